What follows belongs to an exercise in optimizing a design on an open flow for small area, a short achievable clock period and few clock cycles per item; a production flow would make more cautious choices.
Where RTL was checked, it was by simulation tests only, not by an equivalence proof against the original.
Order is by start time. A run may have started before the one above it ended, and the first run may already hold edits.
Not every run is shown, and edits may drop behaviour that the tests do not exercise.
Only the layout flow was run in runs 2 to 6, 9 to 14, 16, 21 and 24 to 29; the RTL was not checked for function there.
Power and IR drop assume default switching activity.

[flow/run.sh]
#!/bin/bash
# synth_recipe.tcl (not shown) runs the flow's synth.tcl, then flattens the netlist and writes it again
# the make line also repeats each setting of config.mk as NAME=value (left out here)
make -C /OpenROAD-flow-scripts/flow DESIGN_CONFIG=/design/flow/config.mk WORK_HOME=/design/flow/orfs CLKGATE_MAP_FILE= SYNTH_SCRIPT=/design/flow/synth_recipe.tcl finish
[flow/config.mk]
export PLATFORM = sky130hd
export DESIGN_NAME = isg_qmod_unit
export DESIGN_NICKNAME = isg_qmod_unit
export VERILOG_FILES = /design/flow/design.v
export SDC_FILE = /design/flow/constraint.sdc
export NUM_CORES = 4
export LEC_CHECK = 0
export CAP_MARGIN = 20
export CORE_MARGIN = 2
export CORE_UTILIZATION = 40
export PLACE_DENSITY = 0.6
export SLEW_MARGIN = 20
[flow/constraint.sdc]
create_clock -name core_clock -period 11.0 [get_ports {clk}]
set_input_delay 2.2000 -clock core_clock [delete_from_list [all_inputs] [get_ports {clk}]]
set_output_delay 2.2000 -clock core_clock [all_outputs]
set_load 0.01 [all_outputs]
[flow/design.v]
module isg_qmod_unit (
    input  wire        clk,
    input  wire        rst,         
    input  wire        start,       
    input  wire        op,          
    input  wire        variant,     
    input  wire        bit_in,      
    input  wire [31:0] coef_in,     
    input  wire [31:0] qstep,       
    output wire        ready,
    output reg         done,        
    output reg  [63:0] coef_out,    
    output reg         bit_out      
);
    localparam [1:0] S_IDLE = 2'd0,
                     S_DIV  = 2'd1,
                     S_FIX  = 2'd2,
                     S_MUL  = 2'd3;
    localparam integer NW = 34;     
    reg  [1:0]     state;
    reg  [5:0]     count;
    reg            op_r;
    reg            bit_r;
    reg            neg_r;           
    reg  [31:0]    q_r;             
    reg  [32:0]    d_r;             
    reg  [NW-1:0]  quo;             
    reg  [NW-1:0]  rem;             
    reg  signed [35:0] k_r;         
    wire [31:0]        q_eff   = variant ? 32'h0001_0000 : qstep;
    wire signed [35:0] c_ext   = {{4{coef_in[31]}}, coef_in};
    wire signed [35:0] num     = op ? ((c_ext <<< 1) + $signed({4'd0, q_eff}))
                                    : c_ext;
    wire [35:0]        num_mag = num[35] ? -num : num;
    wire [NW:0]  rem_sh = {rem, quo[NW-1]};
    wire [NW:0]  trial  = rem_sh - {2'b00, d_r};
    wire         fits   = ~trial[NW];
    wire               delta = bit_r ^ k_r[0];
    wire signed [36:0] k_mod = k_r + $signed({36'd0, delta});
    wire signed [69:0] prod  = $signed({1'b0, q_r}) * k_mod;
    assign ready = (state == S_IDLE);
    always @(posedge clk) begin
        if (rst) begin
            state <= S_IDLE;
            done  <= 1'b0;
        end else begin
            done <= 1'b0;
            case (state)
                S_IDLE: begin
                    if (start) begin
                        op_r  <= op;
                        bit_r <= bit_in;
                        neg_r <= num[35];
                        q_r   <= q_eff;
                        d_r   <= op ? {q_eff, 1'b0} : {1'b0, q_eff};
                        quo   <= num_mag[NW-1:0];
                        rem   <= {NW{1'b0}};
                        count <= NW[5:0];
                        state <= S_DIV;
                    end
                end
                S_DIV: begin
                    if (fits)
                        rem <= trial[NW-1:0];
                    else
                        rem <= rem_sh[NW-1:0];
                    quo   <= {quo[NW-2:0], fits};
                    count <= count - 6'd1;
                    if (count == 6'd1)
                        state <= S_FIX;
                end
                S_FIX: begin
                    if (neg_r)
                        k_r <= (rem != {NW{1'b0}}) ? -$signed({2'b00, quo}) - 36'sd1
                                                   : -$signed({2'b00, quo});
                    else
                        k_r <= $signed({2'b00, quo});
                    state <= S_MUL;
                end
                S_MUL: begin
                    if (op_r)
                        bit_out  <= k_r[0];
                    else
                        coef_out <= prod[63:0];
                    done  <= 1'b1;
                    state <= S_IDLE;
                end
                default: state <= S_IDLE;
            endcase
        end
    end
endmodule
==> summary.md, run 1 <==
| Metric | Value |
|---|---|
| Result of the run | finished clean |
| Worst path buffer plus inverter count | 3 |
| Via/cell ratio | 5.16 |
| Initial Util | 40.2% |
| Antenna Diode Count | 0 |
| Nature of the critical path endpoint | flip-flop |
| Launch point of the worst hold path | state[1] |
| Minimum setup slack after placement | 0.225 ns |
| Critical Path Slowest Stage Cell | or4_1 |
| Number of max-capacitance violations reported | 0 |
| Clock tree from TritonCTS | done |
| # H-tree levels | 2 |
| Pin count of the biggest net entering global routing | 71 |
| IO Pins | 137 |
| Number of instances in the synthesized netlist | 5992 |
| Register clock-pin slew on the reported worst setup and hold paths | 0.06 ns |
| Wire length per cell after detailed routing | 19.7 microns |
| Syn-to-layout area delta | 8.68% |
| Cell repeated most along the worst path | fa_1 |
| Depth of the worst hold-timing path | 2 |
| Final standard cell area without fillers | 61500 sq um |
| Total routing resource utilization after global routing | 22.1% |
| Area of the die | 144000 sq um |
| Final wirelength | 155000 microns |
| NumNets Final | 7448 |
| Total congestion overflow after global routing | 0 |
| Number of buffers created by CTS | 36 |
| Xor-xnor portion of the synthesized cell area | 3.49% |
| Post-CTS Setup Repair Bufs | 0 |
| Critical path fanouts, max | 26 |
| Distinct cell type count of the synthesized netlist | 99 |
| Measured slew at the worst slew-check pin | 1.25 ns |
| Remaining design rule violation count | 0 |
| Starting DRC count in detailed routing | 2636 |
| Worst slew margin relative to its limit | 16.5% |
| Worst-case reg-to-reg path depth | 30 |
| Setup violations, final | 0 |
| Vias in the first global route | 43417 |
| Area share of and/or/nand/nor cells after synthesis | 18.0% |
| Port Buffer Count | 136 |
| Portion of the post-synthesis area used by sequential elements | 13.0% |
| Flop and latch count out of synthesis | 246 |
| Clock root buffer master | clkbuf_16 |
| Met2 WL | 71200 microns |
| Worst clock skew | 0.0627 ns |
| Mean post-synth cell area | 9.44 sq um |
| Count of clock tree sinks | 246 |
| Wire length the detailed router placed on met1 | 70700 microns |
| Fraction of layout cells with a size suffix above 1 | 4.88% |
| Clock buffer depth | 3 |
| Cell area after synthesis | 56600 sq um |
| Wire length of the first global-routing pass | 251000 microns |
| Max Used Layer | met5 |
| Worst hold path class | reg -> reg |
| Beginning of the critical path | k_r[0] |
| Type of the setup path with the least slack | reg -> reg |
| RSZ-0062 raised after global routing | no |
| Arrival time at the worst endpoint | 10.90 ns |
| Shortest clock period the worst path allows after layout | 10.56 ns |
| Resize count post-CTS | 0 |
| Synthesis Warnings | 1 |
| Largest cells by area after synthesis | fa_1 (41%), edfxtp_1 (13%), and2_1 (8.7%), inv_1 (7.9%), ha_1 (5.8%) |
| Source-to-sink clock delay at the later pin of the worst-skew pair | 0.64 ns |
| Number of flops mapped to enable cells by yosys | 243 |
| Combinational family with the most area after synthesis | adder cells |
| CTS Hold Bufs | 0 |
| Peak Freq | 94.7 MHz |
| Remaining antenna violation count | 0 |
| Capturing point of the worst reg2reg path | coef_out[62] |
| Vertical extent of the die | 380 microns |
| Fraction of registers with async set/reset | 0% |
| Kind of cell with the highest combined delay on the critical path | adder cells |
| Hold Vio Cnt, Final | 0 |
| Number of fill cells | 13726 |
| Compound-Gate Fraction of Synth Area | 7.49% |
| Min setup slack post-route | 0.444 ns |
| Area share of the largest cell type after synthesis | 41.1% |
| Endpoint required time on the critical path | 11.34 ns |
| Worst r2r src | k_r[0] |
| Placer's final routability congestion estimate | 0.909 |
| Routed length on met3 | 8670 microns |
| Area after DPL | 60200 sq um |
| Worst-case hold path end point | state[1] |
| Antenna violations before repair | 6 |
| Post-synthesis share of cell area spent on full adders, half adders and majority gates | 47.0% |
| Fin crit share | 96.0% |
| Estimated wirelength of the detail-placed design | 124000 microns |
| Post-synthesis net count | 7488 |
| Largest stage delay, worst path | 0.70 ns |
| Via count | 40577 |
| Synth area leader | fa_1 |
| Reg2reg setup slack | 0.44 ns |
| Leading register cell type out of synthesis | edfxtp_1 |
| Post-synthesis mux area share | 0.922% |
| Number of placement rows | 138 |
| Core area | 141000 sq um |
| Max Transition Viols Final | 0 |
| Length of the first detailed-routing pass in iterations | 5 |
| Die Span X | 380 microns |
| Type of element launching the critical path | flip-flop |
kinds of logic after synthesis:
group	count (synthesis)
and+or+nand+nor	1897
buffers and inverters	1514
adders and majority gates	1427
AOI/OAI and AO/OA	639
DFF	246
xor gates and xnor gates	221
muxes	48
area by class of cell:
cell class / count / area, sq um / area share, %
sequential: 246 / 7360 / 12.0
multi-input combinational: 4232 / 43900 / 71.4
inverter: 1198 / 4500 / 7.31
clock inverter: 23 / 323 / 0.525
timing repair buffer: 238 / 2130 / 3.47
clock buffer: 42 / 923 / 1.50
tap: 1890 / 2360 / 3.85
layout by cell type, fill, tap and decap left out, types with 25 or more instances in the layout:
cell	count
inv_1	1198
fa_1	1163
and2_1	783
nand2_1	517
ha_1	262
edfxtp_1	243
a21oi_1	163
o21ai_0	147
nor2_1	139
clkdlybuf4s50_1	135
xnor2_1	133
buf_4	100
nor2b_1	99
nand3_1	92
a21o_1	63
nor3_1	54
xor2_1	50
clkbuf_16	36
mux2_2	33
nand2b_1	32
o211ai_1	32
nand4_1	31
nor4_1	25
how the worst max path moves through the flow:
stage	to	slack, ns	cells after the start
after floorplan	coef_out[63]	1.58	33
after CTS	coef_out[62]	0.15	30
after global routing	coef_out[62]	0.003	30
after detailed placement	coef_out[62]	0.22	30
after global placement	coef_out[57]	-0.04	33
final	coef_out[62]	0.44	30
metrics by stage:
step	instances	hold slack, ns	setup TNS, ns	utilization [%]
floorplan	5992	0.502	0	-
global placement	7802	0.545	-0.0405	42.7
detailed placement	7804	0.560	0	42.7
CTS	7869	0.573	0	43.6
global route	7869	0.615	0	43.6
finish	7869	0.563	0	43.6
state kept, by name, indices dropped and copies added (netlist names), 2 cells and up:
register	count
coef_out	64
count	6
d_r	33
k_r	36
q_r	32
quo	34
rem	34
state	2
Yosys cell counts, types with 16 or more instances:
master and count:
nor2b_1 103, nand3_1 92, ha_1 263, a31oi_1 24
edfxtp_1 243, nor4_1 26, or4_1 16, xnor2_1 154
o211ai_1 32, nand2b_1 32, clkbuf_1 290, and2_1 783
nor2_1 140, a21oi_1 164, mux2_2 33, fa_1 1163
a21o_1 63, xor2_1 64, o21a_1 24, nor3_1 54
o21ai_0 148, or3_1 22, and3_1 21, inv_1 1198
nand2_1 517, o21bai_1 16, a211oi_1 24, o31ai_1 17
nand4_1 31
worst reg2reg max path: cells and delay by family, from the launching register on:
kind / cells / cell delay (ns)
compound gates: 9 / 2.69
xor+xnor: 2 / 0.43
flops: 1 / 0.44
buf+inv: 3 / 0.54
fa+ha+maj: 11 / 4.82
simple gates: 5 / 1.37
per-layer routing:
layer | global-route usage, % | vias to the layer above
met3 | 2.59 | 178
met4 | 6.28 | 2
met1 | 31.3 | 20912
li1 | - | 18356
met2 | 35.7 | 1129
met5 | 0 | -
Testbench counts, summed over its fixed seeds: cycles 148,008, items 4,000.
Power of run 1 is not shown: default switching activity piles up to over one toggle a cycle in this logic, so the estimate is an artifact.
==> run 2: changes to the inputs <==
==> flow/design.v (replaced) <==
module isg_qmod_unit (
    input  wire        clk,
    input  wire        rst,         
    input  wire        start,       
    input  wire        op,          
    input  wire        variant,     
    input  wire        bit_in,      
    input  wire [31:0] coef_in,     
    input  wire [31:0] qstep,       
    output wire        ready,
    output reg         done,        
    output wire [63:0] coef_out,    
    output reg         bit_out      
);
    wire [31:0] q_in = variant ? 32'h0001_0000 : qstep;
    wire        s_in = coef_in[31];
    wire [30:0] m_in = coef_in[30:0] ^ {31{s_in}};
    wire [31:0] M_in = op ? {m_in, s_in} : {1'b0, m_in};
    reg [5:0] blm, blq;
    integer i;
    always @* begin
        blm = 6'd0;
        blq = 6'd0;
        for (i = 0; i < 32; i = i + 1) begin
            if (M_in[i]) blm = i + 1;
            if (q_in[i]) blq = i + 1;
        end
    end
    wire [5:0] dbl  = blm - blq;
    wire [4:0] sh_in = (blm <= blq) ? 5'd0 : (dbl[5] ? 5'd31 : dbl[4:0]);
    wire [31:0] d_in = q_in << sh_in;
    reg        v;           
    reg        first;       
    reg [4:0]  cnt;         
    reg        bitr, sr;
    reg        qprev;       
    reg [31:0] remr;        
    reg [31:0] dr;          
    reg [33:0] acc;         
    wire last = (cnt == 5'd0);
    assign ready = ~v | last;
    wire [32:0] t  = {1'b0, remr} - {1'b0, dr};
    wire        qb = ~t[32];
    wire [33:0] a    = first ? 34'd0 : acc;
    wire [33:0] dsel = (last & ~bitr) ? {1'b0, dr, 1'b0} : {2'b00, dr};
    wire [33:0] sum  = a + (dsel ^ {34{sr}}) + {33'd0, sr};
    wire        take = qb | (last & bitr);
    always @(posedge clk) begin
        acc     <= take ? sum : a;
        bit_out <= (~first & qprev) ^ qb;
        qprev   <= qb;
        if (ready) begin
            remr <= M_in;
            dr   <= d_in;
            bitr <= bit_in;
            sr   <= s_in;
            cnt  <= sh_in;
        end else begin
            remr <= qb ? t[31:0] : remr;
            dr   <= {1'b0, dr[31:1]};
            cnt  <= cnt - 5'd1;
        end
        if (rst) begin
            v     <= 1'b0;
            done  <= 1'b0;
            first <= 1'b0;
        end else begin
            done  <= v & last;
            first <= ready & start;
            if (ready)
                v <= start;
        end
    end
    assign coef_out = {{30{acc[33]}}, acc};
endmodule
==> summary.md, run 2 <==
| Metric | Value |
|---|---|
| Remaining design rule violation count | 0 |
| Total congestion overflow after global routing | 0 |
| Power per cell area | 338 nW/um^2 |
| Distinct cell type count of the synthesized netlist | 96 |
| Initial Util | 40.6% |
| Number of placement rows | 63 |
| Peak Freq | 120 MHz |
| Mean post-synth cell area | 7.94 sq um |
| Leak Pwr | 5.35 nW |
| Worst path buffer plus inverter count | 2 |
| CTS Hold Bufs | 0 |
| Port Buffer Count | 136 |
| Leading register cell type out of synthesis | dfxtp_1 |
| Fin crit share | 76.0% |
| Largest registers | acc (34), dr (32), remr (32) |
| Via count | 11593 |
| Die Span X | 178 microns |
| Source-to-sink clock delay at the later pin of the worst-skew pair | 0.37 ns |
| Measured slew at the worst slew-check pin | 1.04 ns |
| Worst slew margin relative to its limit | 30.5% |
| Most common library cell in the layout ignoring fill and taps | clkdlybuf4s50_1 |
| Vertical extent of the die | 178 microns |
| Fraction of layout cells with a size suffix above 1 | 5.51% |
| Number of buffers created by CTS | 9 |
| Hold Vio Cnt, Final | 0 |
| Wire length per cell after detailed routing | 18.8 microns |
| Number of max-capacitance violations reported | 0 |
| Number of instances in the synthesized netlist | 1521 |
| Kind of cell with the highest combined delay on the critical path | compound AO/OA/AOI/OAI gates |
| Setup violations, final | 0 |
| Worst clock skew | 0.0139 ns |
| Cell with the most instances after synthesis | nand2_1 |
| Vias in the first global route | 10739 |
| Final wirelength | 37000 microns |
| Remaining antenna violation count | 0 |
| Area used by multi-input combinational logic | 8720 sq um |
| Total Neg Setup Slack | 0 ns |
| IO Pins | 137 |
| Shortest clock period the worst path allows after layout | 8.36 ns |
| Max Transition Viols Final | 0 |
| Synth area leader | dfxtp_1 |
| Critical Path Slowest Stage Cell | o21ai_1 |
| Count of clock tree sinks | 110 |
| Result of the run | finished clean |
| Critical path fanouts, max | 66 |
| Core area | 29700 sq um |
| Register with the highest flop count | acc |
| Antenna violations before repair | 0 |
| Post-synthesis net count | 1665 |
| Resize count post-CTS | 0 |
| Portion of the post-synthesis area used by sequential elements | 21.1% |
| Number of fill cells | 2942 |
| Clock root buffer master | clkbuf_16 |
| Via/cell ratio | 5.88 |
| Endpoint required time on the critical path | 11.26 ns |
| # H-tree levels | 3 |
| Largest stage delay, worst path | 0.96 ns |
| Synthesis Warnings | 1 |
| Sequential cell area | 2540 sq um |
| Post-CTS Setup Repair Bufs | 0 |
| RSZ-0062 raised after global routing | no |
| Starting DRC count in detailed routing | 1037 |
| Fraction of the core area covered by cells at the end of the flow | 46.3% |
| Pin count of the biggest net entering global routing | 76 |
| Flop and latch count out of synthesis | 110 |
| Flip-flop count of the largest register after layout | 34 |
| Length of the first detailed-routing pass in iterations | 6 |
| Area of the die | 31600 sq um |
| Final Total Pwr | 4.65 mW |
| Highest-count cells in the layout ignoring fill and taps | clkdlybuf4s50_1 (134), nand2_1 (118), a21oi_1 (114) |
| Number of flops mapped to enable cells by yosys | 34 |
| NumNets Final | 1719 |
| Syn-to-layout area delta | 13.9% |
| Total routing resource utilization after global routing | 22.9% |
| Antenna Diode Count | 0 |
| Nature of the critical path endpoint | flip-flop |
| Largest cells by area after synthesis | dfxtp_1 (13%), edfxtp_1 (8.5%), mux2i_1 (7.5%), ha_1 (7.4%), xnor2_1 (6.7%) |
| Clock tree from TritonCTS | done |
| Estimated wirelength of the detail-placed design | 28700 microns |
| Worst hold path class | reg -> reg |
| Most common library cells after synthesis | nand2_1 (119), a21oi_1 (114), o21ai_0 (108) |
| Fraction of registers with async set/reset | 0% |
| Type of element launching the critical path | input pin |
| Max VDD drop | 151 uV |
| Type of the setup path with the least slack | in -> reg |
| Clock buffer depth | 2 |
| Cell area after synthesis | 12100 sq um |
| Wire length of the first global-routing pass | 57900 microns |
| Area share of the largest cell type after synthesis | 12.6% |
| Register clock-pin slew on the reported worst setup and hold paths | 0.08 ns |
| Arrival time at the worst endpoint | 8.62 ns |
| Placer's final routability congestion estimate | 0.957 |
| Worst-path cell chain | buf_2 -> buf_4 -> nand2_1 -> mux2i_1 -> a21boi_0 -> o31a_1 -> o31ai_1 -> a21oi_1 -> o31ai_1 -> nand2_1 -> a311oi_1 -> ha_1 -> nor2b_1 -> o211ai_1 -> o211ai_1 -> o21ai_1 -> nor2_1 -> a222oi_1 -> mux2i_1 -> a221o_1 |
==> run 2: cell types whose count changed after synthesis, moves of 49 or more <==
cell / change
edfxtp_1: -209
xnor2_1: -61
clkbuf_1: -249
ha_1: -192
a21oi_1: -50
fa_1: -1160
nor2b_1: -49
mux2i_1: +76
dfxtp_1: +73
and2_1: -774
nand3_1: -68
nand2_1: -398
inv_1: -1127
==> run 2: worst paths after layout <==
path | cells past startpoint | end | startpoint | slack (ns)
worst min-delay path | 1 | cnt[0] | cnt[0] | 0.50
worst max register to register | 17 | acc[22] | cnt[0] | 5.95
worst max-delay path | 20 | dr[30] | coef_in[31] | 2.64
worst min register to register | 1 | cnt[0] | cnt[0] | 0.50
==> run 2: metal layers <==
| layer | up-vias | GRT usage, % | part of all wire [%] |
|---|---|---|---|
| li1 | 5668 | - | - |
| met1 | 5403 | 33.0 | 48 |
| met2 | 461 | 35.8 | 44 |
| met3 | 61 | 2.40 | 5.7 |
| met4 | 0 | 7.07 | 2.4 |
| met5 | - | 0 | 0 |
==> run 2: cell type report <==
class                           count  share of cell area (%)
Clock buffer                       11                    1.69
Clock inverter                      5                   0.437
Inverter                           73                    1.99
Multi-Input combinational cell   1235                    63.4
Sequential cell                   110                    18.5
Tap cell                          390                    3.55
Timing Repair Buffer              146                    10.5
==> run 2: cells by family (layout without fill, tap and decap cells) <==
group | Yosys count | count (layout) | share of synthesized area, %
buf+inv | 176 | 235 | 6.87
mux | 119 | 119 | 10.2
compound gates | 476 | 476 | 27.0
simple gates | 442 | 442 | 18.1
xor+xnor | 124 | 124 | 8.99
fa+ha+maj | 74 | 74 | 7.85
flops | 110 | 110 | 21.1
==> run 2: power breakdown <==
group	internal (mW)	leakage, nW	switching, mW	total [mW]
clock	0.178	0.135	0.164	0.342
combinational	1.55	4.23	1.94	3.49
sequential	0.667	0.989	0.149	0.815
total	2.40	5.35	2.25	4.65
==> run 2: per-stage QoR <==
step	cell area, sq um	setup WS [ns]	instances	hold slack, ns
after floorplan	12100	4.32	1521	0.440
after global placement	13400	2.60	1953	0.481
after detailed placement	13400	2.34	1953	0.490
after CTS	13700	2.72	1969	0.503
after global routing	13800	2.01	1970	0.530
final	13800	2.64	1970	0.497
==> run 3: changes to the inputs <==
--- a/flow/config.mk
+++ b/flow/config.mk
@@ -7,2 +7,3 @@
 export LEC_CHECK = 0
+export ABC_CLOCK_PERIOD_IN_PS = 5000
 export CAP_MARGIN = 20
@@ -11,2 +12,3 @@
 export PLACE_DENSITY = 0.6
+export SETUP_SLACK_MARGIN = 5
 export SLEW_MARGIN = 20
==> summary.md, run 3 <==
| Metric | Value |
|---|---|
| Syn-to-layout area delta | 31.4% |
| Leading register cell type out of synthesis | dfxtp_1 |
| Power per cell area | 316 nW/um^2 |
| Mean post-synth cell area | 7.94 sq um |
| Clock root buffer master | clkbuf_16 |
| Area of the die | 31600 sq um |
| IO Pins | 137 |
| Fraction of the core area covered by cells at the end of the flow | 53.4% |
| Highest-count cells in the layout ignoring fill and taps | clkdlybuf4s50_1 (113), nand2_1 (109), a21oi_1 (105) |
| Worst-case reg-to-reg path depth | 16 |
| Number of flops mapped to enable cells by yosys | 34 |
| Synthesis Warnings | 1 |
| Source-to-sink clock delay at the later pin of the worst-skew pair | 0.36 ns |
| Starting DRC count in detailed routing | 1024 |
| Worst hold path class | reg -> reg |
| Core area | 29700 sq um |
| Largest registers | acc (34), dr (32), remr (32) |
| Setup violations, final | 0 |
| Antenna Diode Count | 0 |
| Vertical extent of the die | 178 microns |
| Worst r2r src | cnt[0] |
| Number of instances in the synthesized netlist | 1521 |
| Number of buffers created by CTS | 9 |
| Min setup slack post-route | 4.38 ns |
| Type of the setup path with the least slack | in -> reg |
| Total Neg Setup Slack | 0 ns |
| Cell area after synthesis | 12100 sq um |
| Estimated wirelength of the detail-placed design | 29300 microns |
| Remaining design rule violation count | 0 |
| Critical path fanouts, max | 6 |
| Type of element launching the critical path | input pin |
| RSZ-0062 raised after global routing | yes |
| Number of fill cells | 2772 |
| Antenna violations before repair | 0 |
| Area used by multi-input combinational logic | 9680 sq um |
| Register with the highest flop count | acc |
| Placer's final routability congestion estimate | 0.945 |
| NumNets Final | 1842 |
| Portion of the post-synthesis area used by sequential elements | 21.1% |
| Largest cells by area after synthesis | dfxtp_1 (13%), edfxtp_1 (8.5%), mux2i_1 (7.5%), ha_1 (7.4%), xnor2_1 (6.7%) |
| Total routing resource utilization after global routing | 25.1% |
| Arrival time at the worst endpoint | 6.87 ns |
| Via/cell ratio | 5.89 |
| Cell with the most instances after synthesis | nand2_1 |
| Count of clock tree sinks | 110 |
| Wire length per cell after detailed routing | 19.4 microns |
| Area share of the largest cell type after synthesis | 12.6% |
| Launch point of the worst hold path | cnt[4] |
| Leak Pwr | 6.28 nW |
| Fraction of registers with async set/reset | 0% |
| Measured slew at the worst slew-check pin | 1.07 ns |
| Max Transition Viols Final | 0 |
| Register clock-pin slew on the reported worst setup and hold paths | 0.07 ns |
| Nature of the critical path endpoint | flip-flop |
| Distinct cell type count of the synthesized netlist | 96 |
| Remaining antenna violation count | 0 |
| Most common library cell in the layout ignoring fill and taps | clkdlybuf4s50_1 |
| Worst-case hold path end point | cnt[4] |
| Fin crit share | 60.2% |
| Reg2reg setup slack | 5.60 ns |
| Final Total Pwr | 5.01 mW |
| Minimum setup slack after placement | 2.75 ns |
| Synth area leader | dfxtp_1 |
| Port Buffer Count | 136 |
| Post-synthesis net count | 1665 |
| Worst clock skew | 0.00874 ns |
| Clock tree from TritonCTS | done |
| Die Span X | 178 microns |
| Flip-flop count of the largest register after layout | 34 |
| Initial Util | 40.6% |
| Shortest clock period the worst path allows after layout | 6.62 ns |
| Capturing point of the worst reg2reg path | acc[28] |
| Wire length of the first global-routing pass | 63000 microns |
| Endpoint required time on the critical path | 11.24 ns |
| Clock buffer depth | 2 |
| Depth of the worst hold-timing path | 2 |
| CTS Hold Bufs | 0 |
| Via count | 12320 |
| Pin count of the biggest net entering global routing | 79 |
| Flop and latch count out of synthesis | 110 |
| # H-tree levels | 3 |
| Most common library cells after synthesis | nand2_1 (119), a21oi_1 (114), o21ai_0 (108) |
| Worst slew margin relative to its limit | 28.7% |
| Number of max-capacitance violations reported | 0 |
| Final wirelength | 40700 microns |
| Vias in the first global route | 11504 |
| Hold Vio Cnt, Final | 0 |
| Fraction of layout cells with a size suffix above 1 | 20.1% |
| Total congestion overflow after global routing | 0 |
| Peak Freq | 151 MHz |
| Result of the run | finished clean |
| Number of placement rows | 63 |
| Length of the first detailed-routing pass in iterations | 8 |
| Max VDD drop | 137 uV |
| Sequential cell area | 2540 sq um |
[run 3: cell counts after synthesis]
No cell type changed its count.
[run 3: cell type report]
type / instances / share of cell area, %
well taps: 390 / 3.07
flip-flops and latches: 110 / 16.0
clock inverters: 6 / 0.370
repair buffers: 265 / 16.4
clock buffers: 10 / 1.44
inverters: 73 / 1.76
multi-input cells: 1239 / 61.0
[run 3: through the flow]
stage / hold WS (ns) / instance area [sq um] / instances
floorplan: 0.440 / 12300 / 1521
detailed placement: 0.465 / 13600 / 1955
finish: 0.484 / 15900 / 2093
global placement: 0.466 / 13600 / 1955
CTS: 0.482 / 15400 / 2071
global route: 0.536 / 15900 / 2093
[run 3: routing by layer]
| layer | wire length (microns) | vias to the layer above | global-route usage (%) |
|---|---|---|---|
| li1 | - | 5914 | - |
| met1 | 18200 | 5763 | 35.0 |
| met2 | 18400 | 540 | 39.3 |
| met3 | 2810 | 103 | 3.92 |
| met4 | 1300 | 0 | 8.57 |
| met5 | 0 | - | 0 |
[run 3: where the power goes]
part / internal [mW] / switching (mW)
clock network: 0.177 / 0.155
registers: 0.666 / 0.151
logic: 1.77 / 2.09
total: 2.61 / 2.40
[run 3: worst max path at each step]
stage / from / to / slack, ns
2_1_floorplan: coef_in[31] / dr[30] / 4.59
4_1_cts: coef_in[31] / dr[29] / 4.44
3_5_place_dp: op / dr[28] / 2.75
5_1_grt: coef_in[31] / dr[26] / 4.18
6_report: coef_in[31] / dr[29] / 4.38
3_3_place_gp: op / dr[28] / 2.93
[run 3: logic make-up after synthesis]
group                    Yosys count  synth area share [%]
AO/OA/AOI/OAI                    476                  27.0
adder cells (fa/ha/maj)           74                  7.85
AND/OR/NAND/NOR                  442                  18.1
multiplexers                     119                  10.2
flip-flops                       110                  21.1
buffers and inverters            176                  6.87
XOR/XNOR                         124                  8.99
[run 3: critical path, cell delays in order]
cell and delay (ns):
buf_8 0.11, buf_12 0.12, buf_4 0.13, nand2_1 0.09, mux2i_2 0.10, buf_4 0.14
buf_4 0.13, buf_4 0.13, buf_4 0.12, buf_4 0.12, buf_4 0.13, a21oi_2 0.19
o21ai_0 0.11, a21oi_1 0.19, nor2_1 0.07, nor2_1 0.11, ha_1 0.32, o21a_2 0.30
o211a_4 0.18, a2111oi_4 0.43, nor2_2 0.11, buf_6 0.16, or3_1 0.32, o2111a_1 0.16
a211oi_2 0.31, mux2i_1 0.15, o221a_1 0.22
[run 3: timing repair]
action	CTS	global route
setup buffers	92	21
gates cloned	8	1
gates resized for setup	182	69
pin swaps	68	38
setup endpoints to repair	37	35
==> run 4: changes to the inputs <==
--- a/flow/design.v
+++ b/flow/design.v
@@ -18,15 +18,7 @@
     wire [31:0] M_in = op ? {m_in, s_in} : {1'b0, m_in};
-    reg [5:0] blm, blq;
-    integer i;
-    always @* begin
-        blm = 6'd0;
-        blq = 6'd0;
-        for (i = 0; i < 32; i = i + 1) begin
-            if (M_in[i]) blm = i + 1;
-            if (q_in[i]) blq = i + 1;
-        end
-    end
-    wire [5:0] dbl  = blm - blq;
-    wire [4:0] sh_in = (blm <= blq) ? 5'd0 : (dbl[5] ? 5'd31 : dbl[4:0]);
-    wire [31:0] d_in = q_in << sh_in;
+    wire [4:0] im, iq;
+    msb32 u_msbm (.x(M_in), .idx(im));
+    msb32 u_msbq (.x(q_in), .idx(iq));
+    wire [5:0] dbl   = {1'b0, im} - {1'b0, iq};
+    wire [4:0] sh_in = dbl[5] ? 5'd0 : dbl[4:0];
     reg        v;           
@@ -38,2 +30,3 @@
     reg [31:0] dr;          
+    reg [4:0]  shr;         
     reg [33:0] acc;         
@@ -41,6 +34,7 @@
     assign ready = ~v | last;
-    wire [32:0] t  = {1'b0, remr} - {1'b0, dr};
+    wire [31:0] d  = dr << (first ? shr : 5'd0);
+    wire [32:0] t  = {1'b0, remr} - {1'b0, d};
     wire        qb = ~t[32];
     wire [33:0] a    = first ? 34'd0 : acc;
-    wire [33:0] dsel = (last & ~bitr) ? {1'b0, dr, 1'b0} : {2'b00, dr};
+    wire [33:0] dsel = (last & ~bitr) ? {1'b0, d, 1'b0} : {2'b00, d};
     wire [33:0] sum  = a + (dsel ^ {34{sr}}) + {33'd0, sr};
@@ -53,3 +47,4 @@
             remr <= M_in;
-            dr   <= d_in;
+            dr   <= q_in;
+            shr  <= sh_in;
             bitr <= bit_in;
@@ -59,3 +54,3 @@
             remr <= qb ? t[31:0] : remr;
-            dr   <= {1'b0, dr[31:1]};
+            dr   <= {1'b0, d[31:1]};
             cnt  <= cnt - 5'd1;
@@ -75 +70,15 @@
 endmodule
+module msb32 (
+    input  wire [31:0] x,
+    output wire [4:0]  idx
+);
+    wire [15:0] x1 = idx[4] ? x[31:16] : x[15:0];
+    wire [7:0]  x2 = idx[3] ? x1[15:8] : x1[7:0];
+    wire [3:0]  x3 = idx[2] ? x2[7:4]  : x2[3:0];
+    wire [1:0]  x4 = idx[1] ? x3[3:2]  : x3[1:0];
+    assign idx[4] = |x[31:16];
+    assign idx[3] = |x1[15:8];
+    assign idx[2] = |x2[7:4];
+    assign idx[1] = |x3[3:2];
+    assign idx[0] = x4[1];
+endmodule
==> summary.md, run 4 <==
| Metric | Value |
|---|---|
| Source-to-sink clock delay at the later pin of the worst-skew pair | 0.43 ns |
| RSZ-0062 raised after global routing | yes |
| Type of the setup path with the least slack | in -> reg |
| Vias in the first global route | 10141 |
| Clock buffer depth | 2 |
| Via count | 11143 |
| Minimum setup slack after placement | 3.80 ns |
| Via/cell ratio | 5.68 |
| Number of buffers created by CTS | 17 |
| Endpoint required time on the critical path | 11.32 ns |
| Remaining design rule violation count | 0 |
| Vertical extent of the die | 175 microns |
| Die Span X | 175 microns |
| Register clock-pin slew on the reported worst setup and hold paths | 0.07 ns |
| Flip-flop count of the largest register after layout | 34 |
| Leading register cell type out of synthesis | dfxtp_1 |
| Antenna Diode Count | 0 |
| Number of placement rows | 62 |
| Count of clock tree sinks | 115 |
| # H-tree levels | 4 |
| Synthesis Warnings | 1 |
| Largest registers | acc (34), dr (32), remr (32) |
| Fin crit share | 54.7% |
| Worst hold path class | reg -> reg |
| Max VDD drop | 147 uV |
| Starting DRC count in detailed routing | 1012 |
| Result of the run | finished clean |
| Depth of the worst hold-timing path | 1 |
| Register with the highest flop count | acc |
| Core area | 28800 sq um |
| Shortest clock period the worst path allows after layout | 6.02 ns |
| Reg2reg setup slack | 5.42 ns |
| Worst r2r src | shr[0] |
| Power per cell area | 337 nW/um^2 |
| Pin count of the biggest net entering global routing | 96 |
| Port Buffer Count | 136 |
| Number of flops mapped to enable cells by yosys | 39 |
| Arrival time at the worst endpoint | 6.34 ns |
| Post-synthesis net count | 1605 |
| Clock root buffer master | clkbuf_16 |
| Peak Freq | 166 MHz |
| Wire length per cell after detailed routing | 18.8 microns |
| IO Pins | 137 |
| Total Neg Setup Slack | 0 ns |
| Total congestion overflow after global routing | 0 |
| Nature of the critical path endpoint | flip-flop |
| Setup violations, final | 0 |
| Highest-count cells in the layout ignoring fill and taps | nand2_1 (134), mux2i_1 (123), a21oi_1 (106), o21ai_0 (106), clkdlybuf4s50_1 (103) |
| Worst clock skew | 0.0108 ns |
| Remaining antenna violation count | 0 |
| Capturing point of the worst reg2reg path | acc[30] |
| Min setup slack post-route | 4.98 ns |
| Distinct cell type count of the synthesized netlist | 82 |
| Leak Pwr | 6.28 nW |
| Most common library cell in the layout ignoring fill and taps | nand2_1 |
| Max Transition Viols Final | 0 |
| Synth area leader | dfxtp_1 |
| Area share of the largest cell type after synthesis | 13.0% |
| Total routing resource utilization after global routing | 23.2% |
| Syn-to-layout area delta | 24.4% |
| Cell area after synthesis | 11700 sq um |
| Length of the first detailed-routing pass in iterations | 5 |
| Launch point of the worst hold path | v |
| NumNets Final | 1709 |
| Most common library cells after synthesis | mux2i_1 (136), nand2_1 (135), o21ai_0 (115) |
| Wire length of the first global-routing pass | 55800 microns |
| Mean post-synth cell area | 8.01 sq um |
| Worst-case hold path end point | done |
| CTS Hold Bufs | 0 |
| Number of instances in the synthesized netlist | 1462 |
| Clock tree from TritonCTS | done |
| Number of max-capacitance violations reported | 0 |
| Cell with the most instances after synthesis | mux2i_1 |
| Fraction of layout cells with a size suffix above 1 | 12.3% |
| Initial Util | 40.7% |
| Placer's final routability congestion estimate | 0.941 |
| Largest cells by area after synthesis | dfxtp_1 (13%), mux2i_1 (12%), edfxtp_1 (10%), ha_1 (7.6%), xnor2_1 (5.3%) |
| Area of the die | 30700 sq um |
| Type of element launching the critical path | input pin |
| Critical path fanouts, max | 7 |
| Final Total Pwr | 4.91 mW |
| Flop and latch count out of synthesis | 115 |
| Worst slew margin relative to its limit | 33.1% |
| Fraction of registers with async set/reset | 0% |
| Estimated wirelength of the detail-placed design | 27300 microns |
| Fraction of the core area covered by cells at the end of the flow | 50.6% |
| Measured slew at the worst slew-check pin | 0.999 ns |
| Final wirelength | 36900 microns |
| Antenna violations before repair | 0 |
| Portion of the post-synthesis area used by sequential elements | 23.0% |
| Hold Vio Cnt, Final | 0 |
| Worst-case reg-to-reg path depth | 19 |
-- run 4: kinds of logic (layout without fill, tap and decap cells) --
kind of cell / after synthesis / after routing / share of synthesized area, %
and+or+nand+nor: 455 / 455 / 19.2
AOI/OAI and AO/OA: 388 / 388 / 20.7
muxes: 156 / 156 / 13.7
buffers and inverters: 151 / 268 / 6.24
xor gates and xnor gates: 124 / 124 / 9.28
DFF: 115 / 115 / 23.0
adders and majority gates: 73 / 73 / 7.93
-- run 4: critical path, stage by stage --
cell      delay, ns
buf_8          0.10
buf_12         0.13
buf_8          0.13
buf_4          0.13
buf_4          0.12
mux2i_1        0.17
mux2i_1        0.33
o21ai_1        0.17
o31ai_2        0.34
nand2b_1       0.11
nand3_2        0.14
nand2b_4       0.17
a211oi_1       0.04
o21ai_0        0.16
o211ai_1       0.15
o21ai_2        0.16
ha_2           0.20
inv_2          0.05
ha_4           0.16
nand2_2        0.08
o31ai_4        0.07
or3_4          0.39
a221o_1        0.37
mux2_4         0.27
-- run 4: timing repair --
item | in CTS | in global routing
gates resized for setup | 52 | 83
pin swaps | 8 | 17
gates cloned | 1 | 3
hold endpoints to repair | 0 | 0
endpoints found under the setup margin | 76 | 71
setup buffers | 12 | 25
-- run 4: per-layer routing --
layer	part of all wire [%]	track usage, %
met1	45	31.3
met2	45	36.9
met3	6.6	4.31
met4	3.3	8.58
met5	0	0
-- run 4: layout make-up --
cell class | instances | area [sq um]
inverters | 46 | 175
clock inverters | 14 | 150
clock buffers | 18 | 450
fillers | 2699 | 14200
multi-input cells | 1196 | 8670
well taps | 384 | 480
repair buffers | 190 | 1940
flip-flops and latches | 115 | 2700
-- run 4: where the power goes --
part	leakage, nW	switching (mW)	internal (mW)
registers	1.05	0.108	0.683
clock network	0.302	0.247	0.336
logic	4.93	1.98	1.55
-- run 4: through the flow --
step	cell area [sq um]	instances	hold WS (ns)
4_1_cts	14000	1935	0.479
3_5_place_dp	13100	1890	0.470
3_3_place_gp	13100	1890	0.469
2_1_floorplan	11800	1462	0.449
5_1_grt	14600	1963	0.496
6_report	14600	1963	0.478
-- run 4: worst max-delay path by stage --
stage / start / end / slack [ns] / depth (start not counted)
6_report: op / cnt[4] / 4.98 / 24
5_1_grt: op / cnt[4] / 4.83 / 24
4_1_cts: qstep[26] / cnt[4] / 5.00 / 21
3_5_place_dp: op / cnt[4] / 3.80 / 19
3_3_place_gp: op / cnt[4] / 3.92 / 19
2_1_floorplan: op / cnt[4] / 4.89 / 20
==> run 5: changes to the inputs <==
--- a/flow/config.mk
+++ b/flow/config.mk
@@ -7,3 +7,3 @@
 export LEC_CHECK = 0
-export ABC_CLOCK_PERIOD_IN_PS = 5000
+export ABC_AREA = 1
 export CAP_MARGIN = 20
==> summary.md, run 5 <==
| Metric | Value |
|---|---|
| Pin count of the biggest net entering global routing | 70 |
| Via count | 12467 |
| Synthesis Warnings | 1 |
| Vertical extent of the die | 176 microns |
| Flip-flop count of the largest register after layout | 34 |
| # H-tree levels | 4 |
| Antenna Diode Count | 0 |
| Total Neg Setup Slack | 0 ns |
| Via/cell ratio | 5.20 |
| Hold Vio Cnt, Final | 0 |
| Number of max-capacitance violations reported | 0 |
| Leading register cell type out of synthesis | dfxtp_1 |
| Die Span X | 176 microns |
| Length of the first detailed-routing pass in iterations | 5 |
| Final wirelength | 39800 microns |
| Total routing resource utilization after global routing | 25.3% |
| Largest registers | acc (34), dr (32), remr (32) |
| Placer's final routability congestion estimate | 0.968 |
| Critical path fanouts, max | 24 |
| Fraction of layout cells with a size suffix above 1 | 5.38% |
| Setup violations, final | 0 |
| Flop and latch count out of synthesis | 115 |
| Number of instances in the synthesized netlist | 1928 |
| Worst hold path class | reg -> reg |
| Endpoint required time on the critical path | 11.18 ns |
| Fraction of the core area covered by cells at the end of the flow | 47.3% |
| Highest-count cells in the layout ignoring fill and taps | nand2_1 (547), o21ai_0 (237), inv_1 (228) |
| Remaining design rule violation count | 0 |
| Number of fill cells | 3128 |
| CTS Hold Bufs | 0 |
| Source-to-sink clock delay at the later pin of the worst-skew pair | 0.43 ns |
| Estimated wirelength of the detail-placed design | 31300 microns |
| Register with the highest flop count | acc |
| Wire length per cell after detailed routing | 16.6 microns |
| Total congestion overflow after global routing | 0 |
| Measured slew at the worst slew-check pin | 0.961 ns |
| Clock root buffer master | clkbuf_16 |
| Worst-path cell chain | dlymetal6s2s_1 -> inv_4 -> nand2_1 -> nand4_1 -> nor2_1 -> nand2_2 -> inv_2 -> a21boi_0 -> nand2_1 -> nor2_2 -> nand3_1 -> nand2_1 -> nor2_1 -> nand2_1 -> inv_1 -> a21oi_1 -> o21bai_1 -> ha_1 -> inv_1 -> ha_1 -> inv_1 -> nand2_1 -> xor2_1 -> nor2_1 |
| Clock tree from TritonCTS | done |
| Vias in the first global route | 11389 |
| Post-synthesis net count | 2071 |
| Minimum setup slack after placement | 3.92 ns |
| Critical Path Slowest Stage Cell | dlymetal6s2s_1 |
| Synth area leader | nand2_1 |
| Register clock-pin slew on the reported worst setup and hold paths | 0.06 ns |
| Syn-to-layout area delta | 17.4% |
| Type of element launching the critical path | input pin |
| Cell repeated most along the worst path | nand2_1 |
| Peak Freq | 182 MHz |
| Type of the setup path with the least slack | in -> reg |
| Port Buffer Count | 136 |
| RSZ-0062 raised after global routing | no |
| Worst clock skew | 0.0102 ns |
| Number of buffers created by CTS | 17 |
| Clock buffer depth | 2 |
| Number of placement rows | 63 |
| Cell with the most instances after synthesis | nand2_1 |
| Fin crit share | 49.9% |
| Distinct cell type count of the synthesized netlist | 50 |
| Cell area after synthesis | 11900 sq um |
| Worst Hold Slack | 0.464 ns |
| Most common library cells after synthesis | nand2_1 (547), o21ai_0 (239), inv_1 (230) |
| Mean post-synth cell area | 6.17 sq um |
| Area of the die | 31100 sq um |
| Starting DRC count in detailed routing | 1056 |
| Number of flops mapped to enable cells by yosys | 39 |
| Antenna violations before repair | 0 |
| Max Transition Viols Final | 0 |
| Area share of the largest cell type after synthesis | 17.3% |
| Largest cells by area after synthesis | nand2_1 (17%), dfxtp_1 (13%), o21ai_0 (10%), edfxtp_1 (9.9%), ha_1 (7.5%) |
| Most common library cell in the layout ignoring fill and taps | nand2_1 |
| Fraction of registers with async set/reset | 0% |
| Remaining antenna violation count | 0 |
| NumNets Final | 2137 |
| IO Pins | 137 |
| Arrival time at the worst endpoint | 5.67 ns |
| Result of the run | finished clean |
| Core area | 29500 sq um |
| Nature of the critical path endpoint | flip-flop |
| Shortest clock period the worst path allows after layout | 5.49 ns |
| Largest stage delay, worst path | 0.44 ns |
| Portion of the post-synthesis area used by sequential elements | 22.6% |
| Initial Util | 40.3% |
| Worst slew margin relative to its limit | 35.5% |
| Count of clock tree sinks | 115 |
| Min setup slack post-route | 5.51 ns |
| Wire length of the first global-routing pass | 61200 microns |
run 5: cell count changes after synthesis, moves of 24 or more:
cell	delta
mux2i_1	-125
a21o_1	-24
o21ai_0	+124
nand2_1	+412
inv_1	+185
xnor2_1	-34
nor2_1	+48
nor2b_1	-47
nand3_1	+63
run 5: repair_timing:
action | CTS | global route
setup buffers | 0 | 1
resized for setup | 5 | 17
setup endpoints to repair | 19 | 24
cloned | 0 | 1
run 5: critical path, delay by kind of cell:
kind	cells	cell delay (ns)
AOI/OAI and AO/OA	3	0.45
xor gates and xnor gates	1	0.20
adders and majority gates	2	0.38
buffers and inverters	6	1.08
and+or+nand+nor	12	1.33
run 5: path summary, 6_finish.rpt:
kind                start  endpoint  slack (ns)  cells after the start
setup / recovery  variant    shr[2]        5.51                     24
hold / removal          v      done        0.46                      2
setup reg to reg    first   acc[28]        5.55                     33
hold reg to reg         v      done        0.46                      2
run 5: area by class of cell:
class	instances	area [sq um]	share of cell area (%)
Sequential cell	115	2690	19.3
Clock buffer	22	485	3.48
Clock inverter	10	128	0.914
Multi-Input combinational cell	1462	7730	55.4
Inverter	244	931	6.67
Tap cell	390	488	3.50
Timing Repair Buffer	153	1500	10.7
Timing Repair inverter	1	5.00	0.0359
run 5: logic make-up (layout without fill, tap and decap cells):
family	after synthesis	after routing	synth area share, %
adder cells (fa/ha/maj)	73	73	7.81
AND/OR/NAND/NOR	872	872	30.4
XOR/XNOR	101	101	7.44
flip-flops	115	115	22.6
multiplexers	11	11	0.926
buffers and inverters	351	430	12.6
AO/OA/AOI/OAI	405	405	18.3
run 5: metal layers:
metal / wire (microns) / vias up / GRT usage (%) / part of all wire, %
met1: 17800 / 5616 / 32.6 / 45
li1: - / 6363 / - / -
met4: 1190 / 0 / 9.13 / 3.0
met5: 0 / - / 0 / 0
met3: 2330 / 68 / 4.07 / 5.8
met2: 18500 / 420 / 42.6 / 46
run 5: per-stage QoR:
| stage | cells | cell area (sq um) |
|---|---|---|
| floorplan | 1928 | 11900 |
| global placement | 2363 | 13300 |
| finish | 2397 | 14000 |
| global route | 2397 | 14000 |
| CTS | 2395 | 13900 |
| detailed placement | 2363 | 13300 |
Power of run 5 is not shown: the default activity estimate is doubtful for this run.
==> run 6: changes to the inputs <==
--- a/flow/design.v
+++ b/flow/design.v
@@ -17,3 +17,3 @@
     wire [30:0] m_in = coef_in[30:0] ^ {31{s_in}};
-    wire [31:0] M_in = op ? {m_in, s_in} : {1'b0, m_in};
+    wire [31:0] M_in = {m_in, s_in};
     wire [4:0] im, iq;
@@ -21,37 +21,41 @@
     msb32 u_msbq (.x(q_in), .idx(iq));
-    wire [5:0] dbl   = {1'b0, im} - {1'b0, iq};
-    wire [4:0] sh_in = dbl[5] ? 5'd0 : dbl[4:0];
+    wire [5:0]  dbl   = {1'b0, im} + {1'b1, ~iq} + {5'd0, op};    
+    wire [3:0]  c_in  = dbl[5] ? 4'd0 : dbl[4:1];      
+    wire [32:0] d_in  = {1'b0, q_in} << {c_in, ~op};
     reg        v;           
     reg        first;       
-    reg [4:0]  cnt;         
+    reg [3:0]  cnt;         
     reg        bitr, sr;
-    reg        qprev;       
     reg [31:0] remr;        
-    reg [31:0] dr;          
-    reg [4:0]  shr;         
+    reg [32:0] dr;          
     reg [33:0] acc;         
-    wire last = (cnt == 5'd0);
+    wire last = (cnt == 4'd0);
     assign ready = ~v | last;
-    wire [31:0] d  = dr << (first ? shr : 5'd0);
-    wire [32:0] t  = {1'b0, remr} - {1'b0, d};
-    wire        qb = ~t[32];
+    wire [34:0] t1 = {3'b000, remr} - {1'b0, dr, 1'b0};
+    wire        q1 = ~t1[34];
+    wire [31:0] r1 = q1 ? t1[31:0] : remr;
+    wire [33:0] t2 = {2'b00, r1} - {1'b0, dr};
+    wire        q2 = ~t2[33];
+    wire [31:0] r2 = q2 ? t2[31:0] : r1;
+    wire [33:0] S    = {34{sr}};
     wire [33:0] a    = first ? 34'd0 : acc;
-    wire [33:0] dsel = (last & ~bitr) ? {1'b0, d, 1'b0} : {2'b00, d};
-    wire [33:0] sum  = a + (dsel ^ {34{sr}}) + {33'd0, sr};
-    wire        take = qb | (last & bitr);
+    wire [33:0] sum1 = a + ({1'b0, dr} ^ S) + {33'd0, sr};
+    wire [33:0] p1   = q1 ? sum1 : a;
+    wire        lb0  = last & ~bitr;
+    wire [33:0] b2   = lb0 ? {1'b0, dr} : {2'b00, dr[32:1]};
+    wire [33:0] sum2 = p1 + (b2 ^ S) + {33'd0, sr};
+    wire        take = q2 | (last & bitr);
     always @(posedge clk) begin
-        acc     <= take ? sum : a;
-        bit_out <= (~first & qprev) ^ qb;
-        qprev   <= qb;
+        acc     <= take ? sum2 : p1;
+        bit_out <= q1 ^ q2;
         if (ready) begin
             remr <= M_in;
-            dr   <= q_in;
-            shr  <= sh_in;
+            dr   <= d_in;
             bitr <= bit_in;
             sr   <= s_in;
-            cnt  <= sh_in;
+            cnt  <= c_in;
         end else begin
-            remr <= qb ? t[31:0] : remr;
-            dr   <= {1'b0, d[31:1]};
-            cnt  <= cnt - 5'd1;
+            remr <= r2;
+            dr   <= {2'b00, dr[32:2]};
+            cnt  <= cnt - 4'd1;
         end
==> summary.md, run 6 <==
| Metric | Value |
|---|---|
| Result of the run | finished clean |
| Register clock-pin slew on the reported worst setup and hold paths | 0.07 ns |
| Area share of the largest cell type after synthesis | 16.1% |
| Worst r2r src | dr[0] |
| Antenna Diode Count | 0 |
| Worst Hold Slack | 0.473 ns |
| NumNets Final | 2887 |
| Depth of the worst hold-timing path | 2 |
| Endpoint required time on the critical path | 11.25 ns |
| Synthesis Warnings | 1 |
| Pin count of the biggest net entering global routing | 67 |
| Remaining design rule violation count | 0 |
| Worst clock skew | 0.0112 ns |
| Largest registers | acc (34), dr (33), remr (32) |
| Type of the setup path with the least slack | in -> reg |
| Post-synthesis net count | 2731 |
| Area of the die | 40000 sq um |
| Syn-to-layout area delta | 24.8% |
| Setup violations, final | 0 |
| Highest-count cells in the layout ignoring fill and taps | nand2_1 (620), inv_1 (273), nor2_1 (189) |
| Clock buffer depth | 2 |
| Total routing resource utilization after global routing | 29.1% |
| Port Buffer Count | 136 |
| Fraction of registers with async set/reset | 0% |
| Antenna violations before repair | 0 |
| Flop and latch count out of synthesis | 109 |
| RSZ-0062 raised after global routing | yes |
| Number of placement rows | 71 |
| Wire length per cell after detailed routing | 18.3 microns |
| Minimum setup slack after placement | 3.14 ns |
| Distinct cell type count of the synthesized netlist | 63 |
| # H-tree levels | 3 |
| Leading register cell type out of synthesis | dfxtp_1 |
| Via/cell ratio | 5.36 |
| Remaining antenna violation count | 0 |
| Most common library cells after synthesis | nand2_1 (658), inv_1 (279), nor2_1 (207) |
| Min setup slack post-route | 4.94 ns |
| Vertical extent of the die | 200 microns |
| Die Span X | 200 microns |
| Max Transition Viols Final | 0 |
| Worst hold path class | reg -> reg |
| Register with the highest flop count | acc |
| Fraction of the core area covered by cells at the end of the flow | 50.8% |
| Capturing point of the worst reg2reg path | remr[12] |
| Estimated wirelength of the detail-placed design | 46300 microns |
| Wire length of the first global-routing pass | 89800 microns |
| Number of instances in the synthesized netlist | 2524 |
| Via count | 17118 |
| Placer's final routability congestion estimate | 0.936 |
| Number of max-capacitance violations reported | 0 |
| Starting DRC count in detailed routing | 1122 |
| IO Pins | 137 |
| Vias in the first global route | 16045 |
| Peak Freq | 165 MHz |
| Largest cells by area after synthesis | nand2_1 (16%), dfxtp_1 (14%), ha_1 (11%), xor2_1 (7.0%), inv_1 (6.8%) |
| Hold Vio Cnt, Final | 0 |
| Clock root buffer master | clkbuf_16 |
| Worst-case hold path end point | done |
| Portion of the post-synthesis area used by sequential elements | 14.4% |
| Cell area after synthesis | 15400 sq um |
| Worst-case reg-to-reg path depth | 30 |
| Number of flops mapped to enable cells by yosys | 3 |
| Count of clock tree sinks | 109 |
| Reg2reg setup slack | 5.37 ns |
| Launch point of the worst hold path | v |
| Fraction of layout cells with a size suffix above 1 | 13.7% |
| Most common library cell in the layout ignoring fill and taps | nand2_1 |
| Type of element launching the critical path | input pin |
| Source-to-sink clock delay at the later pin of the worst-skew pair | 0.39 ns |
| Critical path fanouts, max | 7 |
| Total Neg Setup Slack | 0 ns |
| Measured slew at the worst slew-check pin | 0.939 ns |
| Worst slew margin relative to its limit | 37.4% |
| Clock tree from TritonCTS | done |
| Length of the first detailed-routing pass in iterations | 5 |
| Synth area leader | nand2_1 |
| Number of buffers created by CTS | 9 |
| Arrival time at the worst endpoint | 6.32 ns |
| Cell with the most instances after synthesis | nand2_1 |
| Shortest clock period the worst path allows after layout | 6.06 ns |
| Flip-flop count of the largest register after layout | 34 |
| Nature of the critical path endpoint | flip-flop |
| Mean post-synth cell area | 6.09 sq um |
| Total congestion overflow after global routing | 0 |
| Core area | 37800 sq um |
| Fin crit share | 55.1% |
| Final wirelength | 58400 microns |
| Initial Util | 40.7% |
[run 6: cell types whose count changed in the layout (fill, tap and decap cells not counted), sizes merged, moves of 30 or more]
cell	previous run	this run
nand2	557	670
buf	16	124
a21oi	100	181
xor2	64	128
nor2	151	214
ha	71	132
inv	240	295
edfxtp	39	3
xnor2	37	72
clkdlybuf4s50	133	102
dfxtp	76	106
[run 6: per-stage QoR]
step	area [sq um]	instances
floorplan	15400	2524
global placement	16900	3067
detailed placement	16900	3067
CTS	18500	3168
global route	19200	3196
finish	19200	3196
[run 6: cell type report]
type | count | area, sq um
sequential | 109 | 2210
multi-input combinational | 2005 | 12400
clock buffer | 13 | 250
timing repair inverter | 2 | 15.0
clock inverter | 3 | 21.3
timing repair buffer | 256 | 2470
fill | 3878 | 18600
tap | 511 | 639
inverter | 297 | 1190
[run 6: timing repair]
action                                  CTS  global route
gates cloned                              9             2
gates resized for setup                 227           145
setup buffers                            76            26
hold buffers                              0             0
pin swaps                                71            76
endpoints found under the setup margin  103            91
[run 6: worst max-delay path by stage]
stage | end | slack [ns] | cells after the start | from
6_report | dr[27] | 4.94 | 25 | coef_in[27]
5_1_grt | dr[24] | 4.74 | 34 | variant
4_1_cts | dr[27] | 5.00 | 25 | coef_in[27]
3_5_place_dp | dr[28] | 3.14 | 29 | variant
3_3_place_gp | dr[28] | 3.26 | 27 | variant
2_1_floorplan | dr[29] | 4.95 | 30 | coef_in[31]
[run 6: layer usage]
layer / vias to the layer above / GRT usage, % / part of all wire [%]
li1: 8635 / - / -
met1: 7852 / 39.2 / 46
met4: 0 / 9.19 / 3.0
met5: - / 0 / 0
met2: 538 / 48.9 / 46
met3: 93 / 2.82 / 5.1
[run 6: critical path, cell delays in order]
cell and delay [ns]:
dlygate4sd2_1 0.26, xnor2_2 0.17, nand3_2 0.11, nor2_4 0.05, nand2_4 0.12, inv_8 0.06
a21oi_4 0.16, nand2_2 0.08, nor3_4 0.21, nand2_4 0.14, a21oi_2 0.14, nor2_2 0.07
buf_4 0.13, a31oi_1 0.13, o21bai_1 0.09, ha_1 0.32, a21oi_4 0.18, fa_1 0.45
nor2_4 0.24, buf_12 0.15, buf_16 0.12, mux2i_4 0.28, mux2i_4 0.12, o21ai_4 0.23
o221ai_2 0.11
[run 6: cells by family (layout without fill, tap and decap cells)]
family                   count (synthesis)  count (layout)  synth area share (%)
AND/OR/NAND/NOR                       1046            1048                  27.8
AO/OA/AOI/OAI                          611             611                  22.8
buffers and inverters                  412             571                  11.2
XOR/XNOR                               200             200                  11.8
adder cells (fa/ha/maj)                137             137                  11.4
flip-flops                             109             109                  14.4
multiplexers                             9               9                 0.594
Power of run 6 is not shown: default switching activity piles up to over one toggle a cycle in this logic, so the estimate is an artifact.
==> run 7: changes to the inputs <==
--- a/flow/design.v
+++ b/flow/design.v
@@ -17,3 +17,3 @@
     wire [30:0] m_in = coef_in[30:0] ^ {31{s_in}};
-    wire [31:0] M_in = {m_in, s_in};
+    wire [31:0] M_in = op ? {m_in, s_in} : {1'b0, m_in};
     wire [4:0] im, iq;
@@ -21,5 +21,5 @@
     msb32 u_msbq (.x(q_in), .idx(iq));
-    wire [5:0]  dbl   = {1'b0, im} + {1'b1, ~iq} + {5'd0, op};    
+    wire [5:0]  dbl   = {1'b0, im} - {1'b0, iq};
     wire [3:0]  c_in  = dbl[5] ? 4'd0 : dbl[4:1];      
-    wire [32:0] d_in  = {1'b0, q_in} << {c_in, ~op};
+    wire [31:0] d_in  = q_in << {c_in, 1'b0};
     reg        v;           
@@ -29,3 +29,3 @@
     reg [31:0] remr;        
-    reg [32:0] dr;          
+    reg [31:0] dr;          
     reg [33:0] acc;         
@@ -33,7 +33,7 @@
     assign ready = ~v | last;
-    wire [34:0] t1 = {3'b000, remr} - {1'b0, dr, 1'b0};
-    wire        q1 = ~t1[34];
+    wire [33:0] t1 = {2'b00, remr} - {1'b0, dr, 1'b0};
+    wire        q1 = ~t1[33];
     wire [31:0] r1 = q1 ? t1[31:0] : remr;
-    wire [33:0] t2 = {2'b00, r1} - {1'b0, dr};
-    wire        q2 = ~t2[33];
+    wire [32:0] t2 = {1'b0, r1} - {1'b0, dr};
+    wire        q2 = ~t2[32];
     wire [31:0] r2 = q2 ? t2[31:0] : r1;
@@ -41,6 +41,6 @@
     wire [33:0] a    = first ? 34'd0 : acc;
-    wire [33:0] sum1 = a + ({1'b0, dr} ^ S) + {33'd0, sr};
+    wire [33:0] sum1 = a + ({1'b0, dr, 1'b0} ^ S) + {33'd0, sr};
     wire [33:0] p1   = q1 ? sum1 : a;
     wire        lb0  = last & ~bitr;
-    wire [33:0] b2   = lb0 ? {1'b0, dr} : {2'b00, dr[32:1]};
+    wire [33:0] b2   = lb0 ? {1'b0, dr, 1'b0} : {2'b00, dr};
     wire [33:0] sum2 = p1 + (b2 ^ S) + {33'd0, sr};
@@ -58,3 +58,3 @@
             remr <= r2;
-            dr   <= {2'b00, dr[32:2]};
+            dr   <= {2'b00, dr[31:2]};
             cnt  <= cnt - 4'd1;
==> summary.md, run 7 <==
| Metric | Value |
|---|---|
| Result of the run | finished clean |
| Register with the highest flop count | acc |
| Worst r2r src | remr[1] |
| Most common library cells after synthesis | nand2_1 (624), nand3_1 (301), inv_1 (244) |
| Number of buffers created by CTS | 9 |
| Kind of cell with the highest combined delay on the critical path | simple AND/OR/NAND/NOR gates |
| Shortest clock period the worst path allows after layout | 5.89 ns |
| Wire length per cell after detailed routing | 18.4 microns |
| Portion of the post-synthesis area used by sequential elements | 14.7% |
| Peak Freq | 170 MHz |
| Number of instances in the synthesized netlist | 2454 |
| Wire length of the first global-routing pass | 83000 microns |
| Distinct cell type count of the synthesized netlist | 54 |
| NumNets Final | 2779 |
| Remaining design rule violation count | 0 |
| Arrival time at the worst endpoint | 6.21 ns |
| Count of clock tree sinks | 108 |
| Clock buffer depth | 2 |
| CTS Hold Bufs | 0 |
| Pin count of the biggest net entering global routing | 64 |
| Cell repeated most along the worst path | nand3_1 |
| Flip-flop count of the largest register after layout | 34 |
| Worst slew margin relative to its limit | 43.5% |
| Launch point of the worst hold path | cnt[2] |
| Hold Vio Cnt, Final | 0 |
| Area share of the largest cell type after synthesis | 15.8% |
| # H-tree levels | 3 |
| Highest-count cells in the layout ignoring fill and taps | nand2_1 (582), inv_1 (237), nand3_1 (227) |
| Clock tree from TritonCTS | done |
| Die Span X | 197 microns |
| Total Neg Setup Slack | 0 ns |
| Worst hold path class | reg -> reg |
| Port Buffer Count | 136 |
| Syn-to-layout area delta | 24.3% |
| Source-to-sink clock delay at the later pin of the worst-skew pair | 0.39 ns |
| Most common library cell in the layout ignoring fill and taps | nand2_1 |
| Worst path buffer plus inverter count | 5 |
| Measured slew at the worst slew-check pin | 0.847 ns |
| Estimated wirelength of the detail-placed design | 41400 microns |
| Largest stage delay, worst path | 0.55 ns |
| Leading register cell type out of synthesis | dfxtp_1 |
| Vias in the first global route | 15501 |
| Via count | 16954 |
| Largest registers | acc (34), dr (32), remr (32) |
| Flop and latch count out of synthesis | 108 |
| Worst clock skew | 0.0182 ns |
| Critical path fanouts, max | 8 |
| Mean post-synth cell area | 6.06 sq um |
| Vertical extent of the die | 197 microns |
| Reg2reg setup slack | 5.42 ns |
| IO Pins | 137 |
| Synthesis Warnings | 1 |
| Type of the setup path with the least slack | in -> reg |
| Via/cell ratio | 5.57 |
| Synth area leader | nand2_1 |
| Placer's final routability congestion estimate | 0.953 |
| Largest cells by area after synthesis | nand2_1 (16%), dfxtp_1 (14%), ha_1 (11%), nand3_1 (10%), xor2_1 (7.0%) |
| Core area | 36600 sq um |
| Length of the first detailed-routing pass in iterations | 7 |
| Initial Util | 40.6% |
| Type of element launching the critical path | input pin |
| Area of the die | 38700 sq um |
| Number of flops mapped to enable cells by yosys | 3 |
| Number of max-capacitance violations reported | 0 |
| Cell area after synthesis | 14900 sq um |
| Max Transition Viols Final | 0 |
| Total congestion overflow after global routing | 0 |
| Beginning of the critical path | coef_in[19] |
| Endpoint required time on the critical path | 11.32 ns |
| Antenna violations before repair | 0 |
| Fraction of registers with async set/reset | 0% |
| Post-synthesis net count | 2662 |
| Final wirelength | 56000 microns |
| Clock root buffer master | clkbuf_16 |
| Number of placement rows | 70 |
| Fin crit share | 53.5% |
| Fraction of layout cells with a size suffix above 1 | 11.9% |
| Critical Path Slowest Stage Cell | fa_2 |
| Total routing resource utilization after global routing | 27.2% |
| Cell with the most instances after synthesis | nand2_1 |
| Antenna Diode Count | 0 |
| Starting DRC count in detailed routing | 1659 |
| Remaining antenna violation count | 0 |
| RSZ-0062 raised after global routing | no |
| Register clock-pin slew on the reported worst setup and hold paths | 0.09 ns |
| Nature of the critical path endpoint | flip-flop |
| Setup violations, final | 0 |
[run 7: cell types whose count changed after synthesis, sizes merged, moves of 8 or more]
cell	before	now
nand2	669	628
nand3	95	302
a21oi	181	166
o22ai	17	2
xor2	128	118
o21bai	21	6
inv	295	248
o211ai	19	10
nor2	213	173
o21ai	274	218
nand3b	11	3
[run 7: area by class of cell]
type                            instances  area, sq um
Clock buffer                           10          250
Clock inverter                          6         51.3
Fill cell                            3781        18100
Inverter                              248          983
Multi-Input combinational cell       1986        12100
Sequential cell                       108         2200
Tap cell                              468          586
Timing Repair Buffer                  211         2260
Timing Repair inverter                  7         51.3
[run 7: through the flow]
stage	area [sq um]	hold slack, ns	util, %	cells	setup slack, ns
global route	18500	0.610	50.5	3044	4.92
detailed placement	16300	0.555	44.5	2947	2.37
global placement	16300	0.555	44.5	2947	2.45
floorplan	14900	0.422	-	2454	5.24
CTS	17200	0.573	47.0	3003	5.00
finish	18500	0.570	50.5	3044	5.11
[run 7: worst paths after layout]
check | end | cells past startpoint
min | cnt[2] | 3
max reg2reg | remr[8] | 38
min reg2reg | cnt[2] | 3
max | dr[25] | 29
[run 7: kinds of logic after synthesis]
| group | count (synthesis) | share of synthesized area [%] |
|---|---|---|
| DFF | 108 | 14.7 |
| and+or+nand+nor | 1149 | 32.6 |
| xor gates and xnor gates | 195 | 11.5 |
| AOI/OAI and AO/OA | 491 | 18.6 |
| muxes | 2 | 0.135 |
| adders and majority gates | 138 | 11.8 |
| buffers and inverters | 371 | 10.6 |
[run 7: what timing repair did]
item	in CTS	in global routing
pin swaps	17	43
gates cloned	15	11
setup buffers	25	29
gates resized for setup	84	194
endpoints found under the setup margin	104	103
[run 7: tightest hold or removal path, stage by stage, from the launching register on]
cell	delay [ns]
dfxtp_1	0.35
xor2_1	0.07
nand2_1	0.06
o21ai_1	0.05
[run 7: per-layer routing]
| layer | wire (microns) | track usage (%) | share of wire (%) |
|---|---|---|---|
| met1 | 25000 | 37.5 | 45 |
| met2 | 24500 | 43.3 | 44 |
| met3 | 4230 | 2.96 | 7.5 |
| met4 | 2240 | 10.5 | 4.0 |
| met5 | 0 | 0 | 0 |
Testbench counts for the RTL of run 7, summed over its fixed seeds: cycles 6,723, items 4,000.
Power of run 7 is left out for the same reason.
==> run 8: changes to the inputs <==
--- a/flow/config.mk
+++ b/flow/config.mk
@@ -12,3 +12,3 @@
 export PLACE_DENSITY = 0.6
-export SETUP_SLACK_MARGIN = 5
+export SETUP_SLACK_MARGIN = 4
 export SLEW_MARGIN = 20
==> summary.md, run 8 <==
| Metric | Value |
|---|---|
| Result of the run | finished clean |
| Mean post-synth cell area | 6.06 sq um |
| Depth of the worst hold-timing path | 3 |
| Endpoint required time on the critical path | 11.32 ns |
| Max Transition Viols Final | 0 |
| Vertical extent of the die | 197 microns |
| Peak Freq | 150 MHz |
| Total Neg Setup Slack | 0 ns |
| Wire length per cell after detailed routing | 17.6 microns |
| Flip-flop count of the largest register after layout | 34 |
| Measured slew at the worst slew-check pin | 0.848 ns |
| Die Span X | 197 microns |
| Number of max-capacitance violations reported | 0 |
| Core area | 36600 sq um |
| Number of fill cells | 3955 |
| Nature of the critical path endpoint | flip-flop |
| Area share of the largest cell type after synthesis | 15.8% |
| Most common library cells after synthesis | nand2_1 (624), nand3_1 (301), inv_1 (244) |
| Vias in the first global route | 15249 |
| Largest cells by area after synthesis | nand2_1 (16%), dfxtp_1 (14%), ha_1 (11%), nand3_1 (10%), xor2_1 (7.0%) |
| Number of flops mapped to enable cells by yosys | 3 |
| Worst clock skew | 0.0165 ns |
| Placer's final routability congestion estimate | 0.953 |
| Area after DPL | 16300 sq um |
| Syn-to-layout area delta | 14.1% |
| Type of the setup path with the least slack | in -> reg |
| Critical path fanouts, max | 34 |
| NumNets Final | 2722 |
| Largest stage delay, worst path | 0.66 ns |
| Highest-count cells in the layout ignoring fill and taps | nand2_1 (619), nand3_1 (300), inv_1 (240) |
| Cell area after synthesis | 14900 sq um |
| Distinct cell type count of the synthesized netlist | 54 |
| Total routing resource utilization after global routing | 26.5% |
| Launch point of the worst hold path | cnt[2] |
| Synth area leader | nand2_1 |
| Fin crit share | 60.7% |
| RSZ-0062 raised after global routing | no |
| Number of placement rows | 70 |
| Reg2reg setup slack | 4.64 ns |
| Starting DRC count in detailed routing | 1643 |
| Portion of the post-synthesis area used by sequential elements | 14.7% |
| Initial Util | 40.6% |
| Worst slew margin relative to its limit | 43.4% |
| Clock buffer depth | 2 |
| Register with the highest flop count | acc |
| Worst hold path class | reg -> reg |
| IO Pins | 137 |
| Final standard cell area without fillers | 17000 sq um |
| Total congestion overflow after global routing | 0 |
| Via/cell ratio | 5.48 |
| Estimated wirelength of the detail-placed design | 41400 microns |
| Clock root buffer master | clkbuf_16 |
| # H-tree levels | 3 |
| Antenna violations before repair | 0 |
| Cell with the most instances after synthesis | nand2_1 |
| Capturing point of the worst reg2reg path | remr[0] |
| Number of buffers created by CTS | 9 |
| Fraction of the core area covered by cells at the end of the flow | 46.4% |
| Synthesis Warnings | 1 |
| Hold Vio Cnt, Final | 0 |
| Flop and latch count out of synthesis | 108 |
| Shortest clock period the worst path allows after layout | 6.67 ns |
| Pin count of the biggest net entering global routing | 64 |
| Arrival time at the worst endpoint | 7.00 ns |
| Area used by multi-input combinational logic | 11300 sq um |
| Worst-case reg-to-reg path depth | 35 |
| Count of clock tree sinks | 108 |
| CTS Hold Bufs | 0 |
| Area of the die | 38700 sq um |
| Source-to-sink clock delay at the later pin of the worst-skew pair | 0.39 ns |
| Wire length of the first global-routing pass | 81100 microns |
| Fraction of registers with async set/reset | 0% |
| Post-synthesis net count | 2662 |
| Kind of cell with the highest combined delay on the critical path | simple AND/OR/NAND/NOR gates |
| Antenna Diode Count | 0 |
| Critical Path Slowest Stage Cell | fa_2 |
| Leading register cell type out of synthesis | dfxtp_1 |
| Remaining design rule violation count | 0 |
| Fraction of layout cells with a size suffix above 1 | 4.09% |
| Length of the first detailed-routing pass in iterations | 9 |
| Most common library cell in the layout ignoring fill and taps | nand2_1 |
| Register clock-pin slew on the reported worst setup and hold paths | 0.08 ns |
| Via count | 16357 |
| Worst Hold Slack | 0.570 ns |
| Clock tree from TritonCTS | done |
| Sequential cell area | 2190 sq um |
| Final wirelength | 52500 microns |
| Largest registers | acc (34), dr (32), remr (32) |
| Port Buffer Count | 136 |
| Remaining antenna violation count | 0 |
| Worst path buffer plus inverter count | 6 |
| Type of element launching the critical path | input pin |
| Worst r2r src | dr[0] |
| Worst-case hold path end point | cnt[2] |
| Total number of cells along the worst setup path | 28 |
| Number of instances in the synthesized netlist | 2454 |
| Setup violations, final | 0 |
-- run 8: cell type report --
class / count / share of cell area [%]
multi-input combinational: 1978 / 66.3
timing repair inverter: 6 / 0.229
clock buffer: 10 / 1.47
sequential: 108 / 12.9
clock inverter: 6 / 0.302
tap: 468 / 3.45
inverter: 248 / 5.66
timing repair buffer: 163 / 9.62
-- run 8: metrics by stage --
stage                     cells  setup slack, ns
after floorplan            2454             5.24
after global placement     2947             2.45
after detailed placement   2947             2.37
after CTS                  2974             4.02
after global routing       2987             4.02
final                      2987             4.33
-- run 8: cells by family after synthesis --
group / count (synthesis) / synth area share [%]
buf+inv: 371 / 10.6
mux: 2 / 0.135
simple gates: 1149 / 32.6
fa+ha+maj: 138 / 11.8
xor+xnor: 195 / 11.5
compound gates: 491 / 18.6
flops: 108 / 14.7
-- run 8: worst max path at each step --
stage                  end  slack (ns)        start
finish              dr[25]        4.33  coef_in[31]
global route         dr[9]        4.02      variant
CTS                 dr[18]        4.02  coef_in[31]
detailed placement  dr[14]        2.37           op
global placement    dr[17]        2.45           op
floorplan           dr[14]        5.24           op
-- run 8: metal layers --
metal	track usage, %	up-vias	part of all wire [%]
met2	42.2	666	43
li1	-	8292	-
met4	9.97	0	3.5
met1	36.5	7308	45
met5	0	-	0
met3	3.44	91	8.1
-- run 8: worst register-to-register path: cells and delay by family (launching register included) --
kind,cells,cell delay (ns)
buffers and inverters,7,0.93
DFF,1,0.47
and+or+nand+nor,17,1.85
adders and majority gates,3,1.07
AOI/OAI and AO/OA,8,1.85
-- run 8: repair_timing --
action	4_1_cts	5_1_grt
pin swaps	0	5
endpoints found under the setup margin	74	101
setup buffers	8	6
gates resized for setup	20	35
gates cloned	3	6
Power of run 8 is left out for the same reason.
==> run 9: changes to the inputs <==
--- a/flow/design.v
+++ b/flow/design.v
@@ -39,9 +39,9 @@
     wire [31:0] r2 = q2 ? t2[31:0] : r1;
-    wire [33:0] S    = {34{sr}};
+    wire [33:0] ds   = {1'b0, dr, 1'b0} ^ {34{sr}};
     wire [33:0] a    = first ? 34'd0 : acc;
-    wire [33:0] sum1 = a + ({1'b0, dr, 1'b0} ^ S) + {33'd0, sr};
+    wire [33:0] sum1 = a + ds + {33'd0, sr};
     wire [33:0] p1   = q1 ? sum1 : a;
     wire        lb0  = last & ~bitr;
-    wire [33:0] b2   = lb0 ? {1'b0, dr, 1'b0} : {2'b00, dr};
-    wire [33:0] sum2 = p1 + (b2 ^ S) + {33'd0, sr};
+    wire [33:0] b2   = lb0 ? ds : {sr, ds[33:1]};
+    wire [33:0] sum2 = p1 + b2 + {33'd0, sr};
     wire        take = q2 | (last & bitr);
@@ -78,11 +78,30 @@
 );
-    wire [15:0] x1 = idx[4] ? x[31:16] : x[15:0];
-    wire [7:0]  x2 = idx[3] ? x1[15:8] : x1[7:0];
-    wire [3:0]  x3 = idx[2] ? x2[7:4]  : x2[3:0];
-    wire [1:0]  x4 = idx[1] ? x3[3:2]  : x3[1:0];
-    assign idx[4] = |x[31:16];
-    assign idx[3] = |x1[15:8];
-    assign idx[2] = |x2[7:4];
-    assign idx[1] = |x3[3:2];
-    assign idx[0] = x4[1];
+    wire [1:0]  o8;     
+    wire [15:0] o2;     
+    wire [7:0]  o4;     
+    wire [3:0]  o8b;    
+    genvar k;
+    generate
+        for (k = 0; k < 16; k = k + 1) begin : g2
+            assign o2[k] = x[2*k+1] | x[2*k];
+        end
+        for (k = 0; k < 8; k = k + 1) begin : g4
+            assign o4[k] = o2[2*k+1] | o2[2*k];
+        end
+        for (k = 0; k < 4; k = k + 1) begin : g8
+            assign o8b[k] = o4[2*k+1] | o4[2*k];
+        end
+    endgenerate
+    assign o8 = {o8b[3] | o8b[2], o8b[1] | o8b[0]};
+    wire [15:0] hi1;    
+    generate
+        for (k = 0; k < 16; k = k + 1) begin : gh
+            assign hi1[k] = x[2*k+1];
+        end
+    endgenerate
+    assign idx[4] = o8[1];
+    assign idx[3] = o8b[{idx[4], 1'b1}];
+    assign idx[2] = o4[{idx[4:3], 1'b1}];
+    assign idx[1] = o2[{idx[4:2], 1'b1}];
+    assign idx[0] = hi1[idx[4:1]];
 endmodule
--- a/flow/config.mk
+++ b/flow/config.mk
@@ -8,3 +8,3 @@
 export ABC_AREA = 1
-export CAP_MARGIN = 20
+export CAP_MARGIN = 0
 export CORE_MARGIN = 2
@@ -12,3 +12,3 @@
 export PLACE_DENSITY = 0.6
-export SETUP_SLACK_MARGIN = 4
-export SLEW_MARGIN = 20
+export SETUP_SLACK_MARGIN = 5
+export SLEW_MARGIN = 0
==> summary.md, run 9 <==
| Metric | Value |
|---|---|
| Result of the run | finished clean |
| Synthesis Warnings | 1 |
| Leading register cell type out of synthesis | dfxtp_1 |
| Placer's final routability congestion estimate | 0.945 |
| Syn-to-layout area delta | 30.9% |
| Wire length per cell after detailed routing | 17.3 microns |
| Wire length of the first global-routing pass | 80800 microns |
| Total Neg Setup Slack | 0 ns |
| Largest stage delay, worst path | 0.37 ns |
| Initial Util | 40.5% |
| Register with the highest flop count | acc |
| Clock root buffer master | clkbuf_16 |
| Number of max-capacitance violations reported | 0 |
| Worst slew margin relative to its limit | 43.7% |
| Cell with the most instances after synthesis | nand2_1 |
| Most common library cells after synthesis | nand2_1 (575), nand3_1 (321), inv_1 (311) |
| Worst hold path class | reg -> reg |
| Via count | 16843 |
| Type of the setup path with the least slack | in -> reg |
| Die Span X | 197 microns |
| Total congestion overflow after global routing | 0 |
| Setup violations, final | 0 |
| Largest registers | acc (34), dr (32), remr (32) |
| Number of flops mapped to enable cells by yosys | 3 |
| Port Buffer Count | 136 |
| Measured slew at the worst slew-check pin | 0.843 ns |
| Vias in the first global route | 15237 |
| Critical path fanouts, max | 8 |
| Highest-count cells in the layout ignoring fill and taps | nand2_1 (490), inv_1 (294), nand3_1 (269) |
| Clock buffer depth | 2 |
| Arrival time at the worst endpoint | 6.29 ns |
| Fin crit share | 54.2% |
| Critical Path Slowest Stage Cell | fa_2 |
| Area after DPL | 16200 sq um |
| Kind of cell with the highest combined delay on the critical path | simple AND/OR/NAND/NOR gates |
| Estimated wirelength of the detail-placed design | 38100 microns |
| Area of the die | 38600 sq um |
| Most common library cell in the layout ignoring fill and taps | nand2_1 |
| Length of the first detailed-routing pass in iterations | 6 |
| Clock tree from TritonCTS | done |
| Starting DRC count in detailed routing | 1505 |
| Cell area after synthesis | 14800 sq um |
| Shortest clock period the worst path allows after layout | 5.97 ns |
| Area share of the largest cell type after synthesis | 14.5% |
| Vertical extent of the die | 197 microns |
| Hold Vio Cnt, Final | 0 |
| Count of clock tree sinks | 108 |
| Number of instances in the synthesized netlist | 2423 |
| Number of buffers created by CTS | 9 |
| Post-synthesis net count | 2633 |
| Reg2reg setup slack | 5.22 ns |
| NumNets Final | 2831 |
| Total routing resource utilization after global routing | 26.0% |
| Mean post-synth cell area | 6.12 sq um |
| Antenna Diode Count | 0 |
| Worst path buffer plus inverter count | 5 |
| Fraction of layout cells with a size suffix above 1 | 19.1% |
| Distinct cell type count of the synthesized netlist | 59 |
| Largest cells by area after synthesis | nand2_1 (15%), dfxtp_1 (14%), ha_1 (11%), nand3_1 (11%), inv_1 (7.9%) |
| Final wirelength | 53600 microns |
| Flip-flop count of the largest register after layout | 34 |
| Peak Freq | 168 MHz |
| Flop and latch count out of synthesis | 108 |
| Remaining antenna violation count | 0 |
| Max Transition Viols Final | 0 |
| Remaining design rule violation count | 0 |
| Type of element launching the critical path | input pin |
| Pin count of the biggest net entering global routing | 67 |
| Final standard cell area without fillers | 19400 sq um |
| CTS Hold Bufs | 0 |
| Antenna violations before repair | 0 |
| Source-to-sink clock delay at the later pin of the worst-skew pair | 0.38 ns |
| IO Pins | 137 |
| Nature of the critical path endpoint | flip-flop |
| Endpoint required time on the critical path | 11.32 ns |
| Worst clock skew | 0.0155 ns |
| RSZ-0062 raised after global routing | yes |
| Core area | 36600 sq um |
| # H-tree levels | 3 |
| Number of placement rows | 70 |
| Register clock-pin slew on the reported worst setup and hold paths | 0.09 ns |
| Portion of the post-synthesis area used by sequential elements | 14.8% |
| Synth area leader | nand2_1 |
| Via/cell ratio | 5.44 |
| Fraction of registers with async set/reset | 0% |
==> run 9: cell types whose count changed in the layout (fill, tap and decap cells not counted), moves of 30 or more <==
cell | previous run | this run
nand3_1 | 300 | 269
o21ai_0 | 201 | 151
buf_4 | 19 | 130
dlymetal6s2s_1 | 0 | 30
nand3_2 | 2 | 59
nand2_1 | 619 | 490
clkdlybuf4s50_1 | 135 | 102
xor2_1 | 118 | 63
nand2_2 | 5 | 84
inv_1 | 240 | 294
nor2_1 | 161 | 112
==> run 9: tightest hold or removal path: cells and delay by family (launching register included) <==
kind | cells | cell delay (ns)
flops | 1 | 0.31
simple gates | 1 | 0.07
buf+inv | 1 | 0.09
==> run 9: cell families after synthesis <==
| logic type | Yosys count | share of synthesized area [%] |
|---|---|---|
| flip-flops | 108 | 14.8 |
| buffers and inverters | 437 | 12.8 |
| adder cells (fa/ha/maj) | 140 | 12.1 |
| AND/OR/NAND/NOR | 1111 | 33.2 |
| AO/OA/AOI/OAI | 474 | 18.1 |
| multiplexers | 1 | 0.0675 |
| XOR/XNOR | 152 | 8.97 |
==> run 9: worst paths after layout <==
kind / from / depth (start not counted) / to
worst max register to register: dr[0] / 41 / remr[10]
worst min register to register: v / 2 / done
worst min-delay path: v / 2 / done
worst max-delay path: coef_in[31] / 30 / dr[27]
==> run 9: area by class of cell <==
cell class / count / area (sq um)
Fill cell: 3641 / 17200
Multi-Input combinational cell: 1880 / 11900
Timing Repair Buffer: 299 / 3100
Sequential cell: 108 / 2200
Inverter: 320 / 1290
Tap cell: 468 / 586
Clock buffer: 9 / 225
Clock inverter: 7 / 90.1
Timing Repair inverter: 3 / 21.3
==> run 9: what timing repair did <==
| item | 4_1_cts | 5_1_grt |
|---|---|---|
| cloned | 12 | 5 |
| gates resized for setup | 133 | 293 |
| pin swaps | 38 | 115 |
| setup buffers | 57 | 82 |
| setup endpoints to repair | 104 | 101 |
==> run 9: through the flow <==
stage	utilization [%]	std cells	setup WS (ns)	hold slack, ns
6_report	53.0	3094	5.03	0.517
5_1_grt	53.0	3094	4.89	0.544
4_1_cts	48.3	3007	4.98	0.513
3_5_place_dp	44.2	2922	3.23	0.499
3_3_place_gp	44.2	2922	3.22	0.484
2_1_floorplan	-	2423	5.06	0.422
==> run 9: per-layer routing <==
layer | part of all wire (%) | GRT usage [%] | routed length [microns] | vias up
met2 | 46 | 43.5 | 24600 | 559
met5 | 0 | 0 | 0 | -
li1 | - | - | - | 8418
met4 | 3.1 | 7.30 | 1640 | 0
met1 | 45 | 35.5 | 24400 | 7779
met3 | 5.6 | 2.75 | 2980 | 87
Power of run 9 is left out for the same reason.
==> run 10: changes to the inputs <==
--- a/flow/config.mk
+++ b/flow/config.mk
@@ -8,7 +8,7 @@
 export ABC_AREA = 1
-export CAP_MARGIN = 0
+export CAP_MARGIN = 20
 export CORE_MARGIN = 2
-export CORE_UTILIZATION = 40
-export PLACE_DENSITY = 0.6
+export CORE_UTILIZATION = 60
+export PLACE_DENSITY = 0.75
 export SETUP_SLACK_MARGIN = 5
-export SLEW_MARGIN = 0
+export SLEW_MARGIN = 20
==> summary.md, run 10 <==
| Metric | Value |
|---|---|
| Result of the run | finished clean |
| Number of fill cells | 1907 |
| Arrival time at the worst endpoint | 6.16 ns |
| Launch point of the worst hold path | v |
| Initial Util | 61.0% |
| Number of instances in the synthesized netlist | 2423 |
| NumNets Final | 2790 |
| Clock tree from TritonCTS | done |
| Cell area after synthesis | 14800 sq um |
| Clock root buffer master | clkbuf_16 |
| Endpoint required time on the critical path | 11.30 ns |
| Via/cell ratio | 6.01 |
| Pin count of the biggest net entering global routing | 67 |
| Wire length per cell after detailed routing | 17.9 microns |
| Total Neg Setup Slack | 0 ns |
| Vias in the first global route | 15302 |
| Portion of the post-synthesis area used by sequential elements | 14.8% |
| Estimated wirelength of the detail-placed design | 35400 microns |
| Largest cells by area after synthesis | nand2_1 (15%), dfxtp_1 (14%), ha_1 (11%), nand3_1 (11%), inv_1 (7.9%) |
| Max Transition Viols Final | 0 |
| Fraction of layout cells with a size suffix above 1 | 16.4% |
| Synthesis Warnings | 1 |
| Worst hold path class | reg -> reg |
| Syn-to-layout area delta | 25.9% |
| Worst r2r src | dr[6] |
| Register clock-pin slew on the reported worst setup and hold paths | 0.08 ns |
| Port Buffer Count | 136 |
| Register with the highest flop count | acc |
| Total routing resource utilization after global routing | 35.4% |
| Worst slew margin relative to its limit | 44.7% |
| Shortest clock period the worst path allows after layout | 5.86 ns |
| Fraction of registers with async set/reset | 0% |
| Nature of the critical path endpoint | flip-flop |
| Kind of cell with the highest combined delay on the critical path | simple AND/OR/NAND/NOR gates |
| Starting DRC count in detailed routing | 1890 |
| Most common library cell in the layout ignoring fill and taps | nand2_1 |
| Antenna violations before repair | 0 |
| Beginning of the critical path | coef_in[31] |
| Length of the first detailed-routing pass in iterations | 8 |
| Mean post-synth cell area | 6.12 sq um |
| Hold Vio Cnt, Final | 0 |
| Type of the setup path with the least slack | in -> reg |
| Flop and latch count out of synthesis | 108 |
| Number of max-capacitance violations reported | 0 |
| Distinct cell type count of the synthesized netlist | 59 |
| Most common library cells after synthesis | nand2_1 (575), nand3_1 (321), inv_1 (311) |
| Via count | 17494 |
| Critical path fanouts, max | 22 |
| Placer's final routability congestion estimate | 0.979 |
| Worst path buffer plus inverter count | 7 |
| Wire length of the first global-routing pass | 74800 microns |
| Final wirelength | 52000 microns |
| Count of clock tree sinks | 108 |
| Core area | 24300 sq um |
| Remaining antenna violation count | 0 |
| Die Span X | 161 microns |
| Number of placement rows | 57 |
| Cell repeated most along the worst path | nand3_1 |
| Post-synthesis net count | 2633 |
| Fin crit share | 53.3% |
| Measured slew at the worst slew-check pin | 0.828 ns |
| Type of element launching the critical path | input pin |
| Area of the die | 26000 sq um |
| Largest registers | acc (34), dr (32), remr (32) |
| Number of buffers created by CTS | 9 |
| Setup violations, final | 0 |
| Largest stage delay, worst path | 0.41 ns |
| Number of flops mapped to enable cells by yosys | 3 |
| Cell with the most instances after synthesis | nand2_1 |
| CTS Hold Bufs | 0 |
| Worst clock skew | 0.0223 ns |
| Area share of the largest cell type after synthesis | 14.5% |
| Total congestion overflow after global routing | 0 |
| Synth area leader | nand2_1 |
| Peak Freq | 171 MHz |
| Clock buffer depth | 2 |
| Flip-flop count of the largest register after layout | 34 |
| Antenna Diode Count | 0 |
| Critical Path Slowest Stage Cell | fa_2 |
| IO Pins | 137 |
| Source-to-sink clock delay at the later pin of the worst-skew pair | 0.39 ns |
| Leading register cell type out of synthesis | dfxtp_1 |
| Highest-count cells in the layout ignoring fill and taps | nand2_1 (502), inv_1 (298), nand3_1 (287) |
| Vertical extent of the die | 161 microns |
| Remaining design rule violation count | 0 |
| # H-tree levels | 3 |
| RSZ-0062 raised after global routing | yes |
[run 10: cell counts after synthesis]
Identical to the previous run, type by type.
[run 10: area by class of cell]
type	count	area (sq um)	area share, %
Multi-Input combinational cell	1880	11800	63.1
Timing Repair Buffer	259	2700	14.5
Clock buffer	10	239	1.28
Sequential cell	108	2200	11.8
Tap cell	324	405	2.17
Clock inverter	6	57.6	0.308
Inverter	320	1270	6.80
Timing Repair inverter	2	15.0	0.0804
[run 10: worst paths after layout]
kind	depth (start not counted)	slack, ns	to
worst max-delay path	31	5.14	dr[5]
worst min-delay path	2	0.49	done
worst max register to register	44	5.15	acc[32]
worst min register to register	2	0.49	done
[run 10: routing by layer]
layer	track usage, %	wire length (microns)	part of all wire, %	up-vias
li1	-	-	-	8335
met1	45.2	20700	40	7990
met2	58.5	23400	45	974
met3	4.85	4970	9.6	195
met4	18.3	3000	5.8	0
met5	0	0	0	-
[run 10: worst min-delay path, cell delays in order, from the launching register on]
cell     delay [ns]
dfxtp_1        0.30
inv_1          0.08
nor3_1         0.06
[run 10: through the flow]
| stage | util [%] | instance area [sq um] | hold slack, ns | std cells | setup slack [ns] |
|---|---|---|---|---|---|
| after floorplan | - | 14800 | 0.422 | 2423 | 5.06 |
| after global placement | 65.8 | 16000 | 0.461 | 2778 | 2.90 |
| after detailed placement | 65.8 | 16000 | 0.460 | 2778 | 2.82 |
| after CTS | 70.5 | 17100 | 0.473 | 2833 | 4.97 |
| after global routing | 76.8 | 18700 | 0.537 | 2909 | 4.74 |
| final | 76.8 | 18700 | 0.487 | 2909 | 5.14 |
[run 10: logic make-up (layout without fill, tap and decap cells)]
family	after synthesis	in the layout	share of synthesized area, %
and+or+nand+nor	1111	1113	33.2
AOI/OAI and AO/OA	474	474	18.1
buffers and inverters	437	597	12.8
xor gates and xnor gates	152	152	8.97
adders and majority gates	140	140	12.1
DFF	108	108	14.8
muxes	1	1	0.0675
[run 10: what timing repair did]
item                                    CTS  global route
pin swaps                                24           109
endpoints found under the setup margin  104           102
setup buffers                            30            71
cloned                                    9             5
gates resized for setup                 115           263
Power of run 10 is left out for the same reason.
==> run 11: changes to the inputs <==
--- a/flow/config.mk
+++ b/flow/config.mk
@@ -10,4 +10,4 @@
 export CORE_MARGIN = 2
-export CORE_UTILIZATION = 60
-export PLACE_DENSITY = 0.75
+export CORE_UTILIZATION = 40
+export PLACE_DENSITY = 0.6
 export SETUP_SLACK_MARGIN = 5
==> summary.md, run 11 <==
| Metric | Value |
|---|---|
| Estimated wirelength of the detail-placed design | 38100 microns |
| Peak Freq | 169 MHz |
| Core area | 36600 sq um |
| Largest registers | acc (34), dr (32), remr (32) |
| Min setup slack post-route | 5.10 ns |
| Number of instances in the synthesized netlist | 2423 |
| Remaining antenna violation count | 0 |
| Via/cell ratio | 5.47 |
| Number of max-capacitance violations reported | 0 |
| Cell with the most instances after synthesis | nand2_1 |
| Fin crit share | 53.7% |
| Total routing resource utilization after global routing | 26.1% |
| Depth of the worst hold-timing path | 2 |
| Shortest clock period the worst path allows after layout | 5.90 ns |
| Synthesis Warnings | 1 |
| Hold Vio Cnt, Final | 0 |
| Area share of the largest cell type after synthesis | 14.5% |
| Worst-case reg-to-reg path depth | 40 |
| Endpoint required time on the critical path | 11.31 ns |
| Type of the setup path with the least slack | in -> reg |
| Register clock-pin slew on the reported worst setup and hold paths | 0.09 ns |
| Arrival time at the worst endpoint | 6.21 ns |
| Post-synthesis net count | 2633 |
| Antenna Diode Count | 0 |
| Setup violations, final | 0 |
| Minimum setup slack after placement | 3.44 ns |
| Cell area after synthesis | 14800 sq um |
| Worst-case hold path end point | done |
| Most common library cells after synthesis | nand2_1 (575), nand3_1 (321), inv_1 (311) |
| Number of placement rows | 70 |
| Wire length per cell after detailed routing | 17.3 microns |
| Via count | 16793 |
| Distinct cell type count of the synthesized netlist | 59 |
| Number of buffers created by CTS | 9 |
| Most common library cell in the layout ignoring fill and taps | nand2_1 |
| Capturing point of the worst reg2reg path | remr[10] |
| Source-to-sink clock delay at the later pin of the worst-skew pair | 0.38 ns |
| Total congestion overflow after global routing | 0 |
| Total Neg Setup Slack | 0 ns |
| Leading register cell type out of synthesis | dfxtp_1 |
| Result of the run | finished clean |
| Cell repeated most along the worst path | nand2_1 |
| Largest stage delay, worst path | 0.36 ns |
| Clock tree from TritonCTS | done |
| Die Span X | 197 microns |
| Largest cells by area after synthesis | nand2_1 (15%), dfxtp_1 (14%), ha_1 (11%), nand3_1 (11%), inv_1 (7.9%) |
| Highest-count cells in the layout ignoring fill and taps | nand2_1 (522), nand3_1 (304), inv_1 (299) |
| Synth area leader | nand2_1 |
| Syn-to-layout area delta | 26.4% |
| Nature of the critical path endpoint | flip-flop |
| Number of flops mapped to enable cells by yosys | 3 |
| Count of clock tree sinks | 108 |
| Remaining design rule violation count | 0 |
| Critical Path Slowest Stage Cell | fa_2 |
| Placer's final routability congestion estimate | 0.945 |
| Launch point of the worst hold path | v |
| Initial Util | 40.5% |
| IO Pins | 137 |
| Final wirelength | 53200 microns |
| Max Transition Viols Final | 0 |
| Wire length of the first global-routing pass | 80800 microns |
| Type of element launching the critical path | input pin |
| Clock buffer depth | 2 |
| Length of the first detailed-routing pass in iterations | 6 |
| Starting DRC count in detailed routing | 1441 |
| Port Buffer Count | 136 |
| Vertical extent of the die | 197 microns |
| Fraction of the core area covered by cells at the end of the flow | 51.2% |
| Worst slew margin relative to its limit | 43.8% |
| Worst Hold Slack | 0.514 ns |
| Worst hold path class | reg -> reg |
| Area of the die | 38600 sq um |
| Kind of cell with the highest combined delay on the critical path | simple AND/OR/NAND/NOR gates |
| Worst path buffer plus inverter count | 6 |
| Mean post-synth cell area | 6.12 sq um |
| Clock root buffer master | clkbuf_16 |
| NumNets Final | 2807 |
| Flop and latch count out of synthesis | 108 |
| Worst r2r src | dr[0] |
| Register with the highest flop count | acc |
| # H-tree levels | 3 |
| Worst clock skew | 0.0150 ns |
| Flip-flop count of the largest register after layout | 34 |
| Reg2reg setup slack | 5.16 ns |
| Vias in the first global route | 15232 |
| RSZ-0062 raised after global routing | yes |
| Portion of the post-synthesis area used by sequential elements | 14.8% |
| Fraction of layout cells with a size suffix above 1 | 15.2% |
| Antenna violations before repair | 1 |
| Measured slew at the worst slew-check pin | 0.842 ns |
| Fraction of registers with async set/reset | 0% |
| Pin count of the biggest net entering global routing | 67 |
| Critical path fanouts, max | 22 |
run 11: cell counts after synthesis:
Identical to the previous run, type by type.
run 11: worst min-delay path: cells and delay by family, from the launching register on:
kind          cells  cell delay [ns]
flops             1             0.31
simple gates      1             0.07
buf+inv           1             0.09
run 11: final cells by class:
| class | count | area, sq um |
|---|---|---|
| clock buffers | 9 | 225 |
| clock inverters | 7 | 90.1 |
| inverters | 320 | 1270 |
| repair inverters | 5 | 41.3 |
| multi-input cells | 1884 | 11600 |
| fillers | 3795 | 17900 |
| well taps | 468 | 586 |
| flip-flops and latches | 108 | 2200 |
| repair buffers | 269 | 2730 |
run 11: routing by layer:
layer	global-route usage [%]	part of all wire [%]
met3	3.42	6.8
met5	0	0
met2	43.4	46
met4	7.69	2.7
met1	35.3	45
run 11: timing repair:
item / 4_1_cts / 5_1_grt
hold buffers: 0 / 0
endpoints found under the setup margin: 104 / 102
gates cloned: 14 / 6
setup buffers: 53 / 59
pin swaps: 24 / 85
gates resized for setup: 114 / 180
run 11: through the flow:
step           std cells  instance area, sq um
5_1_grt             3070                 18700
3_5_place_dp        2922                 16200
6_report            3070                 18700
2_1_floorplan       2423                 14800
3_3_place_gp        2922                 16200
4_1_cts             3005                 17600
run 11: worst max-delay path by stage:
stage,start,end,slack [ns],cells past startpoint
3_5_place_dp,op,dr[12],3.44,27
4_1_cts,sr,acc[33],5.00,31
3_3_place_gp,variant,dr[11],3.22,27
6_report,coef_in[31],dr[5],5.10,32
5_1_grt,remr[1],remr[20],4.88,42
2_1_floorplan,dr[0],acc[32],5.06,46
run 11: kinds of logic (layout without fill, tap and decap cells):
group	Yosys count	after routing	synth area share, %
flip-flops	108	108	14.8
AND/OR/NAND/NOR	1111	1117	33.2
XOR/XNOR	152	152	8.97
adder cells (fa/ha/maj)	140	140	12.1
multiplexers	1	1	0.0675
AO/OA/AOI/OAI	474	474	18.1
buffers and inverters	437	610	12.8
Power of run 11 is left out for the same reason.
==> run 12: changes to the inputs <==
--- a/flow/config.mk
+++ b/flow/config.mk
@@ -14 +14,2 @@
 export SLEW_MARGIN = 20
+export TNS_END_PERCENT = 10
==> summary.md, run 12 <==
| Metric | Value |
|---|---|
| Result of the run | finished clean |
| Most common library cell in the layout ignoring fill and taps | nand2_1 |
| Total congestion overflow after global routing | 0 |
| Register with the highest flop count | acc |
| Number of instances in the synthesized netlist | 2423 |
| Worst-case reg-to-reg path depth | 40 |
| RSZ-0062 raised after global routing | yes |
| Worst clock skew | 0.0138 ns |
| Antenna Diode Count | 0 |
| Via/cell ratio | 5.45 |
| Syn-to-layout area delta | 26.5% |
| Length of the first detailed-routing pass in iterations | 5 |
| Area of the die | 38600 sq um |
| Min setup slack post-route | 5.01 ns |
| Placer's final routability congestion estimate | 0.945 |
| Worst hold path class | reg -> reg |
| Pin count of the biggest net entering global routing | 67 |
| Wire length per cell after detailed routing | 17.3 microns |
| Estimated wirelength of the detail-placed design | 38100 microns |
| Fraction of registers with async set/reset | 0% |
| Die Span X | 197 microns |
| Cell with the most instances after synthesis | nand2_1 |
| Endpoint required time on the critical path | 11.31 ns |
| Capturing point of the worst reg2reg path | remr[8] |
| Area share of the largest cell type after synthesis | 14.5% |
| Largest registers | acc (34), dr (32), remr (32) |
| Flip-flop count of the largest register after layout | 34 |
| Met2 Track Usage GR | 43.1% |
| Max Transition Viols Final | 0 |
| Worst Hold Slack | 0.515 ns |
| Synth area leader | nand2_1 |
| Cell area after synthesis | 14800 sq um |
| Largest cells by area after synthesis | nand2_1 (15%), dfxtp_1 (14%), ha_1 (11%), nand3_1 (11%), inv_1 (7.9%) |
| Wire length of the first global-routing pass | 79600 microns |
| Cell repeated most along the worst path | nand2_1 |
| Number of buffers created by CTS | 9 |
| IO Pins | 137 |
| Peak Freq | 167 MHz |
| Total routing resource utilization after global routing | 25.7% |
| Met1 Track Usage GR | 34.9% |
| # H-tree levels | 3 |
| Clock buffer depth | 2 |
| Post-Layout Cell Count | 3063 |
| Most common library cells after synthesis | nand2_1 (575), nand3_1 (321), inv_1 (311) |
| Number of placement rows | 70 |
| Grt met3 use | 3.03% |
| Remaining antenna violation count | 0 |
| Vertical extent of the die | 197 microns |
| Clock root buffer master | clkbuf_16 |
| Setup violations, final | 0 |
| Critical Path Slowest Stage Cell | clkdlybuf4s50_1 |
| Measured slew at the worst slew-check pin | 0.842 ns |
| Leading register cell type out of synthesis | dfxtp_1 |
| Final wirelength | 53000 microns |
| Nature of the critical path endpoint | flip-flop |
| Portion of the post-synthesis area used by sequential elements | 14.8% |
| Starting DRC count in detailed routing | 1505 |
| Mean post-synth cell area | 6.12 sq um |
| Port Buffer Count | 136 |
| Beginning of the critical path | coef_in[29] |
| Highest-count cells in the layout ignoring fill and taps | nand2_1 (531), inv_1 (297), nand3_1 (286) |
| Number of flops mapped to enable cells by yosys | 3 |
| Core area | 36600 sq um |
| Type of element launching the critical path | input pin |
| Worst r2r src | dr[5] |
| Critical path fanouts, max | 8 |
| Hold Vio Cnt, Final | 0 |
| Register clock-pin slew on the reported worst setup and hold paths | 0.09 ns |
| Post-synthesis net count | 2633 |
| Count of clock tree sinks | 108 |
| Shortest clock period the worst path allows after layout | 5.99 ns |
| Reg2reg setup slack | 5.20 ns |
| Flop and latch count out of synthesis | 108 |
| Cells after DPL | 2922 |
| Synthesis Warnings | 1 |
| GRT Max-Usage Layer | met2 |
| Minimum setup slack after placement | 3.44 ns |
| NumNets Final | 2800 |
| Source-to-sink clock delay at the later pin of the worst-skew pair | 0.38 ns |
| Capturing element of the worst setup path | dr[5] |
| Fraction of layout cells with a size suffix above 1 | 15.3% |
| CTS Hold Bufs | 0 |
| Initial Util | 40.5% |
| Largest stage delay, worst path | 0.49 ns |
| Vias in the first global route | 15053 |
| Arrival time at the worst endpoint | 6.30 ns |
| Clock tree from TritonCTS | done |
| Fin crit share | 54.5% |
| Distinct cell type count of the synthesized netlist | 59 |
| Via count | 16707 |
| Antenna violations before repair | 0 |
| Number of max-capacitance violations reported | 0 |
| Type of the setup path with the least slack | in -> reg |
| Total Neg Setup Slack | 0 ns |
| Remaining design rule violation count | 0 |
| Worst slew margin relative to its limit | 43.8% |
run 12: cell counts after synthesis:
No cell type changed its count.
run 12: layout make-up:
class	instances	area, sq um
Fill cell	3786	17800
Multi-Input combinational cell	1883	11700
Timing Repair Buffer	263	2670
Sequential cell	108	2200
Inverter	320	1280
Tap cell	468	586
Clock buffer	9	225
Clock inverter	7	90.1
Timing Repair inverter	5	48.8
run 12: worst max-delay path: cells and delay by family:
kind | cells | cell delay, ns
buf+inv | 5 | 0.95
fa+ha+maj | 1 | 0.38
simple gates | 18 | 1.77
compound gates | 5 | 0.78
xor+xnor | 1 | 0.19
run 12: through the flow:
stage | util (%) | instance area [sq um]
floorplan | - | 14800
global route | 51.3 | 18800
detailed placement | 44.2 | 16200
finish | 51.3 | 18800
CTS | 47.7 | 17500
global placement | 44.2 | 16200
run 12: worst min-delay path by stage:
stage / depth (start not counted) / start / slack (ns) / end
2_1_floorplan: 2 / v / 0.42 / done
3_3_place_gp: 2 / v / 0.48 / done
3_5_place_dp: 2 / v / 0.50 / done
4_1_cts: 2 / v / 0.51 / done
5_1_grt: 2 / v / 0.54 / done
6_report: 2 / v / 0.51 / done
run 12: timing repair:
action                     CTS  global route
resized for setup          102           203
pin swaps                   20            84
setup buffers               46            60
setup endpoints to repair  104           102
cloned                      10             9
run 12: kinds of logic (layout without fill, tap and decap cells):
kind of cell | after synthesis | after routing | share of synthesized area [%]
and+or+nand+nor | 1111 | 1116 | 33.2
muxes | 1 | 1 | 0.0675
buffers and inverters | 437 | 604 | 12.8
AOI/OAI and AO/OA | 474 | 474 | 18.1
xor gates and xnor gates | 152 | 152 | 8.97
DFF | 108 | 108 | 14.8
adders and majority gates | 140 | 140 | 12.1
run 12: routing by layer:
layer  routed length (microns)  vias up  share of wire (%)
li1                          -     8359                  -
met1                     23900     7725                 45
met2                     24200      549                 46
met3                      3390       74                6.4
met4                      1480        0                2.8
met5                         0        -                  0
Power of run 12 is left out for the same reason.
==> run 13: changes to the inputs <==
--- a/flow/design.v
+++ b/flow/design.v
@@ -21,41 +21,37 @@
     msb32 u_msbq (.x(q_in), .idx(iq));
-    wire [5:0]  dbl   = {1'b0, im} - {1'b0, iq};
-    wire [3:0]  c_in  = dbl[5] ? 4'd0 : dbl[4:1];      
-    wire [31:0] d_in  = q_in << {c_in, 1'b0};
+    wire [5:0] dbl   = {1'b0, im} - {1'b0, iq};
+    wire [4:0] sh_in = dbl[5] ? 5'd0 : dbl[4:0];
     reg        v;           
     reg        first;       
-    reg [3:0]  cnt;         
+    reg [4:0]  cnt;         
     reg        bitr, sr;
+    reg        qprev;       
     reg [31:0] remr;        
     reg [31:0] dr;          
+    reg [4:0]  shr;         
     reg [33:0] acc;         
-    wire last = (cnt == 4'd0);
+    wire last = (cnt == 5'd0);
     assign ready = ~v | last;
-    wire [33:0] t1 = {2'b00, remr} - {1'b0, dr, 1'b0};
-    wire        q1 = ~t1[33];
-    wire [31:0] r1 = q1 ? t1[31:0] : remr;
-    wire [32:0] t2 = {1'b0, r1} - {1'b0, dr};
-    wire        q2 = ~t2[32];
-    wire [31:0] r2 = q2 ? t2[31:0] : r1;
-    wire [33:0] ds   = {1'b0, dr, 1'b0} ^ {34{sr}};
+    wire [31:0] d  = dr << (first ? shr : 5'd0);
+    wire [32:0] t  = {1'b0, remr} - {1'b0, d};
+    wire        qb = ~t[32];
     wire [33:0] a    = first ? 34'd0 : acc;
-    wire [33:0] sum1 = a + ds + {33'd0, sr};
-    wire [33:0] p1   = q1 ? sum1 : a;
-    wire        lb0  = last & ~bitr;
-    wire [33:0] b2   = lb0 ? ds : {sr, ds[33:1]};
-    wire [33:0] sum2 = p1 + b2 + {33'd0, sr};
-    wire        take = q2 | (last & bitr);
+    wire [33:0] dsel = (last & ~bitr) ? {1'b0, d, 1'b0} : {2'b00, d};
+    wire [33:0] sum  = a + (dsel ^ {34{sr}}) + {33'd0, sr};
+    wire        take = qb | (last & bitr);
     always @(posedge clk) begin
-        acc     <= take ? sum2 : p1;
-        bit_out <= q1 ^ q2;
+        acc     <= take ? sum : a;
+        bit_out <= (~first & qprev) ^ qb;
+        qprev   <= qb;
         if (ready) begin
             remr <= M_in;
-            dr   <= d_in;
+            dr   <= q_in;
+            shr  <= sh_in;
             bitr <= bit_in;
             sr   <= s_in;
-            cnt  <= c_in;
+            cnt  <= sh_in;
         end else begin
-            remr <= r2;
-            dr   <= {2'b00, dr[31:2]};
-            cnt  <= cnt - 4'd1;
+            remr <= qb ? t[31:0] : remr;
+            dr   <= {1'b0, d[31:1]};
+            cnt  <= cnt - 5'd1;
         end
--- a/flow/config.mk
+++ b/flow/config.mk
@@ -14,2 +14 @@
 export SLEW_MARGIN = 20
-export TNS_END_PERCENT = 10
==> summary.md, run 13 <==
| Metric | Value |
|---|---|
| Result of the run | finished clean |
| Highest-count cells in the layout ignoring fill and taps | nand2_1 (509), inv_1 (261), o21ai_0 (238) |
| Measured slew at the worst slew-check pin | 0.928 ns |
| Type of the setup path with the least slack | in -> reg |
| Number of placement rows | 63 |
| Critical path fanouts, max | 9 |
| Worst clock skew | 0.0121 ns |
| Total routing resource utilization after global routing | 24.7% |
| Initial Util | 40.6% |
| Worst-case reg-to-reg path depth | 22 |
| Total Neg Setup Slack | 0 ns |
| Most common library cells after synthesis | nand2_1 (514), inv_1 (263), o21ai_0 (243) |
| Area share of the largest cell type after synthesis | 16.0% |
| Largest registers | acc (34), dr (32), remr (32) |
| Die Span X | 178 microns |
| Wire length of the first global-routing pass | 61100 microns |
| Post-Layout Cell Count | 2449 |
| Distinct cell type count of the synthesized netlist | 54 |
| Estimated wirelength of the detail-placed design | 30900 microns |
| Beginning of the critical path | qstep[16] |
| Flip-flop count of the largest register after layout | 34 |
| Nature of the critical path endpoint | flip-flop |
| CTS Hold Bufs | 0 |
| Worst hold path class | reg -> reg |
| Met1 Track Usage GR | 32.5% |
| Placer's final routability congestion estimate | 0.975 |
| Total congestion overflow after global routing | 0 |
| Fin crit share | 52.2% |
| Syn-to-layout area delta | 18.6% |
| Largest cells by area after synthesis | nand2_1 (16%), dfxtp_1 (13%), o21ai_0 (10%), edfxtp_1 (9.7%), inv_1 (8.2%) |
| Number of instances in the synthesized netlist | 1972 |
| Arrival time at the worst endpoint | 6.02 ns |
| Grt met3 use | 3.17% |
| Shortest clock period the worst path allows after layout | 5.74 ns |
| Capturing element of the worst setup path | cnt[4] |
| Antenna violations before repair | 0 |
| Flop and latch count out of synthesis | 115 |
| Remaining antenna violation count | 0 |
| Starting DRC count in detailed routing | 1043 |
| Antenna Diode Count | 0 |
| Capturing point of the worst reg2reg path | acc[32] |
| Number of buffers created by CTS | 17 |
| RSZ-0062 raised after global routing | no |
| Endpoint required time on the critical path | 11.28 ns |
| Source-to-sink clock delay at the later pin of the worst-skew pair | 0.43 ns |
| Area of the die | 31600 sq um |
| # H-tree levels | 4 |
| Final standard cell area without fillers | 14300 sq um |
| Vertical extent of the die | 178 microns |
| Clock root buffer master | clkbuf_16 |
| Number of max-capacitance violations reported | 0 |
| Final wirelength | 39300 microns |
| Worst r2r src | first |
| Peak Freq | 174 MHz |
| Type of element launching the critical path | input pin |
| Cell area after synthesis | 12100 sq um |
| Largest stage delay, worst path | 0.40 ns |
| Fraction of layout cells with a size suffix above 1 | 5.83% |
| NumNets Final | 2190 |
| Cell with the most instances after synthesis | nand2_1 |
| Remaining design rule violation count | 0 |
| Pin count of the biggest net entering global routing | 81 |
| Critical Path Slowest Stage Cell | fa_1 |
| Mean post-synth cell area | 6.12 sq um |
| Length of the first detailed-routing pass in iterations | 6 |
| Clock tree from TritonCTS | done |
| Vias in the first global route | 11532 |
| IO Pins | 137 |
| Core area | 29700 sq um |
| Worst slew margin relative to its limit | 37.5% |
| Number of fill cells | 3129 |
| Wire length per cell after detailed routing | 16.0 microns |
| Synth area leader | nand2_1 |
| Setup violations, final | 0 |
| Number of flops mapped to enable cells by yosys | 39 |
| Max Transition Viols Final | 0 |
| Synthesis Warnings | 1 |
| Most common library cell in the layout ignoring fill and taps | nand2_1 |
| Cells after DPL | 2410 |
| Met2 Track Usage GR | 41.4% |
| Post-synthesis net count | 2116 |
| GRT Max-Usage Layer | met2 |
| Leading register cell type out of synthesis | dfxtp_1 |
| Via/cell ratio | 5.16 |
| Register with the highest flop count | acc |
| Hold Vio Cnt, Final | 0 |
| Portion of the post-synthesis area used by sequential elements | 22.3% |
| Via count | 12643 |
| Reg2reg setup slack | 5.46 ns |
| Port Buffer Count | 136 |
| Worst Hold Slack | 0.504 ns |
| Cell repeated most along the worst path | nand3_1 |
| Area after DPL | 13500 sq um |
| Clock buffer depth | 2 |
| Register clock-pin slew on the reported worst setup and hold paths | 0.06 ns |
| Count of clock tree sinks | 115 |
| Fraction of registers with async set/reset | 0% |
-- run 13: how the worst min path moves through the flow --
stage | depth (start not counted) | slack, ns | to | start
5_1_grt | 2 | 0.54 | bit_out | qprev
3_3_place_gp | 1 | 0.49 | cnt[0] | cnt[0]
6_report | 1 | 0.50 | cnt[0] | cnt[0]
3_5_place_dp | 1 | 0.49 | cnt[0] | cnt[0]
4_1_cts | 1 | 0.51 | cnt[0] | cnt[0]
2_1_floorplan | 2 | 0.42 | done | v
-- run 13: stage by stage --
step,setup slack [ns],utilization [%]
final,5.26,48.2
after global routing,5.00,48.2
after CTS,4.98,47.8
after detailed placement,4.05,45.4
after global placement,4.15,45.4
after floorplan,5.55,-
-- run 13: cell families after synthesis --
group | count (synthesis) | synth area share [%]
simple gates | 902 | 31.3
xor+xnor | 90 | 6.53
buf+inv | 378 | 13.3
mux | 4 | 0.332
compound gates | 409 | 18.4
fa+ha+maj | 74 | 7.86
flops | 115 | 22.3
-- run 13: cell type report --
cell class,count,area (sq um),area share (%)
Multi-Input combinational cell,1479,7860,54.9
Sequential cell,115,2690,18.8
Timing Repair Buffer,159,1610,11.3
Inverter,273,1050,7.36
Clock buffer,24,503,3.51
Tap cell,390,488,3.41
Clock inverter,8,97.6,0.682
Timing Repair inverter,1,5.00,0.0350
-- run 13: what timing repair did --
item,in CTS,in global routing
resized for setup,21,30
pin swaps,0,3
cloned,1,2
setup endpoints to repair,18,36
setup buffers,3,1
-- run 13: metal layers --
layer  vias up  share of wire [%]  wire, microns
met1      5684                 45          17700
met5         -                  0              0
li1       6518                  -              -
met3        64                5.5           2160
met4         0                2.9           1150
met2       377                 46          18200
-- run 13: critical path: cells and delay by family --
kind	cells	cell delay (ns)
buffers and inverters	4	0.65
adders and majority gates	2	0.55
AOI/OAI and AO/OA	4	0.64
and+or+nand+nor	17	1.80
xor gates and xnor gates	1	0.17
Power of run 13 is not shown: the default activity estimate is doubtful for this run.
==> run 14: changes to the inputs <==
--- a/flow/design.v
+++ b/flow/design.v
@@ -21,5 +21,10 @@
     msb32 u_msbq (.x(q_in), .idx(iq));
-    wire [5:0] dbl   = {1'b0, im} - {1'b0, iq};
-    wire [4:0] sh_in = dbl[5] ? 5'd0 : dbl[4:0];
-    reg        v;           
+    reg        v0;
+    reg [31:0] m0, q0;
+    reg [4:0]  im0, iq0;
+    reg        bit0, s0;
+    wire [5:0] dbl = {1'b0, im0} - {1'b0, iq0};
+    wire [4:0] sh0 = dbl[5] ? 5'd0 : dbl[4:0];
+    wire       one0 = (im0 <= iq0);         
+    reg        v1;          
     reg        first;       
@@ -30,11 +35,10 @@
     reg [31:0] dr;          
-    reg [4:0]  shr;         
     reg [33:0] acc;         
-    wire last = (cnt == 5'd0);
-    assign ready = ~v | last;
-    wire [31:0] d  = dr << (first ? shr : 5'd0);
-    wire [32:0] t  = {1'b0, remr} - {1'b0, d};
+    wire last  = (cnt == 5'd0);
+    wire free1 = ~v1 | last;                
+    assign ready = v0 ? one0 : (~v1 | (cnt[4:1] == 4'd0));
+    wire [32:0] t  = {1'b0, remr} - {1'b0, dr};
     wire        qb = ~t[32];
     wire [33:0] a    = first ? 34'd0 : acc;
-    wire [33:0] dsel = (last & ~bitr) ? {1'b0, d, 1'b0} : {2'b00, d};
+    wire [33:0] dsel = (last & ~bitr) ? {1'b0, dr, 1'b0} : {2'b00, dr};
     wire [33:0] sum  = a + (dsel ^ {34{sr}}) + {33'd0, sr};
@@ -42,2 +46,8 @@
     always @(posedge clk) begin
+        m0      <= M_in;
+        q0      <= q_in;
+        im0     <= im;
+        iq0     <= iq;
+        bit0    <= bit_in;
+        s0      <= s_in;
         acc     <= take ? sum : a;
@@ -45,12 +55,11 @@
         qprev   <= qb;
-        if (ready) begin
-            remr <= M_in;
-            dr   <= q_in;
-            shr  <= sh_in;
-            bitr <= bit_in;
-            sr   <= s_in;
-            cnt  <= sh_in;
+        if (free1) begin
+            remr <= m0;
+            dr   <= q0 << sh0;
+            bitr <= bit0;
+            sr   <= s0;
+            cnt  <= sh0;
         end else begin
             remr <= qb ? t[31:0] : remr;
-            dr   <= {1'b0, d[31:1]};
+            dr   <= {1'b0, dr[31:1]};
             cnt  <= cnt - 5'd1;
@@ -58,3 +67,4 @@
         if (rst) begin
-            v     <= 1'b0;
+            v0    <= 1'b0;
+            v1    <= 1'b0;
             done  <= 1'b0;
@@ -62,6 +72,7 @@
         end else begin
-            done  <= v & last;
-            first <= ready & start;
-            if (ready)
-                v <= start;
+            v0    <= ready & start;
+            done  <= v1 & last;
+            first <= free1 & v0;
+            if (free1)
+                v1 <= v0;
         end
==> summary.md, run 14 <==
| Metric | Value |
|---|---|
| Result of the run | finished clean |
| # H-tree levels | 4 |
| Synthesis Warnings | 1 |
| Via count | 12727 |
| Total number of cells along the worst setup path | 20 |
| Endpoint required time on the critical path | 11.34 ns |
| Reg2reg setup slack | 6.48 ns |
| Largest cells by area after synthesis | dfxtp_1 (23%), nand2_1 (13%), edfxtp_1 (7.5%), inv_1 (7.2%), nand3_1 (6.8%) |
| Count of clock tree sinks | 187 |
| Remaining antenna violation count | 0 |
| Synth area leader | dfxtp_1 |
| Area used by multi-input combinational logic | 7900 sq um |
| Clock root buffer master | clkbuf_16 |
| Most common library cells after synthesis | nand2_1 (454), inv_1 (259), nand3_1 (184) |
| RSZ-0062 raised after global routing | no |
| Critical Path Slowest Stage Cell | clkdlybuf4s50_1 |
| Number of placement rows | 67 |
| Register with the highest flop count | acc |
| Wire length per cell after detailed routing | 14.6 microns |
| Highest-count cells in the layout ignoring fill and taps | nand2_1 (454), inv_1 (259), nand3_1 (184) |
| Type of the setup path with the least slack | in -> reg |
| CTS Hold Bufs | 0 |
| Post-CTS Setup Repair Bufs | 0 |
| Resize count post-CTS | 0 |
| Worst-case hold path end point | done |
| Kind of cell with the highest combined delay on the critical path | simple AND/OR/NAND/NOR gates |
| Core area | 33400 sq um |
| Total Neg Setup Slack | 0 ns |
| Launch point of the worst hold path | v1 |
| Vertical extent of the die | 188 microns |
| Flip-flop count of the largest register after layout | 34 |
| Type of element launching the critical path | input pin |
| Number of flops mapped to enable cells by yosys | 34 |
| Fraction of registers with async set/reset | 0% |
| Via/cell ratio | 5.04 |
| Critical path fanouts, max | 33 |
| Measured slew at the worst slew-check pin | 0.969 ns |
| Depth of the worst hold-timing path | 2 |
| Source-to-sink clock delay at the later pin of the worst-skew pair | 0.45 ns |
| Mean post-synth cell area | 6.78 sq um |
| Worst-case reg-to-reg path depth | 21 |
| Arrival time at the worst endpoint | 5.18 ns |
| Length of the first detailed-routing pass in iterations | 5 |
| Shortest clock period the worst path allows after layout | 4.84 ns |
| Nature of the critical path endpoint | flip-flop |
| Post-synthesis net count | 2143 |
| Antenna violations before repair | 0 |
| Pin count of the biggest net entering global routing | 93 |
| Worst slew margin relative to its limit | 35.3% |
| Worst-path cell chain | clkdlybuf4s50_1 -> buf_4 -> inv_2 -> nand2_1 -> nand3_1 -> nand2_1 -> nand2_1 -> nor2_1 -> nand2_1 -> nand2_1 -> nand2_1 -> inv_1 -> nand3_2 -> and2_1 -> nand2_2 -> nand3_1 -> nand3_1 -> nand3_1 -> nand2_1 -> nand2_1 |
| Cell with the most instances after synthesis | nand2_1 |
| Wire length of the first global-routing pass | 59900 microns |
| Largest stage delay, worst path | 0.45 ns |
| Cell repeated most along the worst path | nand2_1 |
| Worst clock skew | 0.0107 ns |
| Max Transition Viols Final | 0 |
| Number of fill cells | 3446 |
| Sequential cell area | 4080 sq um |
| Most common library cell in the layout ignoring fill and taps | nand2_1 |
| Number of instances in the synthesized netlist | 1999 |
| Clock buffer depth | 2 |
| Area share of the largest cell type after synthesis | 22.6% |
| Estimated wirelength of the detail-placed design | 29200 microns |
| Fraction of layout cells with a size suffix above 1 | 5.63% |
| Worst hold path class | reg -> reg |
| Antenna Diode Count | 0 |
| Final wirelength | 36800 microns |
| Number of max-capacitance violations reported | 0 |
| Syn-to-layout area delta | 15.3% |
| Starting DRC count in detailed routing | 959 |
| Portion of the post-synthesis area used by sequential elements | 30.1% |
| Total routing resource utilization after global routing | 20.8% |
| Number of buffers created by CTS | 17 |
| NumNets Final | 2208 |
| Hold Vio Cnt, Final | 0 |
| Die Span X | 188 microns |
| Cell area after synthesis | 13600 sq um |
| Peak Freq | 207 MHz |
| Leading register cell type out of synthesis | dfxtp_1 |
| Worst path buffer plus inverter count | 4 |
| Worst Hold Slack | 0.500 ns |
| Remaining design rule violation count | 0 |
| Distinct cell type count of the synthesized netlist | 55 |
| Capturing point of the worst reg2reg path | acc[24] |
| Clock tree from TritonCTS | done |
| Area of the die | 35400 sq um |
| Worst r2r src | cnt[0] |
| Initial Util | 40.5% |
| IO Pins | 137 |
| Setup violations, final | 0 |
| Placer's final routability congestion estimate | 0.918 |
| Vias in the first global route | 11859 |
| Flop and latch count out of synthesis | 187 |
| Total congestion overflow after global routing | 0 |
| Register clock-pin slew on the reported worst setup and hold paths | 0.07 ns |
| Port Buffer Count | 136 |
| Fin crit share | 44.0% |
[run 14: changes by cell type in the layout (fill, tap and decap cells not counted), sizes merged, moves of 7 or more]
cell and change:
a21oi -8, nand2 -56, nand3 +27, nand4 +7, o21a +8, nor2 -17, or2 +17, o211ai +31
o21ai -58, dfxtp +77, o22ai +8, buf -7
[run 14: per-layer routing]
layer  vias up  routed length, microns  global-route usage (%)
li1       6671                       -                       -
met1      5663                   18500                    30.2
met2       341                   15800                    32.2
met3        52                    1630                    2.66
met4         0                     872                    6.00
met5         -                       0                       0
[run 14: how the worst max path moves through the flow]
stage	end	slack (ns)	from
2_1_floorplan	im0[0]	6.84	op
3_3_place_gp	im0[0]	5.83	op
3_5_place_dp	im0[0]	5.73	coef_in[31]
4_1_cts	im0[0]	6.20	coef_in[31]
5_1_grt	iq0[0]	5.78	variant
6_report	im0[0]	6.16	coef_in[31]
[run 14: worst reg2reg max path, cell delays in order (launching register included)]
cell	delay, ns
dfxtp_1	0.30
inv_1	0.11
ha_1	0.17
nand2_1	0.09
nor2_2	0.33
nand2_2	0.07
buf_4	0.29
nand2_1	0.13
o21ai_0	0.09
xor2_1	0.21
fa_1	0.44
nand3b_1	0.17
nand2_1	0.12
a21oi_1	0.11
o21bai_1	0.18
a21oi_1	0.14
o21ai_0	0.45
a21boi_0	0.24
o21ai_0	0.39
a21oi_1	0.14
xor2_1	0.16
o21ai_0	0.15
[run 14: cell type report]
class | instances | area share, %
multi-input combinational | 1442 | 50.6
sequential | 187 | 26.1
timing repair buffer | 150 | 9.39
inverter | 266 | 6.39
tap | 448 | 3.59
clock buffer | 20 | 3.13
clock inverter | 12 | 0.769
[run 14: logic make-up (layout without fill, tap and decap cells)]
group                    after synthesis  after routing  share of synthesized area [%]
AND/OR/NAND/NOR                      882            882                           28.5
buffers and inverters                370            448                           11.7
flip-flops                           187            187                           30.1
AO/OA/AOI/OAI                        392            392                           16.6
adder cells (fa/ha/maj)               74             74                           7.00
multiplexers                           1              1                         0.0739
XOR/XNOR                              93             93                           6.01
[run 14: through the flow]
| step | area (sq um) | setup slack (ns) | std cells | util (%) |
|---|---|---|---|---|
| after floorplan | 13600 | 6.84 | 1999 | - |
| after global placement | 15000 | 5.83 | 2493 | 44.9 |
| after detailed placement | 15000 | 5.73 | 2493 | 44.9 |
| after CTS | 15600 | 6.20 | 2525 | 46.7 |
| after global routing | 15600 | 5.78 | 2525 | 46.7 |
| final | 15600 | 6.16 | 2525 | 46.7 |
Power of run 14 is not shown: the default activity estimate is doubtful for this run.
==> run 15: changes to the inputs <==
==> flow/design.v: back to that of run 7 <==
--- a/flow/config.mk
+++ b/flow/config.mk
@@ -8,2 +8,3 @@
 export ABC_AREA = 1
+export ABC_CLOCK_PERIOD_IN_PS = 6000
 export CAP_MARGIN = 20
==> summary.md, run 15 <==
| Metric | Value |
|---|---|
| Number of placement rows | 70 |
| Via/cell ratio | 5.57 |
| Cell with the most instances after synthesis | nand2_1 |
| Fraction of the core area covered by cells at the end of the flow | 50.5% |
| Min setup slack post-route | 5.11 ns |
| Peak Freq | 170 MHz |
| Post-synthesis share of cell area spent on full adders, half adders and majority gates | 11.8% |
| # H-tree levels | 3 |
| Fraction of layout cells with a size suffix above 1 | 11.9% |
| Combinational family with the most area after synthesis | simple AND/OR/NAND/NOR gates |
| Result of the run | finished clean |
| Port Buffer Count | 136 |
| Worst clock skew | 0.0182 ns |
| Synthesis Warnings | 1 |
| Type of element launching the critical path | input pin |
| Total congestion overflow after global routing | 0 |
| Worst hold path class | reg -> reg |
| Largest stage delay, worst path | 0.55 ns |
| IO Pins | 137 |
| Clock tree from TritonCTS | done |
| Compound-Gate Fraction of Synth Area | 18.6% |
| Most common library cell in the layout ignoring fill and taps | nand2_1 |
| Fin crit share | 53.5% |
| Critical Path Slowest Stage Cell | fa_2 |
| Wire length per cell after detailed routing | 18.4 microns |
| Worst slew margin relative to its limit | 43.5% |
| Met2 WL | 24500 microns |
| Shortest clock period the worst path allows after layout | 5.89 ns |
| Worst path buffer plus inverter count | 5 |
| Arrival time at the worst endpoint | 6.21 ns |
| Setup violations, final | 0 |
| Remaining antenna violation count | 0 |
| Max Used Layer | met4 |
| Hold Vio Cnt, Final | 0 |
| Number of flops mapped to enable cells by yosys | 3 |
| Max Transition Viols Final | 0 |
| Flop and latch count out of synthesis | 108 |
| Total Neg Setup Slack | 0 ns |
| Minimum setup slack after placement | 2.37 ns |
| Final wirelength | 56000 microns |
| Measured slew at the worst slew-check pin | 0.847 ns |
| Number of instances in the synthesized netlist | 2454 |
| Cell area after synthesis | 14900 sq um |
| Distinct cell type count of the synthesized netlist | 54 |
| Total routing resource utilization after global routing | 27.2% |
| Die Span X | 197 microns |
| Placer's final routability congestion estimate | 0.953 |
| Pin count of the biggest net entering global routing | 64 |
| RSZ-0062 raised after global routing | no |
| Count of clock tree sinks | 108 |
| Wire length the detailed router placed on met1 | 25000 microns |
| Portion of the post-synthesis area used by sequential elements | 14.7% |
| Length of the first detailed-routing pass in iterations | 7 |
| Via count | 16954 |
| Estimated wirelength of the detail-placed design | 41400 microns |
| Most common library cells after synthesis | nand2_1 (624), nand3_1 (301), inv_1 (244) |
| Largest registers | acc (34), dr (32), remr (32) |
| Area share of the largest cell type after synthesis | 15.8% |
| Post-Layout Cell Count | 3044 |
| Initial Util | 40.6% |
| Clock buffer depth | 2 |
| Source-to-sink clock delay at the later pin of the worst-skew pair | 0.39 ns |
| Cells after DPL | 2947 |
| Endpoint required time on the critical path | 11.32 ns |
| Xor-xnor portion of the synthesized cell area | 11.5% |
| Vias in the first global route | 15501 |
| Remaining design rule violation count | 0 |
| Starting DRC count in detailed routing | 1659 |
| Register clock-pin slew on the reported worst setup and hold paths | 0.09 ns |
| Area of the die | 38700 sq um |
| Antenna violations before repair | 0 |
| Wire length of the first global-routing pass | 83000 microns |
| Leading register cell type out of synthesis | dfxtp_1 |
| Kind of cell with the highest combined delay on the critical path | simple AND/OR/NAND/NOR gates |
| Largest cells by area after synthesis | nand2_1 (16%), dfxtp_1 (14%), ha_1 (11%), nand3_1 (10%), xor2_1 (7.0%) |
| Post-synthesis net count | 2662 |
| Flip-flop count of the largest register after layout | 34 |
| Synth area leader | nand2_1 |
| Type of the setup path with the least slack | in -> reg |
| Core area | 36600 sq um |
| Nature of the critical path endpoint | flip-flop |
| Vertical extent of the die | 197 microns |
| Mean post-synth cell area | 6.06 sq um |
| Routed length on met3 | 4230 microns |
| Syn-to-layout area delta | 24.3% |
| Critical path fanouts, max | 8 |
| Post-synthesis mux area share | 0.135% |
| Number of buffers created by CTS | 9 |
| Fraction of registers with async set/reset | 0% |
| Clock root buffer master | clkbuf_16 |
| NumNets Final | 2779 |
| Antenna Diode Count | 0 |
| Register with the highest flop count | acc |
| Area share of and/or/nand/nor cells after synthesis | 32.6% |
| Number of max-capacitance violations reported | 0 |
| Cell repeated most along the worst path | nand3_1 |
| Highest-count cells in the layout ignoring fill and taps | nand2_1 (582), inv_1 (237), nand3_1 (227) |
run 15: cell count changes after synthesis, moves of 20 or more:
cell,previous run,this run
nor2_1,145,165
edfxtp_1,34,3
a21oi_1,86,164
dfxtp_1,153,105
o211ai_1,39,10
nand3_1,184,301
nand2_1,454,624
o21ai_0,176,202
xnor2_1,34,77
ha_1,71,134
xor2_1,59,118
run 15: final timing paths:
check                    from       to  slack (ns)  cells after the start
setup / recovery  coef_in[19]   dr[25]        5.11                     29
hold / removal         cnt[2]   cnt[2]        0.57                      3
setup reg to reg      remr[1]  remr[8]        5.42                     38
hold reg to reg        cnt[2]   cnt[2]        0.57                      3
run 15: area by class of cell:
class	instances	area (sq um)
inverters	248	983
flip-flops and latches	108	2200
repair inverters	7	51.3
fillers	3781	18100
repair buffers	211	2260
clock buffers	10	250
well taps	468	586
clock inverters	6	51.3
multi-input cells	1986	12100
run 15: cells by family (layout without fill, tap and decap cells):
kind of cell | after synthesis | count (layout)
compound gates | 491 | 491
xor+xnor | 195 | 195
fa+ha+maj | 138 | 138
buf+inv | 371 | 482
flops | 108 | 108
mux | 2 | 2
simple gates | 1149 | 1160
run 15: metal layers:
layer / GRT usage (%) / vias up
met5: 0 / -
met4: 10.5 / 0
met3: 2.96 / 125
met2: 43.3 / 706
met1: 37.5 / 7692
li1: - / 8431
run 15: tightest hold or removal path, delay by kind of cell, from the launching register on:
kind             cells  cell delay (ns)
AND/OR/NAND/NOR      1             0.06
XOR/XNOR             1             0.07
flip-flops           1             0.35
AO/OA/AOI/OAI        1             0.05
run 15: what timing repair did:
item / CTS / global route
resized for setup: 84 / 194
cloned: 15 / 11
hold endpoints to repair: 0 / 0
endpoints found under the setup margin: 104 / 103
hold buffers: 0 / 0
pin swaps: 17 / 43
setup buffers: 25 / 29
run 15: stage by stage:
stage | cell area [sq um] | hold slack, ns
3_5_place_dp | 16300 | 0.555
6_report | 18500 | 0.570
5_1_grt | 18500 | 0.610
4_1_cts | 17200 | 0.573
2_1_floorplan | 14900 | 0.422
3_3_place_gp | 16300 | 0.555
Testbench counts for the RTL of run 15, summed over its fixed seeds: cycles 6,723, items 4,000.
Power of run 15 is not shown: default switching activity piles up to over one toggle a cycle in this logic, so the estimate is an artifact.
==> run 16: changes to the inputs <==
==> flow/design.v (replaced) <==
module isg_qmod_unit (
    input  wire        clk,
    input  wire        rst,         
    input  wire        start,       
    input  wire        op,          
    input  wire        variant,     
    input  wire        bit_in,      
    input  wire [31:0] coef_in,     
    input  wire [31:0] qstep,       
    output wire        ready,
    output reg         done,        
    output wire [63:0] coef_out,    
    output reg         bit_out      
);
    wire [31:0] q_in = variant ? 32'h0001_0000 : qstep;
    wire        s_in = coef_in[31];
    wire [30:0] m_in = coef_in[30:0] ^ {31{s_in}};
    wire [31:0] M_in = op ? {m_in, s_in} : {1'b0, m_in};
    wire [4:0] im, iq;
    msb32 u_msbm (.x(M_in), .idx(im));
    msb32 u_msbq (.x(q_in), .idx(iq));
    reg        v0;
    reg [31:0] m0, q0;
    reg [4:0]  im0, iq0;
    reg        bit0, s0;
    wire [5:0] dbl  = {1'b0, im0} - {1'b0, iq0};
    wire [3:0] c0   = dbl[5] ? 4'd0 : dbl[4:1];
    wire       one0 = (c0 == 4'd0);          
    reg        v1;          
    reg        first;       
    reg [3:0]  cnt;         
    reg        bitr, sr;
    reg [31:0] remr;        
    reg [31:0] dr;          
    reg [33:0] acc;         
    wire last  = (cnt == 4'd0);
    wire free1 = ~v1 | last;                
    assign ready = v0 ? one0 : (~v1 | (cnt[3:1] == 3'd0));
    wire [35:0] ta = {4'd0, remr} - {3'd0, dr, 1'b0};
    wire [35:0] tb = {4'd0, remr} - {4'd0, dr};
    wire [35:0] tc = {4'd0, remr} - {3'd0, dr, 1'b0} - {4'd0, dr};
    wire        q1 = ~ta[35];
    wire        q2 = q1 ? ~tc[35] : ~tb[35];
    wire [31:0] r2 = q1 ? (q2 ? tc[31:0] : ta[31:0])
                        : (q2 ? tb[31:0] : remr);
    wire [33:0] S    = {34{sr}};
    wire [33:0] a    = first ? 34'd0 : acc;
    wire [33:0] ds   = {1'b0, dr, 1'b0} ^ S;           
    wire [33:0] sum1 = a + ds + {33'd0, sr};
    wire [33:0] p1   = q1 ? sum1 : a;
    wire        lb0  = last & ~bitr;
    wire [33:0] b2   = lb0 ? ds : {sr, ds[33:1]};      
    wire [33:0] sum2 = p1 + b2 + {33'd0, sr};
    wire        take = q2 | (last & bitr);
    wire [33:0] acc_n = take ? sum2 : p1;
    always @(posedge clk) begin
        m0      <= M_in;
        q0      <= q_in;
        im0     <= im;
        iq0     <= iq;
        bit0    <= bit_in;
        s0      <= s_in;
        acc     <= acc_n;
        bit_out <= q1 ^ q2;
        if (free1) begin
            remr <= m0;
            dr   <= q0 << {c0, 1'b0};
            bitr <= bit0;
            sr   <= s0;
            cnt  <= c0;
        end else begin
            remr <= r2;
            dr   <= {2'b00, dr[31:2]};
            cnt  <= cnt - 4'd1;
        end
        if (rst) begin
            v0    <= 1'b0;
            v1    <= 1'b0;
            done  <= 1'b0;
            first <= 1'b0;
        end else begin
            v0    <= ready & start;
            done  <= v1 & last;
            first <= free1 & v0;
            if (free1)
                v1 <= v0;
        end
    end
    assign coef_out = {{30{acc[33]}}, acc};
endmodule
module msb32 (
    input  wire [31:0] x,
    output wire [4:0]  idx
);
    wire [1:0]  o8;     
    wire [15:0] o2;     
    wire [7:0]  o4;     
    wire [3:0]  o8b;    
    genvar k;
    generate
        for (k = 0; k < 16; k = k + 1) begin : g2
            assign o2[k] = x[2*k+1] | x[2*k];
        end
        for (k = 0; k < 8; k = k + 1) begin : g4
            assign o4[k] = o2[2*k+1] | o2[2*k];
        end
        for (k = 0; k < 4; k = k + 1) begin : g8
            assign o8b[k] = o4[2*k+1] | o4[2*k];
        end
    endgenerate
    assign o8 = {o8b[3] | o8b[2], o8b[1] | o8b[0]};
    wire [15:0] hi1;    
    generate
        for (k = 0; k < 16; k = k + 1) begin : gh
            assign hi1[k] = x[2*k+1];
        end
    endgenerate
    assign idx[4] = o8[1];
    assign idx[3] = o8b[{idx[4], 1'b1}];
    assign idx[2] = o4[{idx[4:3], 1'b1}];
    assign idx[1] = o2[{idx[4:2], 1'b1}];
    assign idx[0] = hi1[idx[4:1]];
endmodule
--- a/flow/config.mk
+++ b/flow/config.mk
@@ -8,3 +8,2 @@
 export ABC_AREA = 1
-export ABC_CLOCK_PERIOD_IN_PS = 6000
 export CAP_MARGIN = 20
==> summary.md, run 16 <==
| Metric | Value |
|---|---|
| Result of the run | finished clean |
| Total routing resource utilization after global routing | 26.0% |
| Starting DRC count in detailed routing | 1509 |
| Via/cell ratio | 5.37 |
| Cell repeated most along the worst path | nand2_1 |
| Sequential cell area | 4040 sq um |
| Setup violations, final | 0 |
| Clock root buffer master | clkbuf_16 |
| Largest cells by area after synthesis | dfxtp_1 (16%), nand2_1 (13%), ha_1 (11%), inv_1 (8.4%), a21oi_1 (7.0%) |
| Antenna violations before repair | 0 |
| Largest stage delay, worst path | 0.59 ns |
| Number of buffers created by CTS | 17 |
| Vertical extent of the die | 223 microns |
| Flop and latch count out of synthesis | 185 |
| Pin count of the biggest net entering global routing | 71 |
| Mean post-synth cell area | 6.37 sq um |
| Worst path buffer plus inverter count | 4 |
| Flip-flop count of the largest register after layout | 34 |
| Source-to-sink clock delay at the later pin of the worst-skew pair | 0.50 ns |
| Clock tree from TritonCTS | done |
| Remaining antenna violation count | 0 |
| Type of the setup path with the least slack | reg -> out |
| Remaining design rule violation count | 0 |
| Fin crit share | 51.7% |
| Clock buffer depth | 2 |
| Type of element launching the critical path | flip-flop |
| Fraction of the core area covered by cells at the end of the flow | 45.3% |
| Shortest clock period the worst path allows after layout | 5.69 ns |
| NumNets Final | 3325 |
| Number of fill cells | 5081 |
| Via count | 19934 |
| IO Pins | 137 |
| Die Span X | 223 microns |
| Final wirelength | 65000 microns |
| Critical path fanouts, max | 7 |
| Leading register cell type out of synthesis | dfxtp_1 |
| Most common library cells after synthesis | nand2_1 (674), inv_1 (429), a21oi_1 (270) |
| Worst r2r src | remr[1] |
| Area share of the largest cell type after synthesis | 15.7% |
| Register with the highest flop count | acc |
| Portion of the post-synthesis area used by sequential elements | 21.1% |
| Fraction of layout cells with a size suffix above 1 | 4.30% |
| Cell area after synthesis | 19200 sq um |
| Synth area leader | dfxtp_1 |
| Fraction of registers with async set/reset | 0% |
| Area used by multi-input combinational logic | 12900 sq um |
| Wire length of the first global-routing pass | 102000 microns |
| Worst-path cell chain | inv_1 -> ha_1 -> nand2_1 -> nand2_1 -> a31oi_1 -> or2_1 -> nand2_1 -> a21o_1 -> nand3_4 -> clkinvlp_4 -> nor2_4 -> clkinvlp_4 -> o31ai_2 -> clkdlybuf4s50_1 |
| RSZ-0062 raised after global routing | yes |
| Estimated wirelength of the detail-placed design | 53100 microns |
| Hold Vio Cnt, Final | 0 |
| Placer's final routability congestion estimate | 1.02 |
| Initial Util | 40.4% |
| Endpoint required time on the critical path | 8.80 ns |
| Cell with the most instances after synthesis | nand2_1 |
| Total congestion overflow after global routing | 0 |
| Arrival time at the worst endpoint | 3.49 ns |
| Peak Freq | 176 MHz |
| Most common library cell in the layout ignoring fill and taps | nand2_1 |
| Launch point of the worst hold path | s0 |
| Area of the die | 49800 sq um |
| Core area | 47500 sq um |
| Syn-to-layout area delta | 12.1% |
| Synthesis Warnings | 1 |
| Worst hold path class | reg -> reg |
| Antenna Diode Count | 0 |
| Measured slew at the worst slew-check pin | 1.01 ns |
| Length of the first detailed-routing pass in iterations | 8 |
| Nature of the critical path endpoint | primary output |
| Worst Hold Slack | 0.417 ns |
| Total Neg Setup Slack | 0 ns |
| Number of placement rows | 80 |
| Vias in the first global route | 18990 |
| Number of instances in the synthesized netlist | 3017 |
| Worst clock skew | 0.0136 ns |
| # H-tree levels | 4 |
| Post-synthesis net count | 3259 |
| Highest-count cells in the layout ignoring fill and taps | nand2_1 (673), inv_1 (427), a21oi_1 (269) |
| Critical Path Slowest Stage Cell | clkdlybuf4s50_1 |
| Kind of cell with the highest combined delay on the critical path | buffers and inverters |
| Number of max-capacitance violations reported | 0 |
| Distinct cell type count of the synthesized netlist | 63 |
| Worst slew margin relative to its limit | 32.4% |
| Port Buffer Count | 136 |
| Register clock-pin slew on the reported worst setup and hold paths | 0.08 ns |
| Number of flops mapped to enable cells by yosys | 34 |
| Count of clock tree sinks | 185 |
| Wire length per cell after detailed routing | 17.5 microns |
| Max Transition Viols Final | 0 |
| Beginning of the critical path | iq0[2] |
## run 16: changes by cell type in the layout (fill, tap and decap cells not counted), moves of 46 or more
cell | previous run | this run
nand2_1 | 582 | 673
nor2_1 | 149 | 265
inv_1 | 237 | 427
o21ai_0 | 195 | 241
nand3_2 | 60 | 7
dfxtp_1 | 101 | 151
nand3_1 | 227 | 177
a21oi_1 | 159 | 269
## run 16: cell families (layout without fill, tap and decap cells)
| group | after synthesis | in the layout | synth area share [%] |
|---|---|---|---|
| AOI/OAI and AO/OA | 689 | 689 | 20.0 |
| xor gates and xnor gates | 178 | 178 | 8.12 |
| adders and majority gates | 172 | 172 | 11.4 |
| buffers and inverters | 556 | 634 | 12.1 |
| DFF | 185 | 185 | 21.1 |
| muxes | 3 | 3 | 0.156 |
| and+or+nand+nor | 1234 | 1234 | 27.1 |
## run 16: cell type report
| class | instances | share of cell area [%] |
|---|---|---|
| repair buffers | 161 | 7.21 |
| clock buffers | 18 | 1.99 |
| inverters | 442 | 7.80 |
| flip-flops and latches | 185 | 18.8 |
| clock inverters | 13 | 0.697 |
| multi-input cells | 2276 | 59.9 |
| well taps | 615 | 3.57 |
## run 16: final timing paths
path,to,slack (ns),cells after the start
worst min-delay path,sr,0.42,0
worst max-delay path,ready,5.31,14
worst min register to register,sr,0.42,0
worst max register to register,acc[5],5.40,23
## run 16: what timing repair did
action | CTS | global route
pin swaps | 0 | 2
setup buffers | 0 | 10
gates resized for setup | 3 | 19
cloned | 0 | 0
hold buffers | 0 | 0
setup endpoints to repair | 27 | 87
## run 16: through the flow
step	std cells	worst slack (ns)	cell area (sq um)
finish	3710	5.31	21500
global route	3710	4.98	21500
CTS	3700	4.84	21400
detailed placement	3669	4.85	20800
global placement	3669	4.97	20800
floorplan	3017	6.11	19200
## run 16: per-layer routing
metal  global-route usage (%)  wire length, microns  share of wire, %  vias up
met1                     33.9                 29300                45     9213
met2                     44.0                 30200                46      624
met5                        0                     0                 0        -
met3                     3.65                  3570               5.5      112
met4                     8.96                  1910               2.9        0
li1                         -                     -                 -     9985
Power of run 16 is left out for the same reason.
==> run 17: changes to the inputs <==
==> flow/design.v: back to that of run 7 <==
--- a/flow/config.mk
+++ b/flow/config.mk
@@ -10,4 +10,4 @@
 export CORE_MARGIN = 2
-export CORE_UTILIZATION = 40
-export PLACE_DENSITY = 0.6
+export CORE_UTILIZATION = 50
+export PLACE_DENSITY = 0.7
 export SETUP_SLACK_MARGIN = 5
==> summary.md, run 17 <==
| Metric | Value |
|---|---|
| Result of the run | finished clean |
| Post-synthesis net count | 2662 |
| Core area | 29500 sq um |
| Wire length per cell after detailed routing | 17.8 microns |
| Arrival time at the worst endpoint | 6.14 ns |
| Type of the setup path with the least slack | in -> reg |
| Setup violations, final | 0 |
| Via count | 17079 |
| Antenna violations before repair | 0 |
| Type of element launching the critical path | input pin |
| Pin count of the biggest net entering global routing | 64 |
| Remaining design rule violation count | 0 |
| Length of the first detailed-routing pass in iterations | 6 |
| Reg2reg setup slack | 5.32 ns |
| Peak Freq | 171 MHz |
| Final wirelength | 53000 microns |
| Clock tree from TritonCTS | done |
| IO Pins | 137 |
| Clock root buffer master | clkbuf_16 |
| RSZ-0062 raised after global routing | yes |
| Critical path fanouts, max | 11 |
| Synthesis Warnings | 1 |
| Initial Util | 50.4% |
| Area share of the largest cell type after synthesis | 15.8% |
| Depth of the worst hold-timing path | 2 |
| Die Span X | 176 microns |
| Port Buffer Count | 136 |
| Number of buffers created by CTS | 9 |
| Register clock-pin slew on the reported worst setup and hold paths | 0.09 ns |
| Synth area leader | nand2_1 |
| Most common library cell in the layout ignoring fill and taps | nand2_1 |
| Number of instances in the synthesized netlist | 2454 |
| Worst slew margin relative to its limit | 39.5% |
| Source-to-sink clock delay at the later pin of the worst-skew pair | 0.38 ns |
| Register with the highest flop count | acc |
| Launch point of the worst hold path | v |
| Starting DRC count in detailed routing | 1723 |
| Worst hold path class | reg -> reg |
| Fraction of registers with async set/reset | 0% |
| Wire length of the first global-routing pass | 79400 microns |
| Number of flops mapped to enable cells by yosys | 3 |
| Number of fill cells | 2830 |
| Worst-case reg-to-reg path depth | 36 |
| Number of placement rows | 63 |
| Largest registers | acc (34), dr (32), remr (32) |
| Worst r2r src | dr[7] |
| Total congestion overflow after global routing | 0 |
| Cell with the most instances after synthesis | nand2_1 |
| Area of the die | 31100 sq um |
| Remaining antenna violation count | 0 |
| Placer's final routability congestion estimate | 0.975 |
| Total Neg Setup Slack | 0 ns |
| Nature of the critical path endpoint | flip-flop |
| Mean post-synth cell area | 6.06 sq um |
| Antenna Diode Count | 0 |
| Estimated wirelength of the detail-placed design | 39000 microns |
| Total routing resource utilization after global routing | 32.1% |
| NumNets Final | 2787 |
| Kind of cell with the highest combined delay on the critical path | simple AND/OR/NAND/NOR gates |
| CTS Hold Bufs | 0 |
| Shortest clock period the worst path allows after layout | 5.86 ns |
| Worst path buffer plus inverter count | 5 |
| Minimum setup slack after placement | 2.46 ns |
| Max Transition Viols Final | 0 |
| Fin crit share | 53.3% |
| Number of max-capacitance violations reported | 0 |
| Fraction of layout cells with a size suffix above 1 | 11.7% |
| Via/cell ratio | 5.74 |
| Flip-flop count of the largest register after layout | 34 |
| Cell area after synthesis | 14900 sq um |
| Flop and latch count out of synthesis | 108 |
| Largest stage delay, worst path | 0.49 ns |
| Critical Path Slowest Stage Cell | clkdlybuf4s50_1 |
| Endpoint required time on the critical path | 11.28 ns |
| Worst clock skew | 0.0132 ns |
| Worst-case hold path end point | done |
| Portion of the post-synthesis area used by sequential elements | 14.7% |
| Measured slew at the worst slew-check pin | 0.906 ns |
| Clock buffer depth | 2 |
| Hold Vio Cnt, Final | 0 |
| Count of clock tree sinks | 108 |
| Capturing point of the worst reg2reg path | remr[24] |
| Distinct cell type count of the synthesized netlist | 54 |
| Largest cells by area after synthesis | nand2_1 (16%), dfxtp_1 (14%), ha_1 (11%), nand3_1 (10%), xor2_1 (7.0%) |
| Min setup slack post-route | 5.14 ns |
| Cell repeated most along the worst path | nand3_1 |
| # H-tree levels | 3 |
| Leading register cell type out of synthesis | dfxtp_1 |
| Most common library cells after synthesis | nand2_1 (624), nand3_1 (301), inv_1 (244) |
| Vias in the first global route | 15067 |
| Vertical extent of the die | 176 microns |
| Syn-to-layout area delta | 23.2% |
| Highest-count cells in the layout ignoring fill and taps | nand2_1 (587), inv_1 (237), nand3_1 (230) |
[run 17: worst max-delay path by stage]
| stage | from | to | cells after the start |
|---|---|---|---|
| after floorplan | op | dr[14] | 28 |
| after global placement | op | dr[17] | 26 |
| after detailed placement | op | dr[14] | 26 |
| after CTS | coef_in[15] | dr[12] | 28 |
| after global routing | variant | dr[15] | 30 |
| final | coef_in[29] | dr[25] | 28 |
[run 17: what timing repair did]
| item | CTS | global route |
|---|---|---|
| pin swaps | 18 | 53 |
| resized for setup | 89 | 181 |
| cloned | 15 | 9 |
| hold endpoints to repair | 0 | 0 |
| setup buffers | 30 | 34 |
| setup endpoints to repair | 104 | 101 |
[run 17: layout make-up]
type | instances | area [sq um] | area share (%)
multi-input combinational | 1985 | 12000 | 65.2
timing repair buffer | 220 | 2340 | 12.7
sequential | 108 | 2200 | 12.0
inverter | 248 | 991 | 5.41
tap | 390 | 488 | 2.66
clock buffer | 10 | 239 | 1.30
clock inverter | 6 | 62.6 | 0.341
timing repair inverter | 7 | 57.6 | 0.314
[run 17: worst register-to-register path, delay by kind of cell, from the launching register on]
family	cells	cell delay, ns
buffers and inverters	9	1.21
AND/OR/NAND/NOR	16	1.83
AO/OA/AOI/OAI	9	1.46
flip-flops	1	0.41
adder cells (fa/ha/maj)	2	0.70
[run 17: kinds of logic (layout without fill, tap and decap cells)]
family	Yosys count	in the layout	synth area share, %
compound gates	491	491	18.6
xor+xnor	195	195	11.5
fa+ha+maj	138	138	11.8
buf+inv	371	491	10.6
flops	108	108	14.7
mux	2	2	0.135
simple gates	1149	1159	32.6
[run 17: routing by layer]
layer	global-route usage (%)	wire [microns]	part of all wire, %
met1	44.4	23300	44
met2	50.6	23300	44
met3	3.45	4120	7.8
met4	13.2	2260	4.3
met5	0	0	0
[run 17: through the flow]
stage	util, %	cells	hold slack (ns)	instance area [sq um]
3_3_place_gp	54.9	2870	0.501	16200
5_1_grt	62.2	2974	0.551	18300
3_5_place_dp	54.9	2870	0.502	16200
4_1_cts	58.4	2931	0.512	17200
2_1_floorplan	-	2454	0.422	14900
6_report	62.2	2974	0.524	18300
Testbench counts for the RTL of run 17, summed over its fixed seeds: cycles 6,723, items 4,000.
Power of run 17 is left out for the same reason.
==> run 18: changes to the inputs <==
--- a/flow/config.mk
+++ b/flow/config.mk
@@ -10,4 +10,4 @@
 export CORE_MARGIN = 2
-export CORE_UTILIZATION = 50
-export PLACE_DENSITY = 0.7
+export CORE_UTILIZATION = 55
+export PLACE_DENSITY = 0.75
 export SETUP_SLACK_MARGIN = 5
==> summary.md, run 18 <==
| Metric | Value |
|---|---|
| Core area | 26700 sq um |
| Count of clock tree sinks | 108 |
| Worst slew margin relative to its limit | 34.4% |
| Reg2reg setup slack | 5.23 ns |
| Distinct cell type count of the synthesized netlist | 54 |
| Clock tree from TritonCTS | done |
| Register with the highest flop count | acc |
| Initial Util | 55.6% |
| Portion of the post-synthesis area used by sequential elements | 14.7% |
| Total routing resource utilization after global routing | 34.6% |
| Post-synthesis net count | 2662 |
| Synth area leader | nand2_1 |
| Post-synthesis mux area share | 0.135% |
| RSZ-0062 raised after global routing | no |
| Fin crit share | 53.5% |
| Placer's final routability congestion estimate | 1.00 |
| Type of element launching the critical path | input pin |
| Antenna violations before repair | 0 |
| Clock root buffer master | clkbuf_16 |
| Fraction of layout cells with a size suffix above 1 | 14.3% |
| Worst hold path class | reg -> reg |
| Sequential cell area | 2200 sq um |
| Combinational family with the most area after synthesis | simple AND/OR/NAND/NOR gates |
| Worst-case reg-to-reg path depth | 31 |
| Number of buffers created by CTS | 9 |
| Setup violations, final | 0 |
| Number of max-capacitance violations reported | 0 |
| Most common library cells after synthesis | nand2_1 (624), nand3_1 (301), inv_1 (244) |
| Max Transition Viols Final | 0 |
| Via count | 17552 |
| Xor-xnor portion of the synthesized cell area | 11.5% |
| NumNets Final | 2777 |
| Area used by multi-input combinational logic | 12400 sq um |
| Worst r2r src | dr[17] |
| Flip-flop count of the largest register after layout | 34 |
| Measured slew at the worst slew-check pin | 0.983 ns |
| Area share of the largest cell type after synthesis | 15.8% |
| Endpoint required time on the critical path | 11.26 ns |
| Worst clock skew | 0.0152 ns |
| Peak Freq | 170 MHz |
| Source-to-sink clock delay at the later pin of the worst-skew pair | 0.38 ns |
| Die Span X | 168 microns |
| Total congestion overflow after global routing | 0 |
| Nature of the critical path endpoint | flip-flop |
| Cell area after synthesis | 14900 sq um |
| Mean post-synth cell area | 6.06 sq um |
| Total Neg Setup Slack | 0 ns |
| Remaining design rule violation count | 0 |
| Result of the run | finished clean |
| Vias in the first global route | 15327 |
| Most common library cell in the layout ignoring fill and taps | nand2_1 |
| Highest-count cells in the layout ignoring fill and taps | nand2_1 (564), inv_1 (236), o21ai_0 (192) |
| Wire length of the first global-routing pass | 79700 microns |
| Number of instances in the synthesized netlist | 2454 |
| Register clock-pin slew on the reported worst setup and hold paths | 0.09 ns |
| Largest registers | acc (34), dr (32), remr (32) |
| Fraction of registers with async set/reset | 0% |
| Final wirelength | 54000 microns |
| Via/cell ratio | 6.02 |
| Type of the setup path with the least slack | in -> reg |
| Synthesis Warnings | 1 |
| Post-synthesis share of cell area spent on full adders, half adders and majority gates | 11.8% |
| Length of the first detailed-routing pass in iterations | 8 |
| Pin count of the biggest net entering global routing | 64 |
| IO Pins | 137 |
| Number of flops mapped to enable cells by yosys | 3 |
| Flop and latch count out of synthesis | 108 |
| Compound-Gate Fraction of Synth Area | 18.6% |
| Hold Vio Cnt, Final | 0 |
| Shortest clock period the worst path allows after layout | 5.89 ns |
| Area share of and/or/nand/nor cells after synthesis | 32.6% |
| Arrival time at the worst endpoint | 6.14 ns |
| Cell with the most instances after synthesis | nand2_1 |
| Wire length per cell after detailed routing | 18.5 microns |
| Port Buffer Count | 136 |
| Remaining antenna violation count | 0 |
| Number of placement rows | 60 |
| Critical path fanouts, max | 17 |
| Syn-to-layout area delta | 25.3% |
| Area of the die | 28400 sq um |
| # H-tree levels | 3 |
| Starting DRC count in detailed routing | 1985 |
| Vertical extent of the die | 168 microns |
| Clock buffer depth | 2 |
| Estimated wirelength of the detail-placed design | 38400 microns |
| Largest cells by area after synthesis | nand2_1 (16%), dfxtp_1 (14%), ha_1 (11%), nand3_1 (10%), xor2_1 (7.0%) |
| Beginning of the critical path | coef_in[31] |
| Leading register cell type out of synthesis | dfxtp_1 |
| Number of fill cells | 2324 |
| Antenna Diode Count | 0 |
| Capturing element of the worst setup path | dr[25] |
| Capturing point of the worst reg2reg path | remr[0] |
[run 18: area by class of cell]
class | instances | area share (%)
repair inverters | 9 | 0.349
flip-flops and latches | 108 | 11.8
inverters | 248 | 5.27
clock buffers | 9 | 1.21
repair buffers | 205 | 12.0
well taps | 341 | 2.29
multi-input cells | 1988 | 66.7
clock inverters | 7 | 0.363
[run 18: worst min path at each step]
stage          startpoint  endpoint  slack [ns]  cells after the start
3_3_place_gp            v      done        0.48                      2
6_report                v      done        0.50                      2
5_1_grt                 v      done        0.52                      2
4_1_cts                 v      done        0.50                      2
3_5_place_dp            v      done        0.49                      2
2_1_floorplan           v      done        0.42                      2
[run 18: per-stage QoR]
stage	util (%)	cell area, sq um	worst slack (ns)	cells	hold WS (ns)
detailed placement	60.4	16100	2.55	2822	0.487
CTS	63.6	17000	4.99	2871	0.502
floorplan	-	14900	5.24	2454	0.422
global route	69.7	18600	4.91	2915	0.525
global placement	60.4	16100	2.64	2822	0.480
finish	69.7	18600	5.11	2915	0.504
[run 18: what timing repair did]
item                       CTS  global route
setup endpoints to repair  104           104
hold endpoints to repair     0             0
hold buffers                 0             0
setup buffers               17            31
pin swaps                   13            68
gates cloned                16            13
gates resized for setup     87           285
[run 18: critical path: stages]
cell	delay, ns
clkbuf_2	0.13
bufbuf_16	0.31
xor2_1	0.17
o21ai_0	0.51
nand3_1	0.15
nand2_1	0.15
nand2_2	0.07
nor2_4	0.23
nand3_2	0.11
nand2_2	0.11
nor2_4	0.05
a21boi_4	0.15
nand2_1	0.08
nand2_2	0.09
inv_2	0.05
fa_2	0.62
clkinvlp_4	0.14
buf_12	0.19
nand2_8	0.10
nand2_1	0.11
nand3_1	0.11
nand3_1	0.10
nand3_2	0.12
nand3_1	0.07
[run 18: kinds of logic after synthesis]
family / Yosys count
flops: 108
fa+ha+maj: 138
buf+inv: 371
xor+xnor: 195
mux: 2
compound gates: 491
simple gates: 1149
[run 18: per-layer routing]
| metal | global-route usage (%) | wire (microns) | vias up |
|---|---|---|---|
| li1 | - | - | 8414 |
| met4 | 13.7 | 3110 | 0 |
| met2 | 55.2 | 23500 | 1006 |
| met1 | 47.2 | 22400 | 7901 |
| met3 | 4.98 | 4960 | 231 |
| met5 | 0 | 0 | - |
Power of run 18 is left out for the same reason.
==> run 19: changes to the inputs <==
==> flow/flow/run.sh (new file) <==
#!/bin/bash
set -e
export BUFFER_PORTS_ARGS="-buffer_cell sky130_fd_sc_hd__buf_2"
bash standard.sh > standard.log 2>&1
==> flow/standard.sh (new file) <==
#!/bin/bash
# synth_recipe.tcl (not shown) runs the flow's synth.tcl, then flattens the netlist and writes it again
# the make line also repeats each setting of config.mk as NAME=value (left out here)
make -C /OpenROAD-flow-scripts/flow DESIGN_CONFIG=/design/flow/config.mk WORK_HOME=/design/flow/orfs CLKGATE_MAP_FILE= SYNTH_SCRIPT=/design/flow/synth_recipe.tcl "${@:-finish}"
--- a/flow/config.mk
+++ b/flow/config.mk
@@ -10,4 +10,4 @@
 export CORE_MARGIN = 2
-export CORE_UTILIZATION = 55
-export PLACE_DENSITY = 0.75
+export CORE_UTILIZATION = 50
+export PLACE_DENSITY = 0.7
 export SETUP_SLACK_MARGIN = 5
removed: flow/run.sh
==> summary.md, run 19 <==
| Metric | Value |
|---|---|
| Highest-count cells in the layout ignoring fill and taps | nand2_1 (611), nand3_1 (295), inv_1 (236) |
| Area share of the largest cell type after synthesis | 15.8% |
| Estimated wirelength of the detail-placed design | 38300 microns |
| Fin crit share | 52.7% |
| Worst-case reg-to-reg path depth | 35 |
| Starting DRC count in detailed routing | 1897 |
| Count of clock tree sinks | 108 |
| Area of the die | 31100 sq um |
| Via count | 16784 |
| Cells after DPL | 2869 |
| Portion of the post-synthesis area used by sequential elements | 14.7% |
| Wire length of the first global-routing pass | 77700 microns |
| Largest registers | acc (34), dr (32), remr (32) |
| Total routing resource utilization after global routing | 31.1% |
| Nature of the critical path endpoint | flip-flop |
| Critical Path Slowest Stage Cell | ha_1 |
| Number of flops mapped to enable cells by yosys | 3 |
| Type of the setup path with the least slack | reg -> reg |
| Largest stage delay, worst path | 0.42 ns |
| Port Buffer Count | 136 |
| Final wirelength | 50100 microns |
| Area after DPL | 15500 sq um |
| Antenna Diode Count | 0 |
| Leading register cell type out of synthesis | dfxtp_1 |
| Vertical extent of the die | 176 microns |
| Placer's final routability congestion estimate | 0.962 |
| Beginning of the critical path | dr[5] |
| Clock tree from TritonCTS | done |
| Clock root buffer master | clkbuf_16 |
| Length of the first detailed-routing pass in iterations | 5 |
| Worst clock skew | 0.0114 ns |
| Fraction of layout cells with a size suffix above 1 | 11.9% |
| Endpoint required time on the critical path | 11.30 ns |
| Largest cells by area after synthesis | nand2_1 (16%), dfxtp_1 (14%), ha_1 (11%), nand3_1 (10%), xor2_1 (7.0%) |
| NumNets Final | 2742 |
| Most common library cells after synthesis | nand2_1 (624), nand3_1 (301), inv_1 (244) |
| Reg2reg setup slack | 5.20 ns |
| Hold Vio Cnt, Final | 0 |
| Total congestion overflow after global routing | 0 |
| Post-synthesis net count | 2662 |
| Final standard cell area without fillers | 16600 sq um |
| Setup violations, final | 0 |
| Arrival time at the worst endpoint | 6.10 ns |
| Syn-to-layout area delta | 11.8% |
| Cell repeated most along the worst path | nand2_1 |
| Depth of the worst hold-timing path | 2 |
| Launch point of the worst hold path | v |
| Die Span X | 176 microns |
| Fraction of registers with async set/reset | 0% |
| Number of fill cells | 3046 |
| IO Pins | 137 |
| Antenna violations before repair | 0 |
| Measured slew at the worst slew-check pin | 0.769 ns |
| Vias in the first global route | 14874 |
| Source-to-sink clock delay at the later pin of the worst-skew pair | 0.38 ns |
| Via/cell ratio | 5.73 |
| Synthesis Warnings | 1 |
| Synth area leader | nand2_1 |
| Core area | 29500 sq um |
| # H-tree levels | 3 |
| Post-Layout Cell Count | 2929 |
| Peak Freq | 172 MHz |
| Cell with the most instances after synthesis | nand2_1 |
| Flip-flop count of the largest register after layout | 34 |
| Flop and latch count out of synthesis | 108 |
| Max Transition Viols Final | 0 |
| Number of instances in the synthesized netlist | 2454 |
| Shortest clock period the worst path allows after layout | 5.80 ns |
| CTS Hold Bufs | 0 |
| Worst-case hold path end point | done |
| Result of the run | finished clean |
| Distinct cell type count of the synthesized netlist | 54 |
| Pin count of the biggest net entering global routing | 64 |
| Register clock-pin slew on the reported worst setup and hold paths | 0.08 ns |
| Wire length per cell after detailed routing | 17.1 microns |
| Number of placement rows | 63 |
| Type of element launching the critical path | flip-flop |
| RSZ-0062 raised after global routing | yes |
| Capturing point of the worst reg2reg path | remr[16] |
| Number of max-capacitance violations reported | 0 |
| Clock buffer depth | 2 |
| Cell area after synthesis | 14900 sq um |
| Number of buffers created by CTS | 9 |
| Worst r2r src | dr[5] |
| Worst hold path class | reg -> reg |
| Mean post-synth cell area | 6.06 sq um |
| Total Neg Setup Slack | 0 ns |
| Initial Util | 50.4% |
| Remaining design rule violation count | 0 |
| Register with the highest flop count | acc |
| Critical path fanouts, max | 23 |
| Remaining antenna violation count | 0 |
| Worst slew margin relative to its limit | 48.5% |
| Most common library cell in the layout ignoring fill and taps | nand2_1 |
run 19: cell types whose count changed in the layout (fill, tap and decap cells not counted), sizes merged, moves of 2 or more:
cell / before / now
clkdlybuf4s50: 128 / 0
buf: 63 / 179
clkbuf: 17 / 11
nor2: 176 / 174
dlymetal6s2s: 5 / 0
clkinv: 6 / 3
nand2: 636 / 632
run 19: logic make-up (layout without fill, tap and decap cells):
kind of cell / after synthesis / after routing / share of synthesized area (%)
simple gates: 1149 / 1155 / 32.6
compound gates: 491 / 491 / 18.6
buf+inv: 371 / 450 / 10.6
xor+xnor: 195 / 195 / 11.5
fa+ha+maj: 138 / 138 / 11.8
flops: 108 / 108 / 14.7
mux: 2 / 2 / 0.135
run 19: what timing repair did:
action | CTS | global route
gates resized for setup | 45 | 77
endpoints found under the setup margin | 103 | 103
setup buffers | 14 | 18
gates cloned | 4 | 8
pin swaps | 6 | 20
run 19: metrics by stage:
| step | setup WS [ns] | util [%] | hold WS [ns] |
|---|---|---|---|
| after floorplan | 5.24 | - | 0.422 |
| after global placement | 3.23 | 52.6 | 0.504 |
| after detailed placement | 3.19 | 52.6 | 0.519 |
| after CTS | 4.98 | 54.6 | 0.534 |
| after global routing | 4.89 | 56.4 | 0.550 |
| final | 5.20 | 56.4 | 0.556 |
run 19: worst max path at each step:
stage / endpoint / depth (start not counted)
2_1_floorplan: dr[14] / 28
3_3_place_gp: dr[25] / 27
3_5_place_dp: dr[15] / 27
4_1_cts: acc[32] / 35
5_1_grt: acc[32] / 31
6_report: remr[16] / 35
run 19: cell type report:
cell class	instances	area, sq um	area share [%]
Clock buffer	10	239	1.44
Tap cell	390	488	2.94
Timing Repair Buffer	180	1100	6.61
Multi-Input combinational cell	1981	11500	69.3
Inverter	248	973	5.86
Sequential cell	108	2200	13.2
Clock inverter	6	62.6	0.376
Timing Repair inverter	6	38.8	0.233
run 19: critical path: cells and delay by family (launching register included):
family                     cells  cell delay, ns
and+or+nand+nor               15            1.77
AOI/OAI and AO/OA             10            1.72
buffers and inverters          8            1.00
adders and majority gates      2            0.80
DFF                            1            0.38
run 19: metal layers:
layer  vias up  part of all wire [%]  global-route usage [%]
met4         0                   3.4                    10.8
met5         -                     0                       0
met3        92                   8.0                    3.14
met1      7586                    44                    43.7
li1       8325                     -                       -
met2       781                    44                    49.6
Power of run 19 is left out for the same reason.
==> run 20: changes to the inputs <==
==> flow/flow/run.sh (replaced) <==
#!/bin/bash
set -e
export BUFFER_PORTS_ARGS="-buffer_cell sky130_fd_sc_hd__buf_1"
bash standard.sh > standard.log 2>&1
==> summary.md, run 20 <==
| Metric | Value |
|---|---|
| Result of the run | finished clean |
| Final wirelength | 51000 microns |
| Total congestion overflow after global routing | 0 |
| Vias in the first global route | 15028 |
| Placer's final routability congestion estimate | 0.960 |
| Number of instances in the synthesized netlist | 2454 |
| Highest-count cells in the layout ignoring fill and taps | nand2_1 (608), nand3_1 (292), inv_1 (237) |
| Synthesis Warnings | 1 |
| Kind of cell with the highest combined delay on the critical path | simple AND/OR/NAND/NOR gates |
| # H-tree levels | 3 |
| Clock tree from TritonCTS | done |
| Clock root buffer master | clkbuf_16 |
| Fin crit share | 53.2% |
| Nature of the critical path endpoint | flip-flop |
| Remaining design rule violation count | 0 |
| Setup violations, final | 0 |
| Die Span X | 176 microns |
| Arrival time at the worst endpoint | 6.19 ns |
| Max Transition Viols Final | 0 |
| Wire length of the first global-routing pass | 77900 microns |
| Core area | 29500 sq um |
| Hold Vio Cnt, Final | 0 |
| Pin count of the biggest net entering global routing | 64 |
| Initial Util | 50.4% |
| Shortest clock period the worst path allows after layout | 5.86 ns |
| Cell with the most instances after synthesis | nand2_1 |
| Most common library cell in the layout ignoring fill and taps | nand2_1 |
| Number of fill cells | 3010 |
| Port Buffer Count | 136 |
| Flip-flop count of the largest register after layout | 34 |
| Number of buffers created by CTS | 9 |
| Total routing resource utilization after global routing | 31.2% |
| Count of clock tree sinks | 108 |
| Total Neg Setup Slack | 0 ns |
| Type of the setup path with the least slack | in -> reg |
| Remaining antenna violation count | 0 |
| Clock buffer depth | 2 |
| Total number of cells along the worst setup path | 28 |
| Launch point of the worst hold path | cnt[3] |
| Leading register cell type out of synthesis | dfxtp_1 |
| Antenna Diode Count | 0 |
| Cell area after synthesis | 14900 sq um |
| RSZ-0062 raised after global routing | yes |
| Estimated wirelength of the detail-placed design | 38400 microns |
| Endpoint required time on the critical path | 11.34 ns |
| Syn-to-layout area delta | 12.3% |
| Depth of the worst hold-timing path | 2 |
| IO Pins | 137 |
| Fraction of registers with async set/reset | 0% |
| Most common library cells after synthesis | nand2_1 (624), nand3_1 (301), inv_1 (244) |
| Vertical extent of the die | 176 microns |
| Type of element launching the critical path | input pin |
| Capturing point of the worst reg2reg path | remr[0] |
| Via/cell ratio | 5.76 |
| Portion of the post-synthesis area used by sequential elements | 14.7% |
| Largest cells by area after synthesis | nand2_1 (16%), dfxtp_1 (14%), ha_1 (11%), nand3_1 (10%), xor2_1 (7.0%) |
| Antenna violations before repair | 0 |
| Area of the die | 31100 sq um |
| Mean post-synth cell area | 6.06 sq um |
| CTS Hold Bufs | 0 |
| Critical path fanouts, max | 34 |
| Via count | 16943 |
| Number of max-capacitance violations reported | 0 |
| Largest stage delay, worst path | 0.57 ns |
| Distinct cell type count of the synthesized netlist | 54 |
| Register with the highest flop count | acc |
| Worst hold path class | reg -> reg |
| Critical Path Slowest Stage Cell | fa_2 |
| Number of placement rows | 63 |
| Area share of the largest cell type after synthesis | 15.8% |
| Worst clock skew | 0.0179 ns |
| Cell repeated most along the worst path | nand3_1 |
| Post-synthesis net count | 2662 |
| Worst r2r src | dr[7] |
| Register clock-pin slew on the reported worst setup and hold paths | 0.09 ns |
| Fraction of layout cells with a size suffix above 1 | 7.17% |
| Worst-case hold path end point | cnt[3] |
| Synth area leader | nand2_1 |
| Peak Freq | 171 MHz |
| Beginning of the critical path | coef_in[31] |
| Number of flops mapped to enable cells by yosys | 3 |
| Wire length per cell after detailed routing | 17.3 microns |
| Measured slew at the worst slew-check pin | 0.812 ns |
| Largest registers | acc (34), dr (32), remr (32) |
| Reg2reg setup slack | 5.24 ns |
| Worst-case reg-to-reg path depth | 34 |
| NumNets Final | 2756 |
| Flop and latch count out of synthesis | 108 |
| Length of the first detailed-routing pass in iterations | 6 |
| Worst path buffer plus inverter count | 6 |
| Starting DRC count in detailed routing | 1861 |
| Source-to-sink clock delay at the later pin of the worst-skew pair | 0.39 ns |
| Area after DPL | 15400 sq um |
| Worst slew margin relative to its limit | 45.8% |
| Final standard cell area without fillers | 16700 sq um |
[run 20: changes by cell type in the layout (fill, tap and decap cells not counted), moves of 4 or more]
cell / delta
o21ai_0: -4
clkinv_8: +4
clkbuf_16: +4
buf_1: +134
buf_2: -131
buf_4: +5
[run 20: area by class of cell]
| cell class | count | area (sq um) | area share (%) |
|---|---|---|---|
| flip-flops and latches | 108 | 2200 | 13.2 |
| clock buffers | 9 | 225 | 1.35 |
| multi-input cells | 1981 | 11500 | 69.0 |
| repair buffers | 192 | 1120 | 6.68 |
| repair inverters | 8 | 60.1 | 0.360 |
| inverters | 248 | 996 | 5.96 |
| clock inverters | 7 | 86.3 | 0.517 |
| well taps | 390 | 488 | 2.92 |
[run 20: cells by family (layout without fill, tap and decap cells)]
| family | count (synthesis) | in the layout | share of synthesized area (%) |
|---|---|---|---|
| and+or+nand+nor | 1149 | 1155 | 32.6 |
| AOI/OAI and AO/OA | 491 | 491 | 18.6 |
| buffers and inverters | 371 | 464 | 10.6 |
| xor gates and xnor gates | 195 | 195 | 11.5 |
| adders and majority gates | 138 | 138 | 11.8 |
| DFF | 108 | 108 | 14.7 |
| muxes | 2 | 2 | 0.135 |
[run 20: worst reg2reg max path: cells and delay by family, from the launching register on]
family / cells / cell delay [ns]
DFF: 1 / 0.40
buffers and inverters: 7 / 0.89
and+or+nand+nor: 16 / 1.99
adders and majority gates: 2 / 0.75
AOI/OAI and AO/OA: 9 / 1.57
[run 20: what timing repair did]
| item | in CTS | in global routing |
|---|---|---|
| cloned | 8 | 10 |
| setup buffers | 11 | 27 |
| resized for setup | 60 | 84 |
| endpoints found under the hold margin | 0 | 0 |
| endpoints found under the setup margin | 104 | 101 |
| pin swaps | 6 | 22 |
[run 20: worst max path at each step]
stage,to
3_3_place_gp,dr[25]
4_1_cts,dr[14]
3_5_place_dp,dr[14]
2_1_floorplan,dr[14]
6_report,dr[27]
5_1_grt,remr[0]
[run 20: per-layer routing]
metal	global-route usage, %	wire, microns	share of wire [%]
met1	42.8	22200	44
met2	49.7	22400	44
met3	3.94	4250	8.3
met4	12.2	2140	4.2
met5	0	0	0
[run 20: stage by stage]
stage,setup slack (ns),cells,utilization (%),hold WS (ns)
final,5.14,2943,56.6,0.566
after global routing,4.93,2943,56.6,0.595
after CTS,5.00,2906,54.4,0.565
after detailed placement,3.09,2871,52.1,0.551
after global placement,3.07,2871,52.1,0.543
after floorplan,5.24,2454,-,0.422
Power of run 20 is left out for the same reason.
==> run 21: changes to the inputs <==
==> flow/design.v: back to that of run 14 <==
==> flow/flow/run.sh (replaced) <==
#!/bin/bash
set -e
export BUFFER_PORTS_ARGS="-buffer_cell sky130_fd_sc_hd__buf_2"
bash standard.sh > standard.log 2>&1
==> summary.md, run 21 <==
| Metric | Value |
|---|---|
| Arrival time at the worst endpoint | 5.13 ns |
| Total congestion overflow after global routing | 0 |
| Number of max-capacitance violations reported | 0 |
| Pin count of the biggest net entering global routing | 88 |
| Shortest clock period the worst path allows after layout | 4.82 ns |
| Worst slew margin relative to its limit | 38.9% |
| Via count | 12748 |
| Syn-to-layout area delta | 8.94% |
| Number of flops mapped to enable cells by yosys | 34 |
| Final standard cell area without fillers | 14800 sq um |
| Peak Freq | 208 MHz |
| Measured slew at the worst slew-check pin | 0.915 ns |
| Cells after DPL | 2381 |
| Routed length on met3 | 1890 microns |
| Core area | 26800 sq um |
| Min setup slack post-route | 6.18 ns |
| Synth area leader | dfxtp_1 |
| Fraction of layout cells with a size suffix above 1 | 12.0% |
| Endpoint required time on the critical path | 11.31 ns |
| Max Transition Viols Final | 0 |
| Beginning of the critical path | cnt[0] |
| Source-to-sink clock delay at the later pin of the worst-skew pair | 0.44 ns |
| Cell repeated most along the worst path | o21ai_0 |
| Register clock-pin slew on the reported worst setup and hold paths | 0.08 ns |
| Worst path buffer plus inverter count | 1 |
| Antenna violations before repair | 0 |
| Length of the first detailed-routing pass in iterations | 5 |
| Post-synthesis net count | 2143 |
| Total routing resource utilization after global routing | 24.7% |
| Result of the run | finished clean |
| Antenna Diode Count | 0 |
| Area of the die | 28400 sq um |
| RSZ-0062 raised after global routing | no |
| Wire length of the first global-routing pass | 56900 microns |
| Hold Vio Cnt, Final | 0 |
| CTS Hold Bufs | 0 |
| Count of clock tree sinks | 187 |
| Worst-path cell chain | inv_1 -> ha_1 -> nand2_1 -> nor2_2 -> nand2_2 -> nand2_1 -> o21ai_0 -> xor2_1 -> fa_1 -> nand3b_1 -> nand2_1 -> a21oi_1 -> o21bai_1 -> a21oi_1 -> o21ai_0 -> a21boi_0 -> o21ai_0 -> a21oi_1 -> xor2_1 -> o21ai_0 |
| Vias in the first global route | 11569 |
| Port Buffer Count | 136 |
| Critical path fanouts, max | 64 |
| Flip-flop count of the largest register after layout | 34 |
| Launch point of the worst hold path | bit0 |
| Area after DPL | 14200 sq um |
| Type of element launching the critical path | flip-flop |
| Worst clock skew | 0.00945 ns |
| Initial Util | 50.6% |
| Resize count post-CTS | 0 |
| Worst hold path class | reg -> reg |
| Max Used Layer | met4 |
| Type of the setup path with the least slack | reg -> reg |
| IO Pins | 137 |
| Post-Layout Cell Count | 2413 |
| Clock root buffer master | clkbuf_16 |
| Register with the highest flop count | acc |
| Post-CTS Setup Repair Bufs | 0 |
| Synthesis Warnings | 1 |
| Placer's final routability congestion estimate | 0.914 |
| Kind of cell with the highest combined delay on the critical path | compound AO/OA/AOI/OAI gates |
| Distinct cell type count of the synthesized netlist | 55 |
| Setup violations, final | 0 |
| Flop and latch count out of synthesis | 187 |
| Leading register cell type out of synthesis | dfxtp_1 |
| Wire length the detailed router placed on met1 | 16900 microns |
| Worst r2r src | cnt[0] |
| Most common library cell in the layout ignoring fill and taps | nand2_1 |
| Most common library cells after synthesis | nand2_1 (454), inv_1 (259), nand3_1 (184) |
| Nature of the critical path endpoint | flip-flop |
| Starting DRC count in detailed routing | 1108 |
| NumNets Final | 2203 |
| Highest-count cells in the layout ignoring fill and taps | nand2_1 (454), inv_1 (259), nand3_1 (184) |
| Remaining antenna violation count | 0 |
| Remaining design rule violation count | 0 |
| # H-tree levels | 4 |
| Mean post-synth cell area | 6.78 sq um |
| Largest stage delay, worst path | 0.58 ns |
| Total Neg Setup Slack | 0 ns |
| Portion of the post-synthesis area used by sequential elements | 30.1% |
| Number of buffers created by CTS | 17 |
| Die Span X | 169 microns |
| Area share of the largest cell type after synthesis | 22.6% |
| Fraction of registers with async set/reset | 0% |
| Largest cells by area after synthesis | dfxtp_1 (23%), nand2_1 (13%), edfxtp_1 (7.5%), inv_1 (7.2%), nand3_1 (6.8%) |
| Cell area after synthesis | 13600 sq um |
| Minimum setup slack after placement | 5.94 ns |
| Clock buffer depth | 2 |
| Fin crit share | 43.8% |
| Met2 WL | 15500 microns |
| Number of placement rows | 60 |
| Final wirelength | 35200 microns |
| Vertical extent of the die | 169 microns |
| Estimated wirelength of the detail-placed design | 28000 microns |
| Number of instances in the synthesized netlist | 1999 |
| Wire length per cell after detailed routing | 14.6 microns |
| Via/cell ratio | 5.28 |
| Cell with the most instances after synthesis | nand2_1 |
| Critical Path Slowest Stage Cell | nand2_2 |
| Clock tree from TritonCTS | done |
run 21: layer usage:
layer  vias to the layer above  global-route usage (%)
met2                       357                    39.3
met5                         -                       0
li1                       6674                       -
met3                        52                    2.78
met4                         0                    8.58
met1                      5665                    34.8
run 21: per-stage QoR:
stage / hold WS (ns) / util, %
finish: 0.408 / 55.1
global route: 0.411 / 55.1
CTS: 0.407 / 55.1
detailed placement: 0.392 / 52.8
global placement: 0.389 / 52.8
floorplan: 0.386 / -
run 21: path summary, 6_finish.rpt:
check                 end  slack [ns]  depth (start not counted)
setup / recovery  acc[24]        6.18                         20
hold / removal       bitr        0.41                          0
setup reg to reg  acc[24]        6.18                         20
hold reg to reg      bitr        0.41                          0
run 21: final cells by class:
| class | count | area, sq um |
|---|---|---|
| fillers | 2681 | 12000 |
| multi-input cells | 1442 | 7900 |
| flip-flops and latches | 187 | 4080 |
| inverters | 266 | 998 |
| repair buffers | 145 | 748 |
| well taps | 341 | 427 |
| clock buffers | 17 | 425 |
| clock inverters | 15 | 178 |
run 21: logic make-up after synthesis:
kind of cell               after synthesis  share of synthesized area [%]
xor gates and xnor gates                93                           6.01
DFF                                    187                           30.1
muxes                                    1                         0.0739
AOI/OAI and AO/OA                      392                           16.6
adders and majority gates               74                           7.00
and+or+nand+nor                        882                           28.5
buffers and inverters                  370                           11.7
Power of run 21 is not shown: the default activity estimate is doubtful for this run.
==> run 22: changes to the inputs <==
==> flow/design.v: back to that of run 7 <==
--- a/flow/config.mk
+++ b/flow/config.mk
@@ -10,4 +10,4 @@
 export CORE_MARGIN = 2
-export CORE_UTILIZATION = 50
-export PLACE_DENSITY = 0.7
+export CORE_UTILIZATION = 40
+export PLACE_DENSITY = 0.6
 export SETUP_SLACK_MARGIN = 5
==> summary.md, run 22 <==
| Metric | Value |
|---|---|
| Estimated wirelength of the detail-placed design | 40000 microns |
| Area of the die | 38700 sq um |
| Number of buffers created by CTS | 9 |
| Worst-case reg-to-reg path depth | 36 |
| Critical path fanouts, max | 34 |
| Fin crit share | 52.5% |
| Portion of the post-synthesis area used by sequential elements | 14.7% |
| Post-Layout Cell Count | 3010 |
| Setup violations, final | 0 |
| Post-synthesis net count | 2662 |
| Die Span X | 197 microns |
| Cells after DPL | 2947 |
| Endpoint required time on the critical path | 11.31 ns |
| Type of element launching the critical path | input pin |
| Cell with the most instances after synthesis | nand2_1 |
| Hold Vio Cnt, Final | 0 |
| Depth of the worst hold-timing path | 2 |
| Launch point of the worst hold path | v |
| Remaining antenna violation count | 0 |
| Mean post-synth cell area | 6.06 sq um |
| Final wirelength | 52000 microns |
| Synth area leader | nand2_1 |
| Count of clock tree sinks | 108 |
| Clock tree from TritonCTS | done |
| Beginning of the critical path | coef_in[31] |
| Initial Util | 40.6% |
| Via count | 16480 |
| Worst-case hold path end point | done |
| Most common library cells after synthesis | nand2_1 (624), nand3_1 (301), inv_1 (244) |
| Met1 Track Usage GR | 36.5% |
| Total routing resource utilization after global routing | 25.7% |
| Total Neg Setup Slack | 0 ns |
| Length of the first detailed-routing pass in iterations | 6 |
| # H-tree levels | 3 |
| Largest cells by area after synthesis | nand2_1 (16%), dfxtp_1 (14%), ha_1 (11%), nand3_1 (10%), xor2_1 (7.0%) |
| Register with the highest flop count | acc |
| Core area | 36600 sq um |
| Cell area after synthesis | 14900 sq um |
| Leading register cell type out of synthesis | dfxtp_1 |
| Fraction of registers with async set/reset | 0% |
| Worst slew margin relative to its limit | 49.2% |
| Flop and latch count out of synthesis | 108 |
| Result of the run | finished clean |
| Placer's final routability congestion estimate | 0.997 |
| Syn-to-layout area delta | 14.0% |
| Port Buffer Count | 136 |
| Most common library cell in the layout ignoring fill and taps | nand2_1 |
| Starting DRC count in detailed routing | 1586 |
| NumNets Final | 2745 |
| Area share of the largest cell type after synthesis | 15.8% |
| Largest registers | acc (34), dr (32), remr (32) |
| Shortest clock period the worst path allows after layout | 5.77 ns |
| Wire length of the first global-routing pass | 79400 microns |
| Peak Freq | 173 MHz |
| Nature of the critical path endpoint | flip-flop |
| Distinct cell type count of the synthesized netlist | 54 |
| Worst hold path class | reg -> reg |
| Number of max-capacitance violations reported | 0 |
| Synthesis Warnings | 1 |
| Met2 Track Usage GR | 40.2% |
| Capturing point of the worst reg2reg path | remr[0] |
| Measured slew at the worst slew-check pin | 0.753 ns |
| Remaining design rule violation count | 0 |
| Antenna Diode Count | 0 |
| Arrival time at the worst endpoint | 6.08 ns |
| Via/cell ratio | 5.48 |
| Highest-count cells in the layout ignoring fill and taps | nand2_1 (608), nand3_1 (284), inv_1 (239) |
| Fraction of layout cells with a size suffix above 1 | 12.3% |
| Reg2reg setup slack | 5.35 ns |
| Vias in the first global route | 14942 |
| Pin count of the biggest net entering global routing | 64 |
| Number of placement rows | 70 |
| Source-to-sink clock delay at the later pin of the worst-skew pair | 0.38 ns |
| Clock buffer depth | 2 |
| Worst clock skew | 0.0131 ns |
| Type of the setup path with the least slack | in -> reg |
| Grt met3 use | 3.13% |
| Flip-flop count of the largest register after layout | 34 |
| RSZ-0062 raised after global routing | yes |
| Worst r2r src | dr[0] |
| Max Transition Viols Final | 0 |
| Antenna violations before repair | 0 |
| CTS Hold Bufs | 0 |
| Vertical extent of the die | 197 microns |
| Number of instances in the synthesized netlist | 2454 |
| Total congestion overflow after global routing | 0 |
| GRT Max-Usage Layer | met2 |
| Clock root buffer master | clkbuf_16 |
| IO Pins | 137 |
| Worst Hold Slack | 0.483 ns |
| Register clock-pin slew on the reported worst setup and hold paths | 0.09 ns |
| Number of flops mapped to enable cells by yosys | 3 |
| Wire length per cell after detailed routing | 17.3 microns |
[run 22: cell families (layout without fill, tap and decap cells)]
logic type / Yosys count / in the layout / share of synthesized area (%)
AND/OR/NAND/NOR: 1149 / 1155 / 32.6
AO/OA/AOI/OAI: 491 / 491 / 18.6
buffers and inverters: 371 / 453 / 10.6
XOR/XNOR: 195 / 195 / 11.5
adder cells (fa/ha/maj): 138 / 138 / 11.8
flip-flops: 108 / 108 / 14.7
multiplexers: 2 / 2 / 0.135
[run 22: through the flow]
stage               util (%)  setup slack (ns)  cell area (sq um)
floorplan                  -              5.24              14900
global placement        42.6              3.16              15600
detailed placement      42.6              3.11              15600
CTS                     44.4              4.99              16300
global route            46.3              4.94              17000
finish                  46.3              5.23              17000
[run 22: worst max-delay path by stage]
stage          endpoint  depth (start not counted)  slack, ns
2_1_floorplan    dr[14]                         28       5.24
3_3_place_gp     dr[14]                         29       3.16
3_5_place_dp     dr[14]                         29       3.11
4_1_cts          dr[14]                         27       4.99
5_1_grt          dr[15]                         27       4.94
6_report         dr[14]                         28       5.23
[run 22: routing by layer]
metal  up-vias  share of wire (%)  routed length [microns]
met5         -                  0                        0
met4         0                3.3                     1700
met3        94                6.8                     3550
met2       595                 43                    22600
met1      7461                 46                    24200
li1       8330                  -                        -
[run 22: layout make-up]
class                      instances  area (sq um)
tap                              468           586
inverter                         248           977
clock inverter                     7           100
timing repair buffer             183          1300
timing repair inverter             6          38.8
fill                            3910         19700
sequential                       108          2200
multi-input combinational       1981         11500
clock buffer                       9           225
[run 22: repair_timing]
action                                  CTS  global route
endpoints found under the setup margin  104           102
resized for setup                        48            94
cloned                                    5            13
pin swaps                                 3            23
setup buffers                             9            20
[run 22: worst max-delay path, cell delays in order]
cell and delay, ns:
buf_12 0.15, or2_2 0.31, nand3_1 0.07, nand2_1 0.09, nor2_1 0.09, nand2_1 0.09, nor2_4 0.23, nand2_4 0.12
nand2_1 0.09, nand2_1 0.08, nand2_1 0.12, nor2_4 0.07, nand3_1 0.08, nand2_1 0.09, nor2_4 0.15, a21boi_4 0.20
nand2_1 0.08, nand2_2 0.09, inv_1 0.06, fa_2 0.61, clkinvlp_4 0.12, buf_12 0.16, clkbuf_16 0.16, nand3_1 0.10
nand3_1 0.11, nand3_1 0.14, nand3_2 0.11, o21ai_1 0.09
Testbench counts for the RTL of run 22, summed over its fixed seeds: cycles 6,723, items 4,000.
Power of run 22 is left out: the tool's default activity adds up to more than one toggle a clock period on the data nets, which glitch-free logic cannot reach.
==> run 23: changes to the inputs <==
--- a/flow/config.mk
+++ b/flow/config.mk
@@ -10,4 +10,5 @@
 export CORE_MARGIN = 2
-export CORE_UTILIZATION = 40
-export PLACE_DENSITY = 0.6
+export CORE_UTILIZATION = 50
+export GPL_ROUTABILITY_DRIVEN = 0
+export PLACE_DENSITY = 0.7
 export SETUP_SLACK_MARGIN = 5
==> summary.md, run 23 <==
| Metric | Value |
|---|---|
| Result of the run | finished clean |
| Via count | 17036 |
| Vias in the first global route | 15073 |
| Wire length the detailed router placed on met1 | 21600 microns |
| Number of placement rows | 63 |
| Estimated wirelength of the detail-placed design | 37400 microns |
| Fin crit share | 53.5% |
| Leading register cell type out of synthesis | dfxtp_1 |
| Endpoint required time on the critical path | 11.28 ns |
| Antenna violations before repair | 0 |
| Peak Freq | 170 MHz |
| Area of the die | 31100 sq um |
| Highest-count cells in the layout ignoring fill and taps | nand2_1 (607), nand3_1 (282), inv_1 (238) |
| Register with the highest flop count | acc |
| Wire length of the first global-routing pass | 76400 microns |
| Area share of and/or/nand/nor cells after synthesis | 32.6% |
| Hold Vio Cnt, Final | 0 |
| Clock root buffer master | clkbuf_16 |
| Total congestion overflow after global routing | 0 |
| Kind of cell with the highest combined delay on the critical path | simple AND/OR/NAND/NOR gates |
| Number of fill cells | 2948 |
| Vertical extent of the die | 176 microns |
| Register clock-pin slew on the reported worst setup and hold paths | 0.09 ns |
| Shortest clock period the worst path allows after layout | 5.88 ns |
| Post-synthesis share of cell area spent on full adders, half adders and majority gates | 11.8% |
| Source-to-sink clock delay at the later pin of the worst-skew pair | 0.39 ns |
| Most common library cell in the layout ignoring fill and taps | nand2_1 |
| Fraction of registers with async set/reset | 0% |
| Remaining antenna violation count | 0 |
| Setup violations, final | 0 |
| Compound-Gate Fraction of Synth Area | 18.6% |
| Starting DRC count in detailed routing | 2046 |
| Largest cells by area after synthesis | nand2_1 (16%), dfxtp_1 (14%), ha_1 (11%), nand3_1 (10%), xor2_1 (7.0%) |
| Minimum setup slack after placement | 3.17 ns |
| Length of the first detailed-routing pass in iterations | 11 |
| Number of instances in the synthesized netlist | 2454 |
| Core area | 29500 sq um |
| Area after DPL | 15500 sq um |
| Via/cell ratio | 5.80 |
| Syn-to-layout area delta | 12.8% |
| Clock buffer depth | 2 |
| Total Neg Setup Slack | 0 ns |
| Final wirelength | 50100 microns |
| Number of buffers created by CTS | 9 |
| Fraction of layout cells with a size suffix above 1 | 12.6% |
| Cells after DPL | 2869 |
| Area used by multi-input combinational logic | 11600 sq um |
| Worst hold path class | reg -> reg |
| NumNets Final | 2750 |
| Clock tree from TritonCTS | done |
| Area share of the largest cell type after synthesis | 15.8% |
| Antenna Diode Count | 0 |
| Cell with the most instances after synthesis | nand2_1 |
| Number of max-capacitance violations reported | 0 |
| Arrival time at the worst endpoint | 6.17 ns |
| Sequential cell area | 2200 sq um |
| Port Buffer Count | 136 |
| Flip-flop count of the largest register after layout | 34 |
| Post-synthesis net count | 2662 |
| IO Pins | 137 |
| Worst clock skew | 0.0173 ns |
| Max Used Layer | met5 |
| Total routing resource utilization after global routing | 30.5% |
| Routed length on met3 | 4620 microns |
| Worst slew margin relative to its limit | 54.0% |
| Count of clock tree sinks | 108 |
| Distinct cell type count of the synthesized netlist | 54 |
| Wire length per cell after detailed routing | 17.0 microns |
| Critical Path Slowest Stage Cell | fa_2 |
| Pin count of the biggest net entering global routing | 64 |
| Xor-xnor portion of the synthesized cell area | 11.5% |
| Min setup slack post-route | 5.12 ns |
| Type of element launching the critical path | input pin |
| Met2 WL | 21400 microns |
| Mean post-synth cell area | 6.06 sq um |
| Max Transition Viols Final | 0 |
| # H-tree levels | 3 |
| Final standard cell area without fillers | 16800 sq um |
| Largest registers | acc (34), dr (32), remr (32) |
| Cell repeated most along the worst path | nand3_1 |
| Initial Util | 50.4% |
| Portion of the post-synthesis area used by sequential elements | 14.7% |
| Most common library cells after synthesis | nand2_1 (624), nand3_1 (301), inv_1 (244) |
| Measured slew at the worst slew-check pin | 0.687 ns |
| Type of the setup path with the least slack | in -> reg |
| Die Span X | 176 microns |
| Critical path fanouts, max | 34 |
| Combinational family with the most area after synthesis | simple AND/OR/NAND/NOR gates |
| Synth area leader | nand2_1 |
| Flop and latch count out of synthesis | 108 |
| Post-Layout Cell Count | 2937 |
| Remaining design rule violation count | 0 |
| Cell area after synthesis | 14900 sq um |
| Largest stage delay, worst path | 0.49 ns |
| Number of flops mapped to enable cells by yosys | 3 |
| Nature of the critical path endpoint | flip-flop |
| Synthesis Warnings | 1 |
| Worst path buffer plus inverter count | 6 |
| Post-synthesis mux area share | 0.135% |
| RSZ-0062 raised after global routing | yes |
## run 23: changes by cell type in the layout (fill, tap and decap cells not counted), sizes merged
cell,change
buf,+7
clkbuf,-3
clkinvlp,+2
inv,-2
bufbuf,-1
bufinv,-1
clkinv,+1
nand2,+1
nand3,+1
## run 23: final cells by class
class | instances | area share [%]
multi-input combinational | 1983 | 69.0
timing repair buffer | 186 | 7.13
clock inverter | 7 | 0.403
tap | 390 | 2.91
sequential | 108 | 13.1
inverter | 248 | 5.85
clock buffer | 9 | 1.34
timing repair inverter | 6 | 0.246
## run 23: path summary, 6_finish.rpt
| kind | startpoint | endpoint | slack (ns) | cells past startpoint |
|---|---|---|---|---|
| worst max-delay path | coef_in[31] | dr[17] | 5.12 | 29 |
| worst max register to register | dr[7] | remr[31] | 5.26 | 34 |
| worst min-delay path | v | done | 0.53 | 2 |
| worst min register to register | v | done | 0.53 | 2 |
## run 23: logic make-up (layout without fill, tap and decap cells)
| logic type | after synthesis | count (layout) |
|---|---|---|
| AND/OR/NAND/NOR | 1149 | 1157 |
| AO/OA/AOI/OAI | 491 | 491 |
| buffers and inverters | 371 | 456 |
| XOR/XNOR | 195 | 195 |
| adder cells (fa/ha/maj) | 138 | 138 |
| flip-flops | 108 | 108 |
| multiplexers | 2 | 2 |
## run 23: worst reg2reg max path: cells and delay by family (launching register included)
family,cells,cell delay [ns]
simple gates,16,2.03
compound gates,9,1.60
buf+inv,7,0.87
fa+ha+maj,2,0.76
flops,1,0.42
## run 23: metal layers
metal  global-route usage, %  up-vias
li1                        -     8332
met1                    42.5     7617
met2                    47.4      910
met3                    3.49      173
met4                    13.3        4
met5                       0        -
## run 23: timing repair
item | CTS | global route
endpoints found under the setup margin | 103 | 102
resized for setup | 51 | 95
cloned | 4 | 13
hold buffers | 0 | 0
setup buffers | 11 | 24
pin swaps | 5 | 22
## run 23: through the flow
stage               utilization, %  hold WS (ns)
finish                        56.9         0.534
detailed placement            52.6         0.501
CTS                           54.5         0.517
floorplan                        -         0.422
global route                  56.9         0.547
global placement              52.6         0.502
Power of run 23 is left out for the same reason.
==> run 24: changes to the inputs <==
==> flow/design.v: back to that of run 14 <==
==> flow/flow/run.sh (replaced) <==
#!/bin/bash
set -e
export BUFFER_PORTS_ARGS="-buffer_cell sky130_fd_sc_hd__buf_2"
export SETUP_SLACK_MARGIN=6.5
bash standard.sh > standard.log 2>&1
--- a/flow/config.mk
+++ b/flow/config.mk
@@ -11,5 +11,3 @@
 export CORE_UTILIZATION = 50
-export GPL_ROUTABILITY_DRIVEN = 0
 export PLACE_DENSITY = 0.7
-export SETUP_SLACK_MARGIN = 5
 export SLEW_MARGIN = 20
==> summary.md, run 24 <==
| Metric | Value |
|---|---|
| Result of the run | finished clean |
| Antenna violations before repair | 0 |
| Wire length per cell after detailed routing | 14.5 microns |
| IO Pins | 137 |
| Remaining design rule violation count | 0 |
| Syn-to-layout area delta | 9.70% |
| Number of buffers created by CTS | 17 |
| Type of the setup path with the least slack | reg -> out |
| Final wirelength | 35100 microns |
| Area of the die | 28400 sq um |
| Source-to-sink clock delay at the later pin of the worst-skew pair | 0.44 ns |
| Remaining antenna violation count | 0 |
| Fraction of the core area covered by cells at the end of the flow | 55.5% |
| Most common library cells after synthesis | nand2_1 (454), inv_1 (259), nand3_1 (184) |
| # H-tree levels | 4 |
| Leading register cell type out of synthesis | dfxtp_1 |
| Fin crit share | 39.2% |
| Pin count of the biggest net entering global routing | 88 |
| Mean post-synth cell area | 6.78 sq um |
| Worst r2r src | cnt[0] |
| Estimated wirelength of the detail-placed design | 28000 microns |
| Initial Util | 50.6% |
| Number of max-capacitance violations reported | 0 |
| Cell with the most instances after synthesis | nand2_1 |
| Vias in the first global route | 11574 |
| Cells after DPL | 2381 |
| RSZ-0062 raised after global routing | yes |
| Portion of the post-synthesis area used by sequential elements | 30.1% |
| Launch point of the worst hold path | bit0 |
| Clock tree from TritonCTS | done |
| Worst-case reg-to-reg path depth | 20 |
| Worst hold path class | reg -> reg |
| Number of placement rows | 60 |
| Worst clock skew | 0.0133 ns |
| Area after DPL | 14200 sq um |
| Endpoint required time on the critical path | 8.80 ns |
| Distinct cell type count of the synthesized netlist | 55 |
| Setup violations, final | 0 |
| Core area | 26800 sq um |
| Fraction of registers with async set/reset | 0% |
| CTS Hold Bufs | 0 |
| Hold Vio Cnt, Final | 0 |
| Arrival time at the worst endpoint | 2.11 ns |
| Shortest clock period the worst path allows after layout | 4.31 ns |
| Critical path fanouts, max | 3 |
| Number of flops mapped to enable cells by yosys | 34 |
| Wire length of the first global-routing pass | 56900 microns |
| Port Buffer Count | 136 |
| NumNets Final | 2207 |
| Capturing point of the worst reg2reg path | acc[24] |
| Flip-flop count of the largest register after layout | 34 |
| Register clock-pin slew on the reported worst setup and hold paths | 0.08 ns |
| Peak Freq | 232 MHz |
| Via/cell ratio | 5.27 |
| Post-Layout Cell Count | 2417 |
| Register with the highest flop count | acc |
| Number of fill cells | 2665 |
| Count of clock tree sinks | 187 |
| Most common library cell in the layout ignoring fill and taps | nand2_1 |
| Starting DRC count in detailed routing | 988 |
| Highest-count cells in the layout ignoring fill and taps | nand2_1 (451), inv_1 (258), nand3_1 (184) |
| Largest cells by area after synthesis | dfxtp_1 (23%), nand2_1 (13%), edfxtp_1 (7.5%), inv_1 (7.2%), nand3_1 (6.8%) |
| Placer's final routability congestion estimate | 0.914 |
| Flop and latch count out of synthesis | 187 |
| Reg2reg setup slack | 6.88 ns |
| Depth of the worst hold-timing path | 0 |
| Fraction of layout cells with a size suffix above 1 | 12.4% |
| Synth area leader | dfxtp_1 |
| Worst slew margin relative to its limit | 39.4% |
| Measured slew at the worst slew-check pin | 0.908 ns |
| Synthesis Warnings | 1 |
| Area share of the largest cell type after synthesis | 22.6% |
| Clock buffer depth | 2 |
| Total congestion overflow after global routing | 0 |
| Type of element launching the critical path | flip-flop |
| Worst-case hold path end point | bitr |
| Vertical extent of the die | 169 microns |
| Via count | 12743 |
| Antenna Diode Count | 0 |
| Post-synthesis net count | 2143 |
| Clock root buffer master | clkbuf_16 |
| Total routing resource utilization after global routing | 24.7% |
| Die Span X | 169 microns |
| Nature of the critical path endpoint | primary output |
| Cell area after synthesis | 13600 sq um |
| Max Transition Viols Final | 0 |
| Final standard cell area without fillers | 14900 sq um |
| Length of the first detailed-routing pass in iterations | 8 |
| Total Neg Setup Slack | 0 ns |
| Number of instances in the synthesized netlist | 1999 |
-- run 24: cell count changes in the layout (fill, tap and decap cells not counted), moves of 19 or more --
cell	before	now
dfxtp_1	103	153
xor2_1	118	59
xnor2_1	77	34
a21oi_1	162	85
edfxtp_1	3	34
ha_1	131	71
or2_2	12	31
buf_4	39	12
nand3_1	282	184
o21ai_0	198	175
inv_1	238	258
o211ai_1	10	39
nand2_1	607	451
-- run 24: cells by family (layout without fill, tap and decap cells) --
family	after synthesis	count (layout)	share of synthesized area (%)
AO/OA/AOI/OAI	392	392	16.6
XOR/XNOR	93	93	6.01
buffers and inverters	370	447	11.7
AND/OR/NAND/NOR	882	882	28.5
multiplexers	1	1	0.0739
adder cells (fa/ha/maj)	74	74	7.00
flip-flops	187	187	30.1
-- run 24: worst max path at each step --
| stage | from | end | slack (ns) | cells past startpoint |
|---|---|---|---|---|
| 2_1_floorplan | op | im0[0] | 6.84 | 22 |
| 3_3_place_gp | coef_in[31] | im0[0] | 6.02 | 20 |
| 3_5_place_dp | coef_in[31] | im0[0] | 5.94 | 21 |
| 4_1_cts | cnt[0] | acc[24] | 6.47 | 20 |
| 5_1_grt | iq0[2] | dr[15] | 6.47 | 17 |
| 6_report | im0[0] | ready | 6.69 | 10 |
-- run 24: worst max-delay path, cell delays in order (launching register included) --
cell,delay [ns]
dfxtp_1,0.33
inv_1,0.07
ha_1,0.14
inv_1,0.06
fa_1,0.41
nand2_1,0.09
nand2_1,0.06
nand2_1,0.08
nand2_1,0.05
a32oi_1,0.22
buf_2,0.18
-- run 24: final cells by class --
type / count / area, sq um / area share (%)
multi-input combinational: 1442 / 7950 / 53.5
sequential: 187 / 4080 / 27.5
inverter: 266 / 1010 / 6.81
timing repair buffer: 149 / 795 / 5.34
tap: 341 / 427 / 2.87
clock buffer: 17 / 425 / 2.86
clock inverter: 15 / 178 / 1.19
-- run 24: through the flow --
stage                     hold slack [ns]  worst slack, ns
after CTS                           0.407             6.47
final                               0.408             6.69
after floorplan                     0.386             6.84
after detailed placement            0.392             5.94
after global routing                0.411             6.47
after global placement              0.389             6.02
-- run 24: per-layer routing --
layer | up-vias | track usage (%) | routed length [microns]
met5 | - | 0 | 0
met2 | 352 | 39.3 | 15500
met4 | 0 | 8.58 | 911
met3 | 52 | 2.78 | 1720
li1 | 6684 | - | -
met1 | 5655 | 34.8 | 17000
-- run 24: timing repair --
item / in CTS / in global routing
pin swaps: 0 / 2
endpoints found under the hold margin: 0 / 0
gates resized for setup: 4 / 19
endpoints found under the setup margin: 8 / 35
setup buffers: 0 / 4
Power of run 24 is not shown: the default activity estimate is doubtful for this run.
==> run 25: changes to the inputs <==
==> flow/flow/run.sh (replaced) <==
#!/bin/bash
set -e
export BUFFER_PORTS_ARGS="-buffer_cell sky130_fd_sc_hd__buf_2"
export SETUP_SLACK_MARGIN=7.5
bash standard.sh > standard.log 2>&1
==> summary.md, run 25 <==
| Metric | Value |
|---|---|
| Largest stage delay, worst path | 0.34 ns |
| # H-tree levels | 4 |
| Nature of the critical path endpoint | primary output |
| Wire length of the first global-routing pass | 62600 microns |
| Number of fill cells | 2117 |
| Mean post-synth cell area | 6.78 sq um |
| Worst Hold Slack | 0.413 ns |
| Number of max-capacitance violations reported | 0 |
| Flip-flop count of the largest register after layout | 34 |
| Met1 Track Usage GR | 36.8% |
| Most common library cells after synthesis | nand2_1 (454), inv_1 (259), nand3_1 (184) |
| RSZ-0062 raised after global routing | yes |
| Result of the run | finished clean |
| Remaining design rule violation count | 0 |
| Register clock-pin slew on the reported worst setup and hold paths | 0.08 ns |
| Vertical extent of the die | 169 microns |
| Leading register cell type out of synthesis | dfxtp_1 |
| Max Transition Viols Final | 0 |
| Fin crit share | 38.5% |
| Post-synthesis net count | 2143 |
| Worst clock skew | 0.0145 ns |
| Clock root buffer master | clkbuf_16 |
| Cell repeated most along the worst path | nand2_1 |
| Total Neg Setup Slack | 0 ns |
| Via/cell ratio | 5.55 |
| Final wirelength | 43000 microns |
| Type of element launching the critical path | flip-flop |
| Antenna violations before repair | 0 |
| Vias in the first global route | 12565 |
| Antenna Diode Count | 0 |
| Syn-to-layout area delta | 35.2% |
| Type of the setup path with the least slack | reg -> out |
| Peak Freq | 236 MHz |
| Measured slew at the worst slew-check pin | 0.967 ns |
| Cell with the most instances after synthesis | nand2_1 |
| Clock tree from TritonCTS | done |
| Starting DRC count in detailed routing | 1450 |
| Endpoint required time on the critical path | 8.80 ns |
| Fraction of layout cells with a size suffix above 1 | 31.3% |
| Arrival time at the worst endpoint | 2.04 ns |
| Source-to-sink clock delay at the later pin of the worst-skew pair | 0.45 ns |
| NumNets Final | 2362 |
| Worst hold path class | reg -> reg |
| Flop and latch count out of synthesis | 187 |
| Shortest clock period the worst path allows after layout | 4.24 ns |
| Length of the first detailed-routing pass in iterations | 8 |
| Met2 Track Usage GR | 44.4% |
| Initial Util | 50.6% |
| Number of flops mapped to enable cells by yosys | 34 |
| Number of placement rows | 60 |
| Kind of cell with the highest combined delay on the critical path | adder cells |
| Worst path buffer plus inverter count | 3 |
| Post-Layout Cell Count | 2572 |
| Remaining antenna violation count | 0 |
| Synth area leader | dfxtp_1 |
| Estimated wirelength of the detail-placed design | 27400 microns |
| Fraction of registers with async set/reset | 0% |
| Pin count of the biggest net entering global routing | 69 |
| Most common library cell in the layout ignoring fill and taps | nand2_1 |
| Cell area after synthesis | 13600 sq um |
| Port Buffer Count | 136 |
| IO Pins | 137 |
| Wire length per cell after detailed routing | 16.7 microns |
| Register with the highest flop count | acc |
| Hold Vio Cnt, Final | 0 |
| Setup violations, final | 0 |
| Critical Path Slowest Stage Cell | dfxtp_2 |
| Number of instances in the synthesized netlist | 1999 |
| Total congestion overflow after global routing | 0 |
| Total routing resource utilization after global routing | 27.3% |
| Grt met3 use | 3.90% |
| Highest-count cells in the layout ignoring fill and taps | nand2_1 (371), inv_1 (242), dfxtp_1 (148) |
| Clock buffer depth | 2 |
| Number of buffers created by CTS | 17 |
| Worst-case reg-to-reg path depth | 35 |
| Count of clock tree sinks | 187 |
| Critical path fanouts, max | 2 |
| Portion of the post-synthesis area used by sequential elements | 30.1% |
| Via count | 14267 |
| Synthesis Warnings | 1 |
| Die Span X | 169 microns |
| Depth of the worst hold-timing path | 0 |
| Placer's final routability congestion estimate | 0.946 |
| GRT Max-Usage Layer | met2 |
| Worst slew margin relative to its limit | 35.4% |
| Core area | 26800 sq um |
| Cells after DPL | 2381 |
| Distinct cell type count of the synthesized netlist | 55 |
| Area of the die | 28400 sq um |
| Area share of the largest cell type after synthesis | 22.6% |
| Worst-path cell chain | inv_2 -> ha_4 -> inv_4 -> fa_2 -> nand2_1 -> nand2_1 -> nand2_1 -> nand2_1 -> a32oi_2 -> buf_2 |
| Largest cells by area after synthesis | dfxtp_1 (23%), nand2_1 (13%), edfxtp_1 (7.5%), inv_1 (7.2%), nand3_1 (6.8%) |
| Total number of cells along the worst setup path | 10 |
## run 25: cell type report
| class | count | area [sq um] | area share, % |
|---|---|---|---|
| multi-input cells | 1449 | 9660 | 52.7 |
| flip-flops and latches | 187 | 4090 | 22.3 |
| repair buffers | 289 | 2360 | 12.9 |
| inverters | 266 | 1090 | 5.97 |
| clock buffers | 19 | 464 | 2.53 |
| well taps | 341 | 427 | 2.33 |
| clock inverters | 13 | 145 | 0.792 |
| repair inverters | 8 | 93.8 | 0.512 |
## run 25: cell families (layout without fill, tap and decap cells)
group / count (synthesis) / after routing / share of synthesized area (%)
buf+inv: 370 / 595 / 11.7
xor+xnor: 93 / 93 / 6.01
mux: 1 / 1 / 0.0739
compound gates: 392 / 392 / 16.6
flops: 187 / 187 / 30.1
simple gates: 882 / 889 / 28.5
fa+ha+maj: 74 / 74 / 7.00
## run 25: per-layer routing
layer | up-vias | routed length [microns]
li1 | 7001 | -
met1 | 6505 | 18300
met2 | 607 | 20000
met3 | 154 | 2810
met4 | 0 | 1880
met5 | - | 0
## run 25: metrics by stage
stage | setup slack (ns) | util (%) | cell area, sq um
2_1_floorplan | 6.90 | - | 13700
3_3_place_gp | 5.97 | 53.2 | 14300
3_5_place_dp | 5.93 | 53.2 | 14300
4_1_cts | 6.81 | 62.7 | 16800
5_1_grt | 6.69 | 68.4 | 18300
6_report | 6.76 | 68.4 | 18300
## run 25: final timing paths
kind | startpoint | end | slack, ns
worst max register to register | im0[0] | dr[28] | 6.94
worst max-delay path | im0[0] | ready | 6.76
worst min-delay path | bit0 | bitr | 0.41
worst min register to register | bit0 | bitr | 0.41
## run 25: repair_timing
item / in CTS / in global routing
endpoints found under the hold margin: 0 / 0
gates cloned: 16 / 10
gates resized for setup: 266 / 250
hold buffers: 0 / 0
setup buffers: 80 / 53
setup endpoints to repair: 114 / 59
pin swaps: 89 / 114
## run 25: worst reg2reg max path, delay by kind of cell (launching register included)
kind                     cells  cell delay (ns)
adder cells (fa/ha/maj)      2             0.36
AO/OA/AOI/OAI                1             0.13
flip-flops                   1             0.35
buffers and inverters       26             2.65
AND/OR/NAND/NOR              6             0.48
Power of run 25 is not shown: the default activity estimate is doubtful for this run.
==> run 26: changes to the inputs <==
--- a/flow/design.v
+++ b/flow/design.v
@@ -36,5 +36,14 @@
     reg [33:0] acc;         
-    wire last  = (cnt == 5'd0);
+    reg  last;              
+    reg  lb0, lb1;          
     wire free1 = ~v1 | last;                
-    assign ready = v0 ? one0 : (~v1 | (cnt[4:1] == 4'd0));
+    reg  ready_r;
+    assign ready = ready_r;
+    wire       acc_n  = ready & start & ~rst;            
+    wire       v1_n   = ~rst & (free1 ? v0 : v1);        
+    wire [4:0] cnt_n  = free1 ? sh0 : cnt - 5'd1;        
+    wire       one_in = (im <= iq);                      
+    wire       ready_n = acc_n ? one_in : (~v1_n | (cnt_n[4:1] == 4'd0));
+    wire last_n = free1 ? one0 : (cnt == 5'd1);
+    wire bit_n  = free1 ? bit0 : bitr;
     wire [32:0] t  = {1'b0, remr} - {1'b0, dr};
@@ -42,5 +51,5 @@
     wire [33:0] a    = first ? 34'd0 : acc;
-    wire [33:0] dsel = (last & ~bitr) ? {1'b0, dr, 1'b0} : {2'b00, dr};
+    wire [33:0] dsel = lb0 ? {1'b0, dr, 1'b0} : {2'b00, dr};
     wire [33:0] sum  = a + (dsel ^ {34{sr}}) + {33'd0, sr};
-    wire        take = qb | (last & bitr);
+    wire        take = qb | lb1;
     always @(posedge clk) begin
@@ -55,2 +64,6 @@
         qprev   <= qb;
+        ready_r <= ready_n;
+        last    <= last_n;
+        lb0     <= last_n & ~bit_n;
+        lb1     <= last_n & bit_n;
         if (free1) begin
==> flow/flow/run.sh (replaced) <==
#!/bin/bash
set -e
export BUFFER_PORTS_ARGS="-buffer_cell sky130_fd_sc_hd__buf_2"
export SETUP_SLACK_MARGIN=6.5
bash standard.sh > standard.log 2>&1
==> summary.md, run 26 <==
| Metric | Value |
|---|---|
| Result of the run | finished clean |
| CTS Hold Bufs | 0 |
| Vertical extent of the die | 170 microns |
| Most common library cells after synthesis | nand2_1 (496), inv_1 (271), nand3_1 (184) |
| Power per cell area | 297 nW/um^2 |
| Wire length of the first global-routing pass | 57400 microns |
| Xor-xnor portion of the synthesized cell area | 5.63% |
| Syn-to-layout area delta | 16.5% |
| Post-synthesis share of cell area spent on full adders, half adders and majority gates | 7.38% |
| Post-synthesis net count | 2187 |
| Critical Path Slowest Stage Cell | nor3_2 |
| Largest stage delay, worst path | 0.35 ns |
| Vias in the first global route | 11506 |
| Total Neg Setup Slack | 0 ns |
| Area share of the largest cell type after synthesis | 23.1% |
| Fin crit share | 41.3% |
| Clock buffer depth | 2 |
| Worst Hold Slack | 0.410 ns |
| Via/cell ratio | 5.34 |
| Leak Pwr | 7.93 nW |
| Shortest clock period the worst path allows after layout | 4.54 ns |
| Wire length per cell after detailed routing | 15.2 microns |
| Hold Vio Cnt, Final | 0 |
| Max Transition Viols Final | 0 |
| Number of flops mapped to enable cells by yosys | 33 |
| Number of placement rows | 60 |
| Count of clock tree sinks | 191 |
| Source-to-sink clock delay at the later pin of the worst-skew pair | 0.44 ns |
| Remaining antenna violation count | 0 |
| Number of buffers created by CTS | 17 |
| Fraction of layout cells with a size suffix above 1 | 17.4% |
| Placer's final routability congestion estimate | 0.942 |
| Clock tree from TritonCTS | done |
| Setup violations, final | 0 |
| Port Buffer Count | 136 |
| Area share of and/or/nand/nor cells after synthesis | 29.3% |
| Final wirelength | 37800 microns |
| Number of instances in the synthesized netlist | 2038 |
| Arrival time at the worst endpoint | 4.93 ns |
| Synthesis Warnings | 1 |
| Fraction of registers with async set/reset | 0% |
| Synth area leader | dfxtp_1 |
| Combinational family with the most area after synthesis | simple AND/OR/NAND/NOR gates |
| Total congestion overflow after global routing | 0 |
| Endpoint required time on the critical path | 11.38 ns |
| Leading register cell type out of synthesis | dfxtp_1 |
| Highest-count cells in the layout ignoring fill and taps | nand2_1 (456), inv_1 (265), o21ai_0 (181) |
| Fraction of the core area covered by cells at the end of the flow | 59.2% |
| Type of the setup path with the least slack | in -> reg |
| Portion of the post-synthesis area used by sequential elements | 30.3% |
| Type of element launching the critical path | input pin |
| Cell repeated most along the worst path | nand3_1 |
| Estimated wirelength of the detail-placed design | 27900 microns |
| Via count | 13309 |
| Length of the first detailed-routing pass in iterations | 7 |
| Worst-path cell chain | buf_2 -> inv_1 -> nor2_1 -> nor3_2 -> nand3_1 -> nand2_1 -> nand2_1 -> inv_1 -> nand3_1 -> nand3_1 -> nand2_2 -> nand2_1 -> nand3_1 -> nand3_1 -> nand3_1 -> nand2_1 -> inv_1 -> ha_2 -> inv_1 -> o211ai_1 -> o21a_1 |
| # H-tree levels | 4 |
| Cell area after synthesis | 13700 sq um |
| Register clock-pin slew on the reported worst setup and hold paths | 0.08 ns |
| Pin count of the biggest net entering global routing | 88 |
| Worst clock skew | 0.0128 ns |
| Max VDD drop | 146 uV |
| Initial Util | 50.8% |
| Kind of cell with the highest combined delay on the critical path | simple AND/OR/NAND/NOR gates |
| Core area | 27000 sq um |
| Worst slew margin relative to its limit | 39.5% |
| Nature of the critical path endpoint | flip-flop |
| Area of the die | 28700 sq um |
| Clock root buffer master | clkbuf_16 |
| NumNets Final | 2285 |
| Final Total Pwr | 4.74 mW |
| Flip-flop count of the largest register after layout | 34 |
| Most common library cell in the layout ignoring fill and taps | nand2_1 |
| Distinct cell type count of the synthesized netlist | 54 |
| Cell with the most instances after synthesis | nand2_1 |
| Critical path fanouts, max | 5 |
| RSZ-0062 raised after global routing | yes |
| Starting DRC count in detailed routing | 1194 |
| Largest cells by area after synthesis | dfxtp_1 (23%), nand2_1 (14%), inv_1 (7.4%), edfxtp_1 (7.2%), ha_1 (6.9%) |
| Antenna violations before repair | 0 |
| Die Span X | 170 microns |
| Remaining design rule violation count | 0 |
| Flop and latch count out of synthesis | 191 |
| Number of max-capacitance violations reported | 0 |
| Register with the highest flop count | acc |
| Total routing resource utilization after global routing | 24.7% |
| IO Pins | 137 |
| Post-synthesis mux area share | 0.219% |
| Measured slew at the worst slew-check pin | 0.908 ns |
| Compound-Gate Fraction of Synth Area | 15.5% |
| Worst path buffer plus inverter count | 5 |
| Mean post-synth cell area | 6.72 sq um |
| Peak Freq | 220 MHz |
| Antenna Diode Count | 0 |
| Worst hold path class | reg -> reg |
[run 26: cell families (layout without fill, tap and decap cells)]
logic type	count (synthesis)	count (layout)
flops	191	191
xor+xnor	88	88
simple gates	927	929
buf+inv	379	488
mux	3	3
fa+ha+maj	79	79
compound gates	371	371
[run 26: stage by stage]
step                      setup WS [ns]  std cells  area [sq um]
after floorplan                    6.43       2038         13800
after global placement             5.43       2424         14400
after detailed placement           5.37       2424         14400
after CTS                          6.47       2467         15300
after global routing               6.29       2490         16000
final                              6.46       2490         16000
[run 26: worst reg2reg max path, delay by kind of cell (launching register included)]
family / cells / cell delay [ns]
AOI/OAI and AO/OA: 7 / 1.90
xor gates and xnor gates: 1 / 0.22
adders and majority gates: 1 / 0.47
buffers and inverters: 2 / 0.46
DFF: 1 / 0.31
and+or+nand+nor: 7 / 0.65
[run 26: metal layers]
layer	track usage, %	part of all wire, %	up-vias	routed length [microns]
li1	-	-	6824	-
met1	35.3	46	5983	17500
met2	39.9	46	445	17400
met3	2.19	5.4	57	2040
met4	6.87	2.3	0	861
met5	0	0	-	0
[run 26: path summary, 6_finish.rpt]
check	slack [ns]	endpoint	from	cells after the start
max reg2reg	6.87	acc[28]	lb0	18
min reg2reg	0.41	sr	s0	0
min	0.41	sr	s0	0
max	6.46	ready_r	qstep[13]	21
[run 26: layout make-up]
cell class	instances	area, sq um
fillers	2541	11000
inverters	277	1090
flip-flops and latches	191	4150
clock buffers	19	475
repair buffers	175	1170
repair inverters	4	55.1
multi-input cells	1470	8440
well taps	341	427
clock inverters	13	159
[run 26: repair_timing]
item | 4_1_cts | 5_1_grt
pin swaps | 14 | 43
endpoints found under the setup margin | 4 | 5
gates resized for setup | 46 | 95
setup buffers | 7 | 14
cloned | 4 | 9
[run 26: where the power goes]
group / switching (mW) / internal (mW)
Clock: 0.322 / 0.336
Sequential: 0.0957 / 0.935
Combinational: 1.93 / 1.12
Total: 2.35 / 2.39
==> run 27: changes to the inputs <==
==> flow/flow/run.sh (replaced) <==
#!/bin/bash
set -e
export BUFFER_PORTS_ARGS="-buffer_cell sky130_fd_sc_hd__buf_2"
export SETUP_SLACK_MARGIN=7.0
bash standard.sh > standard.log 2>&1
==> summary.md, run 27 <==
| Metric | Value |
|---|---|
| Wire length of the first global-routing pass | 59400 microns |
| Wire length per cell after detailed routing | 15.0 microns |
| Via/cell ratio | 5.26 |
| Final wirelength | 37300 microns |
| Number of fill cells | 2570 |
| Arrival time at the worst endpoint | 4.82 ns |
| Worst hold path class | reg -> reg |
| Starting DRC count in detailed routing | 1148 |
| Endpoint required time on the critical path | 11.34 ns |
| Fin crit share | 40.7% |
| Port Buffer Count | 136 |
| Number of instances in the synthesized netlist | 2038 |
| Antenna violations before repair | 0 |
| Clock root buffer master | clkbuf_16 |
| Worst r2r src | remr[0] |
| Most common library cell in the layout ignoring fill and taps | nand2_1 |
| Routed length on met3 | 1600 microns |
| Vias in the first global route | 11885 |
| Remaining design rule violation count | 0 |
| Fraction of layout cells with a size suffix above 1 | 17.2% |
| Shortest clock period the worst path allows after layout | 4.48 ns |
| Distinct cell type count of the synthesized netlist | 54 |
| Synth area leader | dfxtp_1 |
| Via count | 13099 |
| Count of clock tree sinks | 191 |
| Post-Layout Cell Count | 2488 |
| Critical Path Slowest Stage Cell | ha_1 |
| Nature of the critical path endpoint | flip-flop |
| Worst-case reg-to-reg path depth | 19 |
| Number of placement rows | 60 |
| Most common library cells after synthesis | nand2_1 (496), inv_1 (271), nand3_1 (184) |
| Worst path buffer plus inverter count | 5 |
| Type of the setup path with the least slack | in -> reg |
| Total congestion overflow after global routing | 0 |
| Max VDD drop | 131 uV |
| Measured slew at the worst slew-check pin | 0.876 ns |
| Worst-case hold path end point | sr |
| Core area | 27000 sq um |
| CTS Hold Bufs | 0 |
| Worst slew margin relative to its limit | 41.1% |
| Vertical extent of the die | 170 microns |
| Mean post-synth cell area | 6.72 sq um |
| Placer's final routability congestion estimate | 0.914 |
| Critical path fanouts, max | 15 |
| Register with the highest flop count | acc |
| Fraction of registers with async set/reset | 0% |
| Cells after DPL | 2424 |
| Reg2reg setup slack | 7.36 ns |
| # H-tree levels | 4 |
| Setup violations, final | 0 |
| Flop and latch count out of synthesis | 191 |
| Number of buffers created by CTS | 17 |
| Met2 WL | 17000 microns |
| Depth of the worst hold-timing path | 0 |
| Clock tree from TritonCTS | done |
| Die Span X | 170 microns |
| Post-synthesis net count | 2187 |
| Worst clock skew | 0.0128 ns |
| NumNets Final | 2283 |
| Portion of the post-synthesis area used by sequential elements | 30.3% |
| Leak Pwr | 7.88 nW |
| Max Used Layer | met4 |
| Largest cells by area after synthesis | dfxtp_1 (23%), nand2_1 (14%), inv_1 (7.4%), edfxtp_1 (7.2%), ha_1 (6.9%) |
| Estimated wirelength of the detail-placed design | 28300 microns |
| Antenna Diode Count | 0 |
| Result of the run | finished clean |
| Number of flops mapped to enable cells by yosys | 33 |
| Hold Vio Cnt, Final | 0 |
| Type of element launching the critical path | input pin |
| Highest-count cells in the layout ignoring fill and taps | nand2_1 (461), inv_1 (264), o21ai_0 (178) |
| Clock buffer depth | 2 |
| Synthesis Warnings | 1 |
| Length of the first detailed-routing pass in iterations | 5 |
| Peak Freq | 223 MHz |
| Pin count of the biggest net entering global routing | 65 |
| Minimum setup slack after placement | 5.37 ns |
| Source-to-sink clock delay at the later pin of the worst-skew pair | 0.44 ns |
| Number of max-capacitance violations reported | 0 |
| Syn-to-layout area delta | 16.0% |
| Cell with the most instances after synthesis | nand2_1 |
| Total Neg Setup Slack | 0 ns |
| Remaining antenna violation count | 0 |
| Largest stage delay, worst path | 0.19 ns |
| Area of the die | 28700 sq um |
| Fraction of the core area covered by cells at the end of the flow | 59.0% |
| Power per cell area | 298 nW/um^2 |
| Wire length the detailed router placed on met1 | 17800 microns |
| Capturing point of the worst reg2reg path | remr[26] |
| Flip-flop count of the largest register after layout | 34 |
| Total routing resource utilization after global routing | 25.6% |
| Launch point of the worst hold path | s0 |
| Initial Util | 50.8% |
| Kind of cell with the highest combined delay on the critical path | simple AND/OR/NAND/NOR gates |
| Max Transition Viols Final | 0 |
| Leading register cell type out of synthesis | dfxtp_1 |
| Cell area after synthesis | 13700 sq um |
| Register clock-pin slew on the reported worst setup and hold paths | 0.08 ns |
| Min setup slack post-route | 6.52 ns |
| Area share of the largest cell type after synthesis | 23.1% |
| RSZ-0062 raised after global routing | yes |
| IO Pins | 137 |
-- run 27: cell counts after synthesis --
No cell type changed its count.
-- run 27: cell families (layout without fill, tap and decap cells) --
| logic type | after synthesis | count (layout) | share of synthesized area [%] |
|---|---|---|---|
| AO/OA/AOI/OAI | 371 | 371 | 15.5 |
| XOR/XNOR | 88 | 88 | 5.63 |
| AND/OR/NAND/NOR | 927 | 929 | 29.3 |
| buffers and inverters | 379 | 486 | 11.7 |
| multiplexers | 3 | 3 | 0.219 |
| adder cells (fa/ha/maj) | 79 | 79 | 7.38 |
| flip-flops | 191 | 191 | 30.3 |
-- run 27: where the power goes --
part	switching, mW	internal (mW)	leakage (nW)	total, mW
clock	0.314	0.316	0.290	0.630
sequential	0.0946	0.935	1.67	1.03
combinational	1.94	1.13	5.92	3.07
total	2.35	2.38	7.88	4.73
-- run 27: per-layer routing --
layer  vias up  track usage, %
met2       355            41.0
met3        53            2.80
met5         -               0
met1      5866            36.0
li1       6825               -
met4         0            8.25
-- run 27: timing repair --
| action | 4_1_cts | 5_1_grt |
|---|---|---|
| setup endpoints to repair | 35 | 25 |
| resized for setup | 89 | 38 |
| setup buffers | 11 | 10 |
| gates cloned | 7 | 4 |
| pin swaps | 30 | 25 |
| hold endpoints to repair | 0 | 0 |
-- run 27: area by class of cell --
type / instances / area, sq um / share of cell area, %
timing repair inverter: 4 / 47.5 / 0.299
tap: 341 / 427 / 2.68
timing repair buffer: 173 / 1140 / 7.15
inverter: 277 / 1090 / 6.86
clock inverter: 14 / 143 / 0.898
clock buffer: 18 / 450 / 2.83
multi-input combinational: 1470 / 8440 / 53.1
sequential: 191 / 4150 / 26.1
-- run 27: how the worst max path moves through the flow --
| stage | slack [ns] | from | cells past startpoint | end |
|---|---|---|---|---|
| after CTS | 6.62 | coef_in[31] | 29 | ready_r |
| final | 6.52 | coef_in[31] | 27 | ready_r |
| after floorplan | 6.43 | op | 27 | ready_r |
| after global routing | 6.32 | coef_in[31] | 27 | ready_r |
| after global placement | 5.43 | coef_in[31] | 26 | ready_r |
| after detailed placement | 5.37 | coef_in[31] | 26 | ready_r |
-- run 27: stage by stage --
| step | instance area (sq um) | hold WS [ns] | power [mW] |
|---|---|---|---|
| floorplan | 13900 | 0.386 | 3.36 |
| global placement | 14500 | 0.392 | 3.98 |
| detailed placement | 14500 | 0.391 | 4.02 |
| CTS | 15600 | 0.410 | 4.69 |
| global route | 15900 | 0.421 | 5.19 |
| finish | 15900 | 0.408 | 4.73 |
-- run 27: worst register-to-register path, cell delays in order, from the launching register on --
cell,delay (ns)
edfxtp_1,0.32
inv_1,0.04
ha_1,0.22
fa_1,0.40
inv_1,0.07
nand3_1,0.06
nand2_1,0.10
nand3_1,0.09
nand3_1,0.10
o21ai_0,0.13
o21bai_1,0.29
a21oi_1,0.20
o21ai_0,0.33
a21oi_1,0.16
o21ai_0,0.48
nand2_1,0.15
nand2_1,0.09
nand2_1,0.05
nand3_1,0.07
nand2_1,0.05
==> run 28: changes to the inputs <==
--- a/flow/design.v
+++ b/flow/design.v
@@ -36,14 +36,5 @@
     reg [33:0] acc;         
-    reg  last;              
-    reg  lb0, lb1;          
+    wire last  = (cnt == 5'd0);
     wire free1 = ~v1 | last;                
-    reg  ready_r;
-    assign ready = ready_r;
-    wire       acc_n  = ready & start & ~rst;            
-    wire       v1_n   = ~rst & (free1 ? v0 : v1);        
-    wire [4:0] cnt_n  = free1 ? sh0 : cnt - 5'd1;        
-    wire       one_in = (im <= iq);                      
-    wire       ready_n = acc_n ? one_in : (~v1_n | (cnt_n[4:1] == 4'd0));
-    wire last_n = free1 ? one0 : (cnt == 5'd1);
-    wire bit_n  = free1 ? bit0 : bitr;
+    assign ready = v0 ? one0 : (~v1 | (cnt[4:1] == 4'd0));
     wire [32:0] t  = {1'b0, remr} - {1'b0, dr};
@@ -51,5 +42,5 @@
     wire [33:0] a    = first ? 34'd0 : acc;
-    wire [33:0] dsel = lb0 ? {1'b0, dr, 1'b0} : {2'b00, dr};
+    wire [33:0] dsel = (last & ~bitr) ? {1'b0, dr, 1'b0} : {2'b00, dr};
     wire [33:0] sum  = a + (dsel ^ {34{sr}}) + {33'd0, sr};
-    wire        take = qb | lb1;
+    wire        take = qb | (last & bitr);
     always @(posedge clk) begin
@@ -64,6 +55,2 @@
         qprev   <= qb;
-        ready_r <= ready_n;
-        last    <= last_n;
-        lb0     <= last_n & ~bit_n;
-        lb1     <= last_n & bit_n;
         if (free1) begin
==> summary.md, run 28 <==
| Metric | Value |
|---|---|
| Arrival time at the worst endpoint | 1.97 ns |
| Total congestion overflow after global routing | 0 |
| Post-synthesis net count | 2143 |
| Mean post-synth cell area | 6.78 sq um |
| Most common library cells after synthesis | nand2_1 (454), inv_1 (259), nand3_1 (184) |
| Nature of the critical path endpoint | primary output |
| Wire length per cell after detailed routing | 14.8 microns |
| Distinct cell type count of the synthesized netlist | 55 |
| Post-synthesis mux area share | 0.0739% |
| Starting DRC count in detailed routing | 1058 |
| Type of element launching the critical path | flip-flop |
| Port Buffer Count | 136 |
| Max Transition Viols Final | 0 |
| Critical path fanouts, max | 2 |
| Endpoint required time on the critical path | 8.80 ns |
| Fraction of registers with async set/reset | 0% |
| Placer's final routability congestion estimate | 0.896 |
| Area share of the largest cell type after synthesis | 22.6% |
| Wire length of the first global-routing pass | 58300 microns |
| Area share of and/or/nand/nor cells after synthesis | 28.5% |
| Shortest clock period the worst path allows after layout | 4.17 ns |
| Cell with the most instances after synthesis | nand2_1 |
| Register clock-pin slew on the reported worst setup and hold paths | 0.07 ns |
| Clock root buffer master | clkbuf_16 |
| Antenna violations before repair | 0 |
| Xor-xnor portion of the synthesized cell area | 6.01% |
| Peak Freq | 240 MHz |
| Number of buffers created by CTS | 17 |
| Most common library cell in the layout ignoring fill and taps | nand2_1 |
| Synth area leader | dfxtp_1 |
| Source-to-sink clock delay at the later pin of the worst-skew pair | 0.44 ns |
| Total Neg Setup Slack | 0 ns |
| Post-Layout Cell Count | 2441 |
| Combinational family with the most area after synthesis | simple AND/OR/NAND/NOR gates |
| Estimated wirelength of the detail-placed design | 27900 microns |
| Hold Vio Cnt, Final | 0 |
| Count of clock tree sinks | 187 |
| Cells after DPL | 2381 |
| Synthesis Warnings | 1 |
| Setup violations, final | 0 |
| Remaining antenna violation count | 0 |
| Number of instances in the synthesized netlist | 1999 |
| Clock buffer depth | 2 |
| Fraction of layout cells with a size suffix above 1 | 16.3% |
| Vias in the first global route | 11727 |
| Flop and latch count out of synthesis | 187 |
| Portion of the post-synthesis area used by sequential elements | 30.1% |
| Worst clock skew | 0.0103 ns |
| Via/cell ratio | 5.33 |
| Initial Util | 50.6% |
| Pin count of the biggest net entering global routing | 65 |
| Die Span X | 169 microns |
| Via count | 12999 |
| Type of the setup path with the least slack | reg -> out |
| RSZ-0062 raised after global routing | yes |
| Vertical extent of the die | 169 microns |
| Measured slew at the worst slew-check pin | 0.946 ns |
| Final wirelength | 36100 microns |
| Post-synthesis share of cell area spent on full adders, half adders and majority gates | 7.00% |
| Number of max-capacitance violations reported | 0 |
| Core area | 26800 sq um |
| Register with the highest flop count | acc |
| Flip-flop count of the largest register after layout | 34 |
| Largest cells by area after synthesis | dfxtp_1 (23%), nand2_1 (13%), edfxtp_1 (7.5%), inv_1 (7.2%), nand3_1 (6.8%) |
| Area of the die | 28400 sq um |
| Worst slew margin relative to its limit | 36.8% |
| NumNets Final | 2231 |
| # H-tree levels | 4 |
| Length of the first detailed-routing pass in iterations | 6 |
| Clock tree from TritonCTS | done |
| Compound-Gate Fraction of Synth Area | 16.6% |
| Antenna Diode Count | 0 |
| Leading register cell type out of synthesis | dfxtp_1 |
| IO Pins | 137 |
| Highest-count cells in the layout ignoring fill and taps | nand2_1 (436), inv_1 (253), nand3_1 (172) |
| Result of the run | finished clean |
| Number of flops mapped to enable cells by yosys | 34 |
| Cell area after synthesis | 13600 sq um |
| Number of placement rows | 60 |
| Total routing resource utilization after global routing | 25.2% |
| Fin crit share | 38.0% |
| Syn-to-layout area delta | 13.7% |
| Worst hold path class | reg -> reg |
| Remaining design rule violation count | 0 |
run 28: path summary, 6_finish.rpt:
path / depth (start not counted) / endpoint / start / slack (ns)
setup / recovery: 10 / ready / im0[0] / 6.83
hold / removal: 0 / sr / s0 / 0.41
setup reg to reg: 23 / acc[32] / cnt[0] / 7.27
hold reg to reg: 0 / sr / s0 / 0.41
run 28: timing repair:
item,4_1_cts,5_1_grt
setup endpoints to repair,33,43
setup buffers,5,20
resized for setup,40,74
hold buffers,0,0
pin swaps,13,29
gates cloned,1,2
run 28: final cells by class:
type	instances	area, sq um
repair buffers	171	1040
repair inverters	2	12.5
flip-flops and latches	187	4090
well taps	341	427
clock inverters	15	151
multi-input cells	1442	8230
inverters	266	1030
fillers	2613	11400
clock buffers	17	425
run 28: through the flow:
stage	instance area, sq um	setup WS, ns	util [%]	hold slack [ns]
final	15400	6.83	57.5	0.408
after global routing	15400	6.75	57.5	0.425
after CTS	15000	6.78	55.9	0.410
after detailed placement	14200	5.92	53.1	0.393
after global placement	14200	5.98	53.1	0.391
after floorplan	13700	6.90	-	0.386
run 28: worst max-delay path, stage by stage (launching register included):
cell and delay, ns:
dfxtp_2 0.34, inv_2 0.06, ha_4 0.13, inv_4 0.04
fa_2 0.34, nand2_2 0.08, nand2_2 0.05, nand2_2 0.07
nand2_2 0.05, a32oi_2 0.21, buf_2 0.17
run 28: cell families after synthesis:
| logic type | count (synthesis) |
|---|---|
| compound gates | 392 |
| xor+xnor | 93 |
| fa+ha+maj | 74 |
| buf+inv | 370 |
| flops | 187 |
| mux | 1 |
| simple gates | 882 |
run 28: routing by layer:
layer | global-route usage [%] | vias to the layer above | wire length, microns
li1 | - | 6726 | -
met1 | 35.9 | 5874 | 17300
met2 | 40.5 | 348 | 16300
met3 | 2.41 | 51 | 1620
met4 | 7.80 | 0 | 838
met5 | 0 | - | 0
Power of run 28 is not shown: the default activity estimate is doubtful for this run.
==> run 29: changes to the inputs <==
==> flow/design.v: back to that of run 13 <==
==> flow/flow/run.sh (replaced) <==
#!/bin/bash
set -e
export BUFFER_PORTS_ARGS="-buffer_cell sky130_fd_sc_hd__buf_2"
export SETUP_SLACK_MARGIN=6.5
bash standard.sh > standard.log 2>&1
==> summary.md, run 29 <==
| Metric | Value |
|---|---|
| Length of the first detailed-routing pass in iterations | 6 |
| Worst hold path class | reg -> reg |
| Total congestion overflow after global routing | 0 |
| Antenna violations before repair | 0 |
| Compound-Gate Fraction of Synth Area | 18.4% |
| Fin crit share | 47.9% |
| RSZ-0062 raised after global routing | yes |
| Number of instances in the synthesized netlist | 1972 |
| Largest registers | acc (34), dr (32), remr (32) |
| Type of the setup path with the least slack | in -> reg |
| Synth area leader | nand2_1 |
| NumNets Final | 2299 |
| Result of the run | finished clean |
| Count of clock tree sinks | 115 |
| Post-synthesis net count | 2116 |
| Leading register cell type out of synthesis | dfxtp_1 |
| Setup violations, final | 0 |
| Critical path fanouts, max | 7 |
| Portion of the post-synthesis area used by sequential elements | 22.3% |
| Via/cell ratio | 5.61 |
| Depth of the worst hold-timing path | 2 |
| Nature of the critical path endpoint | flip-flop |
| Area share of and/or/nand/nor cells after synthesis | 31.3% |
| Worst slew margin relative to its limit | 48.2% |
| Post-synthesis mux area share | 0.332% |
| Vias in the first global route | 12440 |
| Via count | 13962 |
| Wire length of the first global-routing pass | 63900 microns |
| Most common library cells after synthesis | nand2_1 (514), inv_1 (263), o21ai_0 (243) |
| Launch point of the worst hold path | qprev |
| Capturing point of the worst reg2reg path | remr[0] |
| Hold Vio Cnt, Final | 0 |
| Register with the highest flop count | acc |
| Fraction of layout cells with a size suffix above 1 | 28.4% |
| Total routing resource utilization after global routing | 31.4% |
| Synthesis Warnings | 1 |
| Endpoint required time on the critical path | 11.18 ns |
| Arrival time at the worst endpoint | 5.46 ns |
| Mean post-synth cell area | 6.12 sq um |
| Shortest clock period the worst path allows after layout | 5.27 ns |
| Combinational family with the most area after synthesis | simple AND/OR/NAND/NOR gates |
| Clock root buffer master | clkbuf_16 |
| Fraction of registers with async set/reset | 0% |
| Peak Freq | 190 MHz |
| Worst r2r src | first |
| Xor-xnor portion of the synthesized cell area | 6.53% |
| Final wirelength | 44200 microns |
| Distinct cell type count of the synthesized netlist | 54 |
| Highest-count cells in the layout ignoring fill and taps | nand2_1 (442), inv_1 (245), o21ai_0 (153) |
| Cell area after synthesis | 12100 sq um |
| Wire length per cell after detailed routing | 17.8 microns |
| Initial Util | 51.1% |
| Most common library cell in the layout ignoring fill and taps | nand2_1 |
| Largest cells by area after synthesis | nand2_1 (16%), dfxtp_1 (13%), o21ai_0 (10%), edfxtp_1 (9.7%), inv_1 (8.2%) |
| Number of buffers created by CTS | 17 |
| Worst-case hold path end point | bit_out |
| Estimated wirelength of the detail-placed design | 29400 microns |
| Cell with the most instances after synthesis | nand2_1 |
| Syn-to-layout area delta | 33.8% |
| Number of placement rows | 56 |
| Total Neg Setup Slack | 0 ns |
| Port Buffer Count | 136 |
| Vertical extent of the die | 159 microns |
| Post-Layout Cell Count | 2488 |
| Critical Path Slowest Stage Cell | fa_2 |
| Register clock-pin slew on the reported worst setup and hold paths | 0.06 ns |
| Number of flops mapped to enable cells by yosys | 39 |
| Number of fill cells | 1988 |
| Remaining antenna violation count | 0 |
| Clock tree from TritonCTS | done |
| Worst-case reg-to-reg path depth | 20 |
| Clock buffer depth | 2 |
| Type of element launching the critical path | input pin |
| # H-tree levels | 4 |
| IO Pins | 137 |
| Max Transition Viols Final | 0 |
| Area after DPL | 12900 sq um |
| Measured slew at the worst slew-check pin | 0.777 ns |
| Placer's final routability congestion estimate | 0.965 |
| Worst Hold Slack | 0.480 ns |
| Post-synthesis share of cell area spent on full adders, half adders and majority gates | 7.86% |
| Largest stage delay, worst path | 0.37 ns |
| Worst clock skew | 0.0133 ns |
| Starting DRC count in detailed routing | 1272 |
| Pin count of the biggest net entering global routing | 88 |
| Flip-flop count of the largest register after layout | 34 |
| Flop and latch count out of synthesis | 115 |
| Remaining design rule violation count | 0 |
| Final standard cell area without fillers | 16200 sq um |
| Reg2reg setup slack | 6.61 ns |
| Area of the die | 25400 sq um |
| Core area | 23600 sq um |
| Area share of the largest cell type after synthesis | 16.0% |
| Number of max-capacitance violations reported | 0 |
| Cells after DPL | 2336 |
| Source-to-sink clock delay at the later pin of the worst-skew pair | 0.44 ns |
| Die Span X | 159 microns |
## run 29: cell count changes in the layout (fill, tap and decap cells not counted), moves of 11 or more
cell,change
dfxtp_1,-76
buf_4,+73
nand3_1,-53
nand2_2,+33
o21ai_2,+32
o211ai_1,-31
o21ai_1,+25
nand3_2,+24
or2_2,-19
nor2_2,+15
nand2_4,+14
ha_1,-11
inv_2,+11
## run 29: worst max path at each step
stage | start | to | slack (ns)
global placement | coef_in[31] | cnt[4] | 4.69
floorplan | coef_in[31] | shr[4] | 5.73
finish | coef_in[31] | shr[4] | 5.73
detailed placement | coef_in[31] | cnt[4] | 4.60
CTS | coef_in[31] | cnt[0] | 5.92
global route | coef_in[31] | shr[3] | 5.49
## run 29: per-layer routing
layer | track usage [%] | part of all wire (%)
met1 | 40.3 | 41
met2 | 52.2 | 46
met3 | 5.00 | 7.7
met4 | 14.2 | 5.2
met5 | 0 | 0
## run 29: timing repair
action | in CTS | in global routing
cloned | 10 | 9
gates resized for setup | 207 | 246
pin swaps | 58 | 55
hold buffers | 0 | 0
setup buffers | 56 | 44
setup endpoints to repair | 98 | 82
## run 29: area by class of cell
| class | count | area, sq um | share of cell area, % |
|---|---|---|---|
| Antenna cell | 1 | 2.50 | 0.0155 |
| Clock buffer | 22 | 475 | 2.94 |
| Clock inverter | 10 | 130 | 0.806 |
| Inverter | 273 | 1120 | 6.93 |
| Multi-Input combinational cell | 1479 | 9200 | 57.0 |
| Sequential cell | 115 | 2700 | 16.7 |
| Tap cell | 319 | 399 | 2.47 |
| Timing Repair Buffer | 262 | 2050 | 12.7 |
| Timing Repair inverter | 7 | 78.8 | 0.488 |
## run 29: cells by family (layout without fill, tap and decap cells)
family                     count (synthesis)  in the layout
buffers and inverters                    378            574
DFF                                      115            115
xor gates and xnor gates                  90             90
AOI/OAI and AO/OA                        409            409
muxes                                      4              4
other                                      0              1
adders and majority gates                 74             74
and+or+nand+nor                          902            902
## run 29: per-stage QoR
| stage | setup slack, ns | util [%] |
|---|---|---|
| CTS | 5.92 | 62.5 |
| finish | 5.73 | 68.4 |
| global route | 5.49 | 68.4 |
| detailed placement | 4.60 | 54.5 |
| floorplan | 5.73 | - |
| global placement | 4.69 | 54.5 |
## run 29: worst max-delay path, delay by kind of cell
family,cells,cell delay [ns]
AO/OA/AOI/OAI,1,0.12
XOR/XNOR,1,0.16
adder cells (fa/ha/maj),2,0.52
buffers and inverters,4,0.46
AND/OR/NAND/NOR,21,2.00
Power of run 29 is not shown: the default activity estimate is doubtful for this run.

[afterwards: timing with drivers on the ports]
How much do the figures lean on ideal ports? The routed layouts below were timed once more, with nothing changed but the port constraints. Step 1: set_driving_cell puts a clkbuf_16 on clk and a buf_2 on each other input, an assumption about the parent block. Step 2 moves the port delays by t, midway between the first and last clock arrival at a register: inputs arrive t later, outputs are due t later. That takes back most of the time a late clock gives input paths. Slacks: no drivers / after step 1 / after step 2; pairs: no drivers / after step 1.
run | t (ns) | setup WS [ns] | worst setup path at the end
run 1 | 0.696 | 0.444 / 0.444 / 0.444 | register to register
run 2 | 0.413 | 2.639 / 2.666 / 2.253 | input to register
run 3 | 0.397 | 4.376 / 4.295 / 3.898 | input to register
run 4 | 0.474 | 4.979 / 4.996 / 4.521 | input to register
run 5 | 0.479 | 5.510 / 5.530 / 5.051 | input to register
run 6 | 0.436 | 4.939 / 4.833 / 4.396 | input to register
run 7 | 0.427 | 5.111 / 5.137 / 4.710 | input to register
run 8 | 0.430 | 4.325 / 4.351 / 3.921 | input to register
run 9 | 0.428 | 5.034 / 5.054 / 4.626 | input to register
run 10 | 0.432 | 5.138 / 5.150 / 4.729 | input to register
run 11 | 0.427 | 5.097 / 5.132 / 4.705 | input to register
run 12 | 0.426 | 5.008 / 5.038 / 4.612 | input to register
run 13 | 0.471 | 5.255 / 5.280 / 4.809 | input to register
run 14 | 0.493 | 6.162 / 6.186 / 5.697 | input to register
run 15 | 0.427 | 5.111 / 5.137 / 4.710 | input to register
run 16 | 0.554 | 5.308 / 5.250 / 4.952 | input to register
run 17 | 0.427 | 5.141 / 5.167 / 4.740 | input to register
run 18 | 0.417 | 5.113 / 5.139 / 4.722 | input to register
run 19 | 0.431 | 5.202 / 5.202 / 4.874 | input to register
run 20 | 0.430 | 5.143 / 5.154 / 4.724 | input to register
run 21 | 0.484 | 6.181 / 6.181 / 5.911 | input to register
run 22 | 0.428 | 5.230 / 5.236 / 4.808 | input to register
run 23 | 0.434 | 5.117 / 5.123 / 4.688 | input to register
run 24 | 0.485 | 6.692 / 6.641 / 6.283 | input to register
run 25 | 0.489 | 6.761 / 6.709 / 6.329 | input to register
run 26 | 0.480 | 6.458 / 6.218 / 5.737 | input to register
run 27 | 0.484 | 6.522 / 6.316 / 5.832 | input to register
run 28 | 0.481 | 6.825 / 6.776 / 6.439 | input to register
run 29 | 0.483 | 5.726 / 5.500 / 5.016 | input to register
After both steps every run listed still meets setup and hold. For run 26, which loses most, drivers alone change the setup slack by -0.240 ns; drivers and shift together by -0.721 ns.
